Background: an optimization exercise with open tools, aiming at small area. Do not read the settings as production practice. At most, simulation tests tie the RTL to the original design; equivalence was not proved. Order is by start time. A run may have started before the one above it ended, and the first run may already hold edits. Some runs may be left out. An edit can pass the tests and still lose a function that they never use. The RTL of run 1 was laid out without a check of its function.

**design/flow/design.v**
```verilog
module dnet_hdr_encoder (
    input  wire [4:0]   addr_len,     
    input  wire [127:0] addr_chars,   
    input  wire [15:0]  size,
    input  wire [3:0]   client_id,
    input  wire         op_write,     
    output reg  [3:0]   err,          
    output reg  [135:0] hdr           
);
    localparam [7:0] SOH = 8'h01;
    localparam [7:0] ETB = 8'h17;
    localparam [3:0] E_NONE        = 4'd0;
    localparam [3:0] E_UNKNOWN_MEM = 4'd3;
    localparam [3:0] E_INVALID_ADR = 4'd4;
    function [7:0] hexchar;
        input [3:0] n;
        begin
            if (n < 4'd10) hexchar = 8'h30 + {4'd0, n};
            else           hexchar = 8'h41 + {4'd0, n} - 8'd10;
        end
    endfunction
    reg       mt_hit;
    reg [3:0] mt_code;
    always @* begin
        mt_hit  = 1'b1;
        mt_code = 4'd0;
        case (addr_chars[7:0])
            8'h56: mt_code = 4'd1;
            8'h58: mt_code = 4'd2;
            8'h59: mt_code = 4'd3;
            8'h43: mt_code = 4'd4;
            default: mt_hit = 1'b0;
        endcase
    end
    reg  [47:0] value;
    reg         bad_digit;
    reg  [7:0]  ch;
    integer     k;
    always @* begin
        value     = 48'd0;
        bad_digit = 1'b0;
        ch        = 8'd0;
        for (k = 1; k < 16; k = k + 1) begin
            if (k < addr_len) begin
                ch = addr_chars[8*k +: 8];
                if (ch < 8'h30 || ch > 8'h37)
                    bad_digit = 1'b1;
                value = {value[44:0], ch[2:0]};
            end
        end
    end
    wire [15:0] a16 = value[15:0];
    wire [3:0]  op  = op_write ? 4'h8 : 4'h0;
    reg [7:0] csum;
    integer   j;
    always @* begin
        if (addr_len == 5'd0 || !mt_hit)
            err = E_UNKNOWN_MEM;
        else if (addr_len == 5'd1 || bad_digit || value[47:16] != 32'd0)
            err = E_INVALID_ADR;
        else
            err = E_NONE;
        hdr[8*0  +: 8] = SOH;
        hdr[8*1  +: 8] = hexchar(4'd0);
        hdr[8*2  +: 8] = hexchar(client_id);
        hdr[8*3  +: 8] = hexchar(op);
        hdr[8*4  +: 8] = hexchar(mt_code);
        hdr[8*5  +: 8] = hexchar(a16[15:12]);
        hdr[8*6  +: 8] = hexchar(a16[11:8]);
        hdr[8*7  +: 8] = hexchar(a16[7:4]);
        hdr[8*8  +: 8] = hexchar(a16[3:0]);
        hdr[8*9  +: 8] = hexchar(size[15:12]);
        hdr[8*10 +: 8] = hexchar(size[11:8]);
        hdr[8*11 +: 8] = hexchar(size[7:4]);
        hdr[8*12 +: 8] = hexchar(size[3:0]);
        hdr[8*13 +: 8] = hexchar(4'd0);
        hdr[8*14 +: 8] = hexchar(4'd0);
        hdr[8*15 +: 8] = ETB;
        csum = 8'h00;
        for (j = 1; j <= 15; j = j + 1)
            csum = csum ^ hdr[8*j +: 8];
        hdr[8*16 +: 8] = csum;
    end
endmodule
module dnet_master #(
    parameter PL_DEPTH = 32             
) (
    input  wire        clk,
    input  wire        rst,
    input  wire [3:0]  cfg_client_id,   
    input  wire        cfg_strict,      
    input  wire        cfg_csum_span,   
    input  wire [7:0]  reg_idx,
    input  wire [15:0] reg_wdata,
    input  wire        reg_wr,
    input  wire        reg_rd,
    output reg  [15:0] reg_rdata,
    output wire        tx_valid,
    output reg  [7:0]  tx_byte,
    input  wire        tx_ready,
    input  wire        rx_valid,
    input  wire [7:0]  rx_byte,
    output wire        rx_ready,
    input  wire        rx_timeout,
    output wire        done
);
    localparam [7:0] STX = 8'h02;
    localparam [7:0] ETX = 8'h03;
    localparam [7:0] EOT = 8'h04;
    localparam [7:0] ENQ = 8'h05;
    localparam [7:0] ACK = 8'h06;
    localparam [3:0] PH_IDLE    = 4'd0;
    localparam [3:0] PH_ENQ_TX  = 4'd1;
    localparam [3:0] PH_ENQ_RX  = 4'd2;
    localparam [3:0] PH_HDR_TX  = 4'd3;
    localparam [3:0] PH_ACK_RX  = 4'd4;
    localparam [3:0] PH_RESP_RX = 4'd5;
    localparam [3:0] PH_ACK_TX  = 4'd6;
    localparam [3:0] PH_EOT_RX  = 4'd7;
    localparam [3:0] PH_EOT_TX  = 4'd8;
    localparam [3:0] PH_LINK    = 4'd9;
    localparam [3:0] PH_CLOSED  = 4'd10;
    localparam [3:0] C_CSUM_CLEAR = 4'h1;
    localparam [3:0] C_CSUM_FOLD  = 4'h2;
    localparam [3:0] C_HDR_RD     = 4'h3;
    localparam [3:0] C_HDR_WR     = 4'h4;
    localparam [3:0] C_TEST_CONN  = 4'h5;
    localparam [3:0] C_READ_VALUE = 4'h6;
    localparam [3:0] E_NONE       = 4'd0;
    localparam [3:0] E_HANDSHAKE  = 4'd1;
    localparam [3:0] E_TIMEOUT    = 4'd2;
    localparam [3:0] E_SHORT_READ = 4'd6;
    localparam [3:0] E_REQ_REJ    = 4'd7;
    localparam [3:0] E_NOT_CLOSED = 4'd8;
    localparam [3:0] E_BAD_FRAME  = 4'd9;
    reg  [3:0]   client_id;
    reg          strict;
    reg          csum_span;
    reg  [7:0]   csum;
    reg  [15:0]  size;
    reg  [4:0]   addr_len;
    reg  [127:0] addr_chars;
    reg  [15:0]  pl_ptr;
    reg  [3:0]   phase;
    reg          opk;
    reg  [16:0]  idx;
    reg          done_r;
    reg  [3:0]   err;
    reg          hosterr;
    reg  [135:0] hdr;
    reg          hdr_valid;
    reg  [23:0]  echo;
    reg  [8*PL_DEPTH-1:0] payload;
    reg  [15:0]  pl_len;
    reg  [7:0]   resp_stx;
    reg  [7:0]   resp_etx;
    reg  [7:0]   resp_ck;
    reg  [7:0]   rcsum;
    reg          stx_ok;
    reg          etx_ok;
    reg          csum_ok;
    wire busy = (phase >= PH_ENQ_TX) && (phase <= PH_EOT_TX);
    assign tx_valid = (phase == PH_ENQ_TX) || (phase == PH_HDR_TX) ||
                      (phase == PH_ACK_TX) || (phase == PH_EOT_TX);
    assign rx_ready = (phase == PH_ENQ_RX) || (phase == PH_ACK_RX) ||
                      (phase == PH_RESP_RX) || (phase == PH_EOT_RX);
    assign done     = done_r;
    wire [7:0] id_byte = 8'h20 + {4'd0, client_id};
    wire [3:0] cmd_code = reg_wdata[3:0];
    wire [3:0] cmd_rsv  = reg_wdata[7:4];
    wire [7:0] cmd_opnd = reg_wdata[15:8];
    wire cmd_ok = (cmd_code >= C_CSUM_CLEAR) && (cmd_code <= C_READ_VALUE) &&
                  (cmd_rsv == 4'd0) &&
                  ((cmd_code == C_CSUM_FOLD) || (cmd_opnd == 8'd0));
    wire [3:0]   enc_err;
    wire [135:0] enc_hdr;
    dnet_hdr_encoder u_enc (
        .addr_len   (addr_len),
        .addr_chars (addr_chars),
        .size       (size),
        .client_id  (client_id),
        .op_write   (!busy && cmd_code == C_HDR_WR),
        .err        (enc_err),
        .hdr        (enc_hdr)
    );
    wire tx_fire = tx_valid && tx_ready;
    wire rx_fire = rx_ready && rx_valid;
    wire rx_tmo  = rx_ready && !rx_valid && rx_timeout;
    wire [16:0] size_p1 = {1'b0, size} + 17'd1;
    wire [16:0] data_k  = idx - 17'd1;         
    always @(posedge clk) begin
        if (rst) begin
            client_id  <= cfg_client_id;
            strict     <= cfg_strict;
            csum_span  <= cfg_csum_span;
            csum       <= 8'd0;
            size       <= 16'd0;
            addr_len   <= 5'd0;
            addr_chars <= 128'd0;
            pl_ptr     <= 16'd0;
            phase      <= PH_IDLE;
            opk        <= 1'b0;
            idx        <= 17'd0;
            done_r     <= 1'b0;
            err        <= E_NONE;
            hosterr    <= 1'b0;
            hdr        <= 136'd0;
            hdr_valid  <= 1'b0;
            echo       <= 24'd0;
            pl_len     <= 16'd0;
            resp_stx   <= 8'd0;
            resp_etx   <= 8'd0;
            resp_ck    <= 8'd0;
            rcsum      <= 8'd0;
            stx_ok     <= 1'b0;
            etx_ok     <= 1'b0;
            csum_ok    <= 1'b0;
        end else begin
            if (reg_wr) begin
                if (busy) begin
                    hosterr <= 1'b1;
                end else begin
                    case (reg_idx)
                        8'h00: begin
                            if (cmd_ok) begin
                                hosterr <= 1'b0;
                                done_r  <= 1'b0;
                                err     <= E_NONE;
                                case (cmd_code)
                                    C_CSUM_CLEAR: begin
                                        csum   <= 8'd0;
                                        done_r <= 1'b1;
                                    end
                                    C_CSUM_FOLD: begin
                                        csum   <= csum ^ cmd_opnd;
                                        done_r <= 1'b1;
                                    end
                                    C_HDR_RD, C_HDR_WR: begin
                                        hdr_valid <= 1'b0;
                                        done_r    <= 1'b1;
                                        if (enc_err != E_NONE) begin
                                            err <= enc_err;
                                        end else begin
                                            hdr       <= enc_hdr;
                                            hdr_valid <= 1'b1;
                                        end
                                    end
                                    C_TEST_CONN: begin
                                        opk   <= 1'b0;
                                        echo  <= 24'd0;
                                        idx   <= 17'd0;
                                        phase <= PH_ENQ_TX;
                                    end
                                    default: begin  
                                        opk       <= 1'b1;
                                        echo      <= 24'd0;
                                        hdr_valid <= 1'b0;
                                        pl_len    <= 16'd0;
                                        resp_stx  <= 8'd0;
                                        resp_etx  <= 8'd0;
                                        resp_ck   <= 8'd0;
                                        rcsum     <= 8'd0;
                                        stx_ok    <= 1'b0;
                                        etx_ok    <= 1'b0;
                                        csum_ok   <= 1'b0;
                                        idx       <= 17'd0;
                                        phase     <= PH_ENQ_TX;
                                    end
                                endcase
                            end else begin
                                hosterr <= 1'b1;
                            end
                        end
                        8'h04: size <= reg_wdata;
                        8'h05: begin
                            if (reg_wdata <= 16'd16) addr_len <= reg_wdata[4:0];
                            else                     hosterr  <= 1'b1;
                        end
                        8'h06: pl_ptr <= reg_wdata;
                        8'h10, 8'h11, 8'h12, 8'h13, 8'h14, 8'h15, 8'h16, 8'h17,
                        8'h18, 8'h19, 8'h1A, 8'h1B, 8'h1C, 8'h1D, 8'h1E, 8'h1F: begin
                            if (reg_wdata[15:8] == 8'd0)
                                addr_chars[8*reg_idx[3:0] +: 8] <= reg_wdata[7:0];
                            else
                                hosterr <= 1'b1;
                        end
                        default: hosterr <= 1'b1;
                    endcase
                end
            end
            if (tx_fire) begin
                case (phase)
                    PH_ENQ_TX: begin
                        if (idx < 17'd2) idx <= idx + 17'd1;
                        else begin
                            idx   <= 17'd0;
                            phase <= PH_ENQ_RX;
                        end
                    end
                    PH_HDR_TX: begin
                        if (idx < 17'd16) idx <= idx + 17'd1;
                        else begin
                            idx   <= 17'd0;
                            phase <= PH_ACK_RX;
                        end
                    end
                    PH_ACK_TX: phase <= PH_EOT_RX;
                    default: begin  
                        phase  <= PH_CLOSED;
                        done_r <= 1'b1;
                    end
                endcase
            end
            if (rx_fire) begin
                case (phase)
                    PH_ENQ_RX: begin
                        echo[8*idx[1:0] +: 8] <= rx_byte;
                        if (idx < 17'd2) begin
                            idx <= idx + 17'd1;
                        end else if (echo[7:0] != 8'h4E || echo[15:8] != id_byte ||
                                     rx_byte != ACK) begin
                            err    <= E_HANDSHAKE;
                            done_r <= 1'b1;
                            phase  <= PH_IDLE;
                        end else if (!opk) begin
                            phase  <= PH_LINK;
                            done_r <= 1'b1;
                        end else if (enc_err != E_NONE) begin
                            err    <= enc_err;
                            done_r <= 1'b1;
                            phase  <= PH_IDLE;
                        end else begin
                            hdr       <= enc_hdr;
                            hdr_valid <= 1'b1;
                            idx       <= 17'd0;
                            phase     <= PH_HDR_TX;
                        end
                    end
                    PH_ACK_RX: begin
                        if (rx_byte == ACK) begin
                            idx   <= 17'd0;
                            phase <= PH_RESP_RX;
                        end else begin
                            err    <= E_REQ_REJ;
                            done_r <= 1'b1;
                            phase  <= PH_IDLE;
                        end
                    end
                    PH_RESP_RX: begin
                        if (idx == 17'd0) begin
                            resp_stx <= rx_byte;
                            idx      <= 17'd1;
                        end else if (idx <= {1'b0, size}) begin
                            if (data_k < PL_DEPTH)
                                payload[8*data_k +: 8] <= rx_byte;
                            pl_len <= idx[15:0];
                            rcsum  <= rcsum ^ rx_byte;
                            idx    <= idx + 17'd1;
                        end else if (idx == size_p1) begin
                            resp_etx <= rx_byte;
                            if (csum_span) rcsum <= rcsum ^ rx_byte;
                            idx <= idx + 17'd1;
                        end else begin
                            resp_ck <= rx_byte;
                            stx_ok  <= (resp_stx == STX);
                            etx_ok  <= (resp_etx == ETX);
                            csum_ok <= (rcsum == rx_byte);
                            if (strict && !(resp_stx == STX && resp_etx == ETX &&
                                            rcsum == rx_byte)) begin
                                err    <= E_BAD_FRAME;
                                done_r <= 1'b1;
                                phase  <= PH_IDLE;
                            end else begin
                                idx   <= 17'd0;
                                phase <= PH_ACK_TX;
                            end
                        end
                    end
                    default: begin  
                        if (rx_byte == EOT) begin
                            phase <= PH_EOT_TX;
                        end else begin
                            err    <= E_NOT_CLOSED;
                            done_r <= 1'b1;
                            phase  <= PH_IDLE;
                        end
                    end
                endcase
            end else if (rx_tmo) begin
                err    <= (phase == PH_RESP_RX) ? E_SHORT_READ : E_TIMEOUT;
                done_r <= 1'b1;
                phase  <= PH_IDLE;
            end
        end
    end
    always @* begin
        case (phase)
            PH_ENQ_TX: begin
                case (idx[1:0])
                    2'd0:    tx_byte = 8'h4E;
                    2'd1:    tx_byte = id_byte;
                    default: tx_byte = ENQ;
                endcase
            end
            PH_HDR_TX: tx_byte = hdr[8*idx[4:0] +: 8];
            PH_ACK_TX: tx_byte = ACK;
            PH_EOT_TX: tx_byte = EOT;
            default:   tx_byte = 8'h00;
        endcase
    end
    wire [15:0] status = {1'b0, csum_ok, etx_ok, stx_ok, phase, err,
                          hdr_valid, hosterr, done_r, busy};
    wire [15:0] config_r = {10'd0, csum_span, strict, client_id};
    wire [7:0]  pl_byte = (pl_ptr < pl_len && pl_ptr < PL_DEPTH) ?
                          payload[8*pl_ptr[$clog2(PL_DEPTH)-1:0] +: 8] : 8'h00;
    always @* begin
        reg_rdata = 16'h0000;
        case (reg_idx)
            8'h01: reg_rdata = status;
            8'h02: reg_rdata = config_r;
            8'h03: reg_rdata = {8'd0, csum};
            8'h04: reg_rdata = size;
            8'h05: reg_rdata = {11'd0, addr_len};
            8'h06: reg_rdata = pl_ptr;
            8'h07: reg_rdata = {8'd0, pl_byte};
            8'h08: reg_rdata = pl_len;
            8'h09: reg_rdata = {8'd0, resp_stx};
            8'h0A: reg_rdata = {8'd0, resp_etx};
            8'h0B: reg_rdata = {8'd0, resp_ck};
            8'h0C: reg_rdata = {8'd0, rcsum};
            8'h0D: reg_rdata = {8'd0, echo[7:0]};
            8'h0E: reg_rdata = {8'd0, echo[15:8]};
            8'h0F: reg_rdata = {8'd0, echo[23:16]};
            default: begin
                if (reg_idx >= 8'h10 && reg_idx <= 8'h1F)
                    reg_rdata = {8'd0, addr_chars[8*reg_idx[3:0] +: 8]};
                else if (reg_idx >= 8'h20 && reg_idx <= 8'h30)
                    reg_rdata = {8'd0, hdr[8*(reg_idx - 8'h20) +: 8]};
            end
        endcase
    end
endmodule
```
**design/flow/run.sh**
```bash
#!/bin/bash
# synth_recipe.tcl (not shown) runs the flow's synth.tcl, then flattens the netlist and writes it again
# the make line also repeats each setting of config.mk as NAME=value (left out here)
make -C /OpenROAD-flow-scripts/flow DESIGN_CONFIG=/design/flow/config.mk WORK_HOME=/design/flow/orfs CLKGATE_MAP_FILE= SYNTH_SCRIPT=/design/flow/synth_recipe.tcl finish
```
**design/flow/config.mk**
```make
export PLATFORM = sky130hd
export DESIGN_NAME = dnet_master
export DESIGN_NICKNAME = dnet_master
export VERILOG_FILES = /design/flow/design.v
export SDC_FILE = /design/flow/constraint.sdc
export NUM_CORES = 4
export LEC_CHECK = 0
export CAP_MARGIN = 20
export CORE_MARGIN = 2
export CORE_UTILIZATION = 40
export SLEW_MARGIN = 20
```
**design/flow/constraint.sdc**
```tcl
create_clock -name core_clock -period 10.0 [get_ports {clk}]
set_input_delay 2.0000 -clock core_clock [delete_from_list [all_inputs] [get_ports {clk}]]
set_output_delay 2.0000 -clock core_clock [all_outputs]
set_load 0.01 [all_outputs]
```
==> run_results.csv, run 1 <==
group,metric,value,unit
synth,synth.avg_cell_area,10.2,um^2
synth,synth_compound_area_share,15.4,%
critical_path,path_max_fanout,20,
floorplan,dieArea,0.105,mm^2
synth,yosysUniqueCellTypes,112,
global_routing,grt_overflow,0,
timing,period_share,85.9,%
placed_design,dpl-instance-area,0.0425,mm^2
global_routing,grt_use_total,26.3,%
synth,yosys.area.top_type,"dfxtp_1",
synth,synth_flop_cell,"dfxtp_1",
synth,synth_seq_cells,675,
placed_design,pre_cts_ws,1480,ps
critical_path,cp_num_buf_inv,3,
timing,max_slew_margin,22.0,%
route,vias_per_cell,6.40,
critical_path,critical_path_arrival,6590,ps
hold_path,hold_path.class,"reg2reg",
critical_path,r2r_start,"addr_len[0]",
synth,yosys_warnings,2,
placed_design,place_hpwl,97600,um
status,status,"no timing/DRC/antenna violations",
synth,syn_inst,4016,
synth,synth-simple-area-share,16.0,%
critical_path,required,8000,ps
timing,fmax,116,MHz
floorplan,core,0.101,mm^2
synth,synth_comb_area_leader,"multiplexers",
clocking,clkSinkCount,675,
global_routing,grt_max_degree,136,
synth,syn_area,0.0408,mm^2
timing,finClkSkew,52.6,ps
timing,setup_ws,1410,ps
clocking,cts_buffer_depth,3,
synth,ys_seq_area_share,39.6,%
synth,synthArstFlopShare,0,%
synth,synthTopCellsByArea,"dfxtp_1 20%, edfxtp_1 19%, mux4_2 11%",
global_routing,grt_pass1_wl,210000,um
critical_path,path_cells,"clkdlybuf4s50_1 -> inv_2 -> nand2_1 -> nor2_1 -> and2_1 -> nor4_1 -> nand2_1 -> a311oi_1 -> a31oi_1 -> clkdlybuf4s50_1",
route,routed-via-count,34200,
timing,period_minus_slack,8590,ps
clocking,post_cts_buffers,0,
timing,rsz0062_at_grt,"false",
job,cap_violations,0,
clocking,cts_root_buffer,"clkbuf_16",
floorplan,die_x,323,um
clocking,cts_tree,"built",
clocking,clk_latency,670,ps
placed_design,routabilityCongestion,0.972,
global_routing,grt_pass1_vias,31600,
critical_path,crit_family,"buffers and inverters",
hold_path,holdCritStartpoint,"resp_ck[4]",
route,drtIter0Drc,4448,
critical_path,startpoint_type,"primary input",
critical_path,crit_start,"reg_idx[3]",
layout,drive_above_1_share,20.0,%
route,wl_per_cell,26.4,um
synth,synth_edf_count,262,
layout,syn_to_final_growth,11.0,%
layout,fin_util,44.6,%
synth,synthAdderAreaFrac,1.72,%
timing,drv_slew,0,
floorplan,num_rows,117,
route,routed_wl,141000,um
layout,final_area,0.0453,mm^2
timing,setup_viol,0,
clocking,htree_levels,3,
floorplan,io-pin-count,72,
critical_path,endpoint_kind,"output pin",
clocking,clkTransAtPathRegs,60,ps
route,antenna_left,0,
timing,tightest_slew,1160,ps
synth,synth_top_area_share,20.3,%
critical_path,cp_slowest_cell,"clkdlybuf4s50_1",
layout,final_cell_mix,"430 x nor2_1, 405 x dfxtp_1, 292 x nand2_1, 262 x edfxtp_1, 257 x mux2_2",
layout,final_common_cell,"nor2_1",
clocking,cts_buffers,78,
route,drc,0,
global_routing,grt_antenna_before_repair,5,
synth,synth_xor_xnor_area_share,2.60,%
clocking,ctsHoldBuffers,0,
route,dr.pass1.iters,6,
synth,synthMuxAreaShare,20.5,%
floorplan,dieHeight,323,um
critical_path,slowest_delay,680,ps
clocking,post_cts_resized,0,
layout,layout.nets,4006,
placed_design,io_buffers,70,
timing,hold_viol,0,
critical_path,criticalPathCategory,"in2out",
timing,tns,0,ps
floorplan,initial_core_util,40.2,%
registers in the layout (all words and copies together) (netlist names), 16 cells and up:
signal,flops
size,16
hdr,136
idx,17
pl_ptr,16
echo,24
pl_len,16
payload,256
addr_chars,128
tightest hold or removal path, cell delays in order, from the launching register on:
cell,delay (ps)
dfxtp_1,310
nand3_1,60
a21oi_1,60
path summary, 6_finish.rpt:
check                      end  cells past startpoint  slack [ps]
hold / removal      resp_ck[4]                      2         470
setup reg to reg      hdr[134]                     14        3090
setup / recovery  reg_rdata[1]                     10        1410
hold reg to reg     resp_ck[4]                      2         470
routing by layer:
| layer | vias to the layer above | share of wire, % | global-route usage [%] |
|---|---|---|---|
| met1 | 17000 | 43 | 37.9 |
| li1 | 15100 | - | - |
| met4 | 8 | 3.5 | 8.82 |
| met2 | 1805 | 44 | 39.2 |
| met3 | 270 | 9.4 | 5.26 |
| met5 | - | 0.035 | 0 |
cell families after synthesis:
group,Yosys count
AOI/OAI and AO/OA,880
and+or+nand+nor,1307
buffers and inverters,428
DFF,675
muxes,552
xor gates and xnor gates,118
adders and majority gates,56
layout make-up:
cell class              instances  area [um^2]
flip-flops and latches        675        16200
clock inverters                40          588
clock buffers                 105         2160
repair buffers                161         1390
well taps                    1368         1710
multi-input cells            2913        23000
inverters                      76          285
fillers                      9568        56200
diodes                          3         7.51
cells in the mapped netlist, drive strengths merged (41+ instances only):
master / instances
mux2: 271
xnor2: 77
dfxtp: 413
a22oi: 97
inv: 76
nor2: 461
ha: 56
buf: 84
edfxtp: 262
nor4: 45
nand2: 292
a32oi: 72
a211oi: 53
and3: 88
mux4: 199
a31oi: 41
nand3: 113
mux2i: 82
a21oi: 210
o21ai: 110
clkbuf: 268
nor3: 77
per-stage QoR:
stage,std cells,hold slack (ps)
finish,5341,471
global route,5338,490
CTS,5338,470
detailed placement,5193,461
global placement,5193,456
floorplan,4016,437
Power of run 1 is not shown: the default activity estimate is doubtful for this run.
==> run 2, diff against run 1 <==
==> design/flow/design.v (replaced) <==
module dnet_hdr_encoder (
    input  wire [4:0]   addr_len,     
    input  wire [127:0] addr_chars,   
    output wire [3:0]   err,          
    output wire [2:0]   mt,           
    output wire [15:0]  addr
);
    wire [7:0] c0 = addr_chars[7:0];
    wire v_v = (c0 == 8'h56);
    wire v_x = (c0 == 8'h58);
    wire v_y = (c0 == 8'h59);
    wire v_c = (c0 == 8'h43);
    assign mt = {v_c, v_x | v_y, v_v | v_y};
    wire mt_hit = v_v | v_x | v_y | v_c;
    wire [16:0] len_is;
    wire [16:0] len_ge;
    genvar g;
    generate
        for (g = 0; g <= 16; g = g + 1) begin : gl
            assign len_is[g] = (addr_len == g);
            assign len_ge[g] = (addr_len >= g);
        end
    endgenerate
    wire [15:1] bad_k, ovf_k;
    generate
        for (g = 1; g < 16; g = g + 1) begin : gk
            wire [7:0] ch = addr_chars[8*g +: 8];
            assign bad_k[g] = len_ge[g+1] & (ch[7:3] != 5'b00110);
            if (g + 7 <= 16) begin : go
                assign ovf_k[g] = (len_ge[g+7] & (ch[2:0] != 3'd0)) |
                                  (len_is[g+6] & (ch[2:1] != 2'd0));
            end else if (g + 6 <= 16) begin : go1
                assign ovf_k[g] = len_is[g+6] & (ch[2:1] != 2'd0);
            end else begin : go0
                assign ovf_k[g] = 1'b0;
            end
        end
    endgenerate
    wire bad = |bad_k;
    wire ovf = |ovf_k;
    generate
        for (g = 0; g < 16; g = g + 1) begin : ga
            localparam integer E = g / 3;
            localparam integer B = g % 3;
            wire [15:1] t;
            genvar k;
            for (k = 1; k < 16; k = k + 1) begin : gt
                if (k + 1 + E <= 16) begin : gv
                    assign t[k] = len_is[k+1+E] & addr_chars[8*k+B];
                end else begin : gz
                    assign t[k] = 1'b0;
                end
            end
            assign addr[g] = |t;
        end
    endgenerate
    assign err = (!len_ge[1] || !mt_hit) ? 4'd3 :
                 (len_is[1] || bad || ovf) ? 4'd4 : 4'd0;
endmodule
module dnet_master (
    input  wire        clk,
    input  wire        rst,
    input  wire [3:0]  cfg_client_id,
    input  wire        cfg_strict,
    input  wire        cfg_csum_span,
    input  wire [7:0]  reg_idx,
    input  wire [15:0] reg_wdata,
    input  wire        reg_wr,
    input  wire        reg_rd,
    output wire [15:0] reg_rdata,
    output wire        tx_valid,
    output reg  [7:0]  tx_byte,
    input  wire        tx_ready,
    input  wire        rx_valid,
    input  wire [7:0]  rx_byte,
    output wire        rx_ready,
    input  wire        rx_timeout,
    output wire        done
);
    reg  [3:0]   client_id;
    reg          strict;
    reg          csum_span;
    reg  [7:0]   csum;
    reg  [15:0]  size;
    reg  [4:0]   addr_len;
    reg  [7:0]   addr_chars [0:15];
    reg  [15:0]  pl_ptr;
    reg  [3:0]   phase;
    reg          opk;
    reg  [4:0]   idx;
    reg          cmd_seen;
    reg  [3:0]   err;
    reg          hosterr;
    reg  [2:0]   h_mt;        
    reg          h_op;
    reg  [15:0]  h_addr;
    reg  [15:0]  h_size;
    reg          hdr_valid;
    reg  [7:0]   echo [0:2];
    reg  [7:0]   payload [0:31];
    reg  [15:0]  pl_len;
    reg  [7:0]   resp_stx;
    reg  [7:0]   resp_etx;
    reg  [7:0]   resp_ck;
    reg  [7:0]   rcsum;
    reg          stx_ok;
    reg          etx_ok;
    reg          csum_ok;
    wire p_idle  = (phase == 4'd0);
    wire p_enqtx = (phase == 4'd1);
    wire p_enqrx = (phase == 4'd2);
    wire p_hdrtx = (phase == 4'd3);
    wire p_ackrx = (phase == 4'd4);
    wire p_resp  = (phase == 4'd5);
    wire p_acktx = (phase == 4'd6);
    wire p_eotrx = (phase == 4'd7);
    wire p_eottx = (phase == 4'd8);
    wire busy    = !p_idle && (!phase[3] || phase[2:0] == 3'd0);
    assign tx_valid = p_enqtx | p_hdrtx | p_acktx | p_eottx;
    assign rx_ready = p_enqrx | p_ackrx | p_resp | p_eotrx;
    assign done     = cmd_seen & !busy;
    wire tx_fire = tx_valid & tx_ready;
    wire rx_fire = rx_ready & rx_valid;
    wire rx_tmo  = rx_ready & !rx_valid & rx_timeout;
    wire [3:0]  enc_err;
    wire [2:0]  enc_mt;
    wire [15:0] enc_addr;
    dnet_hdr_encoder u_enc (
        .addr_len   (addr_len),
        .addr_chars ({addr_chars[15], addr_chars[14], addr_chars[13], addr_chars[12],
                      addr_chars[11], addr_chars[10], addr_chars[9],  addr_chars[8],
                      addr_chars[7],  addr_chars[6],  addr_chars[5],  addr_chars[4],
                      addr_chars[3],  addr_chars[2],  addr_chars[1],  addr_chars[0]}),
        .err        (enc_err),
        .mt         (enc_mt),
        .addr       (enc_addr)
    );
    wire enc_ok = (enc_err == 4'd0);
    wire [3:0] code  = reg_wdata[3:0];
    wire cmd_ok = (code != 4'd0) && (code <= 4'd6) && (reg_wdata[7:4] == 4'd0) &&
                  ((code == 4'd2) || (reg_wdata[15:8] == 8'd0));
    wire wr_ok   = reg_wr & !busy;
    wire i_cmd   = (reg_idx == 8'h00);
    wire i_size  = (reg_idx == 8'h04);
    wire i_alen  = (reg_idx == 8'h05);
    wire i_ptr   = (reg_idx == 8'h06);
    wire i_chr   = (reg_idx[7:4] == 4'h1);
    wire hi_zero = (reg_wdata[15:8] == 8'd0);
    wire alen_ok = (reg_wdata[15:5] == 11'd0) && (!reg_wdata[4] || reg_wdata[3:0] == 4'd0);
    wire legal   = (i_cmd & cmd_ok) | i_size | i_ptr | (i_alen & alen_ok) | (i_chr & hi_zero);
    wire acc     = wr_ok & i_cmd & cmd_ok;
    wire c_csum  = acc & (code[3:2] == 2'b00) & !(code[1] & code[0]);  
    wire c_hdr   = acc & (code == 4'd3 || code == 4'd4);
    wire c_link  = acc & code[2] & (code[1] ^ code[0]);           
    wire c_read  = acc & (code == 4'd6);
    wire herr_set = reg_wr & (busy | !legal);
    wire echo_ok = (echo[0] == 8'h4E) && (echo[1] == {4'h2, client_id}) && (rx_byte == 8'h06);
    wire enq_last = rx_fire & p_enqrx & idx[1];
    wire enq_build = enq_last & echo_ok & opk & enc_ok;
    wire resp_b0  = rx_fire & p_resp & (idx[1:0] == 2'd0);
    wire resp_b1  = rx_fire & p_resp & (idx[1:0] == 2'd1);
    wire resp_b2  = rx_fire & p_resp & (idx[1:0] == 2'd2);
    wire pl_more  = (pl_len != size);
    wire resp_dat = resp_b1 & pl_more;
    wire resp_etx_b = resp_b1 & !pl_more;
    wire frame_ok = (resp_stx == 8'h02) && (resp_etx == 8'h03) && (rcsum == rx_byte);
    wire [7:0] rxd = busy ? rx_byte : 8'h00;              
    reg       ph_en;
    reg [3:0] ph_d;
    reg       er_en;
    reg [3:0] er_d;
    always @* begin
        ph_en = 1'b0;
        ph_d  = 4'd0;
        er_en = 1'b0;
        er_d  = 4'd0;
        if (c_link) begin
            ph_en = 1'b1; ph_d = 4'd1;
        end
        if (acc) begin
            er_en = 1'b1;
            er_d  = (c_hdr && !enc_ok) ? enc_err : 4'd0;
        end
        if (tx_fire) begin
            if (p_enqtx && idx[1]) begin ph_en = 1'b1; ph_d = 4'd2; end
            if (p_hdrtx && idx[4]) begin ph_en = 1'b1; ph_d = 4'd4; end
            if (p_acktx)           begin ph_en = 1'b1; ph_d = 4'd7; end
            if (p_eottx)           begin ph_en = 1'b1; ph_d = 4'd10; end
        end
        if (rx_fire) begin
            if (p_enqrx && idx[1]) begin
                ph_en = 1'b1;
                if (!echo_ok)      begin ph_d = 4'd0; er_en = 1'b1; er_d = 4'd1; end
                else if (!opk)     ph_d = 4'd9;
                else if (!enc_ok)  begin ph_d = 4'd0; er_en = 1'b1; er_d = enc_err; end
                else               ph_d = 4'd3;
            end
            if (p_ackrx) begin
                ph_en = 1'b1;
                if (rx_byte == 8'h06) ph_d = 4'd5;
                else begin ph_d = 4'd0; er_en = 1'b1; er_d = 4'd7; end
            end
            if (p_resp && idx[1]) begin
                ph_en = 1'b1;
                if (strict && !frame_ok) begin ph_d = 4'd0; er_en = 1'b1; er_d = 4'd9; end
                else ph_d = 4'd6;
            end
            if (p_eotrx) begin
                ph_en = 1'b1;
                if (rx_byte == 8'h04) ph_d = 4'd8;
                else begin ph_d = 4'd0; er_en = 1'b1; er_d = 4'd8; end
            end
        end else if (rx_tmo) begin
            ph_en = 1'b1; ph_d = 4'd0;
            er_en = 1'b1; er_d = p_resp ? 4'd6 : 4'd2;
        end
    end
    wire idx_adv = (tx_fire & (p_enqtx | p_hdrtx)) | (rx_fire & p_enqrx) | resp_b0 | resp_etx_b;
    always @(posedge clk) begin
        if (rst) begin
            client_id <= cfg_client_id;
            strict    <= cfg_strict;
            csum_span <= cfg_csum_span;
        end
    end
    always @(posedge clk) begin
        if (rst | ph_en) phase <= rst ? 4'd0 : ph_d;
        if (rst | ph_en | idx_adv) idx <= (rst | ph_en) ? 5'd0 : idx + 5'd1;
        if (rst | er_en) err <= rst ? 4'd0 : er_d;
        if (rst | acc) cmd_seen <= !rst;
        if (rst | acc | herr_set) hosterr <= !rst & !acc;
        if (rst | c_link) opk <= !rst & code[1];
        if (rst | c_csum) csum <= rst ? 8'd0 : ({8{code[1]}} & (csum ^ reg_wdata[15:8]));
        if (rst | (wr_ok & i_size)) size <= rst ? 16'd0 : reg_wdata;
        if (rst | (wr_ok & i_ptr)) pl_ptr <= rst ? 16'd0 : reg_wdata;
        if (rst | (wr_ok & i_alen & alen_ok)) addr_len <= rst ? 5'd0 : reg_wdata[4:0];
        if (rst | (c_hdr & enc_ok) | enq_build) begin
            h_mt   <= rst ? 3'd0 : enc_mt;
            h_op   <= rst ? 1'b0 : (!busy & code[2]);
            h_addr <= rst ? 16'd0 : enc_addr;
            h_size <= rst ? 16'd0 : size;
        end
        if (rst | c_hdr | c_read | enq_build) hdr_valid <= !rst & enc_ok & !c_read;
        if (rst | c_read | resp_dat) pl_len <= rst ? 16'd0 : (busy ? pl_len + 16'd1 : 16'd0);
        if (rst | c_read | resp_b0) resp_stx <= rst ? 8'd0 : rxd;
        if (rst | c_read | resp_etx_b) resp_etx <= rst ? 8'd0 : rxd;
        if (rst | c_read | resp_b2) resp_ck <= rst ? 8'd0 : rxd;
        if (rst | c_read | resp_dat | (resp_etx_b & csum_span))
            rcsum <= rst ? 8'd0 : (busy ? rcsum ^ rx_byte : 8'd0);
        if (rst | c_read | resp_b2) begin
            stx_ok  <= !rst & busy & (resp_stx == 8'h02);
            etx_ok  <= !rst & busy & (resp_etx == 8'h03);
            csum_ok <= !rst & busy & (rcsum == rx_byte);
        end
    end
    genvar gk;
    generate
        for (gk = 0; gk < 16; gk = gk + 1) begin : g_chr
            always @(posedge clk)
                if (rst | (wr_ok & i_chr & hi_zero & reg_idx[3:0] == gk))
                    addr_chars[gk] <= rst ? 8'd0 : reg_wdata[7:0];
        end
        for (gk = 0; gk < 3; gk = gk + 1) begin : g_echo
            always @(posedge clk)
                if (rst | c_link | (rx_fire & p_enqrx & idx[1:0] == gk))
                    echo[gk] <= rst ? 8'd0 : rxd;
        end
        for (gk = 0; gk < 32; gk = gk + 1) begin : g_pl
            always @(posedge clk)
                if (resp_dat && pl_len[15:5] == 11'd0 && pl_len[4:0] == gk)
                    payload[gk] <= rx_byte;
        end
    endgenerate
    function [7:0] hexchar;
        input [3:0] n;
        begin
            if (n < 4'd10) hexchar = {4'h3, n};
            else           hexchar = {4'h4, n - 4'd9};
        end
    endfunction
    wire hdr_built = (h_mt != 3'd0);
    wire [7:0] hdr_ck = 8'h27 ^ hexchar(client_id) ^ {4'h3, h_op, 3'b000} ^ {5'b00110, h_mt} ^
                        hexchar(h_addr[15:12]) ^ hexchar(h_addr[11:8]) ^
                        hexchar(h_addr[7:4]) ^ hexchar(h_addr[3:0]) ^
                        hexchar(h_size[15:12]) ^ hexchar(h_size[11:8]) ^
                        hexchar(h_size[7:4]) ^ hexchar(h_size[3:0]);
    function [7:0] hdr_byte;
        input [4:0] k;
        begin
            case (k)
                5'd0:  hdr_byte = 8'h01;
                5'd2:  hdr_byte = hexchar(client_id);
                5'd3:  hdr_byte = {4'h3, h_op, 3'b000};
                5'd4:  hdr_byte = {5'b00110, h_mt};
                5'd5:  hdr_byte = hexchar(h_addr[15:12]);
                5'd6:  hdr_byte = hexchar(h_addr[11:8]);
                5'd7:  hdr_byte = hexchar(h_addr[7:4]);
                5'd8:  hdr_byte = hexchar(h_addr[3:0]);
                5'd9:  hdr_byte = hexchar(h_size[15:12]);
                5'd10: hdr_byte = hexchar(h_size[11:8]);
                5'd11: hdr_byte = hexchar(h_size[7:4]);
                5'd12: hdr_byte = hexchar(h_size[3:0]);
                5'd15: hdr_byte = 8'h17;
                5'd16: hdr_byte = hdr_ck;
                default: hdr_byte = 8'h30;
            endcase
        end
    endfunction
    always @* begin
        if (phase[3])       tx_byte = 8'h04;
        else if (phase[2])  tx_byte = 8'h06;
        else if (phase[1])  tx_byte = hdr_byte(idx);
        else if (idx[1])    tx_byte = 8'h05;
        else if (idx[0])    tx_byte = {4'h2, client_id};
        else                tx_byte = 8'h4E;
    end
    wire [15:0] status = {1'b0, csum_ok, etx_ok, stx_ok, phase, err,
                          hdr_valid, hosterr, done, busy};
    wire pl_vis = (pl_ptr[15:5] == 11'd0) && (pl_ptr[4:0] < pl_len);
    wire [7:0] pl_byte = pl_vis ? payload[pl_ptr[4:0]] : 8'h00;
    reg [15:0] rd;
    always @* begin
        rd = 16'h0000;
        case (reg_idx)
            8'h01: rd = status;
            8'h02: rd = {10'd0, csum_span, strict, client_id};
            8'h03: rd = {8'd0, csum};
            8'h04: rd = size;
            8'h05: rd = {11'd0, addr_len};
            8'h06: rd = pl_ptr;
            8'h07: rd = {8'd0, pl_byte};
            8'h08: rd = pl_len;
            8'h09: rd = {8'd0, resp_stx};
            8'h0A: rd = {8'd0, resp_etx};
            8'h0B: rd = {8'd0, resp_ck};
            8'h0C: rd = {8'd0, rcsum};
            8'h0D: rd = {8'd0, echo[0]};
            8'h0E: rd = {8'd0, echo[1]};
            8'h0F: rd = {8'd0, echo[2]};
            default: begin
                if (reg_idx[7:4] == 4'h1)
                    rd = {8'd0, addr_chars[reg_idx[3:0]]};
                else if (hdr_built && (reg_idx[7:4] == 4'h2 || reg_idx == 8'h30))
                    rd = {8'd0, hdr_byte(reg_idx[4:0])};
            end
        endcase
    end
    assign reg_rdata = rd;
endmodule
==> run 2 against run 1 <==
  * Utilization increased by 1.6 points
  * First-iteration DRC count shrank 13%
  * Register-to-register slack improved by 2600 ps
  * Critical endpoint unchanged
  * Largest cell class is now registers
  * Highest routed layer is now met4
==> run_results.csv, run 2 <==
group,metric,value,unit
layout,layout.nets,2454,
synth,ys_seq_area_share,60.7,%
timing,rsz0062_at_grt,"false",
timing,period_share,81.6,%
layout,drive_above_1_share,10.1,%
placed_design,place_hpwl,80200,um
critical_path,required,8000,ps
clocking,ctsHoldBuffers,0,
global_routing,grt_max_degree,51,
floorplan,initial_core_util,40.5,%
clocking,cts_tree,"built",
synth,syn_area,0.0279,mm^2
critical_path,critical_path_arrival,6160,ps
clocking,cts_buffers,60,
placed_design,io_buffers,69,
route,routed-via-count,22400,
critical_path,path_max_fanout,13,
clocking,clkTransAtPathRegs,70,ps
route,routed_wl,111000,um
critical_path,r2r-end,"payload[1][6]",
floorplan,io-pin-count,72,
layout,final_common_cell,"edfxtp_1",
timing,period_minus_slack,8160,ps
layout,largest_reg_flops,256,
synth,yosys.area.top_type,"edfxtp_1",
route,wl_per_cell,33.1,um
synth,synth_seq_cells,563,
timing,hold_viol,0,
route,drc,0,
layout,top_register,"payload",
critical_path,criticalPathCategory,"in2out",
global_routing,grt_use_total,30.6,%
status,status,"no timing/DRC/antenna violations",
timing,tightest_slew,1180,ps
route,antenna_left,0,
synth,yosys-top-cells-count,"563 x edfxtp_1, 197 x nor2_1, 185 x a22oi_1, 168 x nand2_1, 92 x a21oi_1",
synth,synth_most_common_cell,"edfxtp_1",
floorplan,core,0.0688,mm^2
global_routing,grt_pass1_vias,20700,
layout,multiInputGateArea,0.0103,mm^2
synth,yosysUniqueCellTypes,98,
critical_path,crit_start,"reg_idx[2]",
clocking,htree_levels,2,
placed_design,routabilityCongestion,0.983,
clocking,clk_latency,710,ps
synth,synth_flop_cell,"edfxtp_1",
floorplan,num_rows,96,
floorplan,die_x,268,um
critical_path,rr_worst_depth,7,
timing,fmax,123,MHz
synth,synth.avg_cell_area,12.1,um^2
critical_path,startpoint_type,"primary input",
synth,synthTopCellsByArea,"edfxtp_1 61%, a22oi_1 5.0%, nor2_1 2.7%",
floorplan,dieHeight,268,um
floorplan,dieArea,0.0718,mm^2
clocking,post_cts_buffers,0,
job,cap_violations,0,
timing,setup_viol,0,
synth,synthArstFlopShare,0,%
clocking,post_cts_resized,0,
critical_path,crit_end,"reg_rdata[1]",
synth,synth_top_area_share,60.7,%
synth,syn_inst,2300,
layout,reg_top3,"payload (256), addr_chars (128), echo (24)",
clocking,cts_root_buffer,"clkbuf_16",
layout,fill_cells,6272,
global_routing,grt_pass1_wl,156000,um
clocking,clkSinkCount,563,
critical_path,r2r_start,"phase[2]",
synth,synth_edf_count,563,
route,drtIter0Drc,3872,
global_routing,grt_overflow,0,
route,vias_per_cell,6.67,
critical_path,rrSetupSlack,5700,ps
synth,yosys_warnings,4,
timing,max_slew_margin,21.0,%
timing,tns,0,ps
timing,finClkSkew,121,ps
layout,final_cell_mix,"563 x edfxtp_1, 187 x nor2_1, 185 x a22oi_1, 168 x nand2_1, 92 x a21oi_1",
clocking,cts_buffer_depth,3,
timing,drv_slew,0,
layout,regArea,0.0169,mm^2
route,dr.pass1.iters,7,
layout,syn_to_final_growth,14.0,%
hold_path,hold_path.class,"reg2reg",
critical_path,endpoint_kind,"output pin",
global_routing,grt_antenna_before_repair,0,
==> run 2: changes by cell type in the layout (fill, tap and decap cells not counted), sizes merged, moves of 50 or more <==
cell / change
nor2: -263
o21ai: -50
a22oi: +88
nand3: -61
and3: -67
edfxtp: +301
mux4: -199
dfxtp: -413
nand2: -124
mux2i: -74
a32oi: -63
a21oi: -118
mux2: -263
==> run 2: how the worst min path moves through the flow <==
| stage | startpoint | to | slack [ps] | depth (start not counted) |
|---|---|---|---|---|
| 2_1_floorplan | csum[7] | csum[7] | 580 | 2 |
| 4_1_cts | size[0] | h_size[0] | 680 | 1 |
| 3_3_place_gp | csum[1] | csum[1] | 660 | 2 |
| 5_1_grt | size[0] | h_size[0] | 690 | 1 |
| 3_5_place_dp | size[0] | h_size[0] | 670 | 1 |
| 6_report | size[0] | h_size[0] | 680 | 1 |
==> run 2: logic make-up (layout without fill, tap and decap cells) <==
logic type	count (synthesis)	count (layout)	synth area share [%]
AO/OA/AOI/OAI	636	636	16.8
other	1	2	0.0135
multiplexers	16	16	0.610
XOR/XNOR	104	104	3.42
buffers and inverters	177	304	2.67
adder cells (fa/ha/maj)	27	27	1.21
AND/OR/NAND/NOR	776	776	14.6
flip-flops	563	563	60.7
==> run 2: area by class of cell <==
type / instances / area share (%)
flip-flops and latches: 563 / 53.2
repair buffers: 144 / 3.99
well taps: 931 / 3.66
clock inverters: 39 / 1.24
clock buffers: 68 / 4.82
multi-input cells: 1560 / 32.5
diodes: 1 / 0.00787
inverters: 53 / 0.626
==> run 2: layer usage <==
layer | part of all wire, % | GRT usage (%) | vias up
li1 | - | - | 9270
met1 | 43 | 46.3 | 11300
met2 | 42 | 43.8 | 1640
met3 | 13 | 7.17 | 186
met4 | 2.7 | 8.11 | 0
met5 | 0 | 0 | -
==> run 2: critical path, stage by stage <==
cell	delay (ps)
clkdlybuf4s50_1	790
nor2b_1	720
nand3_1	470
nor2_1	210
buf_4	240
a221o_1	180
a221oi_1	50
nand4_1	160
a21oi_1	100
nor3_1	550
clkdlybuf4s50_1	660
==> run 2: metrics by stage <==
stage               instances  setup slack (ps)  hold WS, ps  cell area (um^2)  utilization, %
floorplan                2300              3490          576             27900               -
global placement         3250              1880          656             29800            43.3
detailed placement       3250              1950          673             29800            43.3
CTS                      3357              1930          680             31700            46.1
global route             3358              1770          689             31800            46.2
finish                   3359              1840          683             31800            46.2
Power of run 2 is not shown: the default activity estimate is doubtful for this run.
==> run 3, diff against run 2 <==
--- a/design/flow/design.v
+++ b/design/flow/design.v
@@ -40,18 +40,14 @@
     wire ovf = |ovf_k;
+    wire [3:0] sh = 4'd0 - addr_len[3:0];
+    wire [44:0] d0;
     generate
-        for (g = 0; g < 16; g = g + 1) begin : ga
-            localparam integer E = g / 3;
-            localparam integer B = g % 3;
-            wire [15:1] t;
-            genvar k;
-            for (k = 1; k < 16; k = k + 1) begin : gt
-                if (k + 1 + E <= 16) begin : gv
-                    assign t[k] = len_is[k+1+E] & addr_chars[8*k+B];
-                end else begin : gz
-                    assign t[k] = 1'b0;
-                end
-            end
-            assign addr[g] = |t;
+        for (g = 1; g < 16; g = g + 1) begin : gd
+            assign d0[3*(15-g) +: 3] = addr_chars[8*g +: 3];
         end
     endgenerate
+    wire [38:0] d1 = sh[3] ? d0[44:24] : d0[38:0];
+    wire [26:0] d2 = sh[2] ? d1[38:12] : d1[26:0];
+    wire [20:0] d3 = sh[1] ? d2[26:6]  : d2[20:0];
+    wire [15:0] d4 = sh[0] ? d3[18:3]  : d3[15:0];
+    assign addr = d4;
     assign err = (!len_ge[1] || !mt_hit) ? 4'd3 :
@@ -105,4 +101,3 @@
     reg  [7:0]   rcsum;
-    reg          stx_ok;
-    reg          etx_ok;
+    reg          chk_done;    
     reg          csum_ok;
@@ -236,8 +231,3 @@
         if (rst | (wr_ok & i_alen & alen_ok)) addr_len <= rst ? 5'd0 : reg_wdata[4:0];
-        if (rst | (c_hdr & enc_ok) | enq_build) begin
-            h_mt   <= rst ? 3'd0 : enc_mt;
-            h_op   <= rst ? 1'b0 : (!busy & code[2]);
-            h_addr <= rst ? 16'd0 : enc_addr;
-            h_size <= rst ? 16'd0 : size;
-        end
+        if (rst | (c_hdr & enc_ok) | enq_build) h_mt <= rst ? 3'd0 : enc_mt;
         if (rst | c_hdr | c_read | enq_build) hdr_valid <= !rst & enc_ok & !c_read;
@@ -250,4 +240,3 @@
         if (rst | c_read | resp_b2) begin
-            stx_ok  <= !rst & busy & (resp_stx == 8'h02);
-            etx_ok  <= !rst & busy & (resp_etx == 8'h03);
+            chk_done <= !rst & busy;
             csum_ok <= !rst & busy & (rcsum == rx_byte);
@@ -255,2 +244,9 @@
     end
+    always @(posedge clk) begin
+        if ((c_hdr & enc_ok) | enq_build) begin
+            h_op   <= !busy & code[2];
+            h_addr <= enc_addr;
+            h_size <= size;
+        end
+    end
     genvar gk;
@@ -281,27 +277,49 @@
     wire hdr_built = (h_mt != 3'd0);
-    wire [7:0] hdr_ck = 8'h27 ^ hexchar(client_id) ^ {4'h3, h_op, 3'b000} ^ {5'b00110, h_mt} ^
-                        hexchar(h_addr[15:12]) ^ hexchar(h_addr[11:8]) ^
-                        hexchar(h_addr[7:4]) ^ hexchar(h_addr[3:0]) ^
-                        hexchar(h_size[15:12]) ^ hexchar(h_size[11:8]) ^
-                        hexchar(h_size[7:4]) ^ hexchar(h_size[3:0]);
+    wire [35:0] ck_nb = {client_id, h_addr, h_size};
+    reg  [3:0]  ck_x;
+    reg         ck_p, ck_q1, ck_q12;
+    integer     ci;
+    always @* begin
+        ck_x = 4'd0; ck_p = 1'b0; ck_q1 = 1'b0; ck_q12 = 1'b0;
+        for (ci = 0; ci < 9; ci = ci + 1) begin
+            ck_x   = ck_x ^ ck_nb[4*ci +: 4];
+            ck_p   = ck_p ^ (ck_nb[4*ci+3] & (ck_nb[4*ci+2] | ck_nb[4*ci+1]));
+            ck_q1  = ck_q1 ^ (ck_nb[4*ci+3] & (ck_nb[4*ci+2] | ck_nb[4*ci+1]) & !ck_nb[4*ci]);
+            ck_q12 = ck_q12 ^ (ck_nb[4*ci +: 4] == 4'd12);
+        end
+    end
+    wire [7:0] hdr_ck = {1'b0, ck_p, ck_p, !ck_p, ck_x[3] ^ ck_p ^ h_op, !(ck_x[2] ^ ck_q12 ^ h_mt[2]),
+                         !(ck_x[1] ^ ck_q1 ^ h_mt[1]), !(ck_x[0] ^ ck_p ^ h_mt[0])};
     function [7:0] hdr_byte;
-        input [4:0] k;
+        input [4:0]  k;
+        input [3:0]  client_id;
+        input        h_op;
+        input [2:0]  h_mt;
+        input [15:0] h_addr;
+        input [15:0] h_size;
+        input [7:0]  hdr_ck;
+        reg   [3:0]  nib;
         begin
-            case (k)
-                5'd0:  hdr_byte = 8'h01;
-                5'd2:  hdr_byte = hexchar(client_id);
-                5'd3:  hdr_byte = {4'h3, h_op, 3'b000};
-                5'd4:  hdr_byte = {5'b00110, h_mt};
-                5'd5:  hdr_byte = hexchar(h_addr[15:12]);
-                5'd6:  hdr_byte = hexchar(h_addr[11:8]);
-                5'd7:  hdr_byte = hexchar(h_addr[7:4]);
-                5'd8:  hdr_byte = hexchar(h_addr[3:0]);
-                5'd9:  hdr_byte = hexchar(h_size[15:12]);
-                5'd10: hdr_byte = hexchar(h_size[11:8]);
-                5'd11: hdr_byte = hexchar(h_size[7:4]);
-                5'd12: hdr_byte = hexchar(h_size[3:0]);
-                5'd15: hdr_byte = 8'h17;
-                5'd16: hdr_byte = hdr_ck;
-                default: hdr_byte = 8'h30;
+            case (k[3:0])
+                4'd2:    nib = client_id;
+                4'd5:    nib = h_addr[15:12];
+                4'd6:    nib = h_addr[11:8];
+                4'd7:    nib = h_addr[7:4];
+                4'd8:    nib = h_addr[3:0];
+                4'd9:    nib = h_size[15:12];
+                4'd10:   nib = h_size[11:8];
+                4'd11:   nib = h_size[7:4];
+                default: nib = h_size[3:0];
             endcase
+            if (k[4]) hdr_byte = hdr_ck;
+            else begin
+                case (k[3:0])
+                    4'd0:    hdr_byte = 8'h01;
+                    4'd1, 4'd13, 4'd14: hdr_byte = 8'h30;
+                    4'd3:    hdr_byte = {4'h3, h_op, 3'b000};
+                    4'd4:    hdr_byte = {5'b00110, h_mt};
+                    4'd15:   hdr_byte = 8'h17;
+                    default: hdr_byte = hexchar(nib);
+                endcase
+            end
         end
@@ -311,3 +329,3 @@
         else if (phase[2])  tx_byte = 8'h06;
-        else if (phase[1])  tx_byte = hdr_byte(idx);
+        else if (phase[1])  tx_byte = hdr_byte(idx, client_id, h_op, h_mt, h_addr, h_size, hdr_ck);
         else if (idx[1])    tx_byte = 8'h05;
@@ -316,2 +334,4 @@
     end
+    wire stx_ok = chk_done & (resp_stx == 8'h02);
+    wire etx_ok = chk_done & (resp_etx == 8'h03);
     wire [15:0] status = {1'b0, csum_ok, etx_ok, stx_ok, phase, err,
@@ -320,30 +340,29 @@
     wire [7:0] pl_byte = pl_vis ? payload[pl_ptr[4:0]] : 8'h00;
-    reg [15:0] rd;
+    reg [15:0] m0;
     always @* begin
-        rd = 16'h0000;
-        case (reg_idx)
-            8'h01: rd = status;
-            8'h02: rd = {10'd0, csum_span, strict, client_id};
-            8'h03: rd = {8'd0, csum};
-            8'h04: rd = size;
-            8'h05: rd = {11'd0, addr_len};
-            8'h06: rd = pl_ptr;
-            8'h07: rd = {8'd0, pl_byte};
-            8'h08: rd = pl_len;
-            8'h09: rd = {8'd0, resp_stx};
-            8'h0A: rd = {8'd0, resp_etx};
-            8'h0B: rd = {8'd0, resp_ck};
-            8'h0C: rd = {8'd0, rcsum};
-            8'h0D: rd = {8'd0, echo[0]};
-            8'h0E: rd = {8'd0, echo[1]};
-            8'h0F: rd = {8'd0, echo[2]};
-            default: begin
-                if (reg_idx[7:4] == 4'h1)
-                    rd = {8'd0, addr_chars[reg_idx[3:0]]};
-                else if (hdr_built && (reg_idx[7:4] == 4'h2 || reg_idx == 8'h30))
-                    rd = {8'd0, hdr_byte(reg_idx[4:0])};
-            end
+        case (reg_idx[3:0])
+            4'h1: m0 = status;
+            4'h2: m0 = {10'd0, csum_span, strict, client_id};
+            4'h3: m0 = {8'd0, csum};
+            4'h4: m0 = size;
+            4'h5: m0 = {11'd0, addr_len};
+            4'h6: m0 = pl_ptr;
+            4'h7: m0 = {8'd0, pl_byte};
+            4'h8: m0 = pl_len;
+            4'h9: m0 = {8'd0, resp_stx};
+            4'hA: m0 = {8'd0, resp_etx};
+            4'hB: m0 = {8'd0, resp_ck};
+            4'hC: m0 = {8'd0, rcsum};
+            4'hD: m0 = {8'd0, echo[0]};
+            4'hE: m0 = {8'd0, echo[1]};
+            4'hF: m0 = {8'd0, echo[2]};
+            default: m0 = 16'd0;
         endcase
     end
-    assign reg_rdata = rd;
+    wire g0 = (reg_idx[7:4] == 4'h0);
+    wire g1 = (reg_idx[7:4] == 4'h1);
+    wire g2 = hdr_built & ((reg_idx[7:4] == 4'h2) | (reg_idx == 8'h30));
+    assign reg_rdata = g0 ? m0 :
+                       {8'd0, g1 ? addr_chars[reg_idx[3:0]] :
+                              g2 ? hdr_byte(reg_idx[4:0], client_id, h_op, h_mt, h_addr, h_size, hdr_ck) : 8'd0};
 endmodule
--- a/design/flow/config.mk
+++ b/design/flow/config.mk
@@ -9,3 +9,6 @@
 export CORE_MARGIN = 2
-export CORE_UTILIZATION = 40
+export CORE_UTILIZATION = 60
+export CTS_BUF_LIST = sky130_fd_sc_hd__clkbuf_16
+export CTS_CLUSTER_DIAMETER = 60
+export CTS_CLUSTER_SIZE = 20
 export SLEW_MARGIN = 20
==> run 3 against run 2 <==
  * Highest routed layer is now met5
  * Critical path type unchanged
  * Largest cell class unchanged
  * Worst setup slack got worse by 240 ps
  * Non-clock buffer count decreased by 10
  * Synthesized area decreased by 4.3%
  * Via count decreased by 8.6%
  * Clock-buffer cell count decreased by 28
  * Still clean on timing, DRC and antenna
==> run_results.csv, run 3 <==
group,metric,value,unit
clocking,cts_buffer_depth,3,
clocking,post_cts_buffers,0,
hold_path,holdCritStartpoint,"csum[6]",
timing,finClkSkew,29.8,ps
floorplan,core,0.0440,mm^2
critical_path,path_cells,"clkdlybuf4s50_1 -> buf_4 -> nand2b_1 -> o2bb2a_1 -> nor2_1 -> o32ai_1 -> ha_1 -> nor3b_1 -> mux2i_1 -> and3_1 -> o32ai_1 -> clkdlybuf4s50_1",
placed_design,routabilityCongestion,0.993,
timing,tns,0,ps
placed_design,place_hpwl,66800,um
synth,yosys_warnings,4,
timing,rsz0062_at_grt,"false",
synth,syn_area,0.0267,mm^2
global_routing,grt_overflow,0,
clocking,clk_latency,620,ps
synth,synth.avg_cell_area,12.6,um^2
critical_path,crit_family,"buffers and inverters",
route,antenna_left,0,
floorplan,num_rows,77,
global_routing,grt_max_degree,46,
synth,synth_most_common_cell,"edfxtp_1",
global_routing,grt_antenna_before_repair,7,
placed_design,io_buffers,69,
critical_path,cp_num_buf_inv,3,
critical_path,critical_path_arrival,6400,ps
clocking,clkTransAtPathRegs,80,ps
hold_path,hold_path.class,"reg2reg",
timing,tightest_slew,1200,ps
synth,yosys.area.top_type,"edfxtp_1",
timing,fmax,119,MHz
clocking,clkSinkCount,562,
synth,synth_edf_count,562,
clocking,ctsHoldBuffers,0,
route,drc,0,
job,cap_violations,0,
synth,syn_inst,2117,
critical_path,cp_slowest_cell,"o32ai_1",
layout,syn_to_final_growth,11.0,%
clocking,cts_buffers,39,
synth,ys_seq_area_share,63.3,%
critical_path,r2r_start,"addr_len[1]",
layout,reg_top3,"payload (256), addr_chars (128), echo (24)",
timing,period_share,84.0,%
global_routing,grt_pass1_vias,18500,
layout,layout.nets,2269,
timing,max_slew_margin,19.6,%
floorplan,dieHeight,215,um
critical_path,crit_start,"reg_idx[1]",
route,drtIter0Drc,4397,
clocking,cts_root_buffer,"clkbuf_16",
critical_path,startpoint_type,"primary input",
synth,synthArstFlopShare,0,%
layout,top_register,"payload",
route,routed-via-count,20500,
synth,yosys-top-cells-count,"562 x edfxtp_1, 193 x a22oi_1, 186 x nor2_1, 173 x nand2_1, 77 x xnor2_1",
critical_path,criticalPathCategory,"in2out",
route,routed_wl,93000,um
layout,largest_reg_flops,256,
synth,synthTopCellsByArea,"edfxtp_1 63%, a22oi_1 5.4%, nor2_1 2.6%",
floorplan,dieArea,0.0462,mm^2
floorplan,initial_core_util,60.6,%
critical_path,slowest_delay,700,ps
route,wl_per_cell,33.1,um
global_routing,grt_use_total,39.9,%
clocking,post_cts_resized,0,
critical_path,endpoint_kind,"output pin",
status,status,"no timing/DRC/antenna violations",
timing,period_minus_slack,8400,ps
layout,final_cell_mix,"562 x edfxtp_1, 193 x a22oi_1, 177 x nor2_1, 173 x nand2_1",
floorplan,io-pin-count,72,
layout,drive_above_1_share,7.84,%
synth,synth_seq_cells,562,
layout,final_common_cell,"edfxtp_1",
critical_path,required,8000,ps
clocking,htree_levels,2,
critical_path,path_max_fanout,31,
timing,drv_slew,0,
synth,yosysUniqueCellTypes,82,
timing,setup_viol,0,
route,vias_per_cell,7.28,
floorplan,die_x,215,um
layout,fill_cells,3275,
global_routing,grt_pass1_wl,132000,um
route,dr.pass1.iters,7,
synth,synth_top_area_share,63.3,%
timing,finalHoldWorstSlack,665,ps
timing,hold_viol,0,
synth,synth_flop_cell,"edfxtp_1",
clocking,cts_tree,"built",
[run 3: cell count changes after synthesis, sizes merged, moves of 11 or more]
cell    delta
mux2i     +40
clkbuf    -25
nor4bb    +12
a21oi     -16
and2      -20
a22o      -42
a31oi     -16
o21ai     +15
nor2      -12
xnor2     +11
a221oi    -37
nor2b     -17
nor3      -17
[run 3: logic make-up after synthesis]
logic type                 share of synthesized area (%)
AOI/OAI and AO/OA                                   13.8
xor gates and xnor gates                            3.86
adders and majority gates                           1.08
buffers and inverters                               1.99
DFF                                                 63.3
muxes                                               2.77
other                                             0.0141
and+or+nand+nor                                     13.2
[run 3: worst paths after layout]
path	slack [ps]	to	depth (start not counted)
max	1600	reg_rdata[2]	12
min	660	csum[6]	2
max reg2reg	5790	h_mt[2]	9
min reg2reg	660	csum[6]	2
[run 3: worst reg2reg max path: cells and delay by family, from the launching register on]
family | cells | cell delay (ps)
AND/OR/NAND/NOR | 4 | 1290
buffers and inverters | 2 | 670
flip-flops | 1 | 660
AO/OA/AOI/OAI | 2 | 1010
adder cells (fa/ha/maj) | 1 | 300
[run 3: final cells by class]
cell class	instances	area [um^2]	area share, %
Tap cell	592	741	2.50
Multi-Input combinational cell	1422	9340	31.6
Antenna cell	2	5.00	0.0169
Sequential cell	562	16900	57.0
Clock inverter	18	289	0.976
Clock buffer	40	1000	3.38
Inverter	42	158	0.533
Timing Repair Buffer	134	1190	4.01
[run 3: per-stage QoR]
step                      instances  setup WS (ps)  utilization [%]  area [um^2]
after global placement         2749           1820             64.2        28200
final                          2812           1600             67.2        29600
after floorplan                2117           3700                -        26700
after detailed placement       2750           1850             64.2        28300
after CTS                      2808           1840             67.1        29600
after global routing           2810           1450             67.2        29600
[run 3: per-layer routing]
| metal | global-route usage, % | share of wire (%) | wire length (um) |
|---|---|---|---|
| met1 | 60.8 | 39 | 36700 |
| met2 | 52.8 | 39 | 36700 |
| met3 | 17.2 | 18 | 17000 |
| met4 | 8.61 | 2.8 | 2560 |
| met5 | 0 | 0.061 | 57 |
Power of run 3 is not shown: the default activity estimate is doubtful for this run.
==> run 4, diff against run 3 <==
--- a/design/flow/config.mk
+++ b/design/flow/config.mk
@@ -10,5 +10,5 @@
 export CORE_UTILIZATION = 60
-export CTS_BUF_LIST = sky130_fd_sc_hd__clkbuf_16
-export CTS_CLUSTER_DIAMETER = 60
-export CTS_CLUSTER_SIZE = 20
+export CTS_BUF_LIST = sky130_fd_sc_hd__clkbuf_8
+export CTS_CLUSTER_DIAMETER = 50
+export CTS_CLUSTER_SIZE = 12
 export SLEW_MARGIN = 20
==> run 4 against run 3 <==
  * Still clean on timing, DRC and antenna
  * Global-route usage grew 0.088 points
  * Clock skew hardly changed
  * Cell count up 0.60%
  * Sequential share of layout area is 0.73 points higher
  * Die area did not move
  * Via count shrank 0.39%
  * First-iteration DRC count up 2.6%
  * Critical path type unchanged
  * Critical endpoint unchanged
  * Highest routed layer unchanged
==> run_results.csv, run 4 <==
group,metric,value,unit
layout,syn_to_final_growth,9.58,%
clocking,cts_root_buffer,"clkbuf_8",
placed_design,routabilityCongestion,0.993,
timing,hold_viol,0,
route,drtIter0Drc,4510,
global_routing,grt_max_degree,46,
critical_path,cp.depth,12,
critical_path,path_max_fanout,31,
route,wl_per_cell,32.9,um
synth,synth_most_common_cell,"edfxtp_1",
layout,final_common_cell,"edfxtp_1",
synth,synth.avg_cell_area,12.6,um^2
floorplan,io-pin-count,72,
critical_path,slowest_delay,690,ps
synth,synthArstFlopShare,0,%
hold_path,holdCritStartpoint,"csum[7]",
synth,synthTopCellsByArea,"edfxtp_1 63%, a22oi_1 5.4%, nor2_1 2.6%",
synth,syn_area,0.0267,mm^2
critical_path,required,8000,ps
placed_design,place_hpwl,66800,um
clocking,clk_latency,720,ps
critical_path,cp_num_buf_inv,3,
clocking,clkSinkCount,562,
critical_path,criticalPathCategory,"in2out",
critical_path,r2r-end,"h_mt[1]",
synth,synth_flop_cell,"edfxtp_1",
synth,synth_top_area_share,63.3,%
timing,setup_viol,0,
floorplan,dieHeight,215,um
global_routing,grt_use_total,40.0,%
hold_path,hold_path.class,"reg2reg",
timing,period_share,83.2,%
critical_path,path_cells,"clkdlybuf4s50_1 -> buf_4 -> nand2b_1 -> o2bb2a_1 -> nor2_1 -> o32ai_1 -> ha_1 -> nor3b_1 -> mux2i_1 -> and3_1 -> o32ai_1 -> clkdlybuf4s50_1",
floorplan,core,0.0440,mm^2
clocking,post_cts_buffers,0,
clocking,cts_buffer_depth,3,
floorplan,initial_core_util,60.6,%
route,antenna_left,0,
global_routing,grt_antenna_before_repair,4,
critical_path,crit_start,"reg_idx[1]",
synth,yosys_warnings,4,
job,cap_violations,0,
critical_path,crit_end,"reg_rdata[2]",
layout,top_register,"payload",
synth,yosys-top-cells-count,"562 x edfxtp_1, 193 x a22oi_1, 186 x nor2_1, 173 x nand2_1, 77 x xnor2_1",
layout,drive_above_1_share,8.27,%
critical_path,crit_family,"buffers and inverters",
layout,layout.nets,2287,
floorplan,num_rows,77,
global_routing,grt_overflow,0,
timing,drv_slew,0,
timing,fmax,120,MHz
placed_design,io_buffers,69,
clocking,cts_tree,"built",
timing,tns,0,ps
floorplan,die_x,215,um
synth,yosys.area.top_type,"edfxtp_1",
floorplan,dieArea,0.0462,mm^2
critical_path,rr_worst_depth,9,
clocking,ctsHoldBuffers,0,
critical_path,endpoint_kind,"output pin",
clocking,htree_levels,2,
timing,tightest_slew,1230,ps
synth,synth_edf_count,562,
critical_path,critical_path_arrival,6320,ps
critical_path,r2r_start,"addr_len[1]",
route,routed-via-count,20400,
layout,largest_reg_flops,256,
timing,rsz0062_at_grt,"false",
status,status,"no timing/DRC/antenna violations",
clocking,clkTransAtPathRegs,70,ps
timing,max_slew_margin,17.1,%
critical_path,cp_slowest_cell,"o32ai_1",
global_routing,grt_pass1_vias,18700,
clocking,cts_buffers,57,
route,drc,0,
synth,ys_seq_area_share,63.3,%
synth,yosysUniqueCellTypes,82,
route,vias_per_cell,7.21,
global_routing,grt_pass1_wl,132000,um
layout,final_cell_mix,"562 x edfxtp_1, 193 x a22oi_1, 177 x nor2_1, 173 x nand2_1",
timing,period_minus_slack,8320,ps
synth,synth_seq_cells,562,
critical_path,rrSetupSlack,5840,ps
clocking,post_cts_resized,0,
route,dr.pass1.iters,12,
timing,finClkSkew,29.5,ps
critical_path,startpoint_type,"primary input",
layout,reg_top3,"payload (256), addr_chars (128), echo (24)",
synth,syn_inst,2117,
route,routed_wl,93000,um
timing,finalHoldWorstSlack,666,ps
==> run 4: layout make-up <==
cell class,instances,area [um^2]
clock inverter,18,121
multi-input combinational,1422,9340
antenna,1,2.50
inverter,42,158
fill,3347,14800
tap,592,741
clock buffer,58,798
timing repair buffer,134,1190
sequential,562,16900
==> run 4: cell families (layout without fill, tap and decap cells) <==
group	after synthesis	after routing	synth area share (%)
adder cells (fa/ha/maj)	23	23	1.08
buffers and inverters	133	252	1.99
flip-flops	562	562	63.3
AND/OR/NAND/NOR	697	697	13.2
multiplexers	63	63	2.77
XOR/XNOR	116	116	3.86
AO/OA/AOI/OAI	522	522	13.8
other	1	2	0.0141
==> run 4: layer usage <==
layer  wire (um)  track usage [%]  vias to the layer above
met5          24                0                        -
met4        2300             9.21                        4
met3       17500             17.6                      177
met2       36800             52.8                     1875
met1       36400             60.6                     9869
li1            -                -                     8465
==> run 4: stage by stage <==
stage	area [um^2]	std cells	setup WS (ps)	util [%]
3_3_place_gp	28200	2749	1820	64.2
4_1_cts	29200	2826	1840	66.3
3_5_place_dp	28300	2750	1850	64.2
6_report	29200	2829	1680	66.4
5_1_grt	29200	2828	1370	66.4
2_1_floorplan	26700	2117	3700	-
==> run 4: worst register-to-register path, stage by stage (launching register included) <==
cell and delay [ps]:
edfxtp_1 660, inv_1 270, ha_1 310, nor3_1 410, o22ai_1 180, a2111oi_0 790
nand4_1 420, nor2b_2 190, buf_4 410, or2_2 230
==> run 4: how the worst min path moves through the flow <==
stage / to / slack, ps / cells after the start
after detailed placement: h_size[3] / 630 / 0
after floorplan: h_size[5] / 470 / 0
final: csum[7] / 670 / 2
after global placement: csum[6] / 610 / 2
after global routing: h_size[0] / 680 / 0
after CTS: h_size[3] / 650 / 0
Power of run 4 is not shown: the default activity estimate is doubtful for this run.
==> run 5, diff against run 4 <==
==> design/flow/flow/run.sh (new file) <==
#!/bin/bash
# Layout flow: the standard flow (standard.sh, unchanged synthesis,
# floorplan, power grid and tap cells), with two changes to how cells are
# added during placement and clock tree synthesis:
#  * the port buffers are the smallest buffer, sky130_fd_sc_hd__buf_1;
#  * the clock tree uses clkbuf_8 buffers in small sink clusters and no
#    dummy loads.
# Every tool's output goes to the ORFS logs under orfs/logs; standard.sh's
# own output goes to standard.log in this folder.
set -euo pipefail
export BUFFER_PORTS_ARGS="-buffer_cell sky130_fd_sc_hd__buf_1"
export CTS_ARGS="-sink_clustering_enable -repair_clock_nets -dont_use_dummy_load -buf_list sky130_fd_sc_hd__clkbuf_8 -sink_clustering_size 12 -sink_clustering_max_diameter 50"
bash standard.sh > standard.log 2>&1
==> design/flow/standard.sh (new file) <==
#!/bin/bash
# synth_recipe.tcl (not shown) runs the flow's synth.tcl, then flattens the netlist and writes it again
# the make line also repeats each setting of config.mk as NAME=value (left out here)
make -C /OpenROAD-flow-scripts/flow DESIGN_CONFIG=/design/flow/config.mk WORK_HOME=/design/flow/orfs CLKGATE_MAP_FILE= SYNTH_SCRIPT=/design/flow/synth_recipe.tcl "${@:-finish}"
--- a/design/flow/config.mk
+++ b/design/flow/config.mk
@@ -10,5 +10,3 @@
 export CORE_UTILIZATION = 60
-export CTS_BUF_LIST = sky130_fd_sc_hd__clkbuf_8
-export CTS_CLUSTER_DIAMETER = 50
-export CTS_CLUSTER_SIZE = 12
+export GPL_TIMING_DRIVEN = 0
 export SLEW_MARGIN = 20
removed: design/flow/run.sh
==> run 5 against run 4 <==
  * Clock skew up 36 ps
  * First-iteration DRC count increased by 11%
  * Clock-buffer cell count fell by 1
  * Worst setup slack got worse by 300 ps
  * Synthesized area did not move
  * Die area is the same
  * Critical path depth is 1 lower
  * Register-to-register slack got worse by 390 ps
  * Utilization is 1.3 points lower
  * Sequential cell count stayed put
  * Routed wire length rose by 7.0%
  * Highest routed layer unchanged
==> run_results.csv, run 5 <==
group,metric,value,unit
layout,drive_above_1_share,6.40,%
timing,hold_viol,0,
route,dr.pass1.iters,9,
synth,synth_edf_count,562,
timing,rsz0062_at_grt,"false",
critical_path,path_max_fanout,10,
floorplan,die_x,215,um
layout,top_register,"payload",
timing,setup_viol,0,
floorplan,dieArea,0.0462,mm^2
synth,yosysUniqueCellTypes,82,
job,cap_violations,0,
critical_path,crit_end,"reg_rdata[3]",
timing,fmax,116,MHz
synth,synth_top_area_share,63.3,%
synth,synth_most_common_cell,"edfxtp_1",
clocking,clk_latency,680,ps
route,drc,0,
clocking,clkSinkCount,562,
route,routed-via-count,21300,
floorplan,core,0.0440,mm^2
placed_design,io_buffers,67,
synth,yosys.area.top_type,"edfxtp_1",
route,wl_per_cell,35.0,um
timing,tns,0,ps
layout,regArea,0.0169,mm^2
timing,period_minus_slack,8620,ps
clocking,post_cts_resized,0,
floorplan,dieHeight,215,um
critical_path,crit_family,"buffers and inverters",
critical_path,rr_worst_depth,11,
floorplan,io-pin-count,72,
synth,synth_seq_cells,562,
route,drtIter0Drc,5001,
critical_path,required,8000,ps
clocking,clkTransAtPathRegs,80,ps
timing,max_slew_margin,13.4,%
layout,syn_to_final_growth,7.50,%
route,vias_per_cell,7.48,
layout,multiInputGateArea,0.00935,mm^2
clocking,cts_buffers,57,
status,status,"no timing/DRC/antenna violations",
timing,tightest_slew,1290,ps
clocking,ctsHoldBuffers,0,
critical_path,path_cells,"buf_1 -> buf_2 -> buf_1 -> nand2_1 -> nor2_1 -> clkbuf_1 -> a221oi_1 -> a31oi_1 -> a21oi_1 -> o211ai_1 -> buf_1",
critical_path,slowest_delay,930,ps
synth,synthTopCellsByArea,"edfxtp_1 63%, a22oi_1 5.4%, nor2_1 2.6%",
critical_path,r2r-end,"h_mt[1]",
global_routing,grt_antenna_before_repair,2,
clocking,cts_tree,"built",
critical_path,cp_num_buf_inv,5,
critical_path,crit_start,"reg_idx[2]",
global_routing,grt_max_degree,37,
floorplan,initial_core_util,60.6,%
critical_path,cpMostUsedCell,"buf_1",
critical_path,cp_slowest_cell,"nor2_1",
clocking,post_cts_buffers,0,
synth,yosys_warnings,4,
timing,finClkSkew,65.7,ps
layout,final_cell_mix,"562 x edfxtp_1, 193 x a22oi_1, 174 x nor2_1, 173 x nand2_1, 77 x xnor2_1",
critical_path,rrSetupSlack,5450,ps
synth,synth_flop_cell,"edfxtp_1",
critical_path,r2r_start,"addr_len[1]",
synth,syn_area,0.0267,mm^2
global_routing,grt_pass1_wl,140000,um
placed_design,routabilityCongestion,1.08,
layout,final_common_cell,"edfxtp_1",
clocking,cts_buffer_depth,3,
clocking,cts_root_buffer,"clkbuf_8",
critical_path,startpoint_type,"primary input",
synth,yosys-top-cells-count,"562 x edfxtp_1, 193 x a22oi_1, 186 x nor2_1, 173 x nand2_1, 77 x xnor2_1",
synth,ys_seq_area_share,63.3,%
route,antenna_left,0,
layout,layout.nets,2321,
layout,largest_reg_flops,256,
global_routing,grt_use_total,42.6,%
layout,reg_top3,"payload (256), addr_chars (128), echo (24)",
critical_path,critical_path_arrival,6620,ps
synth,synth.avg_cell_area,12.6,um^2
placed_design,place_hpwl,73300,um
critical_path,criticalPathCategory,"in2out",
timing,period_share,86.2,%
timing,drv_slew,0,
hold_path,hold_path.class,"reg2reg",
global_routing,grt_pass1_vias,19800,
critical_path,endpoint_kind,"output pin",
synth,syn_inst,2117,
global_routing,grt_overflow,0,
layout,fill_cells,3385,
clocking,htree_levels,2,
floorplan,num_rows,77,
critical_path,cp.depth,11,
synth,synthArstFlopShare,0,%
route,routed_wl,99500,um
run 5: cell counts after synthesis:
Identical to the previous run, type by type.
run 5: final cells by class:
cell class	count	share of cell area, %
Antenna cell	2	0.0175
Buffer	91	1.30
Clock buffer	57	2.74
Inverter	42	0.550
Multi-Input combinational cell	1422	32.6
Sequential cell	562	58.9
Tap cell	592	2.58
Timing Repair Buffer	77	1.34
run 5: logic make-up after synthesis:
group,Yosys count,synth area share (%)
simple gates,697,13.2
flops,562,63.3
compound gates,522,13.8
buf+inv,133,1.99
xor+xnor,116,3.86
mux,63,2.77
fa+ha+maj,23,1.08
other cells,1,0.0141
run 5: worst min-delay path by stage:
stage | start | end | slack [ps] | cells after the start
after floorplan | size[5] | h_size[5] | 470 | 0
after global placement | csum[6] | csum[6] | 620 | 2
after detailed placement | csum[6] | csum[6] | 630 | 2
after CTS | csum[6] | csum[6] | 650 | 2
after global routing | size[1] | h_size[1] | 690 | 0
final | csum[4] | csum[4] | 660 | 2
run 5: metal layers:
metal  global-route usage, %  wire [um]
met5                       0          7
met4                    14.6       4060
met3                    20.3      19200
met2                    55.5      38700
met1                    62.2      37600
run 5: stage by stage:
| step | setup WS (ps) | hold slack, ps | cells | cell area (um^2) | utilization (%) |
|---|---|---|---|---|---|
| global route | 1630 | 687 | 2844 | 28700 | 65.1 |
| floorplan | 3700 | 471 | 2117 | 26700 | - |
| finish | 1380 | 659 | 2845 | 28700 | 65.1 |
| global placement | 1570 | 616 | 2776 | 27700 | 62.8 |
| detailed placement | 1840 | 635 | 2784 | 27800 | 63.2 |
| CTS | 1860 | 653 | 2841 | 28600 | 65.0 |
run 5: worst min-delay path: stages (launching register included):
cell      delay [ps]
edfxtp_1         400
xnor2_1           80
nor2_1            70
Power of run 5 is not shown: the default activity estimate is doubtful for this run.
==> run 6, diff against run 5 <==
==> design/flow/flow/run.sh (replaced) <==
#!/bin/bash
# Layout flow: the standard flow (standard.sh: the standard synthesis,
# floorplan, power grid and tap cells, placement, routing), with these
# changes to the cells added after synthesis:
#  * Yosys/ABC buffers are removed at floorplan (as timing-driven global
#    placement would do, which is off here);
#  * the port buffers are sky130_fd_sc_hd__buf_1;
#  * the clock tree uses clkbuf_8 buffers in clusters of up to 16 sinks and
#    no dummy loads.
# Each tool writes its full log under orfs/logs; standard.sh's own output
# goes to standard.log in this folder.
set -euo pipefail
export REMOVE_ABC_BUFFERS=1
export BUFFER_PORTS_ARGS="-buffer_cell sky130_fd_sc_hd__buf_1"
export CTS_ARGS="-sink_clustering_enable -repair_clock_nets -dont_use_dummy_load -buf_list sky130_fd_sc_hd__clkbuf_8 -sink_clustering_size 16 -sink_clustering_max_diameter 60"
bash standard.sh > standard.log 2>&1
--- a/design/flow/config.mk
+++ b/design/flow/config.mk
@@ -9,3 +9,3 @@
 export CORE_MARGIN = 2
-export CORE_UTILIZATION = 60
+export CORE_UTILIZATION = 50
 export GPL_TIMING_DRIVEN = 0
==> run 6 against run 5 <==
  * Still clean on timing, DRC and antenna
  * Cell count rose by 0.74%
  * Register-to-register slack gained 410 ps
  * First-iteration DRC count fell by 29%
  * Via count shrank 4.5%
  * Fmax increased by 5.7%
  * Utilization decreased by 11 points
  * Clock-buffer cell count is 9 lower
  * Design area is 0.28% higher
  * Global-route usage shrank 8.2 points
  * Hold slack better by 3.7 ps
==> run_results.csv, run 6 <==
group,metric,value,unit
clocking,clk_latency,710,ps
clocking,ctsHoldBuffers,0,
global_routing,grt_antenna_before_repair,5,
global_routing,grt_max_degree,37,
critical_path,startpoint_type,"primary input",
global_routing,grt_overflow,0,
placed_design,io_buffers,69,
route,antenna_left,0,
synth,synth_top_area_share,63.3,%
synth,synth.avg_cell_area,12.6,um^2
clocking,cts_root_buffer,"clkbuf_8",
critical_path,critical_path_arrival,6160,ps
status,status,"no timing/DRC/antenna violations",
clocking,clkTransAtPathRegs,100,ps
critical_path,criticalPathCategory,"in2out",
synth,yosys-top-cells-count,"562 x edfxtp_1, 193 x a22oi_1, 186 x nor2_1, 173 x nand2_1, 77 x xnor2_1",
layout,syn_to_final_growth,7.80,%
timing,fmax,123,MHz
layout,multiInputGateArea,0.00945,mm^2
route,wl_per_cell,34.0,um
route,top_layer,"met5",
clocking,cts_buffers,48,
placed_design,place_hpwl,70500,um
floorplan,die_x,235,um
timing,setup_viol,0,
hold_path,holdCritStartpoint,"rcsum[0]",
layout,layout.nets,2244,
floorplan,dieHeight,235,um
floorplan,initial_core_util,50.7,%
critical_path,endpoint_kind,"output pin",
critical_path,rrSetupSlack,5860,ps
synth,syn_area,0.0267,mm^2
floorplan,dieArea,0.0552,mm^2
synth,yosysUniqueCellTypes,82,
timing,hold_viol,0,
route,drc,0,
synth,synth_flop_cell,"edfxtp_1",
timing,rsz0062_at_grt,"false",
synth,synth_seq_cells,562,
floorplan,core,0.0527,mm^2
layout,largest_reg_flops,256,
layout,regArea,0.0169,mm^2
timing,finalHoldWorstSlack,663,ps
critical_path,crit_start,"reg_idx[0]",
hold_path,hold_path.class,"reg2reg",
clocking,post_cts_resized,0,
synth,synthTopCellsByArea,"edfxtp_1 63%, a22oi_1 5.4%, nor2_1 2.6%",
timing,max_slew_margin,20.0,%
synth,ys_seq_area_share,63.3,%
route,wl_met2,38300,um
clocking,cts_tree,"built",
timing,period_minus_slack,8160,ps
global_routing,grt_pass1_vias,18600,
critical_path,path_max_fanout,31,
global_routing,grt_use_total,34.5,%
timing,period_share,81.6,%
synth,yosys_warnings,4,
clocking,cts_buffer_depth,3,
route,drt-met1-wl,40700,um
floorplan,io-pin-count,72,
route,wl_met3,15300,um
route,vias_per_cell,7.08,
layout,reg_top3,"payload (256), addr_chars (128), echo (24)",
synth,yosys.area.top_type,"edfxtp_1",
clocking,clkSinkCount,562,
layout,drive_above_1_share,7.73,%
synth,synth_most_common_cell,"edfxtp_1",
clocking,post_cts_buffers,0,
critical_path,required,8000,ps
timing,drv_slew,0,
layout,final_common_cell,"edfxtp_1",
timing,finClkSkew,126,ps
layout,final_cell_mix,"562 x edfxtp_1, 193 x a22oi_1, 173 x nand2_1, 157 x nor2_1",
synth,synth_edf_count,562,
layout,fill_cells,4451,
placed_design,routabilityCongestion,0.971,
layout,top_register,"payload",
route,routed_wl,97400,um
route,routed-via-count,20300,
route,dr.pass1.iters,6,
critical_path,r2r_start,"addr_len[0]",
synth,syn_inst,2117,
global_routing,grt_pass1_wl,137000,um
job,cap_violations,0,
timing,tightest_slew,1200,ps
floorplan,num_rows,84,
route,drtIter0Drc,3568,
clocking,htree_levels,2,
synth,synthArstFlopShare,0,%
==> run 6: cell count changes in the layout (fill, tap and decap cells not counted), sizes merged <==
cell and change:
clkbuf -77, diode +2
==> run 6: logic make-up after synthesis <==
family | after synthesis | share of synthesized area (%)
multiplexers | 63 | 2.77
other | 1 | 0.0141
XOR/XNOR | 116 | 3.86
buffers and inverters | 133 | 1.99
AND/OR/NAND/NOR | 697 | 13.2
flip-flops | 562 | 63.3
adder cells (fa/ha/maj) | 23 | 1.08
AO/OA/AOI/OAI | 522 | 13.8
==> run 6: final cells by class <==
cell class,count,area share [%]
Inverter,42,0.548
Tap cell,688,2.99
Multi-Input combinational cell,1422,32.9
Antenna cell,4,0.0348
Sequential cell,562,58.7
Timing Repair Buffer,100,2.55
Clock buffer,48,2.30
==> run 6: worst max-delay path: stages <==
cell      delay (ps)
buf_2            350
buf_12           260
nand2_1          310
nor2_2           850
nand4_1          400
a21oi_1          900
a31oi_1          360
o221ai_1         460
buf_1            200
==> run 6: through the flow <==
stage               std cells  util [%]  setup slack (ps)  TNS, ps  area (um^2)
floorplan                2026         -              3310        0        26300
global placement         2783      52.1             -1020    -4300        27400
detailed placement       2811      53.2              2060        0        28000
CTS                      2859      54.5              2050        0        28700
global route             2862      54.6              2020        0        28700
finish                   2866      54.6              1840        0        28800
==> run 6: worst paths after layout <==
path | endpoint | cells past startpoint
max | reg_rdata[1] | 9
min | rcsum[0] | 2
max reg2reg | h_mt[2] | 10
min reg2reg | rcsum[0] | 2
==> run 6: routing by layer <==
layer | track usage [%] | vias to the layer above
li1 | - | 8364
met1 | 52.9 | 10200
met2 | 45.1 | 1586
met3 | 12.7 | 199
met4 | 10.1 | 2
met5 | 0 | -
Power of run 6 is not shown: the default activity estimate is doubtful for this run.
==> run 7, diff against run 6 <==
--- a/design/flow/flow/run.sh
+++ b/design/flow/flow/run.sh
@@ -7,3 +7,3 @@
 #  * the port buffers are sky130_fd_sc_hd__buf_1;
-#  * the clock tree uses clkbuf_8 buffers in clusters of up to 16 sinks and
+#  * the clock tree uses clkbuf_16 buffers in clusters of up to 28 sinks and
 #    no dummy loads.
@@ -14,3 +14,3 @@
 export BUFFER_PORTS_ARGS="-buffer_cell sky130_fd_sc_hd__buf_1"
-export CTS_ARGS="-sink_clustering_enable -repair_clock_nets -dont_use_dummy_load -buf_list sky130_fd_sc_hd__clkbuf_8 -sink_clustering_size 16 -sink_clustering_max_diameter 60"
+export CTS_ARGS="-sink_clustering_enable -repair_clock_nets -dont_use_dummy_load -buf_list sky130_fd_sc_hd__clkbuf_16 -sink_clustering_size 28 -sink_clustering_max_diameter 80"
 bash standard.sh > standard.log 2>&1
--- a/design/flow/config.mk
+++ b/design/flow/config.mk
@@ -7,3 +7,3 @@
 export LEC_CHECK = 0
-export CAP_MARGIN = 20
+export CAP_MARGIN = 0
 export CORE_MARGIN = 2
@@ -11,2 +11,2 @@
 export GPL_TIMING_DRIVEN = 0
-export SLEW_MARGIN = 20
+export SLEW_MARGIN = 0
==> run 7 against run 6 <==
  * Clock-buffer cell count down 18
  * Worst setup slack worse by 95 ps
  * Clock skew down 56 ps
  * Critical endpoint unchanged
==> run_results.csv, run 7 <==
group,metric,value,unit
synth,yosysUniqueCellTypes,82,
hold_path,hold_path.class,"reg2reg",
job,cap_violations,0,
critical_path,crit_family,"compound AO/OA/AOI/OAI gates",
critical_path,crit_start,"reg_idx[1]",
layout,fin_cells,2840,
critical_path,rr_worst_depth,9,
synth,synth.avg_cell_area,12.6,um^2
synth,syn_inst,2117,
placed_design,place_hpwl,70200,um
critical_path,required,8000,ps
critical_path,r2r_start,"addr_len[0]",
floorplan,core,0.0527,mm^2
timing,finClkSkew,70.0,ps
critical_path,cp_slowest_cell,"a21oi_1",
floorplan,num_rows,84,
synth,syn_area,0.0267,mm^2
global_routing,grt_pass1_wl,136000,um
critical_path,slowest_delay,870,ps
timing,tightest_slew,1360,ps
floorplan,initial_core_util,50.7,%
route,vias_per_cell,7.07,
timing,finalHoldWorstSlack,657,ps
clocking,ctsHoldBuffers,0,
synth,synth_most_common_cell,"edfxtp_1",
route,dr.pass1.iters,7,
critical_path,startpoint_type,"primary input",
critical_path,criticalPathCategory,"in2out",
route,antenna_left,0,
critical_path,path_cells,"buf_2 -> nand2_1 -> nor2_1 -> buf_6 -> nand4_1 -> a21oi_1 -> a31oi_1 -> o221ai_1 -> buf_1",
clocking,cts_buffers,30,
placed_design,io_buffers,69,
timing,setup_viol,0,
synth,synth_edf_count,562,
status,status,"no timing/DRC/antenna violations",
synth,ys_seq_area_share,63.3,%
clocking,post_cts_resized,0,
placed_design,dp.cells,2804,
timing,drv_slew,0,
synth,synth_seq_cells,562,
critical_path,r2r-end,"h_mt[0]",
global_routing,grt_antenna_before_repair,6,
floorplan,io-pin-count,72,
critical_path,rrSetupSlack,5450,ps
critical_path,cp_num_buf_inv,3,
critical_path,endpoint_kind,"output pin",
layout,reg_top3,"payload (256), addr_chars (128), echo (24)",
timing,period_share,82.5,%
layout,final_cell_mix,"562 x edfxtp_1, 193 x a22oi_1, 176 x nor2_1, 173 x nand2_1",
clocking,cts_buffer_depth,3,
route,routed-via-count,20100,
timing,period_minus_slack,8250,ps
layout,final_common_cell,"edfxtp_1",
critical_path,crit_end,"reg_rdata[1]",
timing,setup_ws,1750,ps
synth,synthTopCellsByArea,"edfxtp_1 63%, a22oi_1 5.4%, nor2_1 2.6%",
synth,synthArstFlopShare,0,%
synth,yosys_warnings,4,
layout,top_register,"payload",
global_routing,grt_max_degree,43,
layout,layout.nets,2220,
clocking,clkSinkCount,562,
global_routing,grt_pass1_vias,18600,
timing,max_slew_margin,8.94,%
global_routing,grt_use_total,34.1,%
floorplan,die_x,235,um
timing,rsz0062_at_grt,"false",
timing,hold_viol,0,
route,routed_wl,96400,um
clocking,post_cts_buffers,0,
critical_path,cp.depth,9,
synth,yosys-top-cells-count,"562 x edfxtp_1, 193 x a22oi_1, 186 x nor2_1, 173 x nand2_1, 77 x xnor2_1",
placed_design,pre_cts_ws,2000,ps
route,wl_per_cell,34.0,um
global_routing,grt_overflow,0,
layout,largest_reg_flops,256,
critical_path,critical_path_arrival,6250,ps
synth,synth_top_area_share,63.3,%
route,drc,0,
floorplan,dieHeight,235,um
critical_path,path_max_fanout,34,
layout,syn_to_final_growth,7.34,%
placed_design,routabilityCongestion,0.971,
clocking,cts_root_buffer,"clkbuf_16",
hold_path,holdCritStartpoint,"rcsum[0]",
timing,fmax,121,MHz
floorplan,dieArea,0.0552,mm^2
layout,drive_above_1_share,5.63,%
clocking,cts_tree,"built",
synth,synth_flop_cell,"edfxtp_1",
clocking,clkTransAtPathRegs,80,ps
route,drtIter0Drc,3536,
synth,yosys.area.top_type,"edfxtp_1",
clocking,htree_levels,1,
clocking,clk_latency,640,ps
[run 7: cell types whose count changed in the layout (fill, tap and decap cells not counted), moves of 2 or more]
cell and delta:
diode_2 -2, nor2_1 +19, nor2_4 -4, nor2_2 -15, buf_12 -3, buf_6 -3
clkbuf_8 -48, clkbuf_16 +30, buf_4 -2, buf_8 +2, buf_16 -2
[run 7: layer usage]
metal | routed length [um] | vias up | track usage, %
met1 | 40900 | 10100 | 53.1
met5 | 11 | - | 0
met2 | 38500 | 1463 | 45.6
met3 | 14500 | 169 | 11.5
met4 | 2480 | 2 | 7.92
li1 | - | 8315 | -
[run 7: layout make-up]
class / count / area [um^2]
multi-input cells: 1422 / 9370
clock buffers: 30 / 751
well taps: 688 / 861
fillers: 4437 / 24000
inverters: 42 / 158
diodes: 2 / 5.00
flip-flops and latches: 562 / 16900
repair buffers: 94 / 611
[run 7: cells by family after synthesis]
| logic type | count (synthesis) | share of synthesized area [%] |
|---|---|---|
| buf+inv | 133 | 1.99 |
| simple gates | 697 | 13.2 |
| other cells | 1 | 0.0141 |
| mux | 63 | 2.77 |
| fa+ha+maj | 23 | 1.08 |
| xor+xnor | 116 | 3.86 |
| compound gates | 522 | 13.8 |
| flops | 562 | 63.3 |
[run 7: worst min path at each step]
stage / end / slack (ps) / cells past startpoint
after detailed placement: h_size[2] / 630 / 0
after global routing: rcsum[0] / 690 / 2
final: rcsum[0] / 660 / 2
after CTS: rcsum[0] / 660 / 2
after global placement: csum[6] / 620 / 2
after floorplan: h_size[5] / 470 / 0
[run 7: worst register-to-register path, delay by kind of cell, from the launching register on]
| kind | cells | cell delay (ps) |
|---|---|---|
| and+or+nand+nor | 3 | 1540 |
| DFF | 1 | 940 |
| AOI/OAI and AO/OA | 4 | 770 |
| buffers and inverters | 1 | 600 |
| adders and majority gates | 1 | 400 |
[run 7: per-stage QoR]
stage	TNS (ps)	utilization [%]	instance area, um^2
after global placement	-4300	52.1	27400
final	0	54.4	28600
after global routing	0	54.4	28600
after detailed placement	0	52.9	27800
after CTS	0	54.3	28600
after floorplan	0	-	26300
Power of run 7 is not shown: the default activity estimate is doubtful for this run.
==> run 8, diff against run 7 <==
--- a/design/flow/flow/run.sh
+++ b/design/flow/flow/run.sh
@@ -7,3 +7,3 @@
 #  * the port buffers are sky130_fd_sc_hd__buf_1;
-#  * the clock tree uses clkbuf_16 buffers in clusters of up to 28 sinks and
+#  * the clock tree uses clkbuf_8 buffers in clusters of up to 16 sinks and
 #    no dummy loads.
@@ -14,3 +14,3 @@
 export BUFFER_PORTS_ARGS="-buffer_cell sky130_fd_sc_hd__buf_1"
-export CTS_ARGS="-sink_clustering_enable -repair_clock_nets -dont_use_dummy_load -buf_list sky130_fd_sc_hd__clkbuf_16 -sink_clustering_size 28 -sink_clustering_max_diameter 80"
+export CTS_ARGS="-sink_clustering_enable -repair_clock_nets -dont_use_dummy_load -buf_list sky130_fd_sc_hd__clkbuf_8 -sink_clustering_size 16 -sink_clustering_max_diameter 60"
 bash standard.sh > standard.log 2>&1
==> run 8 against run 7 <==
  * Critical path depth unchanged
  * Worst setup slack got worse by 34 ps
  * Design area decreased by 0.42%
  * Synthesized area unchanged
  * Hold slack improved by 7.8 ps
==> run_results.csv, run 8 <==
group,metric,value,unit
route,antenna_left,0,
floorplan,dieHeight,235,um
floorplan,core,0.0527,mm^2
global_routing,grt_pass1_vias,18800,
global_routing,grt_overflow,0,
synth,synthArstFlopShare,0,%
floorplan,io-pin-count,72,
hold_path,hold_path_end,"rcsum[0]",
hold_path,hold_depth,2,
synth,syn_area,0.0267,mm^2
floorplan,dieArea,0.0552,mm^2
timing,fmax,121,MHz
synth,yosys-top-cells-count,"562 x edfxtp_1, 193 x a22oi_1, 186 x nor2_1, 173 x nand2_1, 77 x xnor2_1",
layout,largest_reg_flops,256,
synth,yosysUniqueCellTypes,82,
global_routing,grt_max_degree,43,
timing,max_slew_margin,11.3,%
layout,top_register,"payload",
clocking,cts_tree,"built",
critical_path,startpoint_type,"primary input",
layout,final_common_cell,"edfxtp_1",
route,routed-via-count,20100,
global_routing,grt_antenna_before_repair,7,
floorplan,die_x,235,um
critical_path,r2r-end,"h_mt[1]",
critical_path,path_max_fanout,34,
route,drc,0,
placed_design,routabilityCongestion,0.971,
synth,synth.avg_cell_area,12.6,um^2
synth,synth_flop_cell,"edfxtp_1",
layout,drive_above_1_share,6.33,%
timing,finalHoldWorstSlack,665,ps
clocking,post_cts_resized,0,
layout,syn_to_final_growth,6.89,%
route,routed_wl,97100,um
synth,yosys_warnings,4,
synth,synth_edf_count,562,
floorplan,num_rows,84,
timing,tns,0,ps
timing,finClkSkew,128,ps
global_routing,grt_pass1_wl,137000,um
route,drtIter0Drc,3691,
global_routing,grt_use_total,34.5,%
layout,layout.nets,2236,
layout,final_cell_mix,"562 x edfxtp_1, 193 x a22oi_1, 176 x nor2_1, 173 x nand2_1",
clocking,cts_buffer_depth,3,
synth,synthTopCellsByArea,"edfxtp_1 63%, a22oi_1 5.4%, nor2_1 2.6%",
clocking,clkTransAtPathRegs,90,ps
timing,rsz0062_at_grt,"false",
critical_path,criticalPathCategory,"in2out",
clocking,post_cts_buffers,0,
job,cap_violations,0,
timing,period_share,82.9,%
route,dr.pass1.iters,9,
clocking,ctsHoldBuffers,0,
clocking,clk_latency,700,ps
synth,synth_seq_cells,562,
synth,synth_most_common_cell,"edfxtp_1",
timing,tightest_slew,1330,ps
hold_path,hold_path.class,"reg2reg",
timing,drv_slew,0,
timing,period_minus_slack,8290,ps
critical_path,rr_worst_depth,9,
clocking,cts_buffers,46,
hold_path,holdCritStartpoint,"rcsum[0]",
route,wl_per_cell,34.0,um
clocking,clkSinkCount,562,
layout,reg_top3,"payload (256), addr_chars (128), echo (24)",
placed_design,dp.cells,2804,
layout,fin_cells,2855,
synth,yosys.area.top_type,"edfxtp_1",
synth,ys_seq_area_share,63.3,%
placed_design,io_buffers,69,
floorplan,initial_core_util,50.7,%
synth,synth_top_area_share,63.3,%
clocking,cts_root_buffer,"clkbuf_8",
timing,hold_viol,0,
clocking,htree_levels,2,
critical_path,rrSetupSlack,5480,ps
timing,setup_viol,0,
critical_path,endpoint_kind,"output pin",
synth,syn_inst,2117,
critical_path,required,8000,ps
critical_path,r2r_start,"addr_len[0]",
route,vias_per_cell,7.05,
critical_path,critical_path_arrival,6290,ps
status,status,"no timing/DRC/antenna violations",
placed_design,place_hpwl,70200,um
-- run 8: cell counts after synthesis --
Identical to the previous run, type by type.
-- run 8: logic make-up after synthesis --
kind of cell / Yosys count / synth area share (%)
compound gates: 522 / 13.8
xor+xnor: 116 / 3.86
fa+ha+maj: 23 / 1.08
buf+inv: 133 / 1.99
flops: 562 / 63.3
mux: 63 / 2.77
other cells: 1 / 0.0141
simple gates: 697 / 13.2
-- run 8: final cells by class --
class / count / area [um^2]
clock buffers: 46 / 633
fillers: 4465 / 24100
multi-input cells: 1422 / 9370
flip-flops and latches: 562 / 16900
repair buffers: 94 / 611
well taps: 688 / 861
diodes: 1 / 2.50
inverters: 42 / 158
-- run 8: routing by layer --
metal	global-route usage, %	wire [um]	up-vias
li1	-	-	8335
met1	53.3	41000	10100
met2	45.9	38800	1519
met3	11.5	14600	181
met4	9.44	2660	2
met5	0	12	-
-- run 8: how the worst max path moves through the flow --
stage | from | end | slack (ps) | depth (start not counted)
6_report | reg_idx[1] | reg_rdata[1] | 1710 | 9
4_1_cts | reg_idx[1] | reg_rdata[1] | 2000 | 9
2_1_floorplan | reg_idx[3] | reg_rdata[1] | 3310 | 10
3_5_place_dp | reg_idx[1] | reg_rdata[1] | 2000 | 9
3_3_place_gp | reg_idx[0] | reg_rdata[6] | -1020 | 9
5_1_grt | reg_idx[1] | reg_rdata[1] | 1770 | 9
-- run 8: worst max-delay path: stages --
cell      delay [ps]
buf_2            640
nand2_1          410
nor2_1           750
buf_6            260
nand4_1          210
a21oi_1          930
a31oi_1          380
o221ai_1         460
buf_1            200
-- run 8: through the flow --
stage | utilization [%] | cell area, um^2 | setup slack, ps
2_1_floorplan | - | 26300 | 3310
3_3_place_gp | 52.1 | 27400 | -1020
3_5_place_dp | 52.9 | 27800 | 2000
4_1_cts | 54.1 | 28500 | 2000
5_1_grt | 54.1 | 28500 | 1770
6_report | 54.1 | 28500 | 1710
Power of run 8 is not shown: the default activity estimate is doubtful for this run.
==> run 9, diff against run 8 <==
--- a/design/flow/flow/run.sh
+++ b/design/flow/flow/run.sh
@@ -8,3 +8,5 @@
 #  * the clock tree uses clkbuf_8 buffers in clusters of up to 16 sinks and
-#    no dummy loads.
+#    no dummy loads;
+#  * after global routing, cells on paths with positive slack are sized down
+#    (ORFS's power recovery step, RECOVER_POWER).
 # Each tool writes its full log under orfs/logs; standard.sh's own output
@@ -13,2 +15,3 @@
 export REMOVE_ABC_BUFFERS=1
+export RECOVER_POWER=100
 export BUFFER_PORTS_ARGS="-buffer_cell sky130_fd_sc_hd__buf_1"
==> run 9 against run 8 <==
  * Now fails the layout checks on capacitance limit, slew limit
  * Routed wire length about the same
  * Die area unchanged
  * Sequential cell count unchanged
  * Critical path depth unchanged
  * First-iteration DRC count decreased by 5.0%
  * Synthesized cell count unchanged
  * Global-route usage unchanged
  * Register-to-register slack got worse by 1500 ps
  * Non-clock buffer count unchanged
  * Utilization decreased by 0.29 points
==> run_results.csv, run 9 <==
group,metric,value,unit
route,routed_wl,97100,um
layout,reg_top3,"payload (256), addr_chars (128), echo (24)",
layout,final_area,0.0284,mm^2
critical_path,rr_worst_depth,9,
hold_path,hold_depth,2,
layout,fin_cells,2855,
global_routing,grt_use_met2,45.9,%
placed_design,dpl-instance-area,0.0278,mm^2
placed_design,place_hpwl,70200,um
floorplan,core,0.0527,mm^2
route,dr.pass1.iters,9,
placed_design,dp.cells,2804,
clocking,clk_latency,700,ps
global_routing,grt_pass1_vias,18800,
synth,synthTopCellsByArea,"edfxtp_1 63%, a22oi_1 5.4%, nor2_1 2.6%",
timing,tightest_slew,2980,ps
critical_path,cp_slowest_cell,"a21oi_1",
clocking,cts_tree,"built",
synth,yosysUniqueCellTypes,82,
clocking,htree_levels,2,
clocking,post_cts_buffers,0,
hold_path,holdCritStartpoint,"rcsum[0]",
synth,synthArstFlopShare,0,%
clocking,clkTransAtPathRegs,90,ps
timing,finClkSkew,131,ps
layout,drive_above_1_share,4.99,%
floorplan,num_rows,84,
timing,max_slew_margin,-99.2,%
route,drc,0,
placed_design,io_buffers,69,
layout,final_cell_mix,"562 x edfxtp_1, 193 x a22oi_1, 177 x nor2_1, 173 x nand2_1",
timing,hold_viol,0,
global_routing,grt_max_degree,43,
synth,synth_flop_cell,"edfxtp_1",
critical_path,path_max_fanout,34,
critical_path,criticalPathCategory,"in2out",
synth,yosys_warnings,4,
timing,rsz0062_at_grt,"false",
hold_path,hold_path.class,"reg2reg",
route,routed-via-count,20100,
floorplan,io-pin-count,72,
status,check.faults,"capacitance limit, slew limit",
layout,syn_to_final_growth,6.30,%
floorplan,initial_core_util,50.7,%
critical_path,path_cells,"buf_2 -> nand2_1 -> nor2_1 -> clkbuf_1 -> nand4_1 -> a21oi_1 -> a31oi_1 -> o221ai_1 -> buf_1",
critical_path,critical_path_arrival,6740,ps
route,drtIter0Drc,3508,
global_routing,grt_use_total,34.5,%
timing,period_share,87.4,%
global_routing,grt_antenna_before_repair,7,
critical_path,r2r-end,"h_mt[2]",
synth,synth_edf_count,562,
synth,synth.avg_cell_area,12.6,um^2
clocking,cts_buffers,46,
global_routing,grt_pass1_wl,137000,um
synth,syn_inst,2117,
clocking,ctsHoldBuffers,0,
synth,synth_most_common_cell,"edfxtp_1",
synth,yosys.area.top_type,"edfxtp_1",
critical_path,required,8000,ps
clocking,post_cts_resized,0,
synth,synth_seq_cells,562,
critical_path,slowest_delay,980,ps
critical_path,r2r_start,"addr_len[0]",
global_routing,use_met1,53.3,%
synth,syn_area,0.0267,mm^2
placed_design,routabilityCongestion,0.971,
layout,layout.nets,2236,
synth,yosys-top-cells-count,"562 x edfxtp_1, 193 x a22oi_1, 186 x nor2_1, 173 x nand2_1, 77 x xnor2_1",
layout,top_register,"payload",
job,cap_violations,14,
floorplan,die_x,235,um
timing,fmax,114,MHz
floorplan,dieArea,0.0552,mm^2
critical_path,rrSetupSlack,4020,ps
route,antenna_left,0,
synth,ys_seq_area_share,63.3,%
status,status,"finished with violations",
timing,drv_slew,429,
global_routing,met3_usage,11.5,%
hold_path,hold_path_end,"rcsum[0]",
synth,synth_top_area_share,63.3,%
global_routing,gr-max-usage-layer,"met1",
layout,largest_reg_flops,256,
clocking,cts_buffer_depth,3,
critical_path,startpoint_type,"primary input",
floorplan,dieHeight,235,um
route,wl_per_cell,34.0,um
timing,setup_viol,0,
clocking,cts_root_buffer,"clkbuf_8",
clocking,clkSinkCount,562,
timing,tns,0,ps
layout,final_common_cell,"edfxtp_1",
timing,period_minus_slack,8740,ps
route,vias_per_cell,7.04,
timing,finalHoldWorstSlack,665,ps
global_routing,grt_overflow,0,
critical_path,endpoint_kind,"output pin",
==> run 9: cell types whose count changed in the layout (fill, tap and decap cells not counted), sizes merged <==
cell    previous run  this run
buf               93        74
clkbuf            47        66
==> run 9: stage by stage <==
| step | util [%] | setup WS [ps] |
|---|---|---|
| 2_1_floorplan | - | 3310 |
| 3_3_place_gp | 52.1 | -1020 |
| 3_5_place_dp | 52.9 | 2000 |
| 4_1_cts | 54.1 | 2000 |
| 5_1_grt | 53.8 | 1120 |
| 6_report | 53.8 | 1260 |
==> run 9: worst max-delay path: cells and delay by family <==
family	cells	cell delay (ps)
buffers and inverters	3	1390
AO/OA/AOI/OAI	3	1820
AND/OR/NAND/NOR	3	1470
==> run 9: cell families (layout without fill, tap and decap cells) <==
| kind of cell | after synthesis | count (layout) | synth area share (%) |
|---|---|---|---|
| AO/OA/AOI/OAI | 522 | 522 | 13.8 |
| multiplexers | 63 | 63 | 2.77 |
| XOR/XNOR | 116 | 116 | 3.86 |
| AND/OR/NAND/NOR | 697 | 697 | 13.2 |
| flip-flops | 562 | 562 | 63.3 |
| adder cells (fa/ha/maj) | 23 | 23 | 1.08 |
| buffers and inverters | 133 | 182 | 1.99 |
| other | 1 | 2 | 0.0141 |
==> run 9: how the worst max path moves through the flow <==
stage,endpoint,startpoint,cells past startpoint,slack (ps)
2_1_floorplan,reg_rdata[1],reg_idx[3],10,3310
3_3_place_gp,reg_rdata[6],reg_idx[0],9,-1020
3_5_place_dp,reg_rdata[1],reg_idx[1],9,2000
4_1_cts,reg_rdata[1],reg_idx[1],9,2000
5_1_grt,reg_rdata[1],reg_idx[3],13,1120
6_report,reg_rdata[1],reg_idx[1],9,1260
==> run 9: routing by layer <==
metal / vias up / wire, um
met5: - / 18
met4: 2 / 2690
met3: 174 / 15100
met2: 1494 / 38700
met1: 10100 / 40500
li1: 8338 / -
==> run 9: layout make-up <==
type                    count  area (um^2)
fillers                  4494        24300
flip-flops and latches    562        16900
multi-input cells        1422         9310
well taps                 688          861
clock buffers              46          633
repair buffers             94          515
inverters                  42          158
diodes                      1         2.50
Power of run 9 is not shown: the default activity estimate is doubtful for this run.
==> run 10, diff against run 9 <==
==> design/flow/run.sh (new file) <==
#!/bin/bash
# synth_recipe.tcl (not shown) runs the flow's synth.tcl, then flattens the netlist and writes it again
# the make line also repeats each setting of config.mk as NAME=value (left out here)
make -C /OpenROAD-flow-scripts/flow DESIGN_CONFIG=/design/flow/config.mk WORK_HOME=/design/flow/orfs CLKGATE_MAP_FILE= SYNTH_SCRIPT=/design/flow/synth_recipe.tcl finish
--- a/design/flow/config.mk
+++ b/design/flow/config.mk
@@ -10,3 +10,5 @@
 export CORE_UTILIZATION = 50
-export GPL_TIMING_DRIVEN = 0
+export CTS_BUF_LIST = sky130_fd_sc_hd__clkbuf_8
+export CTS_CLUSTER_DIAMETER = 50
+export CTS_CLUSTER_SIZE = 14
 export SLEW_MARGIN = 0
removed: design/flow/flow/run.sh
removed: design/flow/standard.sh
==> run 10 against run 9 <==
  * Now clean on timing, DRC and antenna
  * Worst setup slack improved by 390 ps
  * Hold slack got worse by 25 ps
  * Synthesized cell count did not move
  * Synthesized area stayed put
  * Fmax grew 4.7%
  * Clock-buffer cell count up 10
  * Utilization increased by 2.1 points
  * Routed wire length up 2.1%
  * Critical path depth increased by 3
==> run_results.csv, run 10 <==
group,metric,value,unit
synth,synth_flop_cell,"edfxtp_1",
floorplan,core,0.0527,mm^2
critical_path,startpoint_type,"primary input",
clocking,cts_tree,"built",
timing,tightest_slew,1370,ps
floorplan,dieArea,0.0552,mm^2
layout,multiInputGateArea,0.00933,mm^2
layout,reg_top3,"payload (256), addr_chars (128), echo (24)",
hold_path,hold_depth,2,
route,antenna_left,0,
synth,synth.avg_cell_area,12.6,um^2
placed_design,io_buffers,69,
route,vias_per_cell,7.00,
clocking,cts_buffer_depth,3,
critical_path,path_max_fanout,24,
layout,top_register,"payload",
timing,tns,0,ps
clocking,htree_levels,2,
status,status,"no timing/DRC/antenna violations",
timing,finClkSkew,58.3,ps
timing,finalHoldWorstSlack,640,ps
critical_path,endpoint_kind,"output pin",
timing,rsz0062_at_grt,"false",
critical_path,cp_slowest_cell,"clkdlybuf4s50_1",
global_routing,grt_pass1_vias,19000,
global_routing,grt_use_total,35.1,%
layout,syn_to_final_growth,10.4,%
critical_path,path_cells,"clkdlybuf4s50_1 -> buf_4 -> nor3b_1 -> o2bb2a_1 -> nor2_1 -> o32ai_1 -> ha_1 -> nor2b_1 -> nor3_1 -> a2111oi_0 -> o221ai_1 -> clkdlybuf4s50_1",
route,routed-via-count,20500,
global_routing,grt_max_degree,46,
floorplan,io-pin-count,72,
clocking,cts_root_buffer,"clkbuf_8",
synth,yosys_warnings,4,
synth,syn_area,0.0267,mm^2
floorplan,dieHeight,235,um
floorplan,die_x,235,um
layout,largest_reg_flops,256,
clocking,clk_latency,720,ps
global_routing,grt_overflow,0,
clocking,post_cts_resized,0,
synth,synthArstFlopShare,0,%
synth,synth_comb_area_leader,"compound AO/OA/AOI/OAI gates",
layout,regArea,0.0169,mm^2
route,routed_wl,99100,um
synth,syn_inst,2117,
timing,fmax,120,MHz
layout,layout.nets,2286,
floorplan,num_rows,84,
layout,final_common_cell,"edfxtp_1",
critical_path,criticalPathCategory,"in2out",
placed_design,routabilityCongestion,1.00,
clocking,cts_buffers,55,
timing,max_slew_margin,8.10,%
job,cap_violations,0,
layout,final_cell_mix,"562 x edfxtp_1, 193 x a22oi_1, 181 x nor2_1, 173 x nand2_1",
placed_design,dpl-instance-area,0.0284,mm^2
clocking,clkTransAtPathRegs,80,ps
route,drtIter0Drc,3610,
timing,period_minus_slack,8350,ps
synth,yosysUniqueCellTypes,82,
clocking,clkSinkCount,562,
synth,ys_seq_area_share,63.3,%
synth,yosys.area.top_type,"edfxtp_1",
synth,synth_xor_xnor_area_share,3.86,%
synth,synthTopCellsByArea,"edfxtp_1 63%, a22oi_1 5.4%, nor2_1 2.6%",
placed_design,place_hpwl,71600,um
synth,synthMuxAreaShare,2.77,%
synth,synth_seq_cells,562,
global_routing,grt_pass1_wl,140000,um
synth,synth_top_area_share,63.3,%
route,drc,0,
route,wl_per_cell,33.8,um
clocking,ctsHoldBuffers,0,
hold_path,hold_path.class,"reg2reg",
synth,synthAdderAreaFrac,1.08,%
timing,setup_viol,0,
clocking,post_cts_buffers,0,
route,dr.pass1.iters,6,
synth,synth_edf_count,562,
critical_path,required,8000,ps
timing,drv_slew,0,
synth,synth-simple-area-share,13.2,%
synth,synth_most_common_cell,"edfxtp_1",
timing,hold_viol,0,
synth,yosys-top-cells-count,"562 x edfxtp_1, 193 x a22oi_1, 186 x nor2_1, 173 x nand2_1, 77 x xnor2_1",
critical_path,slowest_delay,850,ps
timing,period_share,83.5,%
layout,drive_above_1_share,8.41,%
critical_path,critical_path_arrival,6350,ps
critical_path,rr_worst_depth,8,
synth,synth_compound_area_share,13.8,%
global_routing,grt_antenna_before_repair,4,
layout,final_area,0.0295,mm^2
critical_path,cpMostUsedCell,"clkdlybuf4s50_1",
layout,fill_cells,4374,
floorplan,initial_core_util,50.7,%
-- run 10: kinds of logic after synthesis --
group                      count (synthesis)
AOI/OAI and AO/OA                        522
xor gates and xnor gates                 116
adders and majority gates                 23
buffers and inverters                    133
DFF                                      562
muxes                                     63
other                                      1
and+or+nand+nor                          697
-- run 10: path summary, 6_finish.rpt --
path	start	to	slack (ps)
hold / removal	csum[6]	csum[6]	640
hold reg to reg	csum[6]	csum[6]	640
setup reg to reg	phase[1]	payload[26][2]	5810
setup / recovery	reg_idx[1]	reg_rdata[1]	1650
-- run 10: critical path, delay by kind of cell --
family / cells / cell delay [ps]
simple gates: 4 / 1190
compound gates: 4 / 930
fa+ha+maj: 1 / 350
buf+inv: 3 / 1860
-- run 10: layer usage --
metal | up-vias | GRT usage (%) | part of all wire, %
met3 | 192 | 11.2 | 15
met4 | 4 | 8.53 | 2.6
met1 | 10300 | 55.1 | 42
met2 | 1626 | 46.9 | 40
li1 | 8466 | - | -
met5 | - | 0 | 0.031
-- run 10: metrics by stage --
stage,instances,worst slack (ps),utilization [%]
5_1_grt,2935,1500,55.9
2_1_floorplan,2117,3700,-
3_3_place_gp,2849,1870,53.9
3_5_place_dp,2849,1850,53.9
6_report,2935,1650,55.9
4_1_cts,2934,1840,55.9
-- run 10: area by class of cell --
class	instances	share of cell area, %
flip-flops and latches	562	57.3
repair buffers	135	3.98
clock buffers	56	2.62
well taps	688	2.92
multi-input cells	1422	31.7
inverters	42	0.535
clock inverters	29	0.973
diodes	1	0.00850
Power of run 10 is not shown: the default activity estimate is doubtful for this run.
==> run 11, diff against run 10 <==
==> design/flow/flow/run.sh (new file) <==
#!/bin/bash
# Layout flow: the standard flow (standard.sh: the standard synthesis,
# floorplan, power grid and tap cells, placement, routing), with these
# changes to the cells added after synthesis:
#  * Yosys/ABC buffers are removed at floorplan (as timing-driven global
#    placement would do, which is off here);
#  * the port buffers are sky130_fd_sc_hd__buf_1;
#  * the clock tree uses clkbuf_8 buffers in clusters of up to 16 sinks and
#    no dummy loads.
# Each tool writes its full log under orfs/logs; standard.sh's own output
# goes to standard.log in this folder.
set -euo pipefail
export REMOVE_ABC_BUFFERS=1
export BUFFER_PORTS_ARGS="-buffer_cell sky130_fd_sc_hd__buf_1"
export CTS_ARGS="-sink_clustering_enable -repair_clock_nets -dont_use_dummy_load -buf_list sky130_fd_sc_hd__clkbuf_8 -sink_clustering_size 16 -sink_clustering_max_diameter 60"
bash standard.sh > standard.log 2>&1
==> design/flow/standard.sh (new file) <==
#!/bin/bash
# synth_recipe.tcl (not shown) runs the flow's synth.tcl, then flattens the netlist and writes it again
# the make line also repeats each setting of config.mk as NAME=value (left out here)
make -C /OpenROAD-flow-scripts/flow DESIGN_CONFIG=/design/flow/config.mk WORK_HOME=/design/flow/orfs CLKGATE_MAP_FILE= SYNTH_SCRIPT=/design/flow/synth_recipe.tcl "${@:-finish}"
--- a/design/flow/config.mk
+++ b/design/flow/config.mk
@@ -9,6 +9,4 @@
 export CORE_MARGIN = 2
-export CORE_UTILIZATION = 50
-export CTS_BUF_LIST = sky130_fd_sc_hd__clkbuf_8
-export CTS_CLUSTER_DIAMETER = 50
-export CTS_CLUSTER_SIZE = 14
+export CORE_UTILIZATION = 62
+export GPL_TIMING_DRIVEN = 0
 export SLEW_MARGIN = 0
removed: design/flow/run.sh
==> run 11 against run 10 <==
  * Still clean
  * Sequential cell count stayed put
  * Die area decreased by 19%
  * Clock-buffer cell count shrank 10
  * Non-clock buffer count down 48
  * Sequential share of layout area rose by 2.4 points
  * Critical path type unchanged
  * Critical endpoint unchanged
==> run_results.csv, run 11 <==
group,metric,value,unit
status,status,"no timing/DRC/antenna violations",
layout,final_cell_mix,"562 x edfxtp_1, 193 x a22oi_1, 173 x nand2_1, 173 x nor2_1",
timing,period_minus_slack,8500,ps
clocking,clk_latency,690,ps
route,vias_per_cell,7.60,
route,drc,0,
global_routing,grt_antenna_before_repair,2,
layout,syn_to_final_growth,5.91,%
clocking,cts_buffer_depth,3,
critical_path,criticalPathCategory,"in2out",
layout,drive_above_1_share,6.21,%
critical_path,rr_worst_depth,9,
layout,reg_top3,"payload (256), addr_chars (128), echo (24)",
clocking,clkTransAtPathRegs,110,ps
synth,synth_edf_count,562,
synth,synthArstFlopShare,0,%
global_routing,grt_max_degree,44,
job,cap_violations,0,
floorplan,io-pin-count,72,
floorplan,core,0.0422,mm^2
layout,layout.nets,2229,
synth,synth_most_common_cell,"edfxtp_1",
synth,yosys.area.top_type,"edfxtp_1",
layout,antennaDiodeCount,0,
global_routing,grt_use_total,41.4,%
hold_path,hold_depth,0,
critical_path,rrSetupSlack,5530,ps
timing,max_slew_margin,5.04,%
floorplan,die_x,211,um
critical_path,r2r_start,"addr_len[0]",
clocking,cts_root_buffer,"clkbuf_8",
global_routing,grt_pass1_wl,130000,um
route,routed_wl,92900,um
synth,synthTopCellsByArea,"edfxtp_1 63%, a22oi_1 5.4%, nor2_1 2.6%",
clocking,cts_tree,"built",
clocking,ctsHoldBuffers,0,
synth,synth_flop_cell,"edfxtp_1",
critical_path,endpoint_kind,"output pin",
layout,final_area,0.0282,mm^2
synth,syn_area,0.0267,mm^2
layout,fill_cells,3070,
synth,synth_seq_cells,562,
global_routing,grt_pass1_vias,18900,
route,antenna_left,0,
hold_path,hold_path.class,"reg2reg",
floorplan,dieHeight,211,um
hold_path,holdCritStartpoint,"size[0]",
clocking,post_cts_resized,0,
timing,drv_slew,0,
layout,largest_reg_flops,256,
layout,final_common_cell,"edfxtp_1",
route,drtIter0Drc,4833,
global_routing,grt_overflow,0,
timing,rsz0062_at_grt,"false",
placed_design,dpl-instance-area,0.0276,mm^2
synth,ys_seq_area_share,63.3,%
placed_design,place_hpwl,66800,um
timing,hold_viol,0,
critical_path,startpoint_type,"primary input",
critical_path,path_max_fanout,43,
clocking,htree_levels,2,
route,dr.pass1.iters,8,
synth,synth_top_area_share,63.3,%
timing,setup_viol,0,
placed_design,io_buffers,69,
synth,synth.avg_cell_area,12.6,um^2
hold_path,hold_path_end,"h_size[0]",
timing,fmax,118,MHz
clocking,post_cts_buffers,0,
synth,syn_inst,2117,
critical_path,r2r-end,"h_mt[1]",
floorplan,num_rows,75,
clocking,cts_buffers,46,
route,routed-via-count,20500,
floorplan,initial_core_util,63.2,%
critical_path,critical_path_arrival,6500,ps
layout,top_register,"payload",
placed_design,routabilityCongestion,1.03,
synth,yosys-top-cells-count,"562 x edfxtp_1, 193 x a22oi_1, 186 x nor2_1, 173 x nand2_1, 77 x xnor2_1",
floorplan,dieArea,0.0447,mm^2
clocking,clkSinkCount,562,
timing,finClkSkew,99.1,ps
route,wl_per_cell,34.4,um
synth,yosys_warnings,4,
synth,yosysUniqueCellTypes,82,
timing,period_share,85.0,%
critical_path,required,8000,ps
timing,tightest_slew,1420,ps
-- run 11: cell counts after synthesis --
No cell type changed its count.
-- run 11: cell type report --
cell class / instances / area (um^2) / share of cell area (%)
clock buffer: 46 / 633 / 2.24
sequential: 562 / 16900 / 59.7
multi-input combinational: 1422 / 9380 / 33.2
tap: 539 / 674 / 2.39
timing repair buffer: 87 / 527 / 1.86
inverter: 42 / 158 / 0.558
-- run 11: worst max-delay path by stage --
stage / cells past startpoint / endpoint / start
finish: 8 / reg_rdata[1] / reg_idx[0]
global route: 8 / reg_rdata[1] / reg_idx[0]
CTS: 8 / reg_rdata[1] / reg_idx[0]
detailed placement: 8 / reg_rdata[1] / reg_idx[0]
global placement: 12 / reg_rdata[1] / reg_idx[0]
floorplan: 10 / reg_rdata[1] / reg_idx[3]
-- run 11: critical path, stage by stage --
cell,delay [ps]
buf_2,750
nand2_1,500
nor2_2,900
nand4_1,430
a21oi_1,940
a31oi_1,290
o221ai_1,450
buf_1,200
-- run 11: logic make-up (layout without fill, tap and decap cells) --
logic type               count (synthesis)  count (layout)  synth area share (%)
AND/OR/NAND/NOR                        697             697                  13.2
flip-flops                             562             562                  63.3
AO/OA/AOI/OAI                          522             522                  13.8
buffers and inverters                  133             175                  1.99
XOR/XNOR                               116             116                  3.86
multiplexers                            63              63                  2.77
adder cells (fa/ha/maj)                 23              23                  1.08
other                                    1               1                0.0141
-- run 11: metal layers --
metal	wire, um	track usage [%]
met5	13	0
met4	2860	11.1
met3	18100	19.2
met2	36600	54.5
met1	35300	61.7
-- run 11: stage by stage --
stage               std cells  util, %  setup WS (ps)  setup TNS (ps)  hold WS [ps]
floorplan                2026        -           3310               0           471
global placement         2634     64.5           -838           -2640           562
detailed placement       2651     65.3           1720               0           565
CTS                      2697     66.8           1720               0           644
global route             2698     66.9           1570               0           642
finish                   2698     66.9           1500               0           660
Power of run 11 is not shown: the default activity estimate is doubtful for this run.
==> run 12, diff against run 11 <==
--- a/design/flow/flow/run.sh
+++ b/design/flow/flow/run.sh
@@ -7,3 +7,4 @@
 #  * the port buffers are sky130_fd_sc_hd__buf_1;
-#  * the clock tree uses clkbuf_8 buffers in clusters of up to 16 sinks and
+#  * the clock tree uses clkbuf_8 buffers for clusters of up to 16 sinks,
+#    clkbuf_4 buffers above them, and
 #    no dummy loads.
@@ -14,3 +15,3 @@
 export BUFFER_PORTS_ARGS="-buffer_cell sky130_fd_sc_hd__buf_1"
-export CTS_ARGS="-sink_clustering_enable -repair_clock_nets -dont_use_dummy_load -buf_list sky130_fd_sc_hd__clkbuf_8 -sink_clustering_size 16 -sink_clustering_max_diameter 60"
+export CTS_ARGS="-sink_clustering_enable -repair_clock_nets -dont_use_dummy_load -buf_list sky130_fd_sc_hd__clkbuf_4 -sink_clustering_buffer sky130_fd_sc_hd__clkbuf_8 -sink_clustering_size 16 -sink_clustering_max_diameter 60"
 bash standard.sh > standard.log 2>&1
--- a/design/flow/config.mk
+++ b/design/flow/config.mk
@@ -9,3 +9,3 @@
 export CORE_MARGIN = 2
-export CORE_UTILIZATION = 62
+export CORE_UTILIZATION = 50
 export GPL_TIMING_DRIVEN = 0
==> run 12 against run 11 <==
  * Synthesized area unchanged
  * Non-clock buffer count increased by 6
  * Cell count increased by 5.9%
  * Clock skew increased by 87 ps
  * Hold slack improved by 6.5 ps
  * Register-to-register slack got worse by 80 ps
==> run_results.csv, run 12 <==
group,metric,value,unit
clocking,clk_latency,940,ps
synth,synthTopCellsByArea,"edfxtp_1 63%, a22oi_1 5.4%, nor2_1 2.6%",
global_routing,grt_max_degree,43,
layout,syn_to_final_growth,6.78,%
timing,fmax,121,MHz
placed_design,routabilityCongestion,0.971,
route,wl_per_cell,34.0,um
synth,synth_edf_count,562,
timing,tns,0,ps
route,vias_per_cell,7.08,
global_routing,grt_pass1_wl,136000,um
timing,period_minus_slack,8270,ps
clocking,cts_buffers,46,
critical_path,path_max_fanout,34,
placed_design,place_hpwl,70200,um
route,routed_wl,97200,um
floorplan,die_x,235,um
timing,tightest_slew,1460,ps
floorplan,num_rows,84,
critical_path,criticalPathCategory,"in2out",
clocking,cts_tree,"built",
floorplan,initial_core_util,50.7,%
synth,ys_seq_area_share,63.3,%
timing,finClkSkew,186,ps
floorplan,core,0.0527,mm^2
floorplan,dieHeight,235,um
floorplan,dieArea,0.0552,mm^2
critical_path,required,8000,ps
clocking,post_cts_resized,0,
synth,synthArstFlopShare,0,%
critical_path,crit_family,"compound AO/OA/AOI/OAI gates",
timing,hold_viol,0,
synth,synth_most_common_cell,"edfxtp_1",
synth,synth.avg_cell_area,12.6,um^2
synth,synth_top_area_share,63.3,%
hold_path,hold_path.class,"reg2reg",
route,routed-via-count,20200,
synth,yosysUniqueCellTypes,82,
synth,yosys_warnings,4,
route,drtIter0Drc,3477,
clocking,ctsHoldBuffers,0,
timing,drv_slew,0,
synth,yosys.area.top_type,"edfxtp_1",
layout,reg_top3,"payload (256), addr_chars (128), echo (24)",
critical_path,slowest_delay,890,ps
critical_path,endpoint_kind,"output pin",
synth,syn_area,0.0267,mm^2
timing,max_slew_margin,2.19,%
layout,largest_reg_flops,256,
clocking,clkSinkCount,562,
clocking,htree_levels,2,
placed_design,io_buffers,69,
route,dr.pass1.iters,7,
timing,setup_viol,0,
layout,final_cell_mix,"562 x edfxtp_1, 193 x a22oi_1, 175 x nor2_1, 173 x nand2_1",
synth,syn_inst,2117,
global_routing,grt_antenna_before_repair,7,
layout,final_common_cell,"edfxtp_1",
clocking,cts_root_buffer,"clkbuf_4",
floorplan,io-pin-count,72,
timing,rsz0062_at_grt,"false",
global_routing,grt_pass1_vias,18800,
synth,yosys-top-cells-count,"562 x edfxtp_1, 193 x a22oi_1, 186 x nor2_1, 173 x nand2_1, 77 x xnor2_1",
clocking,clkTransAtPathRegs,90,ps
route,drc,0,
synth,synth_flop_cell,"edfxtp_1",
job,cap_violations,0,
layout,top_register,"payload",
global_routing,grt_use_total,34.5,%
layout,drive_above_1_share,6.33,%
clocking,post_cts_buffers,0,
layout,layout.nets,2235,
global_routing,grt_overflow,0,
critical_path,cp_slowest_cell,"a21oi_1",
critical_path,path_cells,"buf_2 -> nand2_1 -> nor2_1 -> buf_6 -> nand4_1 -> a21oi_1 -> a31oi_1 -> o221ai_1 -> buf_1",
status,status,"no timing/DRC/antenna violations",
critical_path,startpoint_type,"primary input",
route,antenna_left,0,
critical_path,cp_num_buf_inv,3,
clocking,cts_buffer_depth,3,
critical_path,critical_path_arrival,6270,ps
synth,synth_seq_cells,562,
timing,period_share,82.7,%
-- run 12: layer usage --
metal | up-vias | part of all wire, % | track usage, %
met5 | - | 0.10 | 0
met2 | 1597 | 40 | 45.5
met3 | 192 | 16 | 15.0
li1 | 8335 | - | -
met1 | 10100 | 41 | 51.2
met4 | 8 | 2.8 | 9.44
-- run 12: kinds of logic (layout without fill, tap and decap cells) --
logic type	Yosys count	count (layout)	synth area share, %
AOI/OAI and AO/OA	522	522	13.8
xor gates and xnor gates	116	116	3.86
adders and majority gates	23	23	1.08
buffers and inverters	133	181	1.99
DFF	562	562	63.3
muxes	63	63	2.77
other	1	5	0.0141
and+or+nand+nor	697	697	13.2
-- run 12: cell type report --
class / instances / area (um^2)
Timing Repair Buffer: 93 / 603
Inverter: 42 / 158
Multi-Input combinational cell: 1422 / 9370
Antenna cell: 4 / 10.0
Tap cell: 688 / 861
Sequential cell: 562 / 16900
Clock buffer: 46 / 602
Fill cell: 4472 / 24200
-- run 12: worst min-delay path, stage by stage, from the launching register on --
cell and delay (ps):
edfxtp_1 380, xnor2_1 90, nor2_1 80
-- run 12: metrics by stage --
step	cells	setup slack [ps]	hold WS, ps	utilization, %	cell area, um^2
6_report	2857	1730	667	54.1	28500
3_5_place_dp	2804	2000	631	52.9	27800
5_1_grt	2856	1780	695	54.1	28500
3_3_place_gp	2783	-1020	620	52.1	27400
2_1_floorplan	2026	3310	471	-	26300
4_1_cts	2850	2000	664	54.0	28400
-- run 12: path summary, 6_finish.rpt --
check / start / endpoint / slack (ps) / depth (start not counted)
worst max register to register: addr_len[0] / h_mt[2] / 5450 / 9
worst max-delay path: reg_idx[1] / reg_rdata[1] / 1730 / 9
worst min-delay path: rcsum[0] / rcsum[0] / 670 / 2
worst min register to register: rcsum[0] / rcsum[0] / 670 / 2
Power of run 12 is not shown: the default activity estimate is doubtful for this run.
==> run 13, diff against run 12 <==
--- a/design/flow/config.mk
+++ b/design/flow/config.mk
@@ -9,3 +9,3 @@
 export CORE_MARGIN = 2
-export CORE_UTILIZATION = 50
+export CORE_UTILIZATION = 62
 export GPL_TIMING_DRIVEN = 0
==> run 13 against run 12 <==
  * Still clean on timing, DRC and antenna
  * Via count rose by 1.7%
  * Synthesized area did not move
  * Critical path depth fell by 1
  * Non-clock buffer count fell by 6
  * Die area fell by 19%
  * Cell count fell by 5.5%
  * Highest routed layer is now met4
==> run_results.csv, run 13 <==
group,metric,value,unit
status,status,"no timing/DRC/antenna violations",
layout,final_area,0.0282,mm^2
synth,yosysUniqueCellTypes,82,
clocking,ctsHoldBuffers,0,
clocking,clkTransAtPathRegs,90,ps
placed_design,io_buffers,69,
hold_path,hold_depth,2,
synth,ys_seq_area_share,63.3,%
critical_path,path_max_fanout,43,
timing,setup_viol,0,
timing,finClkSkew,124,ps
synth,synth.avg_cell_area,12.6,um^2
layout,drive_above_1_share,6.21,%
synth,synth_top_area_share,63.3,%
synth,synthArstFlopShare,0,%
placed_design,dp.cells,2651,
critical_path,critical_path_arrival,6590,ps
global_routing,grt_use_total,41.5,%
layout,layout.nets,2229,
critical_path,required,8000,ps
floorplan,core,0.0422,mm^2
critical_path,rr_worst_depth,9,
timing,max_slew_margin,2.95,%
floorplan,die_x,211,um
critical_path,r2r-end,"h_mt[1]",
layout,reg_top3,"payload (256), addr_chars (128), echo (24)",
clocking,clkSinkCount,562,
floorplan,io-pin-count,72,
layout,final_common_cell,"edfxtp_1",
critical_path,cp_slowest_cell,"a21oi_1",
synth,syn_area,0.0267,mm^2
global_routing,grt_overflow,0,
critical_path,endpoint_kind,"output pin",
synth,synth_flop_cell,"edfxtp_1",
placed_design,place_hpwl,66800,um
layout,fin_cells,2700,
floorplan,num_rows,75,
critical_path,startpoint_type,"primary input",
route,routed-via-count,20600,
global_routing,grt_antenna_before_repair,2,
timing,rsz0062_at_grt,"false",
route,drc,0,
hold_path,hold_path.class,"reg2reg",
synth,syn_inst,2117,
placed_design,routabilityCongestion,1.03,
critical_path,r2r_start,"addr_len[0]",
timing,period_minus_slack,8590,ps
clocking,htree_levels,2,
timing,fmax,116,MHz
floorplan,dieArea,0.0447,mm^2
clocking,clk_latency,900,ps
clocking,post_cts_resized,0,
synth,yosys.area.top_type,"edfxtp_1",
route,dr.pass1.iters,7,
clocking,cts_root_buffer,"clkbuf_4",
global_routing,grt_max_degree,44,
route,drtIter0Drc,4473,
synth,synthTopCellsByArea,"edfxtp_1 63%, a22oi_1 5.4%, nor2_1 2.6%",
clocking,cts_buffers,46,
layout,fill_cells,3076,
clocking,post_cts_buffers,0,
route,antenna_left,0,
floorplan,initial_core_util,63.2,%
timing,tightest_slew,1450,ps
synth,yosys_warnings,4,
synth,synth_seq_cells,562,
layout,top_register,"payload",
critical_path,path_cells,"buf_2 -> nand2_1 -> nor2_2 -> nand4_1 -> a21oi_1 -> a31oi_1 -> o221ai_1 -> buf_1",
layout,largest_reg_flops,256,
route,routed_wl,93000,um
route,wl_per_cell,34.4,um
timing,hold_viol,0,
critical_path,criticalPathCategory,"in2out",
timing,period_share,85.9,%
critical_path,rrSetupSlack,5490,ps
route,vias_per_cell,7.62,
job,cap_violations,0,
clocking,cts_tree,"built",
global_routing,grt_pass1_vias,18900,
synth,yosys-top-cells-count,"562 x edfxtp_1, 193 x a22oi_1, 186 x nor2_1, 173 x nand2_1, 77 x xnor2_1",
hold_path,holdCritStartpoint,"csum[5]",
global_routing,grt_pass1_wl,130000,um
clocking,cts_buffer_depth,3,
placed_design,dpl-instance-area,0.0276,mm^2
layout,final_cell_mix,"562 x edfxtp_1, 193 x a22oi_1, 173 x nand2_1, 173 x nor2_1",
hold_path,hold_path_end,"csum[5]",
timing,drv_slew,0,
layout,syn_to_final_growth,5.81,%
critical_path,slowest_delay,960,ps
floorplan,dieHeight,211,um
synth,synth_edf_count,562,
synth,synth_most_common_cell,"edfxtp_1",
==> run 13: cell counts after synthesis <==
No cell type changed its count.
==> run 13: area by class of cell <==
class / count / area (um^2) / area share, %
Timing Repair Buffer: 87 / 527 / 1.87
Clock buffer: 46 / 602 / 2.13
Multi-Input combinational cell: 1422 / 9380 / 33.2
Antenna cell: 2 / 5.00 / 0.0177
Inverter: 42 / 158 / 0.559
Sequential cell: 562 / 16900 / 59.8
Tap cell: 539 / 674 / 2.39
==> run 13: kinds of logic (layout without fill, tap and decap cells) <==
| kind of cell | after synthesis | count (layout) | share of synthesized area (%) |
|---|---|---|---|
| adders and majority gates | 23 | 23 | 1.08 |
| muxes | 63 | 63 | 2.77 |
| xor gates and xnor gates | 116 | 116 | 3.86 |
| and+or+nand+nor | 697 | 697 | 13.2 |
| AOI/OAI and AO/OA | 522 | 522 | 13.8 |
| other | 1 | 3 | 0.0141 |
| buffers and inverters | 133 | 175 | 1.99 |
| DFF | 562 | 562 | 63.3 |
==> run 13: worst max-delay path: cells and delay by family <==
kind | cells | cell delay, ps
AOI/OAI and AO/OA | 3 | 1690
buffers and inverters | 2 | 950
and+or+nand+nor | 3 | 1890
==> run 13: per-layer routing <==
metal  up-vias  global-route usage (%)  wire, um
met1     10100                    61.6     35800
li1       8337                       -         -
met4         0                    11.7      3170
met2      1910                    54.2     36400
met5         -                       0         0
met3       263                    19.7     17600
==> run 13: per-stage QoR <==
step | setup WS, ps | TNS, ps | hold slack (ps) | util, %
2_1_floorplan | 3310 | 0 | 471 | -
3_3_place_gp | -838 | -2640 | 562 | 64.5
3_5_place_dp | 1720 | 0 | 565 | 65.3
4_1_cts | 1700 | 0 | 659 | 66.7
5_1_grt | 1530 | 0 | 663 | 66.8
6_report | 1410 | 0 | 675 | 66.8
==> run 13: worst max-delay path by stage <==
stage	from	endpoint	slack, ps	cells past startpoint
final	reg_idx[0]	reg_rdata[1]	1410	8
after CTS	reg_idx[0]	reg_rdata[1]	1700	8
after floorplan	reg_idx[3]	reg_rdata[1]	3310	10
after detailed placement	reg_idx[0]	reg_rdata[1]	1720	8
after global routing	reg_idx[0]	reg_rdata[1]	1530	8
after global placement	reg_idx[0]	reg_rdata[1]	-840	12
Power of run 13 is not shown: the default activity estimate is doubtful for this run.
==> run 14, diff against run 13 <==
--- a/design/flow/config.mk
+++ b/design/flow/config.mk
@@ -9,3 +9,3 @@
 export CORE_MARGIN = 2
-export CORE_UTILIZATION = 62
+export CORE_UTILIZATION = 70
 export GPL_TIMING_DRIVEN = 0
==> run 14 against run 13 <==
  * Now fails the layout checks on capacitance limit, slew limit
  * Critical path depth stayed put
  * Non-clock buffer count fell by 3
  * Register-to-register slack worse by 30 ps
  * Fmax shrank 1.3%
  * Highest routed layer is now met5
  * Routed wire length down 3.5%
  * Synthesized area unchanged
  * First-iteration DRC count is 5.0% higher
  * Critical endpoint unchanged
  * Design area decreased by 0.39%
  * Clock skew fell by 8.5 ps
  * Sequential cell count stayed put
  * Via count rose by 0.54%
  * Clock-buffer cell count is 2 lower
==> run_results.csv, run 14 <==
group,metric,value,unit
synth,synth_comb_area_leader,"compound AO/OA/AOI/OAI gates",
synth,synthAdderAreaFrac,1.08,%
critical_path,startpoint_type,"primary input",
route,routed-via-count,20700,
layout,reg_top3,"payload (256), addr_chars (128), echo (24)",
critical_path,rr_worst_depth,9,
synth,synth_seq_cells,562,
critical_path,r2r_start,"addr_len[0]",
timing,hold_viol,0,
timing,finalHoldWorstSlack,667,ps
timing,period_minus_slack,8700,ps
clocking,cts_buffer_depth,3,
route,vias_per_cell,7.74,
placed_design,io_buffers,69,
synth,ys_seq_area_share,63.3,%
synth,syn_area,0.0267,mm^2
clocking,ctsHoldBuffers,0,
placed_design,routabilityCongestion,1.05,
critical_path,path_cells,"buf_2 -> nand2_1 -> nor2_1 -> nand4_1 -> a21oi_1 -> a31oi_1 -> o221ai_1 -> buf_1",
critical_path,critical_path_arrival,6700,ps
global_routing,grt_use_total,45.5,%
clocking,clkTransAtPathRegs,110,ps
timing,rsz0062_at_grt,"false",
synth,synth_xor_xnor_area_share,3.86,%
critical_path,crit_start,"reg_idx[0]",
synth,synth_flop_cell,"edfxtp_1",
hold_path,hold_path.class,"reg2reg",
clocking,cts_buffers,44,
clocking,cts_root_buffer,"clkbuf_4",
placed_design,place_hpwl,64800,um
critical_path,path_max_fanout,43,
critical_path,required,8000,ps
route,wl_per_cell,33.6,um
status,status,"finished with violations",
synth,synthTopCellsByArea,"edfxtp_1 63%, a22oi_1 5.4%, nor2_1 2.6%",
layout,syn_to_final_growth,5.40,%
layout,final_cell_mix,"562 x edfxtp_1, 193 x a22oi_1, 177 x nor2_1, 173 x nand2_1",
floorplan,dieHeight,199,um
layout,regArea,0.0169,mm^2
synth,synth_edf_count,562,
route,antenna_left,0,
layout,largest_reg_flops,256,
layout,drive_above_1_share,5.71,%
timing,period_share,87.0,%
clocking,htree_levels,2,
timing,max_slew_margin,-4.11,%
synth,yosys.area.top_type,"edfxtp_1",
synth,syn_inst,2117,
synth,synthArstFlopShare,0,%
floorplan,initial_core_util,71.0,%
floorplan,core,0.0376,mm^2
synth,synth_most_common_cell,"edfxtp_1",
floorplan,dieArea,0.0397,mm^2
clocking,post_cts_resized,0,
floorplan,io-pin-count,72,
global_routing,grt_overflow,0,
job,cap_violations,1,
global_routing,grt_max_degree,46,
synth,synth-simple-area-share,13.2,%
layout,layout.nets,2224,
floorplan,num_rows,71,
timing,finClkSkew,115,ps
timing,setup_viol,0,
synth,yosys-top-cells-count,"562 x edfxtp_1, 193 x a22oi_1, 186 x nor2_1, 173 x nand2_1, 77 x xnor2_1",
synth,synth.avg_cell_area,12.6,um^2
global_routing,grt_pass1_wl,127000,um
global_routing,grt_antenna_before_repair,3,
synth,synth_compound_area_share,13.8,%
layout,final_common_cell,"edfxtp_1",
clocking,cts_tree,"built",
route,dr.pass1.iters,10,
layout,top_register,"payload",
synth,yosys_warnings,4,
hold_path,holdCritStartpoint,"csum[7]",
clocking,clk_latency,890,ps
status,check.faults,"capacitance limit, slew limit",
floorplan,die_x,199,um
critical_path,endpoint_kind,"output pin",
timing,fmax,115,MHz
layout,multiInputGateArea,0.00936,mm^2
route,drtIter0Drc,4698,
clocking,clkSinkCount,562,
global_routing,grt_pass1_vias,18600,
hold_path,hold_depth,2,
timing,tightest_slew,1560,ps
synth,yosysUniqueCellTypes,82,
critical_path,cp_slowest_cell,"nor2_1",
layout,final_area,0.0281,mm^2
timing,tns,0,ps
layout,fill_cells,2435,
synth,synthMuxAreaShare,2.77,%
route,routed_wl,89800,um
critical_path,slowest_delay,1160,ps
placed_design,dpl-instance-area,0.0275,mm^2
clocking,post_cts_buffers,0,
timing,drv_slew,12,
synth,synth_top_area_share,63.3,%
critical_path,criticalPathCategory,"in2out",
route,drc,0,
-- run 14: cell counts after synthesis --
No cell type changed its count.
-- run 14: layout make-up --
type	instances	share of cell area, %
Clock buffer	44	2.04
Tap cell	511	2.27
Multi-Input combinational cell	1422	33.3
Inverter	42	0.561
Sequential cell	562	60.0
Timing Repair Buffer	84	1.74
Antenna cell	6	0.0534
-- run 14: critical path: cells and delay by family --
kind	cells	cell delay, ps
AND/OR/NAND/NOR	3	2070
AO/OA/AOI/OAI	3	1660
buffers and inverters	2	940
-- run 14: worst paths after layout --
check,end,slack (ps)
max,reg_rdata[1],1300
min,csum[7],670
min reg2reg,csum[7],670
max reg2reg,h_mt[2],5460
-- run 14: kinds of logic after synthesis --
| family | after synthesis |
|---|---|
| and+or+nand+nor | 697 |
| DFF | 562 |
| AOI/OAI and AO/OA | 522 |
| buffers and inverters | 133 |
| xor gates and xnor gates | 116 |
| muxes | 63 |
| adders and majority gates | 23 |
| other | 1 |
-- run 14: metal layers --
layer  track usage, %  vias up  wire length (um)
met1             68.2     9901             32800
met4             13.4        4              2990
li1                 -     8316                 -
met2             60.3     2173             35900
met5                0        -               114
met3             19.8      279             18000
-- run 14: through the flow --
step	util (%)	worst slack [ps]	instances
after floorplan	-	3310	2026
after global placement	72.4	-471	2606
after detailed placement	73.2	1650	2621
after CTS	74.7	1630	2665
after global routing	74.8	1450	2666
final	74.8	1300	2671
Power of run 14 is not shown: the default activity estimate is doubtful for this run.
==> run 15, diff against run 14 <==
--- a/design/flow/flow/run.sh
+++ b/design/flow/flow/run.sh
@@ -7,3 +7,3 @@
 #  * the port buffers are sky130_fd_sc_hd__buf_1;
-#  * the clock tree uses clkbuf_8 buffers for clusters of up to 16 sinks,
+#  * the clock tree uses clkbuf_8 buffers for clusters of up to 18 sinks,
 #    clkbuf_4 buffers above them, and
@@ -15,3 +15,3 @@
 export BUFFER_PORTS_ARGS="-buffer_cell sky130_fd_sc_hd__buf_1"
-export CTS_ARGS="-sink_clustering_enable -repair_clock_nets -dont_use_dummy_load -buf_list sky130_fd_sc_hd__clkbuf_4 -sink_clustering_buffer sky130_fd_sc_hd__clkbuf_8 -sink_clustering_size 16 -sink_clustering_max_diameter 60"
+export CTS_ARGS="-sink_clustering_enable -repair_clock_nets -dont_use_dummy_load -buf_list sky130_fd_sc_hd__clkbuf_4 -sink_clustering_buffer sky130_fd_sc_hd__clkbuf_8 -sink_clustering_size 18 -sink_clustering_max_diameter 60"
 bash standard.sh > standard.log 2>&1
--- a/design/flow/config.mk
+++ b/design/flow/config.mk
@@ -9,3 +9,3 @@
 export CORE_MARGIN = 2
-export CORE_UTILIZATION = 70
+export CORE_UTILIZATION = 62
 export GPL_TIMING_DRIVEN = 0
==> run 15 against run 14 <==
  * The run now finishes clean
  * Global-route usage down 4.0 points
  * Cell count up 1.0%
  * Design area up 0.30%
  * Synthesized cell count unchanged
  * Highest routed layer unchanged
  * Clock-buffer cell count unchanged
  * Worst setup slack better by 160 ps
  * Fmax up 1.9%
  * Sequential share of layout area down 0.18 points
==> run_results.csv, run 15 <==
group,metric,value,unit
clocking,htree_levels,2,
clocking,clk_latency,890,ps
placed_design,io_buffers,69,
critical_path,r2r_start,"addr_len[0]",
layout,drive_above_1_share,6.12,%
layout,reg_top3,"payload (256), addr_chars (128), echo (24)",
synth,yosys.area.top_type,"edfxtp_1",
route,routed-via-count,20600,
placed_design,place_hpwl,66800,um
clocking,cts_buffers,44,
synth,synthArstFlopShare,0,%
synth,synthTopCellsByArea,"edfxtp_1 63%, a22oi_1 5.4%, nor2_1 2.6%",
timing,fmax,117,MHz
timing,period_minus_slack,8540,ps
synth,yosysUniqueCellTypes,82,
timing,rsz0062_at_grt,"false",
route,antenna_left,0,
global_routing,grt_max_degree,44,
timing,setup_ws,1460,ps
placed_design,routabilityCongestion,1.03,
timing,max_slew_margin,3.50,%
floorplan,num_rows,75,
floorplan,dieArea,0.0447,mm^2
route,drc,0,
route,dr.pass1.iters,10,
timing,period_share,85.4,%
route,wl_per_cell,34.6,um
floorplan,die_x,211,um
synth,ys_seq_area_share,63.3,%
layout,regArea,0.0169,mm^2
critical_path,rr_worst_depth,9,
critical_path,required,8000,ps
critical_path,path_max_fanout,43,
timing,drv_slew,0,
clocking,clkSinkCount,562,
critical_path,r2r-end,"h_mt[2]",
clocking,cts_buffer_depth,3,
layout,fill_cells,3078,
hold_path,hold_path.class,"reg2reg",
critical_path,critical_path_arrival,6540,ps
floorplan,dieHeight,211,um
synth,yosys_warnings,4,
synth,synth_flop_cell,"edfxtp_1",
layout,final_cell_mix,"562 x edfxtp_1, 193 x a22oi_1, 173 x nand2_1, 173 x nor2_1",
layout,final_common_cell,"edfxtp_1",
timing,hold_viol,0,
synth,synth_edf_count,562,
critical_path,endpoint_kind,"output pin",
layout,layout.nets,2228,
global_routing,grt_pass1_wl,131000,um
clocking,cts_tree,"built",
route,routed_wl,93200,um
synth,synth.avg_cell_area,12.6,um^2
clocking,ctsHoldBuffers,0,
critical_path,startpoint_type,"primary input",
critical_path,rrSetupSlack,5410,ps
global_routing,grt_antenna_before_repair,4,
floorplan,initial_core_util,63.2,%
synth,synth_seq_cells,562,
timing,tightest_slew,1440,ps
clocking,post_cts_buffers,0,
floorplan,core,0.0422,mm^2
global_routing,grt_use_total,41.5,%
floorplan,io-pin-count,72,
route,drtIter0Drc,4577,
layout,top_register,"payload",
hold_path,holdCritStartpoint,"size[0]",
timing,finClkSkew,77.4,ps
job,cap_violations,0,
layout,multiInputGateArea,0.00938,mm^2
layout,syn_to_final_growth,5.72,%
synth,syn_area,0.0267,mm^2
critical_path,criticalPathCategory,"in2out",
clocking,cts_root_buffer,"clkbuf_4",
synth,syn_inst,2117,
route,vias_per_cell,7.62,
status,status,"no timing/DRC/antenna violations",
hold_path,hold_path_end,"h_size[0]",
global_routing,grt_pass1_vias,18900,
timing,setup_viol,0,
clocking,post_cts_resized,0,
hold_path,hold_depth,0,
synth,yosys-top-cells-count,"562 x edfxtp_1, 193 x a22oi_1, 186 x nor2_1, 173 x nand2_1, 77 x xnor2_1",
placed_design,pre_cts_ws,1720,ps
global_routing,grt_overflow,0,
synth,synth_most_common_cell,"edfxtp_1",
layout,largest_reg_flops,256,
synth,synth_top_area_share,63.3,%
clocking,clkTransAtPathRegs,110,ps
run 15: cell type report:
type / instances / area share [%]
diodes: 1 / 0.00887
clock buffers: 44 / 2.04
inverters: 42 / 0.559
multi-input cells: 1422 / 33.3
flip-flops and latches: 562 / 59.8
well taps: 539 / 2.39
repair buffers: 88 / 1.89
run 15: layer usage:
| metal | global-route usage (%) | vias up | wire length (um) |
|---|---|---|---|
| met2 | 54.5 | 1900 | 36600 |
| met3 | 19.2 | 268 | 17800 |
| met5 | 0 | - | 17 |
| met1 | 61.7 | 10100 | 35500 |
| met4 | 11.7 | 2 | 3370 |
| li1 | - | 8326 | - |
run 15: worst max path at each step:
stage          depth (start not counted)  startpoint           end  slack, ps
2_1_floorplan                         10  reg_idx[3]  reg_rdata[1]       3310
3_3_place_gp                          12  reg_idx[0]  reg_rdata[1]       -840
3_5_place_dp                           8  reg_idx[0]  reg_rdata[1]       1720
4_1_cts                                8  reg_idx[0]  reg_rdata[1]       1710
5_1_grt                                8  reg_idx[0]  reg_rdata[1]       1570
6_report                               8  reg_idx[0]  reg_rdata[1]       1460
run 15: worst max-delay path, stage by stage:
cell      delay [ps]
buf_2            750
nand2_1          500
nor2_2           930
nand4_1          420
a21oi_1          950
a31oi_1          290
o221ai_1         450
buf_1            200
run 15: kinds of logic after synthesis:
logic type	after synthesis	share of synthesized area [%]
AND/OR/NAND/NOR	697	13.2
flip-flops	562	63.3
AO/OA/AOI/OAI	522	13.8
buffers and inverters	133	1.99
XOR/XNOR	116	3.86
multiplexers	63	2.77
adder cells (fa/ha/maj)	23	1.08
other	1	0.0141
run 15: stage by stage:
| stage | util, % | hold slack [ps] | cells | TNS [ps] | area, um^2 |
|---|---|---|---|---|---|
| after floorplan | - | 471 | 2026 | 0 | 26300 |
| after global placement | 64.5 | 562 | 2634 | -2640 | 27200 |
| after detailed placement | 65.3 | 565 | 2651 | 0 | 27600 |
| after CTS | 66.7 | 611 | 2695 | 0 | 28200 |
| after global routing | 66.8 | 621 | 2698 | 0 | 28200 |
| final | 66.8 | 649 | 2698 | 0 | 28200 |
Power of run 15 is not shown: the default activity estimate is doubtful for this run.

-- afterwards: timing with drivers on the ports --
The results above use ideal ports. As a check the final layouts listed here were re-extracted and re-timed, cells and wires unchanged. Step 1, drivers: a clkbuf_16 drives clk and a buf_2 each remaining input, both assumed. Step 2 adds t to the input delays and takes it off the output delays; t is the mean of the earliest and latest rising clock arrival at the registers after step 1. Input paths then give back, and output paths get back, about the clock's delay inside the block. Slacks: ideal / step 1 / step 2; pairs: ideal / step 1.
run	t, ns	setup WS [ns]	worst setup path after step 2	pins driven straight from the clock port
run 1	0.718	1.412 / 1.336 / 1.336	input to output	1
run 2	0.715	1.844 / 1.818 / 1.818	input to output	1
run 3	0.662	1.602 / 1.574 / 1.574	input to output	1
run 4	0.758	1.680 / 1.653 / 1.653	input to output	1
run 5	0.710	1.377 / 1.339 / 1.339	input to output	1
run 6	0.711	1.844 / 1.823 / 1.823	input to output	1
run 7	0.664	1.749 / 1.726 / 1.726	input to output	1
run 8	0.703	1.715 / 1.692 / 1.692	input to output	1
run 9	0.704	1.259 / 1.236 / 1.236	input to output	1
run 10	0.750	1.654 / 1.632 / 1.632	input to output	1
run 11	0.681	1.498 / 1.462 / 1.462	input to output	1
run 12	0.913	1.726 / 1.703 / 1.703	input to output	1
run 13	0.881	1.407 / 1.371 / 1.371	input to output	1
run 14	0.881	1.298 / 1.272 / 1.272	input to output	1
run 15	0.897	1.461 / 1.426 / 1.426	input to output	1
The setup slack of run 1, which loses most, moves by -0.076 ns with the drivers and by -0.076 ns with both steps.
